Source: an optimization exercise on an open RTL-to-GDS flow (aim: small area). Production flows keep margins and buffers that such runs may drop.
Where RTL was checked, it was by simulation tests only, not by an equivalence proof against the original.
The runs stand in the order in which they began. Some may have run side by side, so a run need not build on the results above it, and the first need not be the original design.
The series may have gaps, and a smaller design here may also do less where the tests do not look.
For runs 1, 3 and 4, only the layout was checked, not whether the RTL still works.

$ cat config.mk
export PLATFORM = sky130hd
export DESIGN_NAME = ibus_mixer
export DESIGN_NICKNAME = ibus_mixer
export VERILOG_FILES = /design/flow/design.v
export SDC_FILE = /design/flow/constraint.sdc
export NUM_CORES = 4
export LEC_CHECK = 0
export CAP_MARGIN = 20
export CORE_MARGIN = 2
export CORE_UTILIZATION = 40
export SLEW_MARGIN = 20
$ cat constraint.sdc
create_clock -name core_clock -period 33.0 [get_ports {clk}]
set_input_delay 6.6000 -clock core_clock [delete_from_list [all_inputs] [get_ports {clk}]]
set_output_delay 6.6000 -clock core_clock [all_outputs]
set_load 0.01 [all_outputs]
$ cat design.v
module ibus_decoder (
    input  wire        clk,
    input  wire        rst,
    input  wire        in_valid,
    input  wire [7:0]  in_byte,
    output reg  [15:0] ch0,
    output reg  [15:0] ch1,
    output reg  [15:0] ch2,
    output reg  [15:0] ch3,
    output reg  [15:0] ch4,
    output reg  [15:0] ch5
);
    localparam [1:0] IDLE  = 2'b00,
                     ACCUM = 2'b01,
                     CK_LO = 2'b10,
                     CK_HI = 2'b11;
    localparam [7:0] CMD_SET_CHANNELS = 8'h40;
    reg [1:0]   phase;
    reg [4:0]   len;      
    reg [4:0]   ptr;      
    reg [15:0]  csum;     
    reg [7:0]   cklo;     
    reg [255:0] pbuf;     
    wire len_ok     = (in_byte > 8'd3) && (in_byte <= 8'd32);
    wire csum_match = ({in_byte, cklo} == csum);
    wire cmd_ok     = (pbuf[7:0] == CMD_SET_CHANNELS);
    wire long_ok    = (len >= 5'd13);
    always @(posedge clk) begin
        if (rst) begin
            phase <= IDLE;
            len   <= 5'd0;
            ptr   <= 5'd0;
            csum  <= 16'd0;
            cklo  <= 8'd0;
            pbuf  <= 256'd0;
            ch0   <= 16'd0;
            ch1   <= 16'd0;
            ch2   <= 16'd0;
            ch3   <= 16'd0;
            ch4   <= 16'd0;
            ch5   <= 16'd0;
        end else if (in_valid) begin
            case (phase)
                IDLE: begin
                    if (len_ok) begin
                        len   <= in_byte[4:0] - 5'd3;
                        csum  <= 16'hFFFF - {8'd0, in_byte};
                        ptr   <= 5'd0;
                        phase <= ACCUM;
                    end
                end
                ACCUM: begin
                    pbuf[ptr*8 +: 8] <= in_byte;
                    csum <= csum - {8'd0, in_byte};
                    ptr  <= ptr + 5'd1;
                    if (ptr + 5'd1 == len)
                        phase <= CK_LO;
                end
                CK_LO: begin
                    cklo  <= in_byte;
                    phase <= CK_HI;
                end
                CK_HI: begin
                    if (csum_match && cmd_ok && long_ok) begin
                        ch0 <= pbuf[ 23:  8];
                        ch1 <= pbuf[ 39: 24];
                        ch2 <= pbuf[ 55: 40];
                        ch3 <= pbuf[ 71: 56];
                        ch4 <= pbuf[ 87: 72];
                        ch5 <= pbuf[103: 88];
                    end
                    phase <= IDLE;
                end
            endcase
        end
    end
endmodule
module ibus_normalize #(
    parameter [15:0] DUTY_MAX = 16'd500
) (
    input  wire signed [18:0] v,
    output wire        [15:0] y
);
    wire        in_range = (v >= 19'sd1000) && (v <= 19'sd2000) && (DUTY_MAX != 16'd0);
    wire [10:0] offset   = v[10:0] - 11'd1000;                  
    wire [26:0] scaled   = offset * DUTY_MAX + 27'd500;         
    wire [26:0] quotient = scaled / 27'd1000;
    assign y = in_range ? quotient[15:0] : 16'd0;
endmodule
module drive_mixer #(
    parameter [15:0] DUTY_MAX = 16'd500
) (
    input  wire        clk,
    input  wire        rst,
    input  wire        tick,
    input  wire [15:0] steer,
    input  wire [15:0] throttle,
    output reg  [15:0] a_speed,
    output reg  [15:0] b_speed,
    output reg         a_dir,
    output reg         b_dir
);
    localparam [15:0] CENTER = 16'd1500;
    localparam        DIR_FORWARD = 1'b0;
    wire steer_right = (steer >= 16'd1510);
    wire steer_left  = (steer <= 16'd1490);
    wire [15:0] turn_amount = steer_right ? (steer - CENTER) : (CENTER - steer);
    wire [16:0] turn_round  = {1'b0, turn_amount} + 17'd2;      
    wire [16:0] turn_pct    = turn_round / 17'd5;         
    wire [16:0] reduction   = turn_pct * 17'd10;
    wire signed [18:0] full_arg    = {3'b000, throttle};
    wire signed [18:0] reduced_arg = {3'b000, throttle} - {2'b00, reduction};
    wire [15:0] full_speed;
    wire [15:0] reduced_speed;
    ibus_normalize #(.DUTY_MAX(DUTY_MAX)) u_norm_full (
        .v (full_arg),
        .y (full_speed)
    );
    ibus_normalize #(.DUTY_MAX(DUTY_MAX)) u_norm_reduced (
        .v (reduced_arg),
        .y (reduced_speed)
    );
    always @(posedge clk) begin
        if (rst) begin
            a_speed <= 16'd0;
            b_speed <= 16'd0;
            a_dir   <= DIR_FORWARD;
            b_dir   <= DIR_FORWARD;
        end else if (tick) begin
            if (steer_right) begin
                a_speed <= full_speed;
                b_speed <= reduced_speed;
            end else if (steer_left) begin
                a_speed <= reduced_speed;
                b_speed <= full_speed;
            end else begin
                a_speed <= full_speed;
                b_speed <= full_speed;
            end
            a_dir <= DIR_FORWARD;
            b_dir <= DIR_FORWARD;
        end
    end
endmodule
module ibus_mixer #(
    parameter [15:0] DUTY_MAX = 16'd500
) (
    input  wire        clk,
    input  wire        rst,
    input  wire        in_valid,
    input  wire [7:0]  in_byte,
    input  wire        tick,
    output wire [15:0] ch0,
    output wire [15:0] ch1,
    output wire [15:0] ch2,
    output wire [15:0] ch3,
    output wire [15:0] ch4,
    output wire [15:0] ch5,
    output wire [15:0] a_speed,
    output wire [15:0] b_speed,
    output wire        a_dir,
    output wire        b_dir
);
    ibus_decoder u_decoder (
        .clk      (clk),
        .rst      (rst),
        .in_valid (in_valid),
        .in_byte  (in_byte),
        .ch0      (ch0),
        .ch1      (ch1),
        .ch2      (ch2),
        .ch3      (ch3),
        .ch4      (ch4),
        .ch5      (ch5)
    );
    drive_mixer #(.DUTY_MAX(DUTY_MAX)) u_mixer (
        .clk      (clk),
        .rst      (rst),
        .tick     (tick),
        .steer    (ch0),
        .throttle (ch2),
        .a_speed  (a_speed),
        .b_speed  (b_speed),
        .a_dir    (a_dir),
        .b_dir    (b_dir)
    );
endmodule
$ cat run.sh
#!/bin/bash
# synth_recipe.tcl (not shown) runs the flow's synth.tcl, then flattens the netlist and writes it again
# the make line also repeats each setting of config.mk as NAME=value (left out here)
make -C /OpenROAD-flow-scripts/flow DESIGN_CONFIG=/design/flow/config.mk WORK_HOME=/design/flow/orfs CLKGATE_MAP_FILE= SYNTH_SCRIPT=/design/flow/synth_recipe.tcl finish
==> metrics.yaml, run 1 <==
synth:
  synth.avg_cell_area_um2: 7.74
  syn_inst: 3870
  netlist.area_leader.share_pct: 17.4
  synth_enable_flop_cells: 0
  yosys_warnings: 2
  synth_top_cell_by_area: "dfxtp_1"
  yosysMostFrequentCell: "nor2_1"
  ys_async_sr_fraction_pct: 0
  ys_top_cells_by_area: "dfxtp_1, ha_1, nor2_1, mux2i_1, xnor2_1"
  synth.distinct_cells: 161
  synth_area_um2: 29900
  synthFlopType: "dfxtp_1"
  synth_common_cells: "nor2_1, dfxtp_1, nand2_1, a21oi_1, inv_1"
  seq_area_frac_synth_pct: 17.4
  ys_seq_elements: 260
global_routing:
  grt_overflow_total: 0
  grt_util_all_layers_pct: 21.1
  grt_pass1_wl_mm: 138
  antenna_found_initial: 0
  grt_max_degree: 94
  grt_pass1_vias: 26100
sta:
  fin_crit_ps: 30730
  drv_slew: 0
  finalSetupTns_ps: 0
  max_freq_ghz: 0.0325
  slew_headroom_pct: 26.1
  finalHoldViolCount: 0
  tightest_slew_ps: 1080
  setup_viol: 0
  clock-skew-final_ps: 12.8
  post-route-period-util_pct: 93.1
  rsz0062_at_grt: "no"
setup_path:
  slowest_stage: "dfxtp_1"
  timing.rr.start: "u_decoder.ch0[7]"
  cp.arrival_ps: 31170
  path_common_cell: "ha_1"
  start_kind: "flop"
  startpoint: "u_decoder.ch0[7]"
  cp_top_family: "compound AO/OA/AOI/OAI gates"
  cp-end-kind: "flop"
  crit_fanout: 21
  cp_num_buf_inv: 12
  crit_type: "reg -> reg"
  crit_path_max_incr_delay_ps: 610
  critPathRequiredTime_ps: 33440
cts:
  tritoncts: "done"
  clock_path_buffers: 3
  clock-sinks: 260
  h-tree-depth: 1
  root_buffer: "clkbuf_16"
  holdBufCountCts: 0
  insertion_delay_ps: 550
  cts.clk_slew.worst_paths_ps: 70
  cts_made_buffers: 24
floorplan:
  coreArea_um2: 74300
  die_area_um2: 77100
  die_x_um: 278
  start_util_pct: 40.3
  die-height_um: 278
  top_level_ports: 142
  rows: 100
job:
  drv_cap: 0
detailed_routing:
  wire_per_inst_um: 17.5
  dr.first_iter.drc_count: 2077
  antenna_left: 0
  viasPerCell: 5.83
  dr.pass1.iters: 7
  drc: 0
  num_vias: 28600
  wl_mm: 85.9
place:
  dpl_cell_area_um2: 31800
  port_buffers: 131
  dpl.hpwl_mm: 66.1
  routabilityCongestion: 0.915
layout:
  synthToLayoutAreaGrowth_pct: 9.72
  drive_gt1_share_pct: 8.44
  n_antenna_cell: 0
  nets: 4160
  stdcell_area_um2: 32900
hold_path:
  hold_class: "reg -> reg"
  min-delay-start: "u_mixer.b_speed[11]"
outcome:
  outcome: "finished clean"
final cells by class:
class / count / area, um^2
clock inverter: 12 / 111
fill: 7579 / 41500
multi-input combinational: 3247 / 23200
sequential: 260 / 5210
clock buffer: 31 / 657
timing repair buffer: 180 / 1680
tap: 969 / 1210
inverter: 205 / 769
path summary, 6_finish.rpt:
| kind | endpoint | slack, ps | cells after the start |
|---|---|---|---|
| min | u_mixer.b_speed[11] | 470 | 1 |
| min reg2reg | u_mixer.b_speed[11] | 470 | 1 |
| max reg2reg | u_mixer.b_speed[0] | 2270 | 109 |
| max | u_mixer.b_speed[0] | 2270 | 109 |
flip-flops by register name, summed over array words and instances, names as in the netlist, 16 cells and up:
signal          count
u_decoder.ch1      16
u_decoder.ch3      16
u_decoder.ch5      16
u_decoder.csum     16
u_decoder.ch4      16
u_decoder.pbuf    104
u_decoder.ch2      16
u_decoder.ch0      16
through the flow:
| stage | hold WS (ps) | instances | utilization, % | setup slack (ps) |
|---|---|---|---|---|
| floorplan | 446 | 3879 | - | 5390 |
| global placement | 452 | 4843 | 42.8 | 1300 |
| detailed placement | 455 | 4844 | 42.8 | 818 |
| CTS | 472 | 4887 | 43.9 | 687 |
| global route | 498 | 4904 | 44.2 | 51.9 |
| finish | 468 | 4904 | 44.2 | 2270 |
worst register-to-register path, delay by kind of cell (launching register included):
kind                     cells  cell delay, ps
AO/OA/AOI/OAI               42           12170
XOR/XNOR                     6            1850
adder cells (fa/ha/maj)     11            4120
buffers and inverters       12            1760
flip-flops                   1             610
multiplexers                 5            1840
AND/OR/NAND/NOR             33            8210
placed cells by master (no fill, tap or decap), types with 36 or more instances in the layout:
cell,synthesis,routed
buf_4,17,48
o31ai_1,37,36
dfxtp_1,260,259
clkdlybuf4s50_1,0,130
nor3_1,122,122
o211ai_1,53,53
and3_1,44,44
nand3_1,123,123
fa_1,66,66
xor2_1,95,92
a211oi_1,59,57
nand4_1,44,44
ha_1,164,164
and2_1,45,45
a31oi_1,42,41
mux2i_1,176,176
xnor2_1,176,172
nor4_1,45,44
a21o_1,64,64
nor2_1,524,523
a21oi_1,247,243
inv_1,195,195
o21ai_0,133,132
nand2_1,257,257
kinds of logic after synthesis:
logic type	after synthesis	share of synthesized area, %
compound gates	1063	25.8
fa+ha+maj	235	11.4
mux	199	6.86
xor+xnor	279	8.40
buf+inv	372	5.64
simple gates	1461	24.5
other cells	1	0.0125
flops	260	17.4
timing repair:
action	in CTS	in global routing
resized for setup	0	21
endpoints found under the setup margin	0	8
setup buffers	0	16
per-layer routing:
layer	share of wire (%)	vias to the layer above	track usage [%]
li1	-	14300	-
met1	48	13500	29.7
met2	46	714	35.2
met3	4.2	103	1.33
met4	2.2	0	5.16
met5	0	-	0
Power of run 1 is not shown: the default activity estimate is doubtful for this run.
==> run 2, diff against run 1 <==
==> design.v (replaced) <==
module ibus_decoder (
    input  wire        clk,
    input  wire        rst,
    input  wire        in_valid,
    input  wire [7:0]  in_byte,
    output reg  [15:0] ch0,
    output reg  [15:0] ch1,
    output reg  [15:0] ch2,
    output reg  [15:0] ch3,
    output reg  [15:0] ch4,
    output reg  [15:0] ch5
);
    reg [4:0]  rem;
    reg [3:0]  idx;
    reg [12:0] acc;
    reg        cmd_ok;
    reg [95:0] sr;
    wire idle   = (rem == 5'd0);
    wire ck_hi  = (rem == 5'd1);
    wire accum  = (rem[4:2] != 3'd0) || (rem == 5'd3);
    wire len_ok = (in_byte[7:6] == 2'b00) && (in_byte[5] ? (in_byte[4:0] == 5'd0)
                                                         : (in_byte[4:2] != 3'd0));
    wire idx_done = (idx == 4'd13);
    wire shift    = in_valid && accum && !idx_done;
    wire csum_ok = (acc[7:0] == 8'hFF) && (in_byte == {3'b111, ~acc[12:8]});
    wire commit  = in_valid && ck_hi && csum_ok && cmd_ok && idx_done;
    always @(posedge clk) begin
        if (rst)
            rem <= 5'd0;
        else if (in_valid) begin
            if (idle)
                rem <= len_ok ? (in_byte[4:0] - 5'd1) : 5'd0;
            else
                rem <= rem - 5'd1;
        end
    end
    always @(posedge clk) begin
        if (in_valid)
            acc <= (idle ? 13'd0 : acc) + {5'd0, in_byte};
        if (in_valid && idle)
            idx <= 4'd0;
        else if (shift)
            idx <= idx + 4'd1;
        if (shift && idx == 4'd0)
            cmd_ok <= (in_byte == 8'h40);
        if (shift)
            sr <= {in_byte, sr[95:8]};
    end
    always @(posedge clk) begin
        if (rst) begin
            ch0 <= 16'd0;
            ch1 <= 16'd0;
            ch2 <= 16'd0;
            ch3 <= 16'd0;
            ch4 <= 16'd0;
            ch5 <= 16'd0;
        end else if (commit) begin
            ch0 <= sr[15:0];
            ch1 <= sr[31:16];
            ch2 <= sr[47:32];
            ch3 <= sr[63:48];
            ch4 <= sr[79:64];
            ch5 <= sr[95:80];
        end
    end
endmodule
module ibus_normalize (
    input  wire [17:0] y,
    output wire [8:0]  n
);
    wire in_range = (y[17:10] == 8'd0) && (y[9:0] != 10'd0) && (y[9:0] <= 10'd1001);
    assign n = in_range ? y[9:1] : 9'd0;
endmodule
module drive_mixer (
    input  wire        clk,
    input  wire        rst,
    input  wire        tick,
    input  wire [15:0] steer,
    input  wire [15:0] throttle,
    output reg  [8:0]  a_speed,
    output reg  [8:0]  b_speed
);
    wire steer_right = (steer >= 16'd1510);
    wire steer_left  = (steer <= 16'd1490);
    wire [5:0] nsum = steer[3:0] + steer[7:4] + steer[11:8] + steer[15:12];
    reg  [2:0] m;
    always @(*) m = nsum % 6'd5;
    reg signed [3:0] d;
    always @(*) begin
        case (m)
            3'd1: d = 4'sd1;
            3'd2: d = 4'sd2;
            3'd3: d = -4'sd2;
            3'd4: d = -4'sd1;
            default: d = 4'sd0;
        endcase
    end
    wire [17:0] d2   = {{13{d[3]}}, d, 1'b0};
    wire [17:0] kr   = 18'd2001 + d2;
    wire [17:0] kl   = 18'd0 - 18'd3999 - d2;
    wire [17:0] s2   = {1'b0, steer, 1'b0};
    wire [17:0] y_red = {2'b00, throttle} + (steer_left ? (kl + s2) : (kr - s2));
    wire [17:0] y_full = {2'b00, throttle} - 18'd999;
    wire [8:0] full_speed, reduced_speed;
    ibus_normalize u_full (.y(y_full), .n(full_speed));
    ibus_normalize u_red  (.y(y_red),  .n(reduced_speed));
    always @(posedge clk) begin
        if (rst) begin
            a_speed <= 9'd0;
            b_speed <= 9'd0;
        end else if (tick) begin
            a_speed <= steer_left  ? reduced_speed : full_speed;
            b_speed <= steer_right ? reduced_speed : full_speed;
        end
    end
endmodule
module ibus_mixer #(
    parameter [15:0] DUTY_MAX = 16'd500
) (
    input  wire        clk,
    input  wire        rst,
    input  wire        in_valid,
    input  wire [7:0]  in_byte,
    input  wire        tick,
    output wire [15:0] ch0,
    output wire [15:0] ch1,
    output wire [15:0] ch2,
    output wire [15:0] ch3,
    output wire [15:0] ch4,
    output wire [15:0] ch5,
    output wire [15:0] a_speed,
    output wire [15:0] b_speed,
    output wire        a_dir,
    output wire        b_dir
);
    wire [8:0] a9, b9;
    ibus_decoder u_decoder (
        .clk      (clk),
        .rst      (rst),
        .in_valid (in_valid),
        .in_byte  (in_byte),
        .ch0      (ch0),
        .ch1      (ch1),
        .ch2      (ch2),
        .ch3      (ch3),
        .ch4      (ch4),
        .ch5      (ch5)
    );
    drive_mixer u_mixer (
        .clk      (clk),
        .rst      (rst),
        .tick     (tick),
        .steer    (ch0),
        .throttle (ch2),
        .a_speed  (a9),
        .b_speed  (b9)
    );
    assign a_speed = {7'd0, a9};
    assign b_speed = {7'd0, b9};
    assign a_dir   = 1'b0;
    assign b_dir   = 1'b0;
endmodule
==> run 2 against run 1 <==
Largest cell class is now flip-flops and latches. Worst hold slack lost 28 ps. Maximum frequency grew to 2.9 times the previous value. Die area shrank 61%. Still clean. Setup slack gained 20000 ps. Sequential cell count shrank 27. Global-route usage shrank 3.6 points. Clock-buffer cell count grew 2.
==> metrics.yaml, run 2 <==
outcome:
  outcome: "finished clean"
setup_path:
  crit_path_max_incr_delay_ps: 630  # +20 ps
  crit_type: "reg -> reg"
  critPathRequiredTime_ps: 33440  # about the same
  cp.arrival_ps: 11100  # -20,070 ps
  cp-end-kind: "flop"
  crit_fanout: 12  # -43%
  start_kind: "flop"
  slowest_stage: "dfxtp_1"
  path_common_cell: "ha_1"
layout:
  nets: 1357  # -67%
  final_cells: 1675  # -66%
  largest_reg_flops: 96  # -7.7%
  fillCellCount: 2642  # -65%
  synthToLayoutAreaGrowth_pct: 20.3
  regMostFlops: "u_decoder.sr"
  drive_gt1_share_pct: 5.09  # -3.3 points
  final_cell_mix: "nand2_1, a21oi_1, clkdlybuf4s50_1"
  layout_commonest_cell: "nand2_1"
  n_antenna_cell: 0  # unchanged
  utilization_pct: 49.3  # +5.0 points
synth:
  synth_top_cell_by_area: "edfxtp_1"
  syn_inst: 1176  # -70%
  ys_seq_elements: 233  # -10%
  yosysMostFrequentCell: "nand2_1"
  synth_common_cells: "nand2_1, a21oi_1, dfxtp_1, edfxtp_1, ha_1"
  synth.avg_cell_area_um2: 9.72  # +26%
  ys_async_sr_fraction_pct: 0  # unchanged
  synth_area_um2: 11400  # -62%
  netlist.area_leader.share_pct: 28.9  # +12 points
  synth.distinct_cells: 78  # -52%
  seq_area_frac_synth_pct: 50.4  # +33 points
  ys_top_cells_by_area: "edfxtp_1, dfxtp_1, nand2_1, ha_1, a21oi_1"
  synth_enable_flop_cells: 110  # +110
  yosys_warnings: 2  # unchanged
  synthFlopType: "dfxtp_1"
global_routing:
  grt_overflow_total: 0  # unchanged
  grt_pass1_vias: 8117  # -69%
  grt_max_degree: 97  # +3.2%
  antenna_found_initial: 0  # unchanged
  grt_pass1_wl_mm: 43.3  # -69%
  grt_util_all_layers_pct: 17.5  # -3.6 points
floorplan:
  die_area_um2: 30000  # -61%
  rows: 61  # -39%
  die_x_um: 173  # -38%
  coreArea_um2: 27900  # -62%
  top_level_ports: 142  # unchanged
  die-height_um: 173  # -38%
  start_util_pct: 40.9  # +0.64 points
place:
  dpl.hpwl_mm: 18.5  # -72%
  port_buffers: 125  # -4.6%
  routabilityCongestion: 0.854  # -6.7%
  dp.cells: 1629  # -66%
cts:
  root_buffer: "clkbuf_16"
  insertion_delay_ps: 530  # -20 ps
  cts_resized: 0  # unchanged
  holdBufCountCts: 0  # unchanged
  cts_setup_buffers: 0  # unchanged
  cts_made_buffers: 25  # +4.2%
  clock_path_buffers: 3  # unchanged
  tritoncts: "done"
  h-tree-depth: 1  # unchanged
  clock-sinks: 233  # -10%
  cts.clk_slew.worst_paths_ps: 60  # about the same
sta:
  finalSetupTns_ps: 0  # unchanged
  post-route-period-util_pct: 32.3  # -61 points
  drv_slew: 0  # unchanged
  clock-skew-final_ps: 7.49  # -5.33 ps
  max_freq_ghz: 0.0938  # +190%
  tightest_slew_ps: 1090  # +13.4 ps
  slew_headroom_pct: 27.1  # +0.97 points
  finalHoldViolCount: 0  # unchanged
  rsz0062_at_grt: "no"
  setup_viol: 0  # unchanged
  fin_crit_ps: 10660  # -20,070 ps
detailed_routing:
  dr_wl_met2_mm: 12.7  # -68%
  maxUsedRoutingLayer: "met4"
  wire_per_inst_um: 16.1  # -8.2%
  antenna_left: 0  # unchanged
  met1_length_mm: 12.1  # -71%
  wl_mm: 26.9  # -69%
  num_vias: 8606  # -70%
  dr.first_iter.drc_count: 517  # -75%
  viasPerCell: 5.14  # -12%
  dr_wl_met3_mm: 1.66  # -54%
  drc: 0  # unchanged
  dr.pass1.iters: 5  # -2
job:
  drv_cap: 0  # unchanged
hold_path:
  hold_class: "reg -> reg"
==> run 2: changes by cell type in the layout (fill, tap and decap cells not counted), sizes merged, moves of 107 or more <==
| cell | before | now |
|---|---|---|
| nor2 | 528 | 52 |
| mux2i | 179 | 8 |
| inv | 200 | 54 |
| xnor2 | 182 | 42 |
| dfxtp | 260 | 123 |
| a21oi | 258 | 131 |
| o21ai | 175 | 48 |
| nand3 | 123 | 12 |
| edfxtp | 0 | 110 |
| ha | 164 | 57 |
==> run 2: final timing paths <==
| kind | start | to | slack [ps] | cells past startpoint |
|---|---|---|---|---|
| worst min register to register | u_decoder.sr[87] | u_decoder.sr[79] | 440 | 0 |
| worst max-delay path | u_decoder.ch0[5] | u_mixer.a_speed[0] | 22340 | 44 |
| worst min-delay path | u_decoder.sr[87] | u_decoder.sr[79] | 440 | 0 |
| worst max register to register | u_decoder.ch0[5] | u_mixer.a_speed[0] | 22340 | 44 |
==> run 2: worst max-delay path, delay by kind of cell, from the launching register on <==
family                   cells  cell delay (ps)
flip-flops                   1              630
multiplexers                 2              960
AO/OA/AOI/OAI               14             2590
AND/OR/NAND/NOR             12             2770
buffers and inverters        3              150
adder cells (fa/ha/maj)      9             2690
XOR/XNOR                     4              760
==> run 2: layout make-up <==
class	count	area, um^2	area share, %
Sequential cell	233	5770	41.9
Clock inverter	13	133	0.964
Tap cell	378	473	3.44
Inverter	52	195	1.42
Multi-Input combinational cell	838	5230	38.0
Timing Repair Buffer	128	1270	9.24
Clock buffer	33	696	5.06
==> run 2: logic make-up (layout without fill, tap and decap cells) <==
family | count (synthesis) | count (layout) | synth area share [%]
mux | 10 | 10 | 0.996
xor+xnor | 60 | 60 | 4.60
fa+ha+maj | 67 | 67 | 7.99
simple gates | 407 | 407 | 16.0
buf+inv | 120 | 226 | 4.61
flops | 233 | 233 | 50.4
compound gates | 278 | 278 | 15.4
other cells | 1 | 16 | 0.0328
==> run 2: through the flow <==
step | hold slack, ps | worst slack [ps] | cell area [um^2]
floorplan | 426 | 22470 | 11500
global placement | 430 | 22580 | 12900
detailed placement | 432 | 22480 | 12900
CTS | 435 | 22410 | 13700
global route | 451 | 21530 | 13800
finish | 439 | 22340 | 13800
==> run 2: metal layers <==
metal / track usage, % / up-vias
li1: - / 4306
met3: 4.29 / 45
met5: 0 / -
met2: 29.2 / 183
met4: 3.60 / 0
met1: 23.1 / 4072
Power of run 2 is not shown: the default activity estimate is doubtful for this run.
==> run 3, diff against run 2 <==
--- a/design.v
+++ b/design.v
@@ -65,10 +65,40 @@
     end
 endmodule
-module ibus_normalize (
-    input  wire [17:0] y,
-    output wire [8:0]  n
+module mixer_core (
+    input  wire [15:0] steer,
+    input  wire [15:0] throttle,
+    output wire [8:0]  a_next,
+    output wire [8:0]  b_next
 );
-    wire in_range = (y[17:10] == 8'd0) && (y[9:0] != 10'd0) && (y[9:0] <= 10'd1001);
-    assign n = in_range ? y[9:1] : 9'd0;
+    wire steer_right = (steer >= 16'd1510);
+    wire steer_left  = (steer <= 16'd1490);
+    wire [5:0] nsum = steer[3:0] + steer[7:4] + steer[11:8] + steer[15:12];
+    reg  [2:0] m;
+    always @(*) m = nsum % 6'd5;
+    reg [17:0] kc;
+    always @(*) begin
+        case ({steer_left, m})
+            4'b0000: kc = 18'd1001;
+            4'b0001: kc = 18'd1002;
+            4'b0010: kc = 18'd1003;
+            4'b0011: kc = 18'd999;
+            4'b0100: kc = 18'd1000;
+            4'b1000: kc = -18'sd2000;
+            4'b1001: kc = -18'sd2001;
+            4'b1010: kc = -18'sd2002;
+            4'b1011: kc = -18'sd1998;
+            4'b1100: kc = -18'sd1999;
+            default: kc = 18'bx;
+        endcase
+    end
+    wire [17:0] sx = {2'b00, steer} ^ {18{~steer_left}};    
+    wire [17:0] y  = {3'b000, throttle[15:1]} + sx + kc + {17'd0, throttle[0]};
+    wire red_ok = (y[17:9] == 9'd0) && (y[8:0] <= 9'd500) && (y[8:0] != 9'd0 || !throttle[0]);
+    wire [8:0] red = red_ok ? y[8:0] : 9'd0;
+    wire full_ok = (throttle >= 16'd1000) && (throttle <= 16'd2000);
+    wire [9:0] yf = throttle[9:0] - 10'd999;
+    wire [8:0] full = full_ok ? yf[9:1] : 9'd0;
+    assign a_next = steer_left  ? red : full;
+    assign b_next = steer_right ? red : full;
 endmodule
 module drive_mixer (
@@ -81,28 +111,11 @@
     output reg  [8:0]  b_speed
 );
-    wire steer_right = (steer >= 16'd1510);
-    wire steer_left  = (steer <= 16'd1490);
-    wire [5:0] nsum = steer[3:0] + steer[7:4] + steer[11:8] + steer[15:12];
-    reg  [2:0] m;
-    always @(*) m = nsum % 6'd5;
-    reg signed [3:0] d;
-    always @(*) begin
-        case (m)
-            3'd1: d = 4'sd1;
-            3'd2: d = 4'sd2;
-            3'd3: d = -4'sd2;
-            3'd4: d = -4'sd1;
-            default: d = 4'sd0;
-        endcase
-    end
-    wire [17:0] d2   = {{13{d[3]}}, d, 1'b0};
-    wire [17:0] kr   = 18'd2001 + d2;
-    wire [17:0] kl   = 18'd0 - 18'd3999 - d2;
-    wire [17:0] s2   = {1'b0, steer, 1'b0};
-    wire [17:0] y_red = {2'b00, throttle} + (steer_left ? (kl + s2) : (kr - s2));
-    wire [17:0] y_full = {2'b00, throttle} - 18'd999;
-    wire [8:0] full_speed, reduced_speed;
-    ibus_normalize u_full (.y(y_full), .n(full_speed));
-    ibus_normalize u_red  (.y(y_red),  .n(reduced_speed));
+    wire [8:0] a_next, b_next;
+    mixer_core u_core (
+        .steer    (steer),
+        .throttle (throttle),
+        .a_next   (a_next),
+        .b_next   (b_next)
+    );
     always @(posedge clk) begin
         if (rst) begin
@@ -110,6 +123,6 @@
             b_speed <= 9'd0;
         end else if (tick) begin
-            a_speed <= steer_left  ? reduced_speed : full_speed;
-            b_speed <= steer_right ? reduced_speed : full_speed;
+            a_speed <= a_next;
+            b_speed <= b_next;
         end
     end
==> flow/run.sh (new file) <==
#!/bin/bash
# Standard layout, with plain buf_1 port buffers and a small clock tree
# without dummy loads. standard.sh's output goes to standard.log.
set -euo pipefail
bash standard.sh \
  "BUFFER_PORTS_ARGS=-buffer_cell sky130_fd_sc_hd__buf_1" \
  "CTS_ARGS=-sink_clustering_enable -repair_clock_nets -dont_use_dummy_load -buf_list sky130_fd_sc_hd__clkbuf_4 -sink_clustering_size 12 -sink_clustering_max_diameter 40" \
  finish > standard.log 2>&1
==> standard.sh (new file) <==
#!/bin/bash
# synth_recipe.tcl (not shown) runs the flow's synth.tcl, then flattens the netlist and writes it again
# the make line also repeats each setting of config.mk as NAME=value (left out here)
make -C /OpenROAD-flow-scripts/flow DESIGN_CONFIG=/design/flow/config.mk WORK_HOME=/design/flow/orfs CLKGATE_MAP_FILE= SYNTH_SCRIPT=/design/flow/synth_recipe.tcl "${@:-finish}"
removed: run.sh
==> run 3 against run 2 <==
Core utilization shrank 5.5 points. Sequential share of layout area is 5.8 points higher. Still clean. Clock skew increased by 130 ps. Global-route usage up 0.83 points. Non-clock buffer count stayed put. Maximum frequency increased by 20%. Final area shrank 12%. Die area is 2.4% lower. Clock-buffer cell count grew 1.
==> metrics.yaml, run 3 <==
setup_path:
  path_common_cell: "fa_1"
  cp_top_family: "adder cells"
  r2r_cells: 29  # -34%
  slowest_stage: "fa_1"
  cp-end-kind: "flop"
  timing.rr.start: "u_decoder.ch0[1]"
  crit_type: "reg -> reg"
  startpoint: "u_decoder.ch0[1]"
  reg2reg_slack_ps: 24150  # +1810 ps
  crit_fanout: 10  # -2
  cp.arrival_ps: 9340  # -1760 ps
  reg2reg_to: "u_mixer.b_speed[2]"
  critPathRequiredTime_ps: 33490  # +50 ps
  cp_num_buf_inv: 3  # unchanged
  start_kind: "flop"
  crit_path_max_incr_delay_ps: 680  # +50 ps
layout:
  final_cells: 1610  # -3.9%
  largest_reg_flops: 96  # unchanged
  fillCellCount: 2789  # +5.6%
  regMostFlops: "u_decoder.sr"
  drive_gt1_share_pct: 5.20  # +0.11 points
  layout_commonest_cell: "nand2_1"
  synthToLayoutAreaGrowth_pct: 8.32
  final_cell_mix: "nand2_1, a21oi_1, buf_1"
  nets: 1304  # -3.9%
synth:
  synth_enable_flop_cells: 110  # unchanged
  ys_seq_elements: 233  # unchanged
  synth.distinct_cells: 73  # -6.4%
  syn_inst: 1124  # -4.4%
  yosys_warnings: 3  # +1
  synth_area_um2: 11100  # -2.5%
  synth.avg_cell_area_um2: 9.92  # +2.0%
  synth_common_cells: "nand2_1, a21oi_1, dfxtp_1, edfxtp_1, inv_1"
  ys_top_cells_by_area: "edfxtp_1, dfxtp_1, nand2_1, a21oi_1, ha_1"
  synthFlopType: "dfxtp_1"
  synth_top_cell_by_area: "edfxtp_1"
  ys_async_sr_fraction_pct: 0  # unchanged
  seq_area_frac_synth_pct: 51.7  # +1.3 points
  netlist.area_leader.share_pct: 29.6  # +0.74 points
  yosysMostFrequentCell: "nand2_1"
hold_path:
  hold_class: "reg -> reg"
  min_path_cells: 0  # unchanged
  hold_end: "u_decoder.sr[22]"
  min-delay-start: "u_decoder.sr[30]"
floorplan:
  die_area_um2: 29200  # -2.4%
  start_util_pct: 40.4  # -0.58 points
  top_level_ports: 142  # unchanged
  die-height_um: 171  # -1.2%
  coreArea_um2: 27600  # -1.1%
  die_x_um: 171  # -1.2%
  rows: 61  # unchanged
detailed_routing:
  viasPerCell: 5.13  # -0.16%
  drc: 0  # unchanged
  wire_per_inst_um: 16.4  # +2.1%
  antenna_left: 0  # unchanged
  dr.first_iter.drc_count: 465  # -10%
  num_vias: 8259  # -4.0%
  wl_mm: 26.4  # -1.8%
  dr.pass1.iters: 5  # unchanged
cts:
  clock-sinks: 233  # unchanged
  h-tree-depth: 2  # +1
  cts_made_buffers: 34  # +36%
  clock_path_buffers: 3  # unchanged
  cts.clk_slew.worst_paths_ps: 120  # +60 ps
  cts_setup_buffers: 0  # unchanged
  insertion_delay_ps: 660  # +130 ps
  cts_resized: 0  # unchanged
  tritoncts: "done"
  root_buffer: "clkbuf_4"
  holdBufCountCts: 0  # unchanged
sta:
  finalSetupTns_ps: 0  # unchanged
  post-route-period-util_pct: 26.8  # -5.5 points
  tightest_slew_ps: 1050  # -42.5 ps
  fin_crit_ps: 8850  # -1810 ps
  max_freq_ghz: 0.113  # +20%
  slew_headroom_pct: 29.9  # +2.8 points
  clock-skew-final_ps: 135  # +127 ps
  setup_viol: 0  # unchanged
  finalHoldViolCount: 0  # unchanged
  rsz0062_at_grt: "no"
  drv_slew: 0  # unchanged
place:
  port_buffers: 125  # unchanged
  dp.cells: 1575  # -3.3%
  dpl.hpwl_mm: 18.2  # -1.8%
  routabilityCongestion: 0.827  # -3.2%
global_routing:
  antenna_found_initial: 1  # +1
  grt_pass1_wl_mm: 42.4  # -2.2%
  met3_usage_pct: 4.21  # -0.078 points
  grt_overflow_total: 0  # unchanged
  grt_pass1_vias: 7853  # -3.3%
  grt.met1_usage_pct: 24.2  # +1.1 points
  grt_util_all_layers_pct: 18.3  # +0.83 points
  grt_max_degree: 97  # unchanged
  use_met2_pct: 30.1  # +0.88 points
  grt_busiest_layer: "met2"
outcome:
  outcome: "finished clean"
job:
  drv_cap: 0  # unchanged
[run 3: how the worst max path moves through the flow]
stage	to	slack, ps	cells after the start
2_1_floorplan	u_decoder.cmd_ok	22480	4
3_3_place_gp	u_decoder.acc[10]	23650	10
3_5_place_dp	u_decoder.acc[10]	23580	12
4_1_cts	u_mixer.b_speed[2]	24120	29
5_1_grt	u_mixer.b_speed[2]	23530	29
6_report	u_mixer.b_speed[2]	24150	29
[run 3: layout make-up]
cell class	count	area [um^2]	area share (%)
inverters	55	206	1.71
flip-flops and latches	233	5770	47.7
diodes	1	2.50	0.0207
well taps	378	473	3.92
multi-input cells	781	4880	40.4
repair buffers	128	495	4.10
clock buffers	34	255	2.11
[run 3: cells by family after synthesis]
kind of cell | share of synthesized area, %
xor+xnor | 4.56
other cells | 0.0336
simple gates | 15.1
compound gates | 15.1
buf+inv | 5.30
fa+ha+maj | 7.63
flops | 51.7
mux | 0.561
[run 3: per-stage QoR]
stage	setup WS, ps	hold slack [ps]	instance area (um^2)	utilization [%]
after floorplan	22480	426	11200	-
after global placement	23650	429	11800	42.7
after detailed placement	23580	432	11800	42.7
after CTS	24120	421	12100	43.7
after global routing	23530	429	12100	43.7
final	24150	418	12100	43.7
[run 3: routing by layer]
layer	vias up	part of all wire, %
met5	-	0
met4	0	2.3
met3	48	5.9
met2	179	47
met1	3910	45
li1	4122	-
Power of run 3 is not shown: the default activity estimate is doubtful for this run.
==> run 4, diff against run 3 <==
==> flow/run.sh (replaced) <==
#!/bin/bash
# Standard layout, with plain buf_1 port buffers and a small clock tree
# without dummy loads. standard.sh's output goes to standard.log.
set -euo pipefail
bash standard.sh \
  "BUFFER_PORTS_ARGS=-buffer_cell sky130_fd_sc_hd__buf_1" \
  "CTS_ARGS=-sink_clustering_enable -repair_clock_nets -dont_use_dummy_load -buf_list sky130_fd_sc_hd__clkbuf_8 -sink_clustering_size 20 -sink_clustering_max_diameter 60" \
  finish > standard.log 2>&1
==> run 4 against run 3 <==
Still clean. Worst hold slack got worse by 25 ps. Routed wire length fell by 0.27%. Cell count fell by 0.87%. Clock skew fell by 34 ps. Non-clock buffer count did not move. Die area did not move. Critical path type unchanged. Largest cell class unchanged. Highest routed layer unchanged.
==> metrics.yaml, run 4 <==
detailed_routing:
  dr_wl_met3_mm: 1.55  # -0.96%
  met1_length_mm: 11.9  # -0.86%
  wire_per_inst_um: 16.5  # +0.60%
  viasPerCell: 5.12  # -0.19%
  maxUsedRoutingLayer: "met4"
  dr.pass1.iters: 4  # -1
  dr.first_iter.drc_count: 487  # +4.7%
  drc: 0  # unchanged
  wl_mm: 26.4  # -0.27%
  antenna_left: 0  # unchanged
  num_vias: 8172  # -1.1%
  dr_wl_met2_mm: 12.4  # +0.66%
setup_path:
  crit_fanout: 10  # unchanged
  crit_type: "reg -> reg"
  slowest_stage: "fa_1"
  critPathRequiredTime_ps: 33390  # -100 ps
  cp_top_family: "adder cells"
  r2r_cells: 29  # unchanged
  cp.arrival_ps: 9370  # +30 ps
  reg2reg_slack_ps: 24020  # -130 ps
  path_common_cell: "fa_1"
  reg2reg_to: "u_mixer.b_speed[2]"
  start_kind: "flop"
  cp.depth: 29  # unchanged
  crit_path_max_incr_delay_ps: 690  # about the same
  startpoint: "u_decoder.ch0[1]"
  cp_num_buf_inv: 3  # unchanged
  cp-end-kind: "flop"
  endpoint: "u_mixer.b_speed[2]"
  timing.rr.start: "u_decoder.ch0[1]"
floorplan:
  die_area_um2: 29200  # unchanged
  start_util_pct: 40.4  # unchanged
  die-height_um: 171  # unchanged
  die_x_um: 171  # unchanged
  coreArea_um2: 27600  # unchanged
  top_level_ports: 142  # unchanged
  rows: 61  # unchanged
sta:
  setup_viol: 0  # unchanged
  max_freq_ghz: 0.111  # -1.5%
  drv_slew: 0  # unchanged
  post-route-period-util_pct: 27.2  # +0.40 points
  finalHoldViolCount: 0  # unchanged
  rsz0062_at_grt: "no"
  tightest_slew_ps: 1070  # +20.6 ps
  slew_headroom_pct: 28.6  # -1.4 points
  finalSetupTns_ps: 0  # unchanged
  setup_slack_ps: 24020  # -134 ps
  fin_crit_ps: 8980  # +134 ps
  clock-skew-final_ps: 100  # -34.4 ps
global_routing:
  grt_util_all_layers_pct: 18.1  # -0.23 points
  grt_pass1_vias: 7722  # -1.7%
  antenna_found_initial: 0  # -1
  grt_pass1_wl_mm: 42.1  # -0.59%
  grt_max_degree: 97  # unchanged
  grt_overflow_total: 0  # unchanged
synth:
  netlist.area_leader.share_pct: 29.6  # unchanged
  synthFlopType: "dfxtp_1"
  ys_async_sr_fraction_pct: 0  # unchanged
  yosysMostFrequentCell: "nand2_1"
  ys_top_cells_by_area: "edfxtp_1, dfxtp_1, nand2_1, a21oi_1, ha_1"
  syn_inst: 1124  # unchanged
  synth_common_cells: "nand2_1, a21oi_1, dfxtp_1, edfxtp_1, inv_1"
  ys_seq_elements: 233  # unchanged
  synth.distinct_cells: 73  # unchanged
  synth_enable_flop_cells: 110  # unchanged
  seq_area_frac_synth_pct: 51.7  # unchanged
  yosys_warnings: 3  # unchanged
  synth_top_cell_by_area: "edfxtp_1"
  synth.avg_cell_area_um2: 9.92  # unchanged
  synth_area_um2: 11100  # unchanged
layout:
  layout_commonest_cell: "nand2_1"
  largest_reg_flops: 96  # unchanged
  regMostFlops: "u_decoder.sr"
  final_cell_mix: "nand2_1, a21oi_1, buf_1"
  nets: 1291  # -1.0%
  synthToLayoutAreaGrowth_pct: 8.60
  drive_gt1_share_pct: 4.19  # -1.0 points
  utilization_pct: 43.8  # +0.11 points
  n_antenna_cell: 0  # -1
hold_path:
  hold_class: "reg -> reg"
cts:
  insertion_delay_ps: 560  # -100 ps
  root_buffer: "clkbuf_8"
  clock_path_buffers: 3  # unchanged
  h-tree-depth: 1  # -1
  tritoncts: "done"
  cts.clk_slew.worst_paths_ps: 120  # about the same
  cts_setup_buffers: 0  # unchanged
  cts_made_buffers: 21  # -38%
  holdBufCountCts: 0  # unchanged
  cts_resized: 0  # unchanged
  clock-sinks: 233  # unchanged
place:
  dpl.hpwl_mm: 18.2  # unchanged
  dp_worst_setup_slack_ps: 23580  # unchanged
  port_buffers: 125  # unchanged
  routabilityCongestion: 0.827  # unchanged
outcome:
  outcome: "finished clean"
job:
  drv_cap: 0  # unchanged
==> run 4: cell counts after synthesis <==
No cell type changed its count.
==> run 4: area by class of cell <==
cell class                 instances  area (um^2)
tap                              378          473
inverter                          55          206
timing repair buffer             128          495
multi-input combinational        781         4880
fill                            2774        15500
clock buffer                      21          289
sequential                       233         5770
==> run 4: metal layers <==
layer	track usage [%]	up-vias
li1	-	4085
met1	24.1	3866
met2	30.3	181
met3	3.91	40
met4	4.09	0
met5	0	-
==> run 4: stage by stage <==
| step | instance area, um^2 | instances | hold WS, ps |
|---|---|---|---|
| global placement | 11800 | 1575 | 429 |
| global route | 12100 | 1596 | 402 |
| floorplan | 11200 | 1139 | 426 |
| CTS | 12100 | 1596 | 382 |
| finish | 12100 | 1596 | 393 |
| detailed placement | 11800 | 1575 | 432 |
==> run 4: worst min-delay path by stage <==
stage | start | endpoint | slack, ps | depth (start not counted)
3_5_place_dp | u_decoder.sr[10] | u_decoder.sr[2] | 430 | 0
3_3_place_gp | u_decoder.sr[45] | u_decoder.sr[37] | 430 | 0
2_1_floorplan | u_decoder.sr[8] | u_decoder.sr[0] | 430 | 0
5_1_grt | u_decoder.sr[43] | u_decoder.sr[35] | 400 | 0
4_1_cts | u_decoder.sr[52] | u_decoder.sr[44] | 380 | 0
6_report | u_decoder.sr[52] | u_decoder.sr[44] | 390 | 0
==> run 4: kinds of logic after synthesis <==
logic type / synth area share, %
XOR/XNOR: 4.56
buffers and inverters: 5.30
flip-flops: 51.7
AO/OA/AOI/OAI: 15.1
AND/OR/NAND/NOR: 15.1
other: 0.0336
adder cells (fa/ha/maj): 7.63
multiplexers: 0.561
==> run 4: worst reg2reg max path: cells and delay by family, from the launching register on <==
kind	cells	cell delay, ps
buffers and inverters	3	310
XOR/XNOR	1	80
AND/OR/NAND/NOR	6	2030
flip-flops	1	490
AO/OA/AOI/OAI	9	2090
multiplexers	3	810
adder cells (fa/ha/maj)	7	3030
Power of run 4 is not shown: the default activity estimate is doubtful for this run.
==> run 5, diff against run 4 <==
--- a/design.v
+++ b/design.v
@@ -35,4 +35,7 @@
         end
     end
+    always @(posedge clk)
+        if (shift)
+            sr <= {in_byte, sr[95:8]};
     always @(posedge clk) begin
         if (in_valid)
@@ -44,24 +47,11 @@
         if (shift && idx == 4'd0)
             cmd_ok <= (in_byte == 8'h40);
-        if (shift)
-            sr <= {in_byte, sr[95:8]};
     end
-    always @(posedge clk) begin
-        if (rst) begin
-            ch0 <= 16'd0;
-            ch1 <= 16'd0;
-            ch2 <= 16'd0;
-            ch3 <= 16'd0;
-            ch4 <= 16'd0;
-            ch5 <= 16'd0;
-        end else if (commit) begin
-            ch0 <= sr[15:0];
-            ch1 <= sr[31:16];
-            ch2 <= sr[47:32];
-            ch3 <= sr[63:48];
-            ch4 <= sr[79:64];
-            ch5 <= sr[95:80];
-        end
-    end
+    wire        ld   = commit && !rst;
+    wire        hold = !commit && !rst;
+    wire [95:0] ch_q = {ch5, ch4, ch3, ch2, ch1, ch0};
+    wire [95:0] ch_d = (sr & {96{ld}}) | (ch_q & {96{hold}});
+    always @(posedge clk)
+        {ch5, ch4, ch3, ch2, ch1, ch0} <= ch_d;
 endmodule
 module mixer_core (
==> flow/run.sh (replaced) <==
#!/bin/bash
# The standard layout (standard.sh) with these changes:
#  - synthesis maps the logic with an area-oriented ABC script
#    (flow/abc_area.script, used through ABC_AREA=1 from a copy of the
#    ORFS scripts folder) and leaves adders to ABC (no ADDER_MAP_FILE);
#    flip-flop mapping is untouched;
#  - ports are buffered with buf_1;
#  - the clock tree uses clkbuf_4 in small clusters, without dummy loads;
#  - the constant outputs share synthesis's single tie cell.
# make's output goes to standard.log; ORFS writes each step's log under orfs/logs.
set -euo pipefail
HERE=$(pwd)
rm -rf "$HERE/scripts_mod"
cp -r "$FLOW_HOME/scripts" "$HERE/scripts_mod"
cp "$HERE/flow/abc_area.script" "$HERE/scripts_mod/abc_area.script"
bash standard.sh \
  "SCRIPTS_DIR=$HERE/scripts_mod" \
  "ABC_AREA=1" \
  "ADDER_MAP_FILE=" \
  "SKIP_REPAIR_TIE_FANOUT=1" \
  "BUFFER_PORTS_ARGS=-buffer_cell sky130_fd_sc_hd__buf_1" \
  "CTS_ARGS=-sink_clustering_enable -repair_clock_nets -dont_use_dummy_load -buf_list sky130_fd_sc_hd__clkbuf_4 -sink_clustering_size 12 -sink_clustering_max_diameter 40" \
  finish > standard.log 2>&1
==> flow/abc_area.script (new file) <==
strash
&get -n
&dch -f
&if -a -K 3
&mfs -e -W 20 -L 20
&fx
&st
&put
balance -l
resub -K 6 -l
rewrite -l
resub -K 6 -N 2 -l
refactor -l
resub -K 8 -l
balance -l
resub -K 8 -N 2 -l
rewrite -l
resub -K 10 -l
rewrite -z -l
resub -K 10 -N 2 -l
balance -l
resub -K 12 -l
refactor -z -l
resub -K 12 -N 2 -l
rewrite -z -l
balance -l
&get -n
&dch -f
&if -a -K 4
&mfs -e -W 20 -L 20
&fx
&st
&put
balance -l
resub -K 6 -l
rewrite -l
resub -K 6 -N 2 -l
refactor -l
resub -K 8 -l
balance -l
resub -K 8 -N 2 -l
rewrite -l
resub -K 10 -l
rewrite -z -l
resub -K 10 -N 2 -l
balance -l
resub -K 12 -l
refactor -z -l
resub -K 12 -N 2 -l
rewrite -z -l
balance -l
&get -n
&dch -f
&if -a -K 3
&mfs -e -W 20 -L 20
&fx
&st
&put
balance -l
resub -K 6 -l
rewrite -l
resub -K 6 -N 2 -l
refactor -l
resub -K 8 -l
balance -l
resub -K 8 -N 2 -l
rewrite -l
resub -K 10 -l
rewrite -z -l
resub -K 10 -N 2 -l
balance -l
resub -K 12 -l
refactor -z -l
resub -K 12 -N 2 -l
rewrite -z -l
balance -l
&get -n
&dch -f
&if -a -K 4
&mfs -e -W 20 -L 20
&fx
&st
&put
balance -l
resub -K 6 -l
rewrite -l
resub -K 6 -N 2 -l
refactor -l
resub -K 8 -l
balance -l
resub -K 8 -N 2 -l
rewrite -l
resub -K 10 -l
rewrite -z -l
resub -K 10 -N 2 -l
balance -l
resub -K 12 -l
refactor -z -l
resub -K 12 -N 2 -l
rewrite -z -l
balance -l
dch -f
amap
topo
==> run 5 against run 4 <==
Clock skew decreased by 9.3 ps. Clock-buffer cell count grew 14. Final area decreased by 14%. Core utilization grew 1.9 points. Synthesized area shrank 16%. Routed wire length shrank 15%. Critical path depth fell by 3.
==> metrics.yaml, run 5 <==
synth:
  synthFlopType: "dfxtp_1"
  seq_area_frac_synth_pct: 61.9  # +10 points
  synth_common_cells: "nor2_1, dfxtp_1, edfxtp_1, a32o_1, clkinv_1"
  synth_enable_flop_cells: 110  # unchanged
  netlist.area_leader.share_pct: 35.5  # +5.8 points
  synth_area_um2: 9310  # -16%
  ys_top_cells_by_area: "edfxtp_1, dfxtp_1, a32o_1, nor2_1, o21ai_0"
  synth.avg_cell_area_um2: 10.7  # +7.8%
  synth.distinct_cells: 36  # -51%
  yosysMostFrequentCell: "nor2_1"
  synth_top_cell_by_area: "edfxtp_1"
  ys_seq_elements: 233  # unchanged
  ys_async_sr_fraction_pct: 0  # unchanged
  syn_inst: 871  # -23%
  yosys_warnings: 3  # unchanged
detailed_routing:
  dr.pass1.iters: 5  # +1
  drc: 0  # unchanged
  wl_mm: 22.3  # -15%
  wire_per_inst_um: 16.7  # +1.3%
  dr.first_iter.drc_count: 367  # -25%
  antenna_left: 0  # unchanged
  num_vias: 7190  # -12%
  viasPerCell: 5.39  # +5.3%
sta:
  rsz0062_at_grt: "no"
  max_freq_ghz: 0.0967  # -13%
  slew_headroom_pct: 31.0  # +2.5 points
  finalHoldViolCount: 0  # unchanged
  finalSetupTns_ps: 0  # unchanged
  clock-skew-final_ps: 91.0  # -9.31 ps
  fin_crit_ps: 10340  # +1360 ps
  setup_viol: 0  # unchanged
  post-route-period-util_pct: 31.3  # +4.1 points
  tightest_slew_ps: 1030  # -39.6 ps
  drv_slew: 0  # unchanged
place:
  routabilityCongestion: 0.886  # +7.1%
  dp.cells: 1298  # -18%
  dpl.hpwl_mm: 14.9  # -18%
  dpl_cell_area_um2: 10100  # -14%
  port_buffers: 125  # unchanged
floorplan:
  coreArea_um2: 22800  # -18%
  die-height_um: 157  # -8.4%
  top_level_ports: 142  # unchanged
  die_area_um2: 24500  # -16%
  rows: 55  # -9.8%
  start_util_pct: 40.9  # +0.53 points
  die_x_um: 157  # -8.4%
global_routing:
  use_met2_pct: 30.1  # -0.17 points
  grt_max_degree: 97  # unchanged
  grt.met1_usage_pct: 24.0  # -0.10 points
  antenna_found_initial: 0  # unchanged
  grt_util_all_layers_pct: 18.2  # +0.088 points
  grt_busiest_layer: "met2"
  grt_overflow_total: 0  # unchanged
  met3_usage_pct: 3.79  # -0.12 points
  grt_pass1_wl_mm: 35.4  # -16%
  grt_pass1_vias: 6718  # -13%
hold_path:
  min_path_cells: 0  # unchanged
  hold_class: "reg -> reg"
  min-delay-start: "u_decoder.sr[92]"
  hold_end: "u_decoder.sr[84]"
setup_path:
  cp-end-kind: "flop"
  startpoint: "in_byte[0]"
  crit_fanout: 8  # -2
  critPathRequiredTime_ps: 33340  # -50 ps
  cp.arrival_ps: 10680  # +1310 ps
  reg2reg_to: "u_mixer.a_speed[7]"
  r2r_cells: 51  # +76%
  start_kind: "input pin"
  crit_type: "in -> reg"
  timing.rr.start: "u_decoder.ch0[0]"
  reg2reg_slack_ps: 24160  # +140 ps
cts:
  tritoncts: "done"
  h-tree-depth: 2  # +1
  cts_made_buffers: 35  # +67%
  holdBufCountCts: 0  # unchanged
  clock-sinks: 233  # unchanged
  cts.clk_slew.worst_paths_ps: 110  # about the same
  cts_resized: 0  # unchanged
  root_buffer: "clkbuf_4"
  insertion_delay_ps: 620  # +60 ps
  cts_setup_buffers: 0  # unchanged
  clock_path_buffers: 3  # unchanged
layout:
  multiInputGateArea_um2: 3210  # -34%
  n_antenna_cell: 0  # unchanged
  fillCellCount: 2233  # -20%
  nets: 1035  # -20%
  synthToLayoutAreaGrowth_pct: 11.8
  final_cells: 1334  # -16%
  utilization_pct: 45.7  # +1.9 points
  final_cell_mix: "nor2_1, buf_1, dfxtp_1"
  register_area_um2: 5770  # unchanged
  drive_gt1_share_pct: 4.41  # +0.22 points
  largest_reg_flops: 96  # unchanged
  regMostFlops: "u_decoder.sr"
  stdcell_area_um2: 10400  # -14%
  layout_commonest_cell: "nor2_1"
outcome:
  outcome: "finished clean"
job:
  drv_cap: 0  # unchanged
-- run 5: cell count changes in the layout (fill, tap and decap cells not counted), sizes merged, moves of 44 or more --
cell	change
nand2	-163
nor2	+121
a32o	+96
a21oi	-79
clkinv	+66
inv	-55
ha	-44
-- run 5: per-stage QoR --
step | hold slack, ps | setup slack (ps)
floorplan | 428 | 19320
global placement | 434 | 22310
detailed placement | 435 | 22140
CTS | 399 | 22800
global route | 411 | 21960
finish | 404 | 22660
-- run 5: layer usage --
metal / vias up / share of wire, %
met5: - / 0
met4: 0 / 1.8
met3: 37 / 5.8
met2: 197 / 47
met1: 3361 / 45
li1: 3595 / -
-- run 5: worst max-delay path by stage --
stage | endpoint | slack (ps) | cells past startpoint
6_report | u_decoder.acc[12] | 22660 | 26
4_1_cts | u_decoder.acc[12] | 22800 | 28
2_1_floorplan | u_decoder.ch0[0] | 19320 | 9
5_1_grt | u_decoder.acc[12] | 21960 | 26
3_5_place_dp | u_decoder.acc[12] | 22140 | 28
3_3_place_gp | u_decoder.acc[12] | 22310 | 26
-- run 5: cells by family after synthesis --
logic type | Yosys count | synth area share, %
buffers and inverters | 82 | 3.95
other | 1 | 0.0403
DFF | 233 | 61.9
AOI/OAI and AO/OA | 271 | 21.4
and+or+nand+nor | 284 | 12.7
-- run 5: area by class of cell --
class	instances	area share [%]
clock buffer	35	2.52
multi-input combinational	556	30.8
timing repair buffer	131	5.13
inverter	66	2.39
sequential	233	55.4
tap	313	3.76
-- run 5: worst max-delay path, stage by stage --
cell and delay, ps:
buf_1 240, nand2_1 150, o21ai_0 110, o21ai_0 160, o21ai_0 220, nand2_1 90
o21ai_0 120, o21ai_0 150, o21ai_0 250, o21ai_0 130, o21ai_0 250, o21ai_0 150
o21ai_0 270, o21ai_0 140, nand2_1 90, o21ai_0 120, o21ai_0 290, nand2_1 80
o21ai_0 100, nor2_1 80, a21oi_1 160, nand2_1 110, nor2_1 180, nand2_1 120
nor2_1 210, a21oi_1 100
Power of run 5 is not shown: the default activity estimate is doubtful for this run.
==> run 6, diff against run 5 <==
--- a/design.v
+++ b/design.v
@@ -84,5 +84,5 @@
     wire [17:0] sx = {2'b00, steer} ^ {18{~steer_left}};    
     wire [17:0] y  = {3'b000, throttle[15:1]} + sx + kc + {17'd0, throttle[0]};
-    wire red_ok = (y[17:9] == 9'd0) && (y[8:0] <= 9'd500) && (y[8:0] != 9'd0 || !throttle[0]);
+    wire red_ok = (y[17:9] == 9'd0) && (y[8:0] <= 9'd500);
     wire [8:0] red = red_ok ? y[8:0] : 9'd0;
     wire full_ok = (throttle >= 16'd1000) && (throttle <= 16'd2000);
--- a/flow/run.sh
+++ b/flow/run.sh
@@ -6,5 +6,5 @@
 #    flip-flop mapping is untouched;
 #  - ports are buffered with buf_1;
-#  - the clock tree uses clkbuf_4 in small clusters, without dummy loads;
+#  - the clock tree uses clkbuf_8 in small clusters, without dummy loads;
 #  - the constant outputs share synthesis's single tie cell.
 # make's output goes to standard.log; ORFS writes each step's log under orfs/logs.
@@ -20,4 +20,4 @@
   "SKIP_REPAIR_TIE_FANOUT=1" \
   "BUFFER_PORTS_ARGS=-buffer_cell sky130_fd_sc_hd__buf_1" \
-  "CTS_ARGS=-sink_clustering_enable -repair_clock_nets -dont_use_dummy_load -buf_list sky130_fd_sc_hd__clkbuf_4 -sink_clustering_size 12 -sink_clustering_max_diameter 40" \
+  "CTS_ARGS=-sink_clustering_enable -repair_clock_nets -dont_use_dummy_load -buf_list sky130_fd_sc_hd__clkbuf_8 -sink_clustering_size 20 -sink_clustering_max_diameter 50" \
   finish > standard.log 2>&1
--- a/flow/abc_area.script
+++ b/flow/abc_area.script
@@ -100,5 +100,8 @@
 rewrite -z -l
 balance -l
-dch -f
-amap
+&get -n
+&st
+&dch -f
+&nf -p -F 8 -R 1000
+&put
 topo
--- a/config.mk
+++ b/config.mk
@@ -8,4 +8,4 @@
 export CAP_MARGIN = 20
 export CORE_MARGIN = 2
-export CORE_UTILIZATION = 40
+export CORE_UTILIZATION = 60
 export SLEW_MARGIN = 20
==> run 6 against run 5 <==
Critical path depth decreased by 12. Sequential share of layout area increased by 1.6 points. Clock-buffer cell count decreased by 15. Register-to-register slack improved by 220 ps. Core utilization increased by 21 points. Critical endpoint is now u_decoder.acc[11]. Largest cell class unchanged.
==> metrics.yaml, run 6 <==
synth:
  seq_area_frac_synth_pct: 62.5  # +0.60 points
  ys_top_cells_by_area: "edfxtp_1, dfxtp_1, a22o_1, xnor2_1, a21oi_1"
  synth_common_cells: "dfxtp_1, edfxtp_1, a22o_1, xnor2_1, a21oi_1"
  syn_inst: 747  # -14%
  synth.avg_cell_area_um2: 12.3  # +15%
  synth_area_um2: 9220  # -0.95%
  yosysMostFrequentCell: "dfxtp_1"
  synth_enable_flop_cells: 110  # unchanged
  ys_seq_elements: 233  # unchanged
  synth_top_cell_by_area: "edfxtp_1"
  netlist.area_leader.share_pct: 35.8  # +0.34 points
  ys_async_sr_fraction_pct: 0  # unchanged
  synth.distinct_cells: 44  # +22%
  yosys_warnings: 3  # unchanged
  synthFlopType: "dfxtp_1"
setup_path:
  path_cells: "buf_1 -> nand3_1 -> nand2_1 -> o21ai_0 -> o21a_1 -> maj3_1 -> maj3_1 -> maj3_1 -> maj3_1 -> maj3_1 -> maj3_1 -> and3_1 -> a22oi_1 -> nor2b_1"
  cp.depth: 14  # -46%
  path_common_cell: "maj3_1"
  cp-end-kind: "flop"
  slowest_stage: "maj3_1"
  cp_top_family: "adder cells"
  crit_fanout: 9  # +1
  reg2reg_to: "u_mixer.b_speed[3]"
  endpoint: "u_decoder.acc[11]"
  reg2reg_slack_ps: 24380  # +220 ps
  crit_type: "in -> reg"
  start_kind: "input pin"
  critPathRequiredTime_ps: 33280  # -60 ps
  cp.arrival_ps: 10380  # -300 ps
  startpoint: "in_byte[0]"
  r2r_cells: 38  # -25%
  timing.rr.start: "u_decoder.ch0[9]"
  cp_num_buf_inv: 1  # unchanged
  crit_path_max_incr_delay_ps: 400  # +110 ps
sta:
  fin_crit_ps: 10100  # -241 ps
  finalSetupTns_ps: 0  # unchanged
  clock-skew-final_ps: 65.5  # -25.5 ps
  finalHoldViolCount: 0  # unchanged
  slew_headroom_pct: 28.5  # -2.6 points
  drv_slew: 0  # unchanged
  setup_viol: 0  # unchanged
  rsz0062_at_grt: "no"
  tightest_slew_ps: 1070  # +41.1 ps
  post-route-period-util_pct: 30.6  # -0.73 points
  max_freq_ghz: 0.0990  # +2.4%
global_routing:
  grt_util_all_layers_pct: 23.5  # +5.3 points
  grt_overflow_total: 0  # unchanged
  grt_max_degree: 97  # unchanged
  grt_pass1_vias: 6208  # -7.6%
  grt_pass1_wl_mm: 31.2  # -12%
  antenna_found_initial: 0  # unchanged
cts:
  insertion_delay_ps: 540  # -80 ps
  holdBufCountCts: 0  # unchanged
  root_buffer: "clkbuf_8"
  cts.clk_slew.worst_paths_ps: 100  # about the same
  cts_made_buffers: 20  # -43%
  h-tree-depth: 1  # -1
  cts_resized: 0  # unchanged
  clock-sinks: 233  # unchanged
  clock_path_buffers: 3  # unchanged
  cts_setup_buffers: 0  # unchanged
  tritoncts: "done"
layout:
  layout_commonest_cell: "buf_1"
  n_antenna_cell: 0  # unchanged
  largest_reg_flops: 96  # unchanged
  final_cell_mix: "buf_1, dfxtp_1, edfxtp_1"
  nets: 894  # -14%
  drive_gt1_share_pct: 3.18  # -1.2 points
  regMostFlops: "u_decoder.sr"
  synthToLayoutAreaGrowth_pct: 9.82
detailed_routing:
  viasPerCell: 6.10  # +13%
  dr.first_iter.drc_count: 495  # +35%
  antenna_left: 0  # unchanged
  num_vias: 6513  # -9.4%
  drc: 0  # unchanged
  dr.pass1.iters: 5  # unchanged
  wl_mm: 19.6  # -12%
  wire_per_inst_um: 18.4  # +9.8%
floorplan:
  start_util_pct: 61.1  # +20 points
  top_level_ports: 142  # unchanged
  die-height_um: 128  # -18%
  die_area_um2: 16400  # -33%
  coreArea_um2: 15100  # -34%
  rows: 45  # -18%
  die_x_um: 128  # -18%
hold_path:
  min-delay-start: "u_decoder.sr[70]"
  hold_class: "reg -> reg"
place:
  port_buffers: 125  # unchanged
  dpl.hpwl_mm: 13.2  # -11%
  routabilityCongestion: 0.846  # -4.5%
outcome:
  outcome: "finished clean"
job:
  drv_cap: 0  # unchanged
-- run 6: cell count changes in the layout (fill, tap and decap cells not counted), sizes merged, moves of 14 or more --
cell	before	now
nor2	163	38
a22o	0	96
a32o	96	0
clkinv	66	9
xnor2	0	55
o21ai	60	25
xor2	0	26
nand2	60	37
maj3	0	17
nor3	29	12
nand2b	1	16
clkbuf	35	21
-- run 6: through the flow --
stage	utilization, %	cell area, um^2	instances	setup slack (ps)	hold slack [ps]
floorplan	-	9220	747	20570	427
global placement	65.3	9850	1048	22500	429
detailed placement	65.3	9850	1048	22370	435
CTS	67.1	10100	1068	22930	397
global route	67.1	10100	1068	22730	424
finish	67.1	10100	1068	22900	400
-- run 6: kinds of logic after synthesis --
group	count (synthesis)	synth area share, %
flops	233	62.5
xor+xnor	81	7.69
simple gates	179	10.0
compound gates	211	16.2
buf+inv	25	1.67
other cells	1	0.0407
fa+ha+maj	17	1.84
-- run 6: worst min path at each step --
stage	endpoint	slack, ps	depth (start not counted)
2_1_floorplan	u_decoder.sr[0]	430	0
5_1_grt	u_decoder.sr[23]	420	0
3_3_place_gp	u_decoder.sr[56]	430	0
3_5_place_dp	u_decoder.sr[14]	430	0
6_report	u_decoder.sr[62]	400	0
4_1_cts	u_decoder.sr[62]	400	0
-- run 6: final cells by class --
| cell class | instances | area [um^2] |
|---|---|---|
| Fill cell | 1173 | 4960 |
| Timing Repair Buffer | 129 | 500 |
| Sequential cell | 233 | 5770 |
| Inverter | 9 | 33.8 |
| Clock buffer | 20 | 275 |
| Tap cell | 188 | 235 |
| Multi-Input combinational cell | 489 | 3320 |
-- run 6: routing by layer --
metal	share of wire, %	vias to the layer above	global-route usage (%)	routed length [um]
met5	0	-	0	0
met4	2.8	0	7.69	558
met3	5.0	43	4.09	984
met2	50	203	40.4	9750
met1	42	3201	30.5	8320
li1	-	3066	-	-
Power of run 6 is not shown: the default activity estimate is doubtful for this run.
==> run 7, diff against run 6 <==
--- a/flow/run.sh
+++ b/flow/run.sh
@@ -6,5 +6,5 @@
 #    flip-flop mapping is untouched;
 #  - ports are buffered with buf_1;
-#  - the clock tree uses clkbuf_8 in small clusters, without dummy loads;
+#  - the clock tree uses clkbuf_4 in small clusters, without dummy loads;
 #  - the constant outputs share synthesis's single tie cell.
 # make's output goes to standard.log; ORFS writes each step's log under orfs/logs.
@@ -20,4 +20,4 @@
   "SKIP_REPAIR_TIE_FANOUT=1" \
   "BUFFER_PORTS_ARGS=-buffer_cell sky130_fd_sc_hd__buf_1" \
-  "CTS_ARGS=-sink_clustering_enable -repair_clock_nets -dont_use_dummy_load -buf_list sky130_fd_sc_hd__clkbuf_8 -sink_clustering_size 20 -sink_clustering_max_diameter 50" \
+  "CTS_ARGS=-sink_clustering_enable -repair_clock_nets -dont_use_dummy_load -buf_list sky130_fd_sc_hd__clkbuf_4 -sink_clustering_size 10 -sink_clustering_max_diameter 30" \
   finish > standard.log 2>&1
==> run 7 against run 6 <==
First-iteration DRC count increased by 8.7%. Maximum frequency rose by 1.0%. Non-clock buffer count unchanged. Clock-buffer cell count up 20. Setup slack gained 100 ps. Sequential cell count did not move. Core utilization is 0.17 points higher. Cell count is 1.9% higher. Register-to-register slack is essentially flat. Routed wire length is 1.4% higher. Global-route usage increased by 0.66 points. Critical endpoint unchanged.
==> metrics.yaml, run 7 <==
outcome:
  outcome: "finished clean"
setup_path:
  start_kind: "input pin"
  critPathRequiredTime_ps: 33380  # +100 ps
  cp_num_buf_inv: 1  # unchanged
  crit_type: "in -> reg"
  cp_top_family: "adder cells"
  crit_fanout: 9  # unchanged
  cp-end-kind: "flop"
  path_cells: "buf_1 -> nand3_1 -> nand2_1 -> o21ai_0 -> o21a_1 -> maj3_1 -> maj3_1 -> maj3_1 -> maj3_1 -> maj3_1 -> maj3_1 -> and3_1 -> a22oi_1 -> nor2b_1"
  crit_path_max_incr_delay_ps: 400  # about the same
  path_common_cell: "maj3_1"
  cp.arrival_ps: 10380  # about the same
  slowest_stage: "maj3_1"
sta:
  post-route-period-util_pct: 30.3  # -0.31 points
  clock-skew-final_ps: 79.6  # +14.1 ps
  rsz0062_at_grt: "no"
  slew_headroom_pct: 28.8  # +0.31 points
  max_freq_ghz: 0.100  # +1.0%
  whs_ps: 413  # +12.8 ps
  fin_crit_ps: 10000  # -104 ps
  finalHoldViolCount: 0  # unchanged
  drv_slew: 0  # unchanged
  setup_viol: 0  # unchanged
  tightest_slew_ps: 1070  # -4.63 ps
  finalSetupTns_ps: 0  # unchanged
layout:
  regMostFlops: "u_decoder.sr"
  drive_gt1_share_pct: 5.33  # +2.2 points
  n_antenna_cell: 0  # unchanged
  largest_reg_flops: 96  # unchanged
  stdcell_area_um2: 10200  # +0.25%
  utilization_pct: 67.3  # +0.17 points
  final_cell_mix: "buf_1, dfxtp_1, edfxtp_1"
  synthToLayoutAreaGrowth_pct: 10.1
  nets: 914  # +2.2%
  layout_commonest_cell: "buf_1"
  fillCellCount: 1193  # +1.7%
detailed_routing:
  dr.first_iter.drc_count: 538  # +8.7%
  num_vias: 6630  # +1.8%
  viasPerCell: 6.09  # about the same
  antenna_left: 0  # unchanged
  wire_per_inst_um: 18.3  # -0.44%
  wl_mm: 19.9  # +1.4%
  dr.pass1.iters: 5  # unchanged
  drc: 0  # unchanged
synth:
  ys_seq_elements: 233  # unchanged
  seq_area_frac_synth_pct: 62.5  # unchanged
  synth_enable_flop_cells: 110  # unchanged
  yosys_warnings: 3  # unchanged
  synth.avg_cell_area_um2: 12.3  # unchanged
  synth.distinct_cells: 44  # unchanged
  yosysMostFrequentCell: "dfxtp_1"
  synth_top_cell_by_area: "edfxtp_1"
  ys_async_sr_fraction_pct: 0  # unchanged
  ys_top_cells_by_area: "edfxtp_1, dfxtp_1, a22o_1, xnor2_1, a21oi_1"
  synthFlopType: "dfxtp_1"
  synth_common_cells: "dfxtp_1, edfxtp_1, a22o_1, xnor2_1, a21oi_1"
  netlist.area_leader.share_pct: 35.8  # unchanged
  syn_inst: 747  # unchanged
  synth_area_um2: 9220  # unchanged
cts:
  cts_made_buffers: 40  # +100%
  cts_resized: 0  # unchanged
  root_buffer: "clkbuf_4"
  tritoncts: "done"
  cts_setup_buffers: 0  # unchanged
  holdBufCountCts: 0  # unchanged
  h-tree-depth: 2  # +1
  cts.clk_slew.worst_paths_ps: 100  # about the same
  clock_path_buffers: 3  # unchanged
  insertion_delay_ps: 640  # +100 ps
  clock-sinks: 233  # unchanged
floorplan:
  die-height_um: 128  # unchanged
  coreArea_um2: 15100  # unchanged
  die_area_um2: 16400  # unchanged
  top_level_ports: 142  # unchanged
  rows: 45  # unchanged
  start_util_pct: 61.1  # unchanged
  die_x_um: 128  # unchanged
global_routing:
  grt_pass1_wl_mm: 31.7  # +1.7%
  grt_overflow_total: 0  # unchanged
  grt_max_degree: 97  # unchanged
  grt_util_all_layers_pct: 24.2  # +0.66 points
  antenna_found_initial: 0  # unchanged
  grt_pass1_vias: 6395  # +3.0%
place:
  dpl.hpwl_mm: 13.2  # unchanged
  port_buffers: 125  # unchanged
  routabilityCongestion: 0.846  # unchanged
  dpl_cell_area_um2: 9850  # unchanged
job:
  drv_cap: 0  # unchanged
hold_path:
  hold_class: "reg -> reg"
## run 7: cell count changes in the layout (fill, tap and decap cells not counted)
cell / change
clkbuf_4: +40
clkbuf_8: -20
## run 7: final timing paths
kind	from	to	slack, ps	cells after the start
setup reg to reg	u_decoder.ch0[9]	u_mixer.b_speed[3]	24380	38
setup / recovery	in_byte[0]	u_decoder.acc[11]	23000	14
hold / removal	u_decoder.sr[79]	u_decoder.sr[71]	410	0
hold reg to reg	u_decoder.sr[79]	u_decoder.sr[71]	410	0
## run 7: area by class of cell
type                       instances  area [um^2]  area share, %
clock buffer                      40          300           2.96
inverter                           9         33.8          0.333
multi-input combinational        489         3320           32.7
sequential                       233         5770           56.8
tap                              188          235           2.32
timing repair buffer             129          500           4.93
## run 7: kinds of logic after synthesis
| group | after synthesis | synth area share, % |
|---|---|---|
| flops | 233 | 62.5 |
| compound gates | 211 | 16.2 |
| simple gates | 179 | 10.0 |
| xor+xnor | 81 | 7.69 |
| buf+inv | 25 | 1.67 |
| fa+ha+maj | 17 | 1.84 |
| other cells | 1 | 0.0407 |
## run 7: stage by stage
| step | setup slack [ps] | cells |
|---|---|---|
| 6_report | 23000 | 1088 |
| 5_1_grt | 22830 | 1088 |
| 4_1_cts | 23040 | 1088 |
| 3_5_place_dp | 22370 | 1048 |
| 3_3_place_gp | 22500 | 1048 |
| 2_1_floorplan | 20570 | 747 |
## run 7: worst register-to-register path: cells and delay by family (launching register included)
kind                     cells  cell delay [ps]
flip-flops                   1              420
adder cells (fa/ha/maj)      4             1600
XOR/XNOR                     4             1010
buffers and inverters        1              110
AND/OR/NAND/NOR             14             2570
AO/OA/AOI/OAI               15             2880
## run 7: per-layer routing
metal / global-route usage (%) / up-vias / part of all wire, %
met5: 0 / - / 0
met4: 10.5 / 0 / 2.5
met3: 4.97 / 42 / 5.9
met2: 40.5 / 223 / 49
met1: 30.6 / 3241 / 42
li1: - / 3124 / -
Power of run 7 is not shown: the default activity estimate is doubtful for this run.
==> run 8, diff against run 7 <==
--- a/design.v
+++ b/design.v
@@ -14,5 +14,4 @@
     reg [3:0]  idx;
     reg [12:0] acc;
-    reg        cmd_ok;
     reg [95:0] sr;
     wire idle   = (rem == 5'd0);
@@ -22,7 +21,7 @@
                                                          : (in_byte[4:2] != 3'd0));
     wire idx_done = (idx == 4'd13);
-    wire shift    = in_valid && accum && !idx_done;
+    wire shift    = in_valid && accum && (idx < 4'd13);
     wire csum_ok = (acc[7:0] == 8'hFF) && (in_byte == {3'b111, ~acc[12:8]});
-    wire commit  = in_valid && ck_hi && csum_ok && cmd_ok && idx_done;
+    wire commit  = in_valid && ck_hi && csum_ok && idx_done;
     always @(posedge clk) begin
         if (rst)
@@ -38,13 +37,12 @@
         if (shift)
             sr <= {in_byte, sr[95:8]};
+    wire [7:0] vbyte = in_byte & {8{in_valid}};
+    always @(posedge clk)
+        acc <= (idle ? 13'd0 : acc) + {5'd0, vbyte};
     always @(posedge clk) begin
-        if (in_valid)
-            acc <= (idle ? 13'd0 : acc) + {5'd0, in_byte};
         if (in_valid && idle)
             idx <= 4'd0;
         else if (shift)
-            idx <= idx + 4'd1;
-        if (shift && idx == 4'd0)
-            cmd_ok <= (in_byte == 8'h40);
+            idx <= (idx == 4'd0 && in_byte != 8'h40) ? 4'd15 : idx + 4'd1;
     end
     wire        ld   = commit && !rst;
@@ -63,5 +61,6 @@
     wire steer_right = (steer >= 16'd1510);
     wire steer_left  = (steer <= 16'd1490);
-    wire [5:0] nsum = steer[3:0] + steer[7:4] + steer[11:8] + steer[15:12];
+    wire [8:0] bsum = steer[7:0] + steer[15:8];
+    wire [5:0] nsum = bsum[3:0] + bsum[7:4] + bsum[8];
     reg  [2:0] m;
     always @(*) m = nsum % 6'd5;
@@ -87,6 +86,6 @@
     wire [8:0] red = red_ok ? y[8:0] : 9'd0;
     wire full_ok = (throttle >= 16'd1000) && (throttle <= 16'd2000);
-    wire [9:0] yf = throttle[9:0] - 10'd999;
-    wire [8:0] full = full_ok ? yf[9:1] : 9'd0;
+    wire [8:0] yf = throttle[9:1] + throttle[0] - 9'd500;    
+    wire [8:0] full = full_ok ? yf : 9'd0;
     assign a_next = steer_left  ? red : full;
     assign b_next = steer_right ? red : full;
==> run 8 against run 7 <==
First-iteration DRC count is 22% lower. Synthesized cell count is 0.80% lower. Clock-buffer cell count is 4 lower. Worst hold slack better by 1.8 ps. Setup slack worse by 380 ps. Cell count is 1.2% lower. Critical endpoint is now u_decoder.acc[12]. Largest cell class unchanged. Highest routed layer unchanged.
==> metrics.yaml, run 8 <==
outcome:
  outcome: "finished clean"
cts:
  cts.clk_slew.worst_paths_ps: 100  # about the same
  cts_made_buffers: 36  # -10%
  tritoncts: "done"
  root_buffer: "clkbuf_4"
  insertion_delay_ps: 630  # about the same
  cts_resized: 0  # unchanged
  cts_setup_buffers: 0  # unchanged
  h-tree-depth: 2  # unchanged
  clock_path_buffers: 3  # unchanged
  holdBufCountCts: 0  # unchanged
  clock-sinks: 232  # -0.43%
sta:
  rsz0062_at_grt: "no"
  post-route-period-util_pct: 31.4  # +1.2 points
  setup_slack_ps: 22620  # -383 ps
  finalHoldViolCount: 0  # unchanged
  whs_ps: 415  # +1.75 ps
  slew_headroom_pct: 30.4  # +1.7 points
  max_freq_ghz: 0.0964  # -3.7%
  finalSetupTns_ps: 0  # unchanged
  drv_slew: 0  # unchanged
  fin_crit_ps: 10380  # +383 ps
  tightest_slew_ps: 1020  # -51.2 ps
  setup_viol: 0  # unchanged
  clock-skew-final_ps: 62.2  # -17.4 ps
synth:
  synth_enable_flop_cells: 96  # -13%
  ys_top_cells_by_area: "edfxtp_1, dfxtp_1, a22o_1, xnor2_1, xor2_1"
  ys_seq_elements: 232  # -0.43%
  seq_area_frac_synth_pct: 61.8  # -0.69 points
  synth_area_um2: 9070  # -1.7%
  synth_common_cells: "dfxtp_1, a22o_1, edfxtp_1, nor2_1, xnor2_1"
  synth.distinct_cells: 48  # +9.1%
  synth_top_cell_by_area: "edfxtp_1"
  yosysMostFrequentCell: "dfxtp_1"
  yosys_warnings: 3  # unchanged
  synthFlopType: "dfxtp_1"
  netlist.area_leader.share_pct: 31.8  # -4.0 points
  syn_inst: 741  # -0.80%
  ys_async_sr_fraction_pct: 0  # unchanged
  synth.avg_cell_area_um2: 12.2  # -0.90%
layout:
  fillCellCount: 1141  # -4.4%
  final_cell_mix: "dfxtp_1, buf_1, a22o_1, edfxtp_1, nor2_1"
  synthToLayoutAreaGrowth_pct: 10.1  # about the same
  register_area_um2: 5610  # -2.8%
  nets: 905  # -0.98%
  multiInputGateArea_um2: 3350  # +1.1%
  regMostFlops: "u_decoder.sr"
  drive_gt1_share_pct: 4.94  # -0.40 points
  layout_commonest_cell: "dfxtp_1"
  n_antenna_cell: 0  # unchanged
  largest_reg_flops: 96  # unchanged
place:
  dp_worst_setup_slack_ps: 22030  # -346 ps
  dpl.hpwl_mm: 13.0  # -1.3%
  routabilityCongestion: 0.856  # +1.1%
  port_buffers: 125  # unchanged
setup_path:
  reg2reg_slack_ps: 23570  # -810 ps
  start_kind: "input pin"
  crit_fanout: 15  # +6
  cp-end-kind: "flop"
  critPathRequiredTime_ps: 33500  # +120 ps
  crit_type: "in -> reg"
  cp.arrival_ps: 10870  # +490 ps
floorplan:
  start_util_pct: 61.9  # +0.79 points
  top_level_ports: 142  # unchanged
  die_area_um2: 16100  # -1.6%
  rows: 44  # -2.2%
  coreArea_um2: 14600  # -3.0%
  die_x_um: 127  # -0.83%
  die-height_um: 127  # -0.83%
job:
  drv_cap: 0  # unchanged
detailed_routing:
  wire_per_inst_um: 17.6  # -3.5%
  wl_mm: 19.0  # -4.7%
  antenna_left: 0  # unchanged
  dr.first_iter.drc_count: 422  # -22%
  num_vias: 6387  # -3.7%
  viasPerCell: 5.94  # -2.5%
  dr.pass1.iters: 5  # unchanged
  drc: 0  # unchanged
global_routing:
  grt_pass1_wl_mm: 31.0  # -2.4%
  grt_util_all_layers_pct: 23.8  # -0.44 points
  grt_overflow_total: 0  # unchanged
  antenna_found_initial: 0  # unchanged
  grt_pass1_vias: 6308  # -1.4%
  grt_max_degree: 97  # unchanged
hold_path:
  hold_class: "reg -> reg"
## run 8: changes by cell type after synthesis, sizes merged, moves of 10 or more
cell and delta:
nor2 +28, o21ai -10, dfxtp +13, edfxtp -14
a21oi -20
## run 8: layout make-up
cell class                      count  share of cell area, %
Clock buffer                       36                   2.71
Inverter                            4                  0.150
Multi-Input combinational cell    489                   33.6
Sequential cell                   232                   56.2
Tap cell                          184                   2.31
Timing Repair Buffer              130                   5.08
## run 8: final timing paths
check | from | to | depth (start not counted)
worst max-delay path | in_valid | u_decoder.acc[12] | 17
worst min register to register | u_decoder.sr[84] | u_decoder.sr[76] | 0
worst min-delay path | u_decoder.sr[84] | u_decoder.sr[76] | 0
worst max register to register | u_decoder.ch0[9] | u_mixer.a_speed[7] | 40
## run 8: worst max-delay path, cell delays in order
cell     delay (ps)
buf_1           450
and4_1          340
a21oi_1          70
a21oi_1         220
a21oi_1         120
a21oi_1         160
nor2_1          100
a21o_1          210
maj3_1          370
maj3_1          380
maj3_1          370
maj3_1          370
maj3_1          370
nor2_1          150
and2_0          260
nand3_1         150
xor2_1          170
## run 8: routing by layer
| layer | vias up | track usage [%] | wire, um |
|---|---|---|---|
| li1 | 3055 | - | - |
| met3 | 47 | 5.15 | 1140 |
| met1 | 3078 | 30.8 | 8080 |
| met4 | 0 | 10.5 | 578 |
| met5 | - | 0 | 0 |
| met2 | 207 | 38.7 | 9170 |
## run 8: per-stage QoR
step                      instance area, um^2  instances  utilization (%)
final                                    9980       1075             68.2
after global routing                     9980       1075             68.2
after CTS                                9980       1075             68.2
after detailed placement                 9710       1039             66.3
after global placement                   9710       1039             66.3
after floorplan                          9070        741                -
## run 8: cell families (layout without fill, tap and decap cells)
family | after synthesis | count (layout) | synth area share, %
DFF | 232 | 232 | 61.8
AOI/OAI and AO/OA | 188 | 188 | 15.5
and+or+nand+nor | 186 | 186 | 9.70
xor gates and xnor gates | 93 | 93 | 9.13
buffers and inverters | 20 | 170 | 1.49
adders and majority gates | 18 | 18 | 1.99
muxes | 3 | 3 | 0.359
other | 1 | 1 | 0.0414
Power of run 8 is not shown: the default activity estimate is doubtful for this run.
==> run 9, diff against run 8 <==
--- a/flow/run.sh
+++ b/flow/run.sh
@@ -20,4 +20,4 @@
   "SKIP_REPAIR_TIE_FANOUT=1" \
   "BUFFER_PORTS_ARGS=-buffer_cell sky130_fd_sc_hd__buf_1" \
-  "CTS_ARGS=-sink_clustering_enable -repair_clock_nets -dont_use_dummy_load -buf_list sky130_fd_sc_hd__clkbuf_4 -sink_clustering_size 10 -sink_clustering_max_diameter 30" \
+  "CTS_ARGS=-sink_clustering_enable -repair_clock_nets -dont_use_dummy_load -buf_list sky130_fd_sc_hd__clkbuf_4 -sink_clustering_size 12 -sink_clustering_max_diameter 40" \
   finish > standard.log 2>&1
--- a/config.mk
+++ b/config.mk
@@ -8,4 +8,4 @@
 export CAP_MARGIN = 20
 export CORE_MARGIN = 2
-export CORE_UTILIZATION = 60
+export CORE_UTILIZATION = 40
 export SLEW_MARGIN = 20
==> run 9 against run 8 <==
Clock skew increased by 12 ps. Die area increased by 48%. Core utilization decreased by 23 points. First-iteration DRC count decreased by 13%. Setup slack improved by 51 ps. Routed wire length increased by 5.2%. Non-clock buffer count unchanged. Cell count increased by 9.2%. Final area increased by 1.3%. Synthesized cell count unchanged. Largest cell class unchanged.
==> metrics.yaml, run 9 <==
outcome:
  outcome: "finished clean"
layout:
  nets: 903  # -0.22%
  final_cell_mix: "dfxtp_1, buf_1, a22o_1, edfxtp_1, nor2_1"
  register_area_um2: 5610  # unchanged
  drive_gt1_share_pct: 4.72  # -0.21 points
  fillCellCount: 2148  # +88%
  regMostFlops: "u_decoder.sr"
  stdcell_area_um2: 10100  # +1.3%
  n_antenna_cell: 0  # unchanged
  synthToLayoutAreaGrowth_pct: 11.5
  utilization_pct: 45.1  # -23 points
  largest_reg_flops: 96  # unchanged
  multiInputGateArea_um2: 3360  # about the same
  layout_commonest_cell: "dfxtp_1"
setup_path:
  start_kind: "input pin"
  crit_path_max_incr_delay_ps: 450  # about the same
  cp_top_family: "adder cells"
  cp-end-kind: "flop"
  cp.arrival_ps: 10850  # -20 ps
  critPathRequiredTime_ps: 33520  # +20 ps
  crit_fanout: 15  # unchanged
  cp_num_buf_inv: 1  # unchanged
  path_cells: "buf_1 -> and4_1 -> a21oi_1 -> a21oi_1 -> a21oi_1 -> a21oi_1 -> nor2_1 -> a21o_1 -> maj3_1 -> maj3_1 -> maj3_1 -> maj3_1 -> maj3_1 -> nor2_1 -> and2_0 -> nand3_1 -> xor2_1"
  path_common_cell: "maj3_1"
  slowest_stage: "buf_1"
  crit_type: "in -> reg"
detailed_routing:
  wire_per_inst_um: 17.0  # -3.6%
  antenna_left: 0  # unchanged
  viasPerCell: 5.29  # -11%
  drc: 0  # unchanged
  num_vias: 6205  # -2.8%
  wl_mm: 20.0  # +5.2%
  dr.pass1.iters: 4  # -1
  dr.first_iter.drc_count: 367  # -13%
synth:
  synth_enable_flop_cells: 96  # unchanged
  ys_seq_elements: 232  # unchanged
  netlist.area_leader.share_pct: 31.8  # unchanged
  synthSimpleGateAreaFrac_pct: 9.70  # unchanged
  synth_area_um2: 9070  # unchanged
  synth-adder-area-share_pct: 1.99  # unchanged
  seq_area_frac_synth_pct: 61.8  # unchanged
  synthFlopType: "dfxtp_1"
  synthXorXnorAreaFrac_pct: 9.13  # unchanged
  synth.distinct_cells: 48  # unchanged
  yosys_warnings: 3  # unchanged
  synth.avg_cell_area_um2: 12.2  # unchanged
  muxShareOfSynthArea_pct: 0.359  # unchanged
  synth_compound_area_share_pct: 15.5  # unchanged
  syn_inst: 741  # unchanged
  ys_async_sr_fraction_pct: 0  # unchanged
  ys_top_cells_by_area: "edfxtp_1, dfxtp_1, a22o_1, xnor2_1, xor2_1"
  synth_comb_area_leader: "compound AO/OA/AOI/OAI gates"
  synth_top_cell_by_area: "edfxtp_1"
  synth_common_cells: "dfxtp_1, a22o_1, edfxtp_1, nor2_1, xnor2_1"
  yosysMostFrequentCell: "dfxtp_1"
global_routing:
  grt_pass1_wl_mm: 31.7  # +2.4%
  grt_max_degree: 89  # -8.2%
  grt_overflow_total: 0  # unchanged
  grt_util_all_layers_pct: 16.5  # -7.3 points
  antenna_found_initial: 1  # +1
  grt_pass1_vias: 5857  # -7.1%
cts:
  clock_path_buffers: 3  # unchanged
  root_buffer: "clkbuf_4"
  insertion_delay_ps: 620  # about the same
  holdBufCountCts: 0  # unchanged
  cts.clk_slew.worst_paths_ps: 110  # about the same
  cts_made_buffers: 34  # -5.6%
  clock-sinks: 232  # unchanged
  tritoncts: "done"
  cts_setup_buffers: 0  # unchanged
  cts_resized: 0  # unchanged
  h-tree-depth: 2  # unchanged
sta:
  clock-skew-final_ps: 74.4  # +12.2 ps
  tightest_slew_ps: 1040  # +25.4 ps
  post-route-period-util_pct: 31.3  # -0.15 points
  max_freq_ghz: 0.0968  # +0.49%
  drv_slew: 0  # unchanged
  fin_crit_ps: 10330  # -50.6 ps
  finalSetupTns_ps: 0  # unchanged
  setup_viol: 0  # unchanged
  finalHoldViolCount: 0  # unchanged
  slew_headroom_pct: 30.5  # +0.060 points
  rsz0062_at_grt: "no"
floorplan:
  coreArea_um2: 22400  # +53%
  die_area_um2: 23900  # +48%
  rows: 55  # +25%
  start_util_pct: 40.4  # -22 points
  top_level_ports: 142  # unchanged
  die_x_um: 155  # +22%
  die-height_um: 155  # +22%
place:
  dpl.hpwl_mm: 13.2  # +1.3%
  routabilityCongestion: 0.797  # -6.8%
  port_buffers: 125  # unchanged
  dpl_cell_area_um2: 9860  # +1.5%
job:
  drv_cap: 0  # unchanged
hold_path:
  hold_class: "reg -> reg"
run 9: cell counts after synthesis:
No cell type changed its count.
run 9: cell type report:
class / instances / share of cell area (%)
inverter: 4 / 0.148
multi-input combinational: 489 / 33.2
tap: 285 / 3.53
timing repair buffer: 130 / 5.21
clock buffer: 34 / 2.52
sequential: 232 / 55.4
run 9: path summary, 6_finish.rpt:
kind                        endpoint  slack, ps  cells after the start             start
setup reg to reg  u_mixer.a_speed[7]      23700                     40  u_decoder.ch0[9]
setup / recovery   u_decoder.acc[12]      22670                     17          in_valid
hold reg to reg     u_decoder.sr[82]        410                      0  u_decoder.sr[90]
hold / removal      u_decoder.sr[82]        410                      0  u_decoder.sr[90]
run 9: cell families after synthesis:
kind of cell / Yosys count
buf+inv: 20
xor+xnor: 93
compound gates: 188
fa+ha+maj: 18
simple gates: 186
mux: 3
other cells: 1
flops: 232
run 9: metal layers:
metal / GRT usage (%) / vias up / wire [um]
li1: - / 3051 / -
met1: 22.6 / 2969 / 9270
met2: 26.2 / 150 / 9180
met3: 3.89 / 35 / 1110
met4: 4.72 / 0 / 396
met5: 0 / - / 0
run 9: metrics by stage:
step           setup slack [ps]  hold slack (ps)  cells
6_report                  22670              406   1174
5_1_grt                   22460              403   1174
4_1_cts                   22760              401   1174
3_5_place_dp              22050              433   1140
3_3_place_gp              22170              431   1139
2_1_floorplan             21710              427    741
Power of run 9 is not shown: the default activity estimate is doubtful for this run.
==> run 10, diff against run 9 <==
--- a/flow/run.sh
+++ b/flow/run.sh
@@ -20,4 +20,4 @@
   "SKIP_REPAIR_TIE_FANOUT=1" \
   "BUFFER_PORTS_ARGS=-buffer_cell sky130_fd_sc_hd__buf_1" \
-  "CTS_ARGS=-sink_clustering_enable -repair_clock_nets -dont_use_dummy_load -buf_list sky130_fd_sc_hd__clkbuf_4 -sink_clustering_size 12 -sink_clustering_max_diameter 40" \
+  "CTS_ARGS=-sink_clustering_enable -repair_clock_nets -dont_use_dummy_load -buf_list {sky130_fd_sc_hd__clkbuf_4 sky130_fd_sc_hd__clkbuf_8} -sink_clustering_size 16 -sink_clustering_max_diameter 50" \
   finish > standard.log 2>&1
--- a/config.mk
+++ b/config.mk
@@ -8,4 +8,4 @@
 export CAP_MARGIN = 20
 export CORE_MARGIN = 2
-export CORE_UTILIZATION = 40
+export CORE_UTILIZATION = 60
 export SLEW_MARGIN = 20
==> run 10 against run 9 <==
Still clean. Sequential share of layout area rose by 0.55 points. First-iteration DRC count is 16% higher. Cell count shrank 9.6%. Maximum frequency decreased by 1.3%. Worst hold slack better by 15 ps. Non-clock buffer count unchanged. Setup slack got worse by 130 ps. Via count up 2.0%. Final area decreased by 0.99%.
==> metrics.yaml, run 10 <==
hold_path:
  hold_class: "reg -> reg"
  min-delay-start: "u_decoder.sr[37]"
  min_path_cells: 0  # unchanged
  hold_end: "u_decoder.sr[29]"
detailed_routing:
  drc: 0  # unchanged
  dr.pass1.iters: 6  # +2
  antenna_left: 0  # unchanged
  viasPerCell: 5.96  # +13%
  dr.first_iter.drc_count: 426  # +16%
  num_vias: 6327  # +2.0%
  wl_mm: 18.9  # -5.3%
  wire_per_inst_um: 17.8  # +4.8%
place:
  dp_worst_setup_slack_ps: 22030  # -26.3 ps
  dpl.hpwl_mm: 13.0  # -1.3%
  routabilityCongestion: 0.856  # +7.3%
  port_buffers: 125  # unchanged
floorplan:
  start_util_pct: 61.9  # +22 points
  die_x_um: 127  # -18%
  coreArea_um2: 14600  # -35%
  die_area_um2: 16100  # -33%
  die-height_um: 127  # -18%
  top_level_ports: 142  # unchanged
  rows: 44  # -20%
setup_path:
  cp-end-kind: "flop"
  cp_num_buf_inv: 1  # unchanged
  reg2reg_to: "u_mixer.a_speed[7]"
  reg2reg_slack_ps: 23640  # -60 ps
  start_kind: "input pin"
  crit_path_max_incr_delay_ps: 450  # about the same
  timing.rr.start: "u_decoder.ch0[1]"
  path_cells: "buf_1 -> and4_1 -> a21oi_1 -> a21oi_1 -> a21oi_1 -> a21oi_1 -> nor2_1 -> a21o_1 -> maj3_1 -> maj3_1 -> maj3_1 -> maj3_1 -> maj3_1 -> nor2_1 -> and2_0 -> nand3_1 -> xor2_1"
  slowest_stage: "buf_1"
  crit_fanout: 15  # unchanged
  r2r_cells: 40  # unchanged
  cp.depth: 17  # unchanged
  path_common_cell: "maj3_1"
  critPathRequiredTime_ps: 33420  # -100 ps
  cp_top_family: "adder cells"
  cp.arrival_ps: 10890  # +40 ps
  crit_type: "in -> reg"
synth:
  yosysMostFrequentCell: "dfxtp_1"
  synth.avg_cell_area_um2: 12.2  # unchanged
  seq_area_frac_synth_pct: 61.8  # unchanged
  synth_common_cells: "dfxtp_1, a22o_1, edfxtp_1, nor2_1, xnor2_1"
  syn_inst: 741  # unchanged
  ys_seq_elements: 232  # unchanged
  synthFlopType: "dfxtp_1"
  ys_top_cells_by_area: "edfxtp_1, dfxtp_1, a22o_1, xnor2_1, xor2_1"
  synth.distinct_cells: 48  # unchanged
  netlist.area_leader.share_pct: 31.8  # unchanged
  synth_area_um2: 9070  # unchanged
  synth_top_cell_by_area: "edfxtp_1"
  synth_enable_flop_cells: 96  # unchanged
  yosys_warnings: 3  # unchanged
  ys_async_sr_fraction_pct: 0  # unchanged
cts:
  h-tree-depth: 1  # -1
  cts.clk_slew.worst_paths_ps: 80  # -30 ps
  insertion_delay_ps: 530  # -90 ps
  cts_setup_buffers: 0  # unchanged
  cts_resized: 0  # unchanged
  root_buffer: "clkbuf_8"
  clock-sinks: 232  # unchanged
  cts_made_buffers: 22  # -35%
  holdBufCountCts: 0  # unchanged
  tritoncts: "done"
  clock_path_buffers: 3  # unchanged
global_routing:
  grt_max_degree: 97  # +9.0%
  grt_overflow_total: 0  # unchanged
  grt_pass1_vias: 6230  # +6.4%
  antenna_found_initial: 0  # -1
  grt_util_all_layers_pct: 23.4  # +7.0 points
  grt_pass1_wl_mm: 30.8  # -2.7%
sta:
  drv_slew: 0  # unchanged
  fin_crit_ps: 10460  # +134 ps
  post-route-period-util_pct: 31.7  # +0.41 points
  finalHoldViolCount: 0  # unchanged
  tightest_slew_ps: 1050  # +8.58 ps
  slew_headroom_pct: 28.1  # -2.4 points
  whs_ps: 421  # +15.1 ps
  setup_viol: 0  # unchanged
  setup_slack_ps: 22540  # -134 ps
  max_freq_ghz: 0.0956  # -1.3%
  clock-skew-final_ps: 83.7  # +9.33 ps
  finalSetupTns_ps: 0  # unchanged
  rsz0062_at_grt: "no"
layout:
  final_cell_mix: "dfxtp_1, buf_1, a22o_1, edfxtp_1, nor2_1"
  largest_reg_flops: 96  # unchanged
  n_antenna_cell: 0  # unchanged
  synthToLayoutAreaGrowth_pct: 10.4
  nets: 891  # -1.3%
  drive_gt1_share_pct: 3.42  # -1.3 points
  regMostFlops: "u_decoder.sr"
  layout_commonest_cell: "dfxtp_1"
job:
  drv_cap: 0  # unchanged
outcome:
  outcome: "finished clean"
==> run 10: cell counts after synthesis <==
No cell type changed its count.
==> run 10: area by class of cell <==
type | count | area, um^2
clock buffer | 22 | 303
timing repair buffer | 130 | 507
inverter | 4 | 15.0
fill | 1130 | 4630
sequential | 232 | 5610
tap | 184 | 230
multi-input combinational | 489 | 3350
==> run 10: through the flow <==
step	utilization, %	area, um^2	instances
after global routing	68.4	10000	1061
after CTS	68.4	10000	1061
after global placement	66.3	9710	1039
after detailed placement	66.3	9710	1039
after floorplan	-	9070	741
final	68.4	10000	1061
==> run 10: how the worst max path moves through the flow <==
stage	start	end	slack [ps]
2_1_floorplan	in_byte[4]	u_decoder.ch0[0]	21710
3_5_place_dp	in_valid	u_decoder.acc[12]	22030
3_3_place_gp	in_valid	u_decoder.acc[12]	22230
6_report	in_valid	u_decoder.acc[12]	22540
4_1_cts	in_valid	u_decoder.acc[12]	22610
5_1_grt	in_valid	u_decoder.acc[12]	22200
==> run 10: kinds of logic (layout without fill, tap and decap cells) <==
group           count (synthesis)  after routing  share of synthesized area, %
xor+xnor                       93             93                          9.13
simple gates                  186            186                          9.70
buf+inv                        20            156                          1.49
other cells                     1              1                        0.0414
fa+ha+maj                      18             18                          1.99
flops                         232            232                          61.8
mux                             3              3                         0.359
compound gates                188            188                          15.5
==> run 10: layer usage <==
metal  vias up  routed length (um)  share of wire [%]  global-route usage [%]
li1       3021                   -                  -                       -
met1      3070                8040                 43                    30.8
met2       189                9190                 49                    38.8
met3        47                1020                5.4                    4.68
met4         0                 650                3.4                    8.66
met5         -                   0                  0                       0
Power of run 10 is not shown: the default activity estimate is doubtful for this run.
==> run 11, diff against run 10 <==
--- a/design.v
+++ b/design.v
@@ -56,6 +56,10 @@
     input  wire [15:0] steer,
     input  wire [15:0] throttle,
-    output wire [8:0]  a_next,
-    output wire [8:0]  b_next
+    output wire [8:0]  red,
+    output wire [8:0]  full,
+    output wire        a_red,
+    output wire        a_full,
+    output wire        b_red,
+    output wire        b_full
 );
     wire steer_right = (steer >= 16'd1510);
@@ -83,11 +87,13 @@
     wire [17:0] sx = {2'b00, steer} ^ {18{~steer_left}};    
     wire [17:0] y  = {3'b000, throttle[15:1]} + sx + kc + {17'd0, throttle[0]};
-    wire red_ok = (y[17:9] == 9'd0) && (y[8:0] <= 9'd500);
-    wire [8:0] red = red_ok ? y[8:0] : 9'd0;
+    wire red_ok  = (y[17:9] == 9'd0) && (y[8:0] <= 9'd500);
     wire full_ok = (throttle >= 16'd1000) && (throttle <= 16'd2000);
     wire [8:0] yf = throttle[9:1] + throttle[0] - 9'd500;    
-    wire [8:0] full = full_ok ? yf : 9'd0;
-    assign a_next = steer_left  ? red : full;
-    assign b_next = steer_right ? red : full;
+    assign red    = y[8:0];
+    assign full   = yf;
+    assign a_red  = steer_left && red_ok;
+    assign a_full = !steer_left && full_ok;
+    assign b_red  = steer_right && red_ok;
+    assign b_full = !steer_right && full_ok;
 endmodule
 module drive_mixer (
@@ -100,19 +106,25 @@
     output reg  [8:0]  b_speed
 );
-    wire [8:0] a_next, b_next;
+    wire [8:0] red, full;
+    wire       a_red, a_full, b_red, b_full;
     mixer_core u_core (
         .steer    (steer),
         .throttle (throttle),
-        .a_next   (a_next),
-        .b_next   (b_next)
+        .red      (red),
+        .full     (full),
+        .a_red    (a_red),
+        .a_full   (a_full),
+        .b_red    (b_red),
+        .b_full   (b_full)
     );
+    wire ld   = tick && !rst;
+    wire hold = !tick && !rst;
+    wire la_r = ld && a_red;
+    wire la_f = ld && a_full;
+    wire lb_r = ld && b_red;
+    wire lb_f = ld && b_full;
     always @(posedge clk) begin
-        if (rst) begin
-            a_speed <= 9'd0;
-            b_speed <= 9'd0;
-        end else if (tick) begin
-            a_speed <= a_next;
-            b_speed <= b_next;
-        end
+        a_speed <= (red & {9{la_r}}) | (full & {9{la_f}}) | (a_speed & {9{hold}});
+        b_speed <= (red & {9{lb_r}}) | (full & {9{lb_f}}) | (b_speed & {9{hold}});
     end
 endmodule
--- a/flow/run.sh
+++ b/flow/run.sh
@@ -20,4 +20,4 @@
   "SKIP_REPAIR_TIE_FANOUT=1" \
   "BUFFER_PORTS_ARGS=-buffer_cell sky130_fd_sc_hd__buf_1" \
-  "CTS_ARGS=-sink_clustering_enable -repair_clock_nets -dont_use_dummy_load -buf_list {sky130_fd_sc_hd__clkbuf_4 sky130_fd_sc_hd__clkbuf_8} -sink_clustering_size 16 -sink_clustering_max_diameter 50" \
+  "CTS_ARGS=-sink_clustering_enable -repair_clock_nets -dont_use_dummy_load -buf_list sky130_fd_sc_hd__clkbuf_4 -sink_clustering_size 10 -sink_clustering_max_diameter 30" \
   finish > standard.log 2>&1
==> run 11 against run 10 <==
Synthesized cell count shrank 2.8%. Sequential cell count is the same. Setup slack lost 100 ps. Critical path type unchanged. Die area shrank 0.64%. Final area shrank 0.75%. Still clean. Sequential share of layout area grew 0.42 points.
==> metrics.yaml, run 11 <==
setup_path:
  path_common_cell: "maj3_1"
  cp.arrival_ps: 11030  # +140 ps
  crit_path_max_incr_delay_ps: 560  # +110 ps
  r2r_cells: 36  # -10%
  cp_num_buf_inv: 1  # unchanged
  cp_top_family: "adder cells"
  start_kind: "input pin"
  critPathRequiredTime_ps: 33470  # +50 ps
  slowest_stage: "buf_1"
  cp.depth: 17  # unchanged
  cp-end-kind: "flop"
  path_cells: "buf_1 -> and4_1 -> a21oi_1 -> a21oi_1 -> a21oi_1 -> a21oi_1 -> nor2_1 -> a21o_1 -> maj3_1 -> maj3_1 -> maj3_1 -> maj3_1 -> maj3_1 -> nor2_1 -> and2_0 -> nand3_1 -> xor2_1"
  crit_type: "in -> reg"
  crit_fanout: 17  # +2
synth:
  synth_top_cell_by_area: "edfxtp_1"
  yosys_warnings: 3  # unchanged
  synth.avg_cell_area_um2: 12.5  # +2.2%
  synth_enable_flop_cells: 96  # unchanged
  ys_seq_elements: 232  # unchanged
  ys_async_sr_fraction_pct: 0  # unchanged
  syn_inst: 720  # -2.8%
  netlist.area_leader.share_pct: 32.0  # +0.21 points
  synth_area_um2: 9010  # -0.66%
  ys_top_cells_by_area: "edfxtp_1, dfxtp_1, a22o_1, xnor2_1, xor2_1"
  yosysMostFrequentCell: "dfxtp_1"
  synth.distinct_cells: 47  # -2.1%
  synth_common_cells: "dfxtp_1, a22o_1, edfxtp_1, xnor2_1, nand2_1"
  seq_area_frac_synth_pct: 62.2  # +0.41 points
  synthFlopType: "dfxtp_1"
cts:
  insertion_delay_ps: 630  # +100 ps
  root_buffer: "clkbuf_4"
  cts_setup_buffers: 0  # unchanged
  tritoncts: "done"
  clock-sinks: 232  # unchanged
  holdBufCountCts: 0  # unchanged
  cts_resized: 0  # unchanged
  cts.clk_slew.worst_paths_ps: 100  # +20 ps
  clock_path_buffers: 3  # unchanged
  h-tree-depth: 2  # +1
  cts_made_buffers: 39  # +77%
floorplan:
  top_level_ports: 142  # unchanged
  die_area_um2: 16000  # -0.64%
  rows: 44  # unchanged
  die-height_um: 127  # -0.32%
  die_x_um: 127  # -0.32%
  start_util_pct: 61.7  # -0.18 points
  coreArea_um2: 14600  # -0.38%
layout:
  layout_commonest_cell: "dfxtp_1"
  utilization_pct: 68.1  # -0.26 points
  final_cell_mix: "dfxtp_1, buf_1, a22o_1, edfxtp_1, xnor2_1"
  drive_gt1_share_pct: 5.50  # +2.1 points
  largest_reg_flops: 96  # unchanged
  nets: 887  # -0.45%
  n_antenna_cell: 0  # unchanged
  fillCellCount: 1128  # -0.18%
  synthToLayoutAreaGrowth_pct: 10.3  # about the same
  regMostFlops: "u_decoder.sr"
sta:
  post-route-period-util_pct: 32.0  # +0.30 points
  max_freq_ghz: 0.0947  # -0.95%
  setup_viol: 0  # unchanged
  drv_slew: 0  # unchanged
  rsz0062_at_grt: "no"
  tightest_slew_ps: 1030  # -20.8 ps
  finalSetupTns_ps: 0  # unchanged
  fin_crit_ps: 10560  # +101 ps
  clock-skew-final_ps: 67.9  # -15.8 ps
  finalHoldViolCount: 0  # unchanged
  slew_headroom_pct: 31.3  # +3.2 points
job:
  drv_cap: 0  # unchanged
global_routing:
  grt_pass1_vias: 6231  # +0.016%
  antenna_found_initial: 0  # unchanged
  grt_max_degree: 97  # unchanged
  grt_util_all_layers_pct: 24.3  # +0.89 points
  grt_overflow_total: 0  # unchanged
  grt_pass1_wl_mm: 31.3  # +1.4%
hold_path:
  min_path_cells: 0  # unchanged
  hold_class: "reg -> reg"
detailed_routing:
  antenna_left: 0  # unchanged
  wl_mm: 19.2  # +1.4%
  dr.first_iter.drc_count: 371  # -13%
  wire_per_inst_um: 18.1  # +1.8%
  drc: 0  # unchanged
  num_vias: 6288  # -0.62%
  viasPerCell: 5.95  # -0.24%
  dr.pass1.iters: 4  # -2
outcome:
  outcome: "finished clean"
place:
  port_buffers: 125  # unchanged
  dpl.hpwl_mm: 12.8  # -1.7%
  routabilityCongestion: 0.897  # +4.8%
## run 11: worst reg2reg max path: cells and delay by family, from the launching register on
kind,cells,cell delay (ps)
fa+ha+maj,11,4390
compound gates,12,2450
simple gates,9,1660
xor+xnor,4,770
flops,1,530
## run 11: stage by stage
| step | hold WS, ps | worst slack, ps | cells | instance area, um^2 |
|---|---|---|---|---|
| 2_1_floorplan | 427 | 22390 | 720 | 9010 |
| 3_3_place_gp | 428 | 22080 | 1018 | 9640 |
| 3_5_place_dp | 435 | 21950 | 1018 | 9640 |
| 4_1_cts | 412 | 22560 | 1057 | 9940 |
| 5_1_grt | 413 | 22190 | 1057 | 9940 |
| 6_report | 418 | 22440 | 1057 | 9940 |
## run 11: area by class of cell
class	count	area, um^2	share of cell area [%]
Sequential cell	232	5610	56.4
Multi-Input combinational cell	463	3270	32.9
Timing Repair Buffer	130	507	5.10
Clock buffer	39	293	2.95
Tap cell	184	230	2.32
Inverter	9	33.8	0.340
## run 11: kinds of logic (layout without fill, tap and decap cells)
logic type | after synthesis | count (layout) | synth area share, %
compound gates | 179 | 179 | 15.4
buf+inv | 25 | 178 | 1.71
fa+ha+maj | 17 | 17 | 1.89
xor+xnor | 95 | 95 | 9.39
flops | 232 | 232 | 62.2
other cells | 1 | 1 | 0.0416
mux | 1 | 1 | 0.125
simple gates | 170 | 170 | 9.18
## run 11: worst paths after layout
check,from,endpoint,slack (ps)
setup reg to reg,u_decoder.ch0[1],u_mixer.b_speed[5],23020
hold reg to reg,u_decoder.sr[19],u_decoder.sr[11],420
hold / removal,u_decoder.sr[19],u_decoder.sr[11],420
setup / recovery,in_valid,u_decoder.acc[12],22440
## run 11: metal layers
layer	track usage, %	wire length, um
met1	30.6	8010
met2	41.0	9540
met3	4.93	1090
met4	10.7	538
met5	0	0
Power of run 11 is not shown: the default activity estimate is doubtful for this run.
==> run 12, diff against run 11 <==
--- a/flow/run.sh
+++ b/flow/run.sh
@@ -20,4 +20,4 @@
   "SKIP_REPAIR_TIE_FANOUT=1" \
   "BUFFER_PORTS_ARGS=-buffer_cell sky130_fd_sc_hd__buf_1" \
-  "CTS_ARGS=-sink_clustering_enable -repair_clock_nets -dont_use_dummy_load -buf_list sky130_fd_sc_hd__clkbuf_4 -sink_clustering_size 10 -sink_clustering_max_diameter 30" \
+  "CTS_ARGS=-sink_clustering_enable -repair_clock_nets -dont_use_dummy_load -buf_list sky130_fd_sc_hd__clkbuf_4 -sink_clustering_size 11 -sink_clustering_max_diameter 40" \
   finish > standard.log 2>&1
==> run 12 against run 11 <==
Die area unchanged. Core utilization decreased by 0.53 points. Setup slack improved by 110 ps. Routed wire length shrank 0.45%. Sequential share of layout area is 0.44 points higher. Final area down 0.78%. Cell count down 0.95%. Clock-buffer cell count down 11. Worst hold slack worse by 2.7 ps. Critical path depth did not move. Sequential cell count stayed put. First-iteration DRC count is 11% higher.
==> metrics.yaml, run 12 <==
global_routing:
  grt_pass1_wl_mm: 31.0  # -1.0%
  grt_pass1_vias: 6124  # -1.7%
  grt_overflow_total: 0  # unchanged
  grt_util_all_layers_pct: 23.8  # -0.56 points
  antenna_found_initial: 0  # unchanged
  grt_max_degree: 97  # unchanged
layout:
  largest_reg_flops: 96  # unchanged
  drive_gt1_share_pct: 4.40  # -1.1 points
  regMostFlops: "u_decoder.sr"
  nets: 877  # -1.1%
  n_antenna_cell: 0  # unchanged
  final_cells: 1047  # -0.95%
  synthToLayoutAreaGrowth_pct: 9.49
  layout_commonest_cell: "dfxtp_1"
  final_cell_mix: "dfxtp_1, buf_1, a22o_1, edfxtp_1, xnor2_1"
cts:
  clock_path_buffers: 3  # unchanged
  cts_resized: 0  # unchanged
  clock-sinks: 232  # unchanged
  holdBufCountCts: 0  # unchanged
  cts.clk_slew.worst_paths_ps: 110  # about the same
  cts_setup_buffers: 0  # unchanged
  cts_made_buffers: 28  # -28%
  root_buffer: "clkbuf_4"
  insertion_delay_ps: 660  # +30 ps
  tritoncts: "done"
  h-tree-depth: 1  # -1
sta:
  setup_viol: 0  # unchanged
  setup_slack_ps: 22540  # +107 ps
  drv_slew: 0  # unchanged
  fin_crit_ps: 10460  # -107 ps
  rsz0062_at_grt: "no"
  tightest_slew_ps: 1010  # -21.2 ps
  max_freq_ghz: 0.0956  # +1.0%
  finalHoldViolCount: 0  # unchanged
  post-route-period-util_pct: 31.7  # -0.32 points
  slew_headroom_pct: 32.7  # +1.4 points
  clock-skew-final_ps: 73.0  # +5.07 ps
  whs_ps: 416  # -2.67 ps
  finalSetupTns_ps: 0  # unchanged
place:
  dp.cells: 1018  # unchanged
  dp_worst_setup_slack_ps: 21950  # unchanged
  port_buffers: 125  # unchanged
  dpl.hpwl_mm: 12.8  # unchanged
  routabilityCongestion: 0.897  # unchanged
setup_path:
  cp_num_buf_inv: 1  # unchanged
  start_kind: "input pin"
  path_common_cell: "maj3_1"
  crit_path_max_incr_delay_ps: 540  # -20 ps
  critPathRequiredTime_ps: 33540  # +70 ps
  timing.rr.start: "u_decoder.ch0[9]"
  path_cells: "buf_1 -> and4_1 -> a21oi_1 -> a21oi_1 -> a21oi_1 -> a21oi_1 -> nor2_1 -> a21o_1 -> maj3_1 -> maj3_1 -> maj3_1 -> maj3_1 -> maj3_1 -> nor2_1 -> and2_0 -> nand3_1 -> nor2b_1"
  cp.arrival_ps: 10990  # -40 ps
  slowest_stage: "buf_1"
  reg2reg_to: "u_mixer.b_speed[5]"
  r2r_cells: 37  # +2.8%
  cp-end-kind: "flop"
  crit_fanout: 17  # unchanged
  cp_top_family: "adder cells"
  reg2reg_slack_ps: 23060  # +40 ps
  crit_type: "in -> reg"
synth:
  synthFlopType: "dfxtp_1"
  ys_async_sr_fraction_pct: 0  # unchanged
  synth.distinct_cells: 47  # unchanged
  seq_area_frac_synth_pct: 62.2  # unchanged
  netlist.area_leader.share_pct: 32.0  # unchanged
  synth.avg_cell_area_um2: 12.5  # unchanged
  syn_inst: 720  # unchanged
  ys_top_cells_by_area: "edfxtp_1, dfxtp_1, a22o_1, xnor2_1, xor2_1"
  synth_area_um2: 9010  # unchanged
  synth_top_cell_by_area: "edfxtp_1"
  synth_enable_flop_cells: 96  # unchanged
  ys_seq_elements: 232  # unchanged
  synth_common_cells: "dfxtp_1, a22o_1, edfxtp_1, xnor2_1, nand2_1"
  yosys_warnings: 3  # unchanged
  yosysMostFrequentCell: "dfxtp_1"
floorplan:
  die_x_um: 127  # unchanged
  die-height_um: 127  # unchanged
  top_level_ports: 142  # unchanged
  coreArea_um2: 14600  # unchanged
  die_area_um2: 16000  # unchanged
  rows: 44  # unchanged
  start_util_pct: 61.7  # unchanged
hold_path:
  hold_class: "reg -> reg"
  min_path_cells: 0  # unchanged
  min-delay-start: "u_decoder.sr[28]"
  hold_end: "u_decoder.sr[20]"
detailed_routing:
  wl_mm: 19.1  # -0.45%
  dr.first_iter.drc_count: 411  # +11%
  wire_per_inst_um: 18.2  # +0.50%
  antenna_left: 0  # unchanged
  num_vias: 6212  # -1.2%
  dr.pass1.iters: 5  # +1
  drc: 0  # unchanged
  viasPerCell: 5.93  # -0.27%
outcome:
  outcome: "finished clean"
job:
  drv_cap: 0  # unchanged
## run 12: cell counts after synthesis
No cell type changed its count.
## run 12: worst reg2reg max path: cells and delay by family, from the launching register on
| kind | cells | cell delay, ps |
|---|---|---|
| simple gates | 9 | 1660 |
| compound gates | 12 | 2240 |
| fa+ha+maj | 11 | 4390 |
| flops | 1 | 550 |
| buf+inv | 1 | 230 |
| xor+xnor | 4 | 770 |
## run 12: metrics by stage
step | util [%] | instance area [um^2]
global route | 67.6 | 9860
detailed placement | 66.1 | 9640
finish | 67.6 | 9860
global placement | 66.1 | 9640
CTS | 67.5 | 9850
floorplan | - | 9010
## run 12: area by class of cell
cell class / count / area (um^2)
sequential: 232 / 5610
fill: 1126 / 4730
multi-input combinational: 463 / 3270
timing repair buffer: 131 / 512
tap: 184 / 230
clock buffer: 28 / 210
inverter: 9 / 33.8
## run 12: worst max-delay path by stage
| stage | to | depth (start not counted) | slack (ps) | startpoint |
|---|---|---|---|---|
| 6_report | u_decoder.acc[11] | 17 | 22540 | in_valid |
| 3_3_place_gp | u_decoder.acc[12] | 17 | 22080 | in_valid |
| 4_1_cts | u_decoder.acc[11] | 17 | 22650 | in_valid |
| 3_5_place_dp | u_decoder.acc[11] | 17 | 21950 | in_valid |
| 2_1_floorplan | u_decoder.ch0[0] | 5 | 22390 | in_byte[2] |
| 5_1_grt | u_decoder.acc[11] | 17 | 22290 | in_valid |
## run 12: kinds of logic after synthesis
family	count (synthesis)	synth area share, %
simple gates	170	9.18
fa+ha+maj	17	1.89
compound gates	179	15.4
xor+xnor	95	9.39
other cells	1	0.0416
buf+inv	25	1.71
flops	232	62.2
mux	1	0.125
## run 12: metal layers
| metal | up-vias | GRT usage (%) | share of wire [%] |
|---|---|---|---|
| met1 | 3006 | 30.5 | 42 |
| met3 | 39 | 4.93 | 5.8 |
| met4 | 0 | 7.89 | 2.5 |
| met2 | 194 | 40.5 | 49 |
| li1 | 2973 | - | - |
| met5 | - | 0 | 0 |
Power of run 12 is not shown: the default activity estimate is doubtful for this run.
==> run 13, diff against run 12 <==
--- a/design.v
+++ b/design.v
@@ -34,7 +34,7 @@
         end
     end
+    wire        keep = !shift && !idle;
     always @(posedge clk)
-        if (shift)
-            sr <= {in_byte, sr[95:8]};
+        sr <= ({in_byte, sr[95:8]} & {96{shift}}) | (sr & {96{keep}});
     wire [7:0] vbyte = in_byte & {8{in_valid}};
     always @(posedge clk)
==> run 13 against run 12 <==
Still clean. Cell count grew 8.8%. Worst hold slack gained 51 ps. Sequential share of layout area shrank 9.1 points. Non-clock buffer count shrank 1. Synthesized cell count grew 13%. Maximum frequency grew 1.2%. Critical path depth is the same. Global-route usage grew 1.6 points. Setup slack gained 130 ps. Clock skew grew 57 ps.
==> metrics.yaml, run 13 <==
detailed_routing:
  met1_length_mm: 9.16  # +13%
  dr.first_iter.drc_count: 494  # +20%
  maxUsedRoutingLayer: "met4"
  num_vias: 7091  # +14%
  wire_per_inst_um: 17.7  # -2.6%
  wl_mm: 20.2  # +5.9%
  dr_wl_met3_mm: 1.32  # +18%
  antenna_left: 0  # unchanged
  drc: 0  # unchanged
  dr_wl_met2_mm: 9.33  # -0.53%
  viasPerCell: 6.23  # +4.9%
  dr.pass1.iters: 5  # unchanged
setup_path:
  cp-end-kind: "flop"
  cp.arrival_ps: 10900  # -90 ps
  critPathRequiredTime_ps: 33570  # +30 ps
  crit_fanout: 14  # -3
  path_common_cell: "maj3_1"
  path_cells: "buf_1 -> and4_1 -> a21oi_1 -> a21oi_1 -> a21oi_1 -> a21oi_1 -> nor2_1 -> a21o_1 -> maj3_1 -> maj3_1 -> maj3_1 -> maj3_1 -> maj3_1 -> nor2_1 -> and2_0 -> nand3_1 -> xor2_1"
  slowest_stage: "buf_1"
  crit_path_max_incr_delay_ps: 440  # -100 ps
  crit_type: "in -> reg"
  start_kind: "input pin"
global_routing:
  grt_util_all_layers_pct: 25.3  # +1.6 points
  antenna_found_initial: 1  # +1
  grt_max_degree: 102  # +5.2%
  grt_overflow_total: 0  # unchanged
  grt_pass1_vias: 6776  # +11%
  grt_pass1_wl_mm: 33.8  # +9.1%
hold_path:
  hold_class: "reg -> reg"
sta:
  clock-skew-final_ps: 130  # +56.8 ps
  setup_viol: 0  # unchanged
  finalHoldViolCount: 0  # unchanged
  drv_slew: 0  # unchanged
  tightest_slew_ps: 1070  # +56.0 ps
  slew_headroom_pct: 29.0  # -3.7 points
  rsz0062_at_grt: "no"
  finalSetupTns_ps: 0  # unchanged
  max_freq_ghz: 0.0968  # +1.2%
  fin_crit_ps: 10330  # -125 ps
  post-route-period-util_pct: 31.3  # -0.38 points
place:
  port_buffers: 125  # unchanged
  routabilityCongestion: 0.867  # -3.3%
  dpl.hpwl_mm: 13.4  # +5.0%
synth:
  synth_top_cell_by_area: "dfxtp_1"
  synth_area_um2: 8860  # -1.6%
  ys_async_sr_fraction_pct: 0  # unchanged
  ys_seq_elements: 232  # unchanged
  yosys_warnings: 3  # unchanged
  seq_area_frac_synth_pct: 52.4  # -9.8 points
  yosysMostFrequentCell: "dfxtp_1"
  synthFlopType: "dfxtp_1"
  syn_inst: 812  # +13%
  synth.avg_cell_area_um2: 10.9  # -13%
  synth_common_cells: "dfxtp_1, a22o_1, xnor2_1, nand2_1, xor2_1"
  ys_top_cells_by_area: "dfxtp_1, a22o_1, xnor2_1, xor2_1, maj3_1"
  netlist.area_leader.share_pct: 52.4  # +20 points
  synth.distinct_cells: 43  # -8.5%
  synth_enable_flop_cells: 0  # -100%
cts:
  holdBufCountCts: 0  # unchanged
  cts_made_buffers: 28  # unchanged
  cts.clk_slew.worst_paths_ps: 110  # about the same
  cts_resized: 0  # unchanged
  clock-sinks: 232  # unchanged
  h-tree-depth: 1  # unchanged
  root_buffer: "clkbuf_4"
  cts_setup_buffers: 0  # unchanged
  insertion_delay_ps: 680  # +20 ps
  tritoncts: "done"
  clock_path_buffers: 3  # unchanged
layout:
  synthToLayoutAreaGrowth_pct: 9.84
  register_area_um2: 4640  # -17%
  layout_commonest_cell: "dfxtp_1"
  nets: 968  # +10%
  fillCellCount: 1205  # +7.0%
  multiInputGateArea_um2: 4120  # +26%
  drive_gt1_share_pct: 3.98  # -0.42 points
  final_cell_mix: "dfxtp_1, a22o_1, buf_1"
  regMostFlops: "u_decoder.sr"
  largest_reg_flops: 96  # unchanged
floorplan:
  top_level_ports: 142  # unchanged
  rows: 44  # unchanged
  die_x_um: 126  # -0.78%
  die_area_um2: 15800  # -1.6%
  die-height_um: 126  # -0.78%
  coreArea_um2: 14500  # -0.75%
  start_util_pct: 61.2  # -0.52 points
job:
  drv_cap: 0  # unchanged
outcome:
  outcome: "finished clean"
run 13: cell types whose count changed after synthesis, moves of 5 or more:
cell      delta
a22o_1      +96
dfxtp_1     +96
edfxtp_1    -96
nor2_1       -8
nor2b_1      -5
o21ai_0      +9
o221ai_1     -6
xor2_1       +5
run 13: cell type report:
cell class / count / area share, %
sequential: 232 / 47.7
multi-input combinational: 557 / 42.3
timing repair buffer: 130 / 5.20
tap: 184 / 2.36
clock buffer: 28 / 2.16
inverter: 7 / 0.270
antenna: 1 / 0.0257
run 13: worst paths after layout:
path | startpoint | cells past startpoint | slack, ps | to
hold reg to reg | u_mixer.a_speed[0] | 2 | 470 | u_mixer.a_speed[0]
setup / recovery | in_valid | 17 | 22670 | u_decoder.acc[12]
hold / removal | u_mixer.a_speed[0] | 2 | 470 | u_mixer.a_speed[0]
setup reg to reg | u_decoder.ch0[1] | 34 | 22840 | u_mixer.b_speed[0]
run 13: worst max-delay path: cells and delay by family:
| family | cells | cell delay, ps |
|---|---|---|
| AO/OA/AOI/OAI | 5 | 780 |
| AND/OR/NAND/NOR | 5 | 1020 |
| adder cells (fa/ha/maj) | 5 | 1880 |
| buffers and inverters | 1 | 440 |
| XOR/XNOR | 1 | 180 |
run 13: cell families (layout without fill, tap and decap cells):
| kind of cell | Yosys count | count (layout) | synth area share, % |
|---|---|---|---|
| other | 1 | 2 | 0.0423 |
| DFF | 232 | 232 | 52.4 |
| AOI/OAI and AO/OA | 282 | 282 | 25.5 |
| adders and majority gates | 21 | 21 | 2.37 |
| buffers and inverters | 23 | 165 | 1.65 |
| and+or+nand+nor | 153 | 153 | 8.20 |
| xor gates and xnor gates | 100 | 100 | 9.88 |
run 13: metrics by stage:
stage / area (um^2) / setup WS (ps) / hold WS [ps] / cells / utilization [%]
2_1_floorplan: 8860 / 13990 / 443 / 812 / -
3_3_place_gp: 9520 / 22210 / 445 / 1110 / 65.7
3_5_place_dp: 9520 / 22020 / 454 / 1110 / 65.7
4_1_cts: 9730 / 22740 / 468 / 1138 / 67.2
5_1_grt: 9740 / 22240 / 498 / 1139 / 67.2
6_report: 9740 / 22670 / 466 / 1139 / 67.2
run 13: routing by layer:
metal | vias up | GRT usage [%]
li1 | 3347 | -
met1 | 3479 | 34.8
met2 | 226 | 40.6
met3 | 39 | 5.73
met4 | 0 | 6.47
met5 | - | 0
Power of run 13 is not shown: the default activity estimate is doubtful for this run.
==> run 14, diff against run 13 <==
--- a/config.mk
+++ b/config.mk
@@ -8,4 +8,4 @@
 export CAP_MARGIN = 20
 export CORE_MARGIN = 2
-export CORE_UTILIZATION = 60
+export CORE_UTILIZATION = 75
 export SLEW_MARGIN = 20
==> run 14 against run 13 <==
Routed wire length grew 3.5%. Sequential share of layout area grew 0.33 points. Die area shrank 19%. Global-route usage grew 6.6 points. Core utilization grew 17 points. Still clean. Critical path depth grew 17. Critical endpoint is now u_mixer.a_speed[6].
==> metrics.yaml, run 14 <==
global_routing:
  grt.met1_usage_pct: 42.2  # +7.4 points
  grt_busiest_layer: "met2"
  grt_pass1_vias: 6933  # +2.3%
  grt_util_all_layers_pct: 31.9  # +6.6 points
  grt_pass1_wl_mm: 33.8  # +0.16%
  use_met2_pct: 53.1  # +12 points
  met3_usage_pct: 5.84  # +0.10 points
  grt_overflow_total: 0  # unchanged
  grt_max_degree: 102  # unchanged
  antenna_found_initial: 1  # unchanged
detailed_routing:
  dr.first_iter.drc_count: 689  # +39%
  viasPerCell: 6.60  # +6.1%
  num_vias: 7237  # +2.1%
  drc: 0  # unchanged
  wire_per_inst_um: 19.1  # +7.6%
  antenna_left: 0  # unchanged
  dr.pass1.iters: 5  # unchanged
  wl_mm: 20.9  # +3.5%
synth:
  ys_top_cells_by_area: "dfxtp_1, a22o_1, xnor2_1, xor2_1, maj3_1"
  yosys_warnings: 3  # unchanged
  netlist.area_leader.share_pct: 52.4  # unchanged
  ys_async_sr_fraction_pct: 0  # unchanged
  synth_top_cell_by_area: "dfxtp_1"
  synth_area_um2: 8860  # unchanged
  synth.distinct_cells: 43  # unchanged
  synth.avg_cell_area_um2: 10.9  # unchanged
  synth_enable_flop_cells: 0  # unchanged
  syn_inst: 812  # unchanged
  ys_seq_elements: 232  # unchanged
  seq_area_frac_synth_pct: 52.4  # unchanged
  synthFlopType: "dfxtp_1"
  synth_common_cells: "dfxtp_1, a22o_1, xnor2_1, nand2_1, xor2_1"
  yosysMostFrequentCell: "dfxtp_1"
outcome:
  outcome: "finished clean"
cts:
  tritoncts: "done"
  h-tree-depth: 1  # unchanged
  clock-sinks: 232  # unchanged
  insertion_delay_ps: 680  # about the same
  cts.clk_slew.worst_paths_ps: 90  # -20 ps
  root_buffer: "clkbuf_4"
  clock_path_buffers: 3  # unchanged
  cts_made_buffers: 27  # -3.6%
  cts_resized: 0  # unchanged
  cts_setup_buffers: 0  # unchanged
  holdBufCountCts: 0  # unchanged
floorplan:
  top_level_ports: 142  # unchanged
  start_util_pct: 77.3  # +16 points
  rows: 39  # -11%
  die_area_um2: 12700  # -19%
  coreArea_um2: 11500  # -21%
  die_x_um: 113  # -10%
  die-height_um: 113  # -10%
sta:
  slew_headroom_pct: 28.7  # -0.30 points
  finalSetupTns_ps: 0  # unchanged
  fin_crit_ps: 10280  # -50.9 ps
  drv_slew: 0  # unchanged
  max_freq_ghz: 0.0973  # +0.50%
  rsz0062_at_grt: "no"
  finalHoldViolCount: 0  # unchanged
  clock-skew-final_ps: 84.6  # -45.2 ps
  post-route-period-util_pct: 31.1  # -0.15 points
  setup_viol: 0  # unchanged
  tightest_slew_ps: 1070  # +4.51 ps
setup_path:
  crit_fanout: 9  # -5
  critPathRequiredTime_ps: 33510  # -60 ps
  path_common_cell: "maj3_1"
  crit_path_max_incr_delay_ps: 520  # +80 ps
  cp.arrival_ps: 10790  # -110 ps
  cp-end-kind: "flop"
  crit_type: "reg -> reg"
  start_kind: "flop"
  slowest_stage: "dfxtp_1"
layout:
  layout_commonest_cell: "dfxtp_1"
  fillCellCount: 691  # -43%
  stdcell_area_um2: 9670  # -0.68%
  final_cell_mix: "dfxtp_1, a22o_1, buf_1"
  synthToLayoutAreaGrowth_pct: 9.09
  largest_reg_flops: 96  # unchanged
  drive_gt1_share_pct: 3.78  # -0.20 points
  nets: 966  # -0.21%
  regMostFlops: "u_decoder.sr"
hold_path:
  hold_class: "reg -> reg"
place:
  dpl_cell_area_um2: 9460  # -0.62%
  port_buffers: 125  # unchanged
  dpl.hpwl_mm: 13.8  # +3.0%
  routabilityCongestion: 0.927  # +7.0%
job:
  drv_cap: 0  # unchanged
run 14: per-layer routing:
layer	wire (um)	share of wire, %
met5	0	0
met4	546	2.6
met3	1500	7.2
met2	10100	48
met1	8830	42
run 14: final timing paths:
| check | slack, ps | endpoint | start | cells after the start |
|---|---|---|---|---|
| max | 22720 | u_mixer.a_speed[6] | u_decoder.ch0[1] | 34 |
| min | 470 | u_mixer.a_speed[5] | u_mixer.a_speed[5] | 2 |
| max reg2reg | 22720 | u_mixer.a_speed[6] | u_decoder.ch0[1] | 34 |
| min reg2reg | 470 | u_mixer.a_speed[5] | u_mixer.a_speed[5] | 2 |
run 14: critical path, delay by kind of cell, from the launching register on:
kind / cells / cell delay [ps]
fa+ha+maj: 13 / 5340
simple gates: 8 / 1780
compound gates: 8 / 1690
xor+xnor: 3 / 660
flops: 1 / 520
buf+inv: 2 / 140
run 14: stage by stage:
stage | setup slack [ps] | instances | util [%] | hold slack, ps
floorplan | 13990 | 812 | - | 443
global placement | 22220 | 1068 | 82.5 | 443
detailed placement | 22120 | 1068 | 82.5 | 450
global route | 22240 | 1096 | 84.3 | 491
CTS | 22830 | 1095 | 84.3 | 462
finish | 22720 | 1096 | 84.3 | 472
run 14: cell type report:
| cell class | count | area [um^2] | share of cell area, % |
|---|---|---|---|
| Timing Repair Buffer | 129 | 499 | 5.16 |
| Clock buffer | 27 | 203 | 2.10 |
| Tap cell | 143 | 179 | 1.85 |
| Sequential cell | 232 | 4640 | 48.0 |
| Antenna cell | 1 | 2.50 | 0.0259 |
| Multi-Input combinational cell | 557 | 4120 | 42.6 |
| Inverter | 7 | 26.3 | 0.272 |
run 14: logic make-up (layout without fill, tap and decap cells):
kind of cell	count (synthesis)	in the layout	share of synthesized area, %
AO/OA/AOI/OAI	282	282	25.5
XOR/XNOR	100	100	9.88
flip-flops	232	232	52.4
adder cells (fa/ha/maj)	21	21	2.37
AND/OR/NAND/NOR	153	153	8.20
buffers and inverters	23	163	1.65
other	1	2	0.0423
Power of run 14 is not shown: the default activity estimate is doubtful for this run.
==> run 15, diff against run 14 <==
--- a/flow/run.sh
+++ b/flow/run.sh
@@ -20,4 +20,4 @@
   "SKIP_REPAIR_TIE_FANOUT=1" \
   "BUFFER_PORTS_ARGS=-buffer_cell sky130_fd_sc_hd__buf_1" \
-  "CTS_ARGS=-sink_clustering_enable -repair_clock_nets -dont_use_dummy_load -buf_list sky130_fd_sc_hd__clkbuf_4 -sink_clustering_size 11 -sink_clustering_max_diameter 40" \
+  "CTS_ARGS=-sink_clustering_enable -repair_clock_nets -dont_use_dummy_load -buf_list sky130_fd_sc_hd__clkbuf_8 -sink_clustering_size 22 -sink_clustering_max_diameter 60" \
   finish > standard.log 2>&1
--- a/config.mk
+++ b/config.mk
@@ -8,4 +8,4 @@
 export CAP_MARGIN = 20
 export CORE_MARGIN = 2
-export CORE_UTILIZATION = 75
+export CORE_UTILIZATION = 60
 export SLEW_MARGIN = 20
==> run 15 against run 14 <==
Still clean on timing, DRC and antenna. Routed wire length fell by 4.7%. Worst hold slack improved by 9.3 ps. Final area rose by 0.62%. Core utilization fell by 17 points. Die area is 24% higher. Global-route usage fell by 6.9 points. Non-clock buffer count rose by 1. Sequential cell count is the same.
==> metrics.yaml, run 15 <==
outcome:
  outcome: "finished clean"
sta:
  drv_slew: 0  # unchanged
  rsz0062_at_grt: "no"
  slew_headroom_pct: 28.5  # -0.20 points
  finalSetupTns_ps: 0  # unchanged
  whs_ps: 481  # +9.32 ps
  finalHoldViolCount: 0  # unchanged
  fin_crit_ps: 10520  # +240 ps
  setup_viol: 0  # unchanged
  tightest_slew_ps: 1070  # +3.01 ps
  max_freq_ghz: 0.0951  # -2.3%
  clock-skew-final_ps: 43.0  # -41.7 ps
  post-route-period-util_pct: 31.9  # +0.73 points
cts:
  clock_path_buffers: 3  # unchanged
  cts_made_buffers: 15  # -44%
  tritoncts: "done"
  clock-sinks: 232  # unchanged
  cts_resized: 0  # unchanged
  insertion_delay_ps: 510  # -170 ps
  cts.clk_slew.worst_paths_ps: 100  # about the same
  cts_setup_buffers: 0  # unchanged
  holdBufCountCts: 0  # unchanged
  root_buffer: "clkbuf_8"
  h-tree-depth: 1  # unchanged
synth:
  synth_common_cells: "dfxtp_1, a22o_1, xnor2_1, nand2_1, xor2_1"
  synth_enable_flop_cells: 0  # unchanged
  netlist.area_leader.share_pct: 52.4  # unchanged
  syn_inst: 812  # unchanged
  seq_area_frac_synth_pct: 52.4  # unchanged
  ys_top_cells_by_area: "dfxtp_1, a22o_1, xnor2_1, xor2_1, maj3_1"
  synthFlopType: "dfxtp_1"
  synth.distinct_cells: 43  # unchanged
  synth_top_cell_by_area: "dfxtp_1"
  ys_async_sr_fraction_pct: 0  # unchanged
  yosysMostFrequentCell: "dfxtp_1"
  yosys_warnings: 3  # unchanged
  synth.avg_cell_area_um2: 10.9  # unchanged
  synth_area_um2: 8860  # unchanged
  ys_seq_elements: 232  # unchanged
floorplan:
  coreArea_um2: 14500  # +26%
  die-height_um: 126  # +11%
  start_util_pct: 61.2  # -16 points
  die_area_um2: 15800  # +24%
  top_level_ports: 142  # unchanged
  die_x_um: 126  # +11%
  rows: 44  # +13%
setup_path:
  start_kind: "input pin"
  cp-end-kind: "flop"
  crit_fanout: 14  # +5
  crit_type: "in -> reg"
  cp.arrival_ps: 10880  # +90 ps
  critPathRequiredTime_ps: 33360  # -150 ps
global_routing:
  grt.met1_usage_pct: 34.7  # -7.5 points
  grt_pass1_wl_mm: 33.3  # -1.7%
  grt_pass1_vias: 6676  # -3.7%
  grt_busiest_layer: "met2"
  use_met2_pct: 40.3  # -13 points
  met3_usage_pct: 5.09  # -0.75 points
  grt_max_degree: 102  # unchanged
  grt_util_all_layers_pct: 25.0  # -6.9 points
  grt_overflow_total: 0  # unchanged
  antenna_found_initial: 0  # -1
layout:
  nets: 955  # -1.1%
  regMostFlops: "u_decoder.sr"
  final_cell_mix: "dfxtp_1, a22o_1, buf_1"
  layout_commonest_cell: "dfxtp_1"
  largest_reg_flops: 96  # unchanged
  synthToLayoutAreaGrowth_pct: 9.77
  fillCellCount: 1205  # +74%
  drive_gt1_share_pct: 2.66  # -1.1 points
  n_antenna_cell: 0  # -1
  utilization_pct: 67.2  # -17 points
  stdcell_area_um2: 9730  # +0.62%
place:
  dpl_cell_area_um2: 9520  # +0.62%
  port_buffers: 125  # unchanged
  routabilityCongestion: 0.867  # -6.5%
  dpl.hpwl_mm: 13.4  # -2.9%
hold_path:
  hold_class: "reg -> reg"
detailed_routing:
  antenna_left: 0  # unchanged
  dr.pass1.iters: 4  # -1
  viasPerCell: 6.20  # -6.1%
  wire_per_inst_um: 17.7  # -7.1%
  wl_mm: 19.9  # -4.7%
  drc: 0  # unchanged
  dr.first_iter.drc_count: 517  # -25%
  num_vias: 6976  # -3.6%
job:
  drv_cap: 0  # unchanged
run 15: changes by cell type in the layout (fill, tap and decap cells not counted):
| cell | delta |
|---|---|
| buf_4 | +1 |
| clkbuf_4 | -27 |
| clkbuf_8 | +15 |
| diode_2 | -1 |
run 15: cell type report:
| class | count | area [um^2] | area share, % |
|---|---|---|---|
| sequential | 232 | 4640 | 47.7 |
| multi-input combinational | 557 | 4120 | 42.3 |
| timing repair buffer | 130 | 507 | 5.21 |
| tap | 184 | 230 | 2.37 |
| clock buffer | 15 | 206 | 2.12 |
| inverter | 7 | 26.3 | 0.270 |
run 15: metal layers:
metal	share of wire, %	vias up
met3	6.5	26
met4	1.3	0
met2	46	209
met1	46	3422
li1	-	3319
met5	0	-
run 15: worst paths after layout:
check	start	end	slack, ps	cells past startpoint
max reg2reg	u_decoder.ch0[9]	u_mixer.b_speed[6]	22970	34
max	in_valid	u_decoder.acc[12]	22480	17
min reg2reg	u_mixer.a_speed[4]	u_mixer.a_speed[4]	480	2
min	u_mixer.a_speed[4]	u_mixer.a_speed[4]	480	2
run 15: kinds of logic (layout without fill, tap and decap cells):
| group | count (synthesis) | after routing | share of synthesized area, % |
|---|---|---|---|
| xor gates and xnor gates | 100 | 100 | 9.88 |
| adders and majority gates | 21 | 21 | 2.37 |
| other | 1 | 1 | 0.0423 |
| DFF | 232 | 232 | 52.4 |
| AOI/OAI and AO/OA | 282 | 282 | 25.5 |
| and+or+nand+nor | 153 | 153 | 8.20 |
| buffers and inverters | 23 | 152 | 1.65 |
run 15: stage by stage:
stage                     std cells  setup WS (ps)
after CTS                      1125          22520
after detailed placement       1110          22020
after floorplan                 812          13990
final                          1125          22480
after global placement         1110          22210
after global routing           1125          22120
run 15: critical path: stages:
cell	delay, ps
buf_1	440
and4_1	340
a21oi_1	70
a21oi_1	210
a21oi_1	120
a21oi_1	170
nor2_1	100
a21o_1	210
maj3_1	370
maj3_1	380
maj3_1	370
maj3_1	380
maj3_1	380
nor2_1	150
and2_0	270
nand3_1	160
xor2_1	170
Power of run 15 is not shown: the default activity estimate is doubtful for this run.
==> run 16, diff against run 15 <==
--- a/flow/run.sh
+++ b/flow/run.sh
@@ -20,4 +20,4 @@
   "SKIP_REPAIR_TIE_FANOUT=1" \
   "BUFFER_PORTS_ARGS=-buffer_cell sky130_fd_sc_hd__buf_1" \
-  "CTS_ARGS=-sink_clustering_enable -repair_clock_nets -dont_use_dummy_load -buf_list sky130_fd_sc_hd__clkbuf_8 -sink_clustering_size 22 -sink_clustering_max_diameter 60" \
+  "CTS_ARGS=-sink_clustering_enable -repair_clock_nets -dont_use_dummy_load -buf_list sky130_fd_sc_hd__clkbuf_4 -sink_clustering_buffer sky130_fd_sc_hd__clkbuf_2 -sink_clustering_size 6 -sink_clustering_max_diameter 30" \
   finish > standard.log 2>&1
==> run 16 against run 15 <==
Still clean. Clock-buffer cell count grew 31. Clock skew grew 51 ps. Non-clock buffer count is the same. Synthesized area is the same. Routed wire length grew 2.3%. Cell count grew 2.8%. Maximum frequency grew 0.95%. Critical path depth is the same. Sequential cell count is the same. Critical path type unchanged. Critical endpoint unchanged.
==> metrics.yaml, run 16 <==
global_routing:
  antenna_found_initial: 1  # +1
  grt_max_degree: 102  # unchanged
  grt_util_all_layers_pct: 25.7  # +0.77 points
  grt_overflow_total: 0  # unchanged
  grt_pass1_vias: 6960  # +4.3%
  met3_usage_pct: 7.15  # +2.1 points
  grt_pass1_wl_mm: 34.1  # +2.6%
  use_met2_pct: 40.9  # +0.54 points
  grt.met1_usage_pct: 34.3  # -0.38 points
  grt_busiest_layer: "met2"
place:
  dp.cells: 1110  # unchanged
  dpl.hpwl_mm: 13.4  # unchanged
  port_buffers: 125  # unchanged
  routabilityCongestion: 0.867  # unchanged
hold_path:
  hold_class: "reg -> reg"
  min-delay-start: "u_mixer.a_speed[0]"
  hold_end: "u_mixer.a_speed[0]"
  min_path_cells: 2  # unchanged
sta:
  finalSetupTns_ps: 0  # unchanged
  post-route-period-util_pct: 31.6  # -0.30 points
  slew_headroom_pct: 29.3  # +0.84 points
  tightest_slew_ps: 1060  # -12.6 ps
  finalHoldViolCount: 0  # unchanged
  max_freq_ghz: 0.0960  # +0.95%
  clock-skew-final_ps: 93.8  # +50.9 ps
  setup_viol: 0  # unchanged
  fin_crit_ps: 10420  # -99.4 ps
  rsz0062_at_grt: "no"
  drv_slew: 0  # unchanged
  whs_ps: 465  # -15.4 ps
cts:
  root_buffer: "clkbuf_4"
  holdBufCountCts: 0  # unchanged
  cts_resized: 0  # unchanged
  cts.clk_slew.worst_paths_ps: 110  # about the same
  clock-sinks: 232  # unchanged
  cts_setup_buffers: 0  # unchanged
  tritoncts: "done"
  cts_made_buffers: 46  # +31
  h-tree-depth: 2  # +1
  insertion_delay_ps: 620  # +110 ps
  clock_path_buffers: 3  # unchanged
setup_path:
  slowest_stage: "buf_1"
  crit_path_max_incr_delay_ps: 430  # about the same
  critPathRequiredTime_ps: 33470  # +110 ps
  cp.arrival_ps: 10890  # about the same
  crit_type: "in -> reg"
  path_cells: "buf_1 -> and4_1 -> a21oi_1 -> a21oi_1 -> a21oi_1 -> a21oi_1 -> nor2_1 -> a21o_1 -> maj3_1 -> maj3_1 -> maj3_1 -> maj3_1 -> maj3_1 -> nor2_1 -> and2_0 -> nand3_1 -> xor2_1"
  reg2reg_to: "u_mixer.b_speed[0]"
  r2r_cells: 34  # unchanged
  start_kind: "input pin"
  reg2reg_slack_ps: 22920  # -50 ps
  timing.rr.start: "u_decoder.ch0[1]"
  crit_fanout: 14  # unchanged
  cp-end-kind: "flop"
  path_common_cell: "maj3_1"
detailed_routing:
  antenna_left: 0  # unchanged
  wire_per_inst_um: 17.6  # -0.53%
  drc: 0  # unchanged
  viasPerCell: 6.20  # about the same
  dr.first_iter.drc_count: 545  # +5.4%
  wl_mm: 20.4  # +2.3%
  num_vias: 7172  # +2.8%
  dr.pass1.iters: 5  # +1
synth:
  seq_area_frac_synth_pct: 52.4  # unchanged
  yosysMostFrequentCell: "dfxtp_1"
  ys_top_cells_by_area: "dfxtp_1, a22o_1, xnor2_1, xor2_1, maj3_1"
  netlist.area_leader.share_pct: 52.4  # unchanged
  synth_top_cell_by_area: "dfxtp_1"
  synth.avg_cell_area_um2: 10.9  # unchanged
  synth_area_um2: 8860  # unchanged
  synthFlopType: "dfxtp_1"
  synth_common_cells: "dfxtp_1, a22o_1, xnor2_1, nand2_1, xor2_1"
  ys_async_sr_fraction_pct: 0  # unchanged
  yosys_warnings: 3  # unchanged
  synth.distinct_cells: 43  # unchanged
  ys_seq_elements: 232  # unchanged
  syn_inst: 812  # unchanged
  synth_enable_flop_cells: 0  # unchanged
floorplan:
  start_util_pct: 61.2  # unchanged
  top_level_ports: 142  # unchanged
  die_x_um: 126  # unchanged
  die_area_um2: 15800  # unchanged
  die-height_um: 126  # unchanged
  rows: 44  # unchanged
  coreArea_um2: 14500  # unchanged
layout:
  regMostFlops: "u_decoder.sr"
  largest_reg_flops: 96  # unchanged
  final_cell_mix: "dfxtp_1, a22o_1, buf_1"
  synthToLayoutAreaGrowth_pct: 10.2
  nets: 986  # +3.2%
  layout_commonest_cell: "dfxtp_1"
  final_cells: 1157  # +2.8%
  fillCellCount: 1205  # unchanged
  drive_gt1_share_pct: 5.76  # +3.1 points
outcome:
  outcome: "finished clean"
job:
  drv_cap: 0  # unchanged
## run 16: worst max-delay path by stage
stage	cells past startpoint	endpoint	slack, ps	startpoint
after floorplan	5	u_decoder.sr[0]	13990	in_valid
after global placement	17	u_decoder.acc[12]	22210	in_valid
after detailed placement	17	u_decoder.acc[12]	22020	in_valid
after CTS	17	u_decoder.acc[12]	22640	in_valid
after global routing	17	u_decoder.acc[12]	22240	in_valid
final	17	u_decoder.acc[12]	22580	in_valid
## run 16: critical path: cells and delay by family
kind / cells / cell delay [ps]
compound gates: 5 / 780
fa+ha+maj: 5 / 1880
xor+xnor: 1 / 180
buf+inv: 1 / 430
simple gates: 5 / 1030
## run 16: layer usage
metal	wire length (um)	part of all wire, %
met4	296	1.5
met3	1370	6.7
met5	0	0
met2	9470	46
met1	9270	45
## run 16: final cells by class
| class | instances | area [um^2] | area share [%] |
|---|---|---|---|
| multi-input combinational | 557 | 4120 | 42.1 |
| tap | 184 | 230 | 2.36 |
| sequential | 232 | 4640 | 47.5 |
| inverter | 7 | 26.3 | 0.269 |
| timing repair buffer | 130 | 507 | 5.19 |
| clock buffer | 46 | 243 | 2.48 |
| antenna | 1 | 2.50 | 0.0256 |
## run 16: cell families (layout without fill, tap and decap cells)
| group | after synthesis | after routing | synth area share, % |
|---|---|---|---|
| AOI/OAI and AO/OA | 282 | 282 | 25.5 |
| DFF | 232 | 232 | 52.4 |
| and+or+nand+nor | 153 | 153 | 8.20 |
| xor gates and xnor gates | 100 | 100 | 9.88 |
| buffers and inverters | 23 | 183 | 1.65 |
| adders and majority gates | 21 | 21 | 2.37 |
| other | 1 | 2 | 0.0423 |
## run 16: through the flow
step	utilization, %	cell area, um^2	setup slack (ps)
final	67.5	9770	22580
after global routing	67.5	9770	22240
after CTS	67.4	9760	22640
after detailed placement	65.7	9520	22020
after global placement	65.7	9520	22210
after floorplan	-	8860	13990
Power of run 16 is not shown: the default activity estimate is doubtful for this run.
==> run 17, diff against run 16 <==
--- a/flow/run.sh
+++ b/flow/run.sh
@@ -20,4 +20,4 @@
   "SKIP_REPAIR_TIE_FANOUT=1" \
   "BUFFER_PORTS_ARGS=-buffer_cell sky130_fd_sc_hd__buf_1" \
-  "CTS_ARGS=-sink_clustering_enable -repair_clock_nets -dont_use_dummy_load -buf_list sky130_fd_sc_hd__clkbuf_4 -sink_clustering_buffer sky130_fd_sc_hd__clkbuf_2 -sink_clustering_size 6 -sink_clustering_max_diameter 30" \
+  "CTS_ARGS=-sink_clustering_enable -repair_clock_nets -dont_use_dummy_load -buf_list sky130_fd_sc_hd__clkbuf_4 -sink_clustering_size 11 -sink_clustering_max_diameter 40" \
   finish > standard.log 2>&1
--- a/config.mk
+++ b/config.mk
@@ -6,6 +6,6 @@
 export NUM_CORES = 4
 export LEC_CHECK = 0
-export CAP_MARGIN = 20
+export CAP_MARGIN = 5
 export CORE_MARGIN = 2
 export CORE_UTILIZATION = 60
-export SLEW_MARGIN = 20
+export SLEW_MARGIN = 5
==> run 17 against run 16 <==
Largest cell class unchanged. Still clean on timing, DRC and antenna. Worst hold slack improved by 3.3 ps. Critical endpoint unchanged. Critical path type unchanged. Synthesized area did not move. Register-to-register slack got worse by 40 ps. Clock skew rose by 44 ps. Routed wire length shrank 0.46%. Setup slack better by 56 ps. Global-route usage is 0.41 points lower. Highest routed layer unchanged.
==> metrics.yaml, run 17 <==
setup_path:
  crit_type: "in -> reg"
  cp-end-kind: "flop"
  crit_path_max_incr_delay_ps: 460  # +30 ps
  path_cells: "buf_1 -> and4_1 -> a21oi_1 -> a21oi_1 -> a21oi_1 -> a21oi_1 -> nor2_1 -> a21o_1 -> maj3_1 -> maj3_1 -> maj3_1 -> maj3_1 -> maj3_1 -> nor2_1 -> and2_0 -> nand3_1 -> xor2_1"
  crit_fanout: 14  # unchanged
  critPathRequiredTime_ps: 33580  # +110 ps
  slowest_stage: "buf_1"
  start_kind: "input pin"
  cp.arrival_ps: 10940  # +50 ps
  path_common_cell: "maj3_1"
synth:
  yosysMostFrequentCell: "dfxtp_1"
  synthXorXnorAreaFrac_pct: 9.88  # unchanged
  synth_common_cells: "dfxtp_1, a22o_1, xnor2_1, nand2_1, xor2_1"
  ys_top_cells_by_area: "dfxtp_1, a22o_1, xnor2_1, xor2_1, maj3_1"
  synth_area_um2: 8860  # unchanged
  ys_seq_elements: 232  # unchanged
  synth.avg_cell_area_um2: 10.9  # unchanged
  synthSimpleGateAreaFrac_pct: 8.20  # unchanged
  syn_inst: 812  # unchanged
  synth_enable_flop_cells: 0  # unchanged
  synth_comb_area_leader: "compound AO/OA/AOI/OAI gates"
  muxShareOfSynthArea_pct: 0  # unchanged
  synth_top_cell_by_area: "dfxtp_1"
  synth.distinct_cells: 43  # unchanged
  synthFlopType: "dfxtp_1"
  yosys_warnings: 3  # unchanged
  netlist.area_leader.share_pct: 52.4  # unchanged
  ys_async_sr_fraction_pct: 0  # unchanged
  synth-adder-area-share_pct: 2.37  # unchanged
  synth_compound_area_share_pct: 25.5  # unchanged
  seq_area_frac_synth_pct: 52.4  # unchanged
sta:
  max_freq_ghz: 0.0965  # +0.55%
  fin_crit_ps: 10360  # -56.5 ps
  setup_viol: 0  # unchanged
  post-route-period-util_pct: 31.4  # -0.17 points
  drv_slew: 0  # unchanged
  finalHoldViolCount: 0  # unchanged
  finalSetupTns_ps: 0  # unchanged
  tightest_slew_ps: 1290  # +234 ps
  rsz0062_at_grt: "no"
  clock-skew-final_ps: 138  # +44.3 ps
  slew_headroom_pct: 13.4  # -16 points
  setup_slack_ps: 22640  # +56.5 ps
detailed_routing:
  wire_per_inst_um: 17.8  # +1.0%
  drc: 0  # unchanged
  dr.pass1.iters: 5  # unchanged
  dr.first_iter.drc_count: 499  # -8.4%
  viasPerCell: 6.20  # about the same
  antenna_left: 0  # unchanged
  num_vias: 7065  # -1.5%
  wl_mm: 20.3  # -0.46%
cts:
  clock_path_buffers: 3  # unchanged
  cts_setup_buffers: 0  # unchanged
  root_buffer: "clkbuf_4"
  h-tree-depth: 1  # -1
  tritoncts: "done"
  cts_made_buffers: 28  # -39%
  cts_resized: 0  # unchanged
  cts.clk_slew.worst_paths_ps: 110  # about the same
  insertion_delay_ps: 680  # +60 ps
  holdBufCountCts: 0  # unchanged
  clock-sinks: 232  # unchanged
layout:
  fillCellCount: 1204  # -0.083%
  nets: 969  # -1.7%
  synthToLayoutAreaGrowth_pct: 9.94
  final_cell_mix: "dfxtp_1, a22o_1, buf_1"
  regMostFlops: "u_decoder.sr"
  multiInputGateArea_um2: 4110  # about the same
  largest_reg_flops: 96  # unchanged
  register_area_um2: 4640  # unchanged
  layout_commonest_cell: "dfxtp_1"
  drive_gt1_share_pct: 3.87  # -1.9 points
floorplan:
  top_level_ports: 142  # unchanged
  die_x_um: 126  # unchanged
  start_util_pct: 61.2  # unchanged
  die_area_um2: 15800  # unchanged
  die-height_um: 126  # unchanged
  rows: 44  # unchanged
  coreArea_um2: 14500  # unchanged
global_routing:
  antenna_found_initial: 1  # unchanged
  grt_pass1_wl_mm: 33.8  # -0.99%
  met3_usage_pct: 5.73  # -1.4 points
  use_met2_pct: 40.6  # -0.25 points
  grt_pass1_vias: 6776  # -2.6%
  grt_overflow_total: 0  # unchanged
  grt.met1_usage_pct: 34.8  # +0.53 points
  grt_max_degree: 102  # unchanged
  grt_util_all_layers_pct: 25.3  # -0.41 points
  grt_busiest_layer: "met2"
place:
  dp_worst_setup_slack_ps: 22020  # unchanged
  dpl.hpwl_mm: 13.4  # unchanged
  port_buffers: 125  # unchanged
  routabilityCongestion: 0.867  # unchanged
hold_path:
  hold_class: "reg -> reg"
job:
  drv_cap: 0  # unchanged
outcome:
  outcome: "finished clean"
## run 17: cell families (layout without fill, tap and decap cells)
kind of cell	Yosys count	after routing
AO/OA/AOI/OAI	282	282
XOR/XNOR	100	100
adder cells (fa/ha/maj)	21	21
buffers and inverters	23	166
flip-flops	232	232
other	1	2
AND/OR/NAND/NOR	153	153
## run 17: worst paths after layout
check,end,depth (start not counted),slack [ps],from
hold reg to reg,u_mixer.a_speed[0],2,470,u_mixer.a_speed[0]
setup reg to reg,u_mixer.b_speed[0],34,22880,u_decoder.ch0[1]
setup / recovery,u_decoder.acc[12],17,22640,in_valid
hold / removal,u_mixer.a_speed[0],2,470,u_mixer.a_speed[0]
## run 17: through the flow
step | area (um^2) | instances | hold slack (ps) | util (%)
floorplan | 8860 | 812 | 443 | -
detailed placement | 9520 | 1110 | 454 | 65.7
global placement | 9520 | 1110 | 445 | 65.7
finish | 9740 | 1140 | 469 | 67.3
global route | 9740 | 1140 | 498 | 67.3
CTS | 9730 | 1138 | 468 | 67.2
## run 17: layer usage
layer,up-vias,routed length [um]
li1,3350,-
met1,3440,9110
met2,236,9400
met3,39,1380
met4,0,410
met5,-,0
## run 17: cell type report
| class | instances | area share, % |
|---|---|---|
| sequential | 232 | 47.7 |
| multi-input combinational | 557 | 42.2 |
| timing repair buffer | 131 | 5.33 |
| tap | 184 | 2.36 |
| clock buffer | 28 | 2.16 |
| inverter | 7 | 0.270 |
| antenna | 1 | 0.0257 |
## run 17: critical path, delay by kind of cell
family | cells | cell delay (ps)
xor+xnor | 1 | 180
fa+ha+maj | 5 | 1880
simple gates | 5 | 1020
compound gates | 5 | 810
buf+inv | 1 | 460
Power of run 17 is not shown: the default activity estimate is doubtful for this run.
==> run 18, diff against run 17 <==
--- a/config.mk
+++ b/config.mk
@@ -6,6 +6,6 @@
 export NUM_CORES = 4
 export LEC_CHECK = 0
-export CAP_MARGIN = 5
+export CAP_MARGIN = 0
 export CORE_MARGIN = 2
 export CORE_UTILIZATION = 60
-export SLEW_MARGIN = 5
+export SLEW_MARGIN = 0
==> run 18 against run 17 <==
Synthesized cell count is the same. Synthesized area unchanged. Global-route usage unchanged. Final area decreased by 0.13%. Core utilization shrank 0.086 points. Clock skew is 6.0 ps lower. Maximum frequency barely moved. Critical path depth did not move. Setup slack improved by 5.3 ps. Sequential share of layout area increased by 0.061 points. First-iteration DRC count fell by 1.2%. Via count up 0.38%. Still clean. Critical endpoint unchanged. Highest routed layer unchanged.
==> metrics.yaml, run 18 <==
sta:
  slew_headroom_pct: 17.5  # +4.1 points
  setup_viol: 0  # unchanged
  tightest_slew_ps: 1230  # -60.6 ps
  finalHoldViolCount: 0  # unchanged
  max_freq_ghz: 0.0965  # about the same
  post-route-period-util_pct: 31.4  # about the same
  clock-skew-final_ps: 132  # -6.03 ps
  rsz0062_at_grt: "no"
  drv_slew: 0  # unchanged
  fin_crit_ps: 10360  # -5.30 ps
  finalSetupTns_ps: 0  # unchanged
cts:
  cts_resized: 0  # unchanged
  cts_setup_buffers: 0  # unchanged
  cts.clk_slew.worst_paths_ps: 110  # about the same
  h-tree-depth: 1  # unchanged
  holdBufCountCts: 0  # unchanged
  tritoncts: "done"
  clock_path_buffers: 3  # unchanged
  cts_made_buffers: 28  # unchanged
  clock-sinks: 232  # unchanged
  root_buffer: "clkbuf_4"
  insertion_delay_ps: 680  # about the same
synth:
  synth.distinct_cells: 43  # unchanged
  synth_common_cells: "dfxtp_1, a22o_1, xnor2_1, nand2_1, xor2_1"
  yosysMostFrequentCell: "dfxtp_1"
  seq_area_frac_synth_pct: 52.4  # unchanged
  synth_area_um2: 8860  # unchanged
  ys_seq_elements: 232  # unchanged
  syn_inst: 812  # unchanged
  ys_top_cells_by_area: "dfxtp_1, a22o_1, xnor2_1, xor2_1, maj3_1"
  synthFlopType: "dfxtp_1"
  synth.avg_cell_area_um2: 10.9  # unchanged
  synth_enable_flop_cells: 0  # unchanged
  ys_async_sr_fraction_pct: 0  # unchanged
  netlist.area_leader.share_pct: 52.4  # unchanged
  yosys_warnings: 3  # unchanged
  synth_top_cell_by_area: "dfxtp_1"
setup_path:
  cp-end-kind: "flop"
  endpoint: "u_decoder.acc[12]"
  critPathRequiredTime_ps: 33580  # about the same
  startpoint: "in_valid"
  start_kind: "input pin"
  reg2reg_to: "u_mixer.b_speed[0]"
  timing.rr.start: "u_decoder.ch0[1]"
  r2r_cells: 34  # unchanged
  reg2reg_slack_ps: 22900  # +20 ps
  cp.arrival_ps: 10930  # about the same
  crit_fanout: 14  # unchanged
  crit_type: "in -> reg"
layout:
  fillCellCount: 1208  # +0.33%
  drive_gt1_share_pct: 3.88  # +0.0041 points
  regMostFlops: "u_decoder.sr"
  register_area_um2: 4640  # unchanged
  layout_commonest_cell: "dfxtp_1"
  final_cell_mix: "dfxtp_1, a22o_1, buf_1"
  nets: 968  # -0.10%
  synthToLayoutAreaGrowth_pct: 9.80
  largest_reg_flops: 96  # unchanged
  multiInputGateArea_um2: 4110  # unchanged
floorplan:
  top_level_ports: 142  # unchanged
  die_x_um: 126  # unchanged
  rows: 44  # unchanged
  die_area_um2: 15800  # unchanged
  coreArea_um2: 14500  # unchanged
  start_util_pct: 61.2  # unchanged
  die-height_um: 126  # unchanged
detailed_routing:
  viasPerCell: 6.23  # +0.47%
  dr.first_iter.drc_count: 493  # -1.2%
  drc: 0  # unchanged
  wire_per_inst_um: 17.8  # -0.17%
  dr.pass1.iters: 5  # unchanged
  antenna_left: 0  # unchanged
  num_vias: 7092  # +0.38%
  wl_mm: 20.3  # -0.26%
job:
  drv_cap: 0  # unchanged
global_routing:
  grt_util_all_layers_pct: 25.3  # unchanged
  grt_overflow_total: 0  # unchanged
  grt_max_degree: 102  # unchanged
  antenna_found_initial: 1  # unchanged
  grt_pass1_wl_mm: 33.8  # unchanged
  grt_pass1_vias: 6776  # unchanged
outcome:
  outcome: "finished clean"
hold_path:
  hold_class: "reg -> reg"
place:
  port_buffers: 125  # unchanged
  dpl.hpwl_mm: 13.4  # unchanged
  routabilityCongestion: 0.867  # unchanged
## run 18: worst min path at each step
stage	depth (start not counted)	endpoint	start	slack [ps]
5_1_grt	2	u_mixer.a_speed[0]	u_mixer.a_speed[0]	500
4_1_cts	2	u_mixer.a_speed[0]	u_mixer.a_speed[0]	470
6_report	2	u_mixer.a_speed[0]	u_mixer.a_speed[0]	470
2_1_floorplan	1	u_decoder.ch0[0]	u_decoder.sr[0]	440
3_3_place_gp	2	u_mixer.b_speed[0]	u_mixer.b_speed[0]	440
3_5_place_dp	1	u_decoder.ch0[2]	u_decoder.sr[2]	450
## run 18: final cells by class
type | count | area share, %
multi-input cells | 557 | 42.2
repair buffers | 130 | 5.21
clock buffers | 28 | 2.16
diodes | 1 | 0.0257
well taps | 184 | 2.37
flip-flops and latches | 232 | 47.7
inverters | 7 | 0.270
## run 18: per-stage QoR
step / utilization (%) / instance area, um^2 / hold WS, ps / setup slack, ps / cells
CTS: 67.2 / 9730 / 468 / 22740 / 1138
finish: 67.2 / 9730 / 467 / 22640 / 1139
detailed placement: 65.7 / 9520 / 454 / 22020 / 1110
global placement: 65.7 / 9520 / 445 / 22210 / 1110
global route: 67.2 / 9730 / 498 / 22240 / 1139
floorplan: - / 8860 / 443 / 13990 / 812
## run 18: logic make-up after synthesis
family,synth area share [%]
AND/OR/NAND/NOR,8.20
adder cells (fa/ha/maj),2.37
buffers and inverters,1.65
AO/OA/AOI/OAI,25.5
flip-flops,52.4
XOR/XNOR,9.88
other,0.0423
## run 18: layer usage
metal / part of all wire [%] / global-route usage (%) / vias up
li1: - / - / 3347
met2: 46 / 40.6 / 235
met3: 6.7 / 5.73 / 35
met5: 0 / 0 / -
met4: 2.0 / 6.47 / 0
met1: 45 / 34.8 / 3475
## run 18: worst max-delay path: stages
cell     delay (ps)
buf_1           450
and4_1          340
a21oi_1          70
a21oi_1         230
a21oi_1         130
a21oi_1         170
nor2_1          100
a21o_1          210
maj3_1          370
maj3_1          380
maj3_1          370
maj3_1          380
maj3_1          380
nor2_1          150
and2_0          270
nand3_1         170
xor2_1          180
Power of run 18 is not shown: the default activity estimate is doubtful for this run.

==> what the ideal ports hide <==
In the flow no input, the clock included, has a driving cell. The finished layouts below were timed again as built, in two steps. Step 1 assumes that a clkbuf_16 drives the clock port and a buf_2 every other input. Step 2, shift: input delay + t, output delay - t, t = (earliest + latest rising clock arrival at the registers) / 2. This alone moves slack from input paths to output paths. a / b / c = ideal / step 1 / step 2; a / b = the first two.
| run | t, ns | setup WS [ns] | worst setup path at the end | cell pins on the clock port's net |
|---|---|---|---|---|
| run 1 | 0.593 | 2.272 / 2.272 / 2.272 | register to register | 1 |
| run 2 | 0.575 | 22.339 / 22.339 / 22.339 | register to register | 1 |
| run 3 | 0.629 | 24.149 / 24.149 / 23.545 | input to register | 1 |
| run 4 | 0.550 | 24.016 / 24.016 / 23.558 | input to register | 1 |
| run 5 | 0.617 | 22.660 / 22.672 / 22.055 | input to register | 1 |
| run 6 | 0.543 | 22.901 / 22.913 / 22.369 | input to register | 1 |
| run 7 | 0.637 | 23.005 / 23.015 / 22.379 | input to register | 1 |
| run 8 | 0.629 | 22.622 / 22.630 / 22.002 | input to register | 1 |
| run 9 | 0.614 | 22.673 / 22.684 / 22.070 | input to register | 1 |
| run 10 | 0.532 | 22.539 / 22.550 / 22.018 | input to register | 1 |
| run 11 | 0.630 | 22.438 / 22.450 / 21.820 | input to register | 1 |
| run 12 | 0.657 | 22.545 / 22.559 / 21.901 | input to register | 1 |
| run 13 | 0.655 | 22.670 / 22.684 / 22.029 | input to register | 1 |
| run 14 | 0.681 | 22.721 / 22.721 / 22.102 | input to register | 1 |
| run 15 | 0.530 | 22.481 / 22.494 / 21.965 | input to register | 1 |
| run 16 | 0.617 | 22.580 / 22.595 / 21.977 | input to register | 1 |
| run 17 | 0.653 | 22.637 / 22.650 / 21.997 | input to register | 1 |
| run 18 | 0.654 | 22.642 / 22.656 / 22.001 | input to register | 1 |
After both steps every run listed still meets setup and hold. For run 12, which loses most, drivers alone change the setup slack by +0.014 ns; drivers and shift together by -0.644 ns.
